From an optimization exercise on the open Yosys and OpenROAD flow, aimed at small area, a short achievable clock period and few clock cycles; shortcuts taken in it are not production practice. RTL that was checked went through simulation tests only; none was proved equivalent to the original. Runs are listed by start time; runs that overlapped did not see each other's results, and the first one shown may already differ from the original design. The series may have gaps, and a smaller design here may also do less where the tests do not look. For runs 2 to 9 and 13 to 16, only the layout was checked, not whether the RTL still works. Power is estimated from default activity; no workload was simulated.

[design/flow/design.v]
module vad_unit (
    input  wire        clk,
    input  wire        rst,           
    input  wire        cmd_valid,
    output wire        cmd_ready,
    input  wire [1:0]  cmd_op,        
    input  wire [31:0] cmd_arg,       
    input  wire [31:0] cmd_blen,      
    input  wire        s_valid,
    output wire        s_ready,
    input  wire [31:0] s_data,
    output wire        iv_valid,
    input  wire        iv_ready,
    output wire [15:0] iv_data,
    output wire        iv_last,
    output wire [1:0]  iv_mode,
    output wire        iv_reset,
    input  wire        vd_valid,
    input  wire [1:0]  vd_code,
    output wire        done,
    output wire [31:0] result,
    output wire        rate_reject,
    output wire [31:0] hist_err,
    output wire [31:0] hist_sil,
    output wire [31:0] hist_voice,
    output wire [31:0] hist_noise,
    output wire [31:0] vad_rate,
    output wire [10:0] vad_flen,
    output wire [10:0] vad_off,
    output wire [1:0]  vad_mode
);
    localparam [1:0] OP_INIT    = 2'd1;
    localparam [1:0] OP_SETMODE = 2'd2;
    localparam [1:0] OP_PROCESS = 2'd3;
    localparam [1:0] V_SIL   = 2'd0;
    localparam [1:0] V_VOICE = 2'd1;
    localparam [1:0] V_NOISE = 2'd2;
    localparam [1:0] V_ERR   = 2'd3;
    function [15:0] quant;
        input [31:0] w;
        reg        sgn;
        reg [7:0]  e;
        reg [22:0] m;
        reg [23:0] mant;
        reg [7:0]  sh;
        reg [23:0] t;
        reg [16:0] r;
        reg [15:0] mag;
        begin
            sgn  = w[31];
            e    = w[30:23];
            m    = w[22:0];
            mant = {1'b1, m};
            if (e == 8'hFF) begin
                mag = (m != 23'd0) ? 16'd0 : 16'd32767;    
            end else if (e >= 8'd127) begin
                mag = 16'd32767;                            
            end else if (e < 8'd110) begin
                mag = 16'd0;                                
            end else begin
                sh  = 8'd134 - e;                           
                t   = mant >> sh;                           
                r   = ({1'b0, t[15:0]} + 17'd1) >> 1;       
                mag = (r > 17'd32767) ? 16'd32767 : r[15:0];
            end
            quant = sgn ? (16'd0 - mag) : mag;
        end
    endfunction
    function [10:0] frame_len;
        input [31:0] rate;
        begin
            case (rate)
                32'd8000:  frame_len = 11'd240;
                32'd16000: frame_len = 11'd480;
                32'd32000: frame_len = 11'd960;
                32'd48000: frame_len = 11'd1440;
                default:   frame_len = 11'd0;
            endcase
        end
    endfunction
    localparam S_IDLE = 1'b0;
    localparam S_RUN  = 1'b1;
    reg        state;
    reg [31:0] rate_c;
    reg [10:0] flen_c;
    reg [10:0] off_c;
    reg [1:0]  mode_c;
    reg [31:0] result_c;
    reg        rrej_c;
    reg [31:0] he_c, hs_c, hv_c, hn_c;
    reg        done_q;
    reg        ivrst_q;
    reg [31:0] rate_w;
    reg [10:0] flen_w;
    reg [10:0] off_w;
    reg [29:0] rem;
    reg [31:0] frames;
    reg [31:0] he_w, hs_w, hv_w, hn_w;
    reg        ivv_q;
    reg [15:0] ivd_q;
    reg        ivl_q;
    wire accept = cmd_valid && cmd_ready;
    wire [10:0] arg_flen   = frame_len(cmd_arg);
    wire        rate_pass  = (rate_c == 32'd0) ? (arg_flen != 11'd0)
                                               : (cmd_arg == rate_c);
    wire        take       = s_valid && s_ready;
    wire        last_samp  = (off_w + 11'd1 == flen_w);
    wire [31:0] total      = he_w + hs_w + hv_w + hn_w;
    wire        finish     = (state == S_RUN) && (rem == 30'd0) && !ivv_q &&
                             (frames == total);
    wire [34:0] five_v     = {3'd0, hv_w} * 35'd5;
    wire [34:0] four_t     = {3'd0, total} * 35'd4;
    wire [31:0] decision   = (total == 32'd0) ? 32'd0 :
                             (he_w != 32'd0)  ? 32'hFFFFFFFF :
                             (five_v >= four_t) ? 32'd1 : 32'd0;
    assign cmd_ready = (state == S_IDLE);
    assign s_ready   = (state == S_RUN) && (rem != 30'd0) && (!ivv_q || iv_ready);
    always @(posedge clk) begin
        if (rst) begin
            state    <= S_IDLE;
            rate_c   <= 32'd0;
            flen_c   <= 11'd0;
            off_c    <= 11'd0;
            mode_c   <= 2'd0;
            result_c <= 32'd0;
            rrej_c   <= 1'b0;
            he_c     <= 32'd0;
            hs_c     <= 32'd0;
            hv_c     <= 32'd0;
            hn_c     <= 32'd0;
            done_q   <= 1'b0;
            ivrst_q  <= 1'b0;
            rate_w   <= 32'd0;
            flen_w   <= 11'd0;
            off_w    <= 11'd0;
            rem      <= 30'd0;
            frames   <= 32'd0;
            he_w     <= 32'd0;
            hs_w     <= 32'd0;
            hv_w     <= 32'd0;
            hn_w     <= 32'd0;
            ivv_q    <= 1'b0;
            ivd_q    <= 16'd0;
            ivl_q    <= 1'b0;
        end else begin
            done_q  <= 1'b0;
            ivrst_q <= 1'b0;
            if (state == S_IDLE) begin
                if (accept) begin
                    case (cmd_op)
                        OP_INIT: begin
                            rate_c   <= 32'd0;
                            flen_c   <= 11'd0;
                            off_c    <= 11'd0;
                            mode_c   <= 2'd0;
                            he_c     <= 32'd0;
                            hs_c     <= 32'd0;
                            hv_c     <= 32'd0;
                            hn_c     <= 32'd0;
                            result_c <= 32'd1;
                            rrej_c   <= 1'b0;
                            ivrst_q  <= 1'b1;
                            done_q   <= 1'b1;
                        end
                        OP_SETMODE: begin
                            if (cmd_arg <= 32'd3) begin
                                mode_c   <= cmd_arg[1:0];
                                result_c <= 32'd1;
                            end else begin
                                result_c <= 32'd0;
                            end
                            rrej_c <= 1'b0;
                            done_q <= 1'b1;
                        end
                        OP_PROCESS: begin
                            if (!rate_pass) begin
                                result_c <= 32'hFFFFFFFF;
                                he_c     <= 32'd0;
                                hs_c     <= 32'd0;
                                hv_c     <= 32'd0;
                                hn_c     <= 32'd0;
                                rrej_c   <= 1'b1;
                                done_q   <= 1'b1;
                            end else begin
                                state  <= S_RUN;
                                rate_w <= cmd_arg;
                                flen_w <= (rate_c == 32'd0) ? arg_flen : flen_c;
                                off_w  <= off_c;
                                rem    <= cmd_blen[31:2];
                                frames <= 32'd0;
                                he_w   <= 32'd0;
                                hs_w   <= 32'd0;
                                hv_w   <= 32'd0;
                                hn_w   <= 32'd0;
                            end
                        end
                        default: ;
                    endcase
                end
            end else begin
                if (take) begin
                    ivv_q <= 1'b1;
                    ivd_q <= quant(s_data);
                    ivl_q <= last_samp;
                    off_w <= last_samp ? 11'd0 : off_w + 11'd1;
                    rem   <= rem - 30'd1;
                    if (last_samp)
                        frames <= frames + 32'd1;
                end else if (iv_ready) begin
                    ivv_q <= 1'b0;
                end
                if (vd_valid) begin
                    case (vd_code)
                        V_SIL:   hs_w <= hs_w + 32'd1;
                        V_VOICE: hv_w <= hv_w + 32'd1;
                        V_NOISE: hn_w <= hn_w + 32'd1;
                        default: he_w <= he_w + 32'd1;
                    endcase
                end
                if (finish) begin
                    state    <= S_IDLE;
                    rate_c   <= rate_w;
                    flen_c   <= flen_w;
                    off_c    <= off_w;
                    he_c     <= he_w;
                    hs_c     <= hs_w;
                    hv_c     <= hv_w;
                    hn_c     <= hn_w;
                    result_c <= decision;
                    rrej_c   <= 1'b0;
                    done_q   <= 1'b1;
                end
            end
        end
    end
    assign iv_valid    = ivv_q;
    assign iv_data     = ivd_q;
    assign iv_last     = ivl_q;
    assign iv_mode     = mode_c;
    assign iv_reset    = ivrst_q;
    assign done        = done_q;
    assign result      = result_c;
    assign rate_reject = rrej_c;
    assign hist_err    = he_c;
    assign hist_sil    = hs_c;
    assign hist_voice  = hv_c;
    assign hist_noise  = hn_c;
    assign vad_rate    = rate_c;
    assign vad_flen    = flen_c;
    assign vad_off     = off_c;
    assign vad_mode    = mode_c;
endmodule
[design/flow/run.sh]
#!/bin/bash
# synth_recipe.tcl (not shown) runs the flow's synth.tcl, then flattens the netlist and writes it again
# the make line also repeats each setting of config.mk as NAME=value (left out here)
make -C /OpenROAD-flow-scripts/flow DESIGN_CONFIG=/design/flow/config.mk WORK_HOME=/design/flow/orfs CLKGATE_MAP_FILE= SYNTH_SCRIPT=/design/flow/synth_recipe.tcl finish
[design/flow/config.mk]
export PLATFORM = sky130hd
export DESIGN_NAME = vad_unit
export DESIGN_NICKNAME = vad_unit
export VERILOG_FILES = /design/flow/design.v
export SDC_FILE = /design/flow/constraint.sdc
export NUM_CORES = 4
export LEC_CHECK = 0
export CAP_MARGIN = 20
export CORE_MARGIN = 2
export CORE_UTILIZATION = 40
export SLEW_MARGIN = 20
[design/flow/constraint.sdc]
create_clock -name core_clock -period 8.0 [get_ports {clk}]
set_input_delay 1.6000 -clock core_clock [delete_from_list [all_inputs] [get_ports {clk}]]
set_output_delay 1.6000 -clock core_clock [all_outputs]
set_load 0.01 [all_outputs]
==> results of run 1 <==
layout make-up:
cell class              instances  area (sq um)
multi-input cells            2786         19000
repair buffers                382          3790
inverters                     155           582
fillers                      7213         37800
flip-flops and latches        452          9050
well taps                     959          1200
clock buffers                  69          1450
clock inverters                20           236
diodes                          1          2.50
per-stage QoR:
stage	setup WS, ps	util	power, mW
floorplan	2050	-	2.54
global placement	695	0.459	2.68
detailed placement	587	0.459	2.68
CTS	1070	0.483	5.07
global route	720	0.483	5.19
finish	1030	0.483	5.03
power groups by stage:
stage          clock, mW  combinational [mW]  sequential [mW]
2_1_floorplan          0               0.239             2.30
3_3_place_gp           0               0.380             2.30
3_5_place_dp           0               0.379             2.30
4_1_cts             2.43               0.381             2.25
5_1_grt             2.52               0.417             2.25
6_report            2.39               0.385             2.25
flip-flops by register name, summed over array words and instances (netlist names), 2 cells and up:
name      flops
frames       32
he_c         32
he_w         32
hn_c         32
hn_w         32
hs_c         32
hs_w         32
hv_c         32
hv_w         32
rate_c       32
rate_w       32
rem          30
ivd_q        16
flen_c       11
flen_w       11
off_c        11
off_w        11
mode_c        2
result_c      2
kinds of logic (layout without fill, tap and decap cells):
logic type	count (synthesis)	after routing	synth area share
fa+ha+maj	203	203	0.102
compound gates	789	789	0.176
simple gates	1424	1424	0.238
other cells	0	1	0
mux	97	97	0.0358
xor+xnor	273	273	0.0871
flops	452	452	0.305
buf+inv	391	626	0.0561
worst paths after layout:
| kind | start | end | slack, ps | cells past startpoint |
|---|---|---|---|---|
| max | hv_w[4] | off_c[9] | 1030 | 17 |
| min | hs_c[8] | hs_c[8] | 450 | 2 |
| max reg2reg | hv_w[4] | off_c[9] | 1030 | 17 |
| min reg2reg | hs_c[8] | hs_c[8] | 450 | 2 |
metal layers:
metal / share of wire / wire length (um)
met5: 0.00086 / 83
met2: 0.45 / 43300
met4: 0.029 / 2780
met3: 0.071 / 6870
met1: 0.45 / 43200
worst max-delay path: cells and delay by family (launching register included):
| kind | cells | cell delay (ps) |
|---|---|---|
| and+or+nand+nor | 7 | 2680 |
| adders and majority gates | 3 | 1490 |
| AOI/OAI and AO/OA | 3 | 1340 |
| buffers and inverters | 3 | 530 |
| DFF | 1 | 490 |
| xor gates and xnor gates | 1 | 310 |
synthesized netlist by cell type (all sizes together) (9+ instances only):
cell type,count,share of area
nor4,52,0.012
buf,77,0.016
xor2,98,0.029
and4,15,0.0044
a21o,35,0.0089
a22oi,15,0.0038
mux2i,79,0.027
a31o,9,0.0027
nand2b,32,0.0068
nand3b,13,0.0033
mux2,12,0.0046
and3,54,0.011
nand4b,12,0.0035
o21ai,115,0.020
a211oi,49,0.013
fa,63,0.043
or2,19,0.0040
xnor2,163,0.049
a21boi,10,0.0025
or4,17,0.0049
nor3,63,0.011
o22ai,17,0.0036
dfxtp,452,0.31
a22o,59,0.017
o31ai,15,0.0040
o21a,30,0.0076
nand3,254,0.043
nor2b,20,0.0042
ha,140,0.059
or3,44,0.0093
clkbuf,159,0.020
nor2,358,0.045
a21oi,284,0.048
a31oi,24,0.0053
o2111ai,11,0.0033
inv,153,0.019
nand2,353,0.045
xnor3,11,0.0084
o211ai,22,0.0059
and2,19,0.0041
nand4,66,0.014
==> impl_metrics.py, run 1 <==
metrics = {
    "drt": {
        "remaining_drc_errors": 0,
        "vias": 27000,
        "wl_per_cell_um": 19.9,
        "drtPass1Iterations": 5,
        "drtAntennaViolNets": 0,
        "vias_per_cell": 5.61,
        "drt_iter0_markers": 1967,
        "routed_wl_um": 96200,
    },
    "global_routing": {
        "track_usage": 0.244,
        "grt_antenna_before_repair": 8,
        "grtUsageMet3": 0.0554,
        "overflow": 0,
        "grt_busiest_layer": "met2",
        "grt_pass1_vias": 25500,
        "grt_max_degree": 107,
        "grt_use_met1": 0.331,
        "grtUsageMet2": 0.387,
        "grt_pass1_wl_um": 149000,
    },
    "worst_setup_path": {
        "slowest_delay_ps": 880,
        "critical_path_class": "register to register",
        "critPathRequiredTime_ps": 8500,
        "end_kind": "register",
        "start_kind": "register",
        "crit_path_max_fanout": 33,
        "crit_chain": "inv_1, fa_1, fa_1, inv_1, ha_1, o21a_1, and3_1, nor3_1, xnor3_1, or4b_1, nor4b_1, nand4b_1, nor4_1, nand4_1, o311a_2, buf_4, a22o_1",
        "cp.arrival_ps": 7480,
        "cpMaxStageDelayCell": "o311a_2",
    },
    "floorplan": {
        "ios": 347,
        "start_util": 0.405,
        "die_y_um": 276,
        "num_rows": 99,
        "die_x_um": 276,
        "die-area_sq_um": 76200,
        "core_area_sq_um": 73100,
    },
    "place": {
        "port_buffers": 344,
        "dp_cells": 4733,
        "place_area_sq_um": 33600,
        "gp_congestion": 0.904,
        "hpwl_um": 73200,
    },
    "pwr": {
        "power_density_nw_per_um2": 143,
        "switchingPower_mw": 1.23,
        "power.leakage_nw": 13.4,
        "switching_share": 0.245,
        "power_frac_seq": 0.448,
        "p_int_mw": 3.80,
        "combPwrFrac": 0.077,
        "pwr-share-clk": 0.476,
        "peakVddDrop_mv": 0.164,
    },
    "logic_synthesis": {
        "ys.flop_type": "dfxtp_1",
        "async_flop_share": 0,
        "synth_edf_count": 0,
        "synth.ff_latch_count": 452,
        "netlist_area_sq_um": 29600,
        "seq_area_frac_synth": 0.305,
        "yosysWarningCount": 1,
        "syn-instance-count": 3629,
        "synth_area_per_cell_sq_um": 8.16,
        "ys_types": 114,
    },
    "timing": {
        "max_freq_mhz": 143,
        "max_slew_margin": 0.204,
        "setup_viol": 0,
        "setup_tns_ps": 0,
        "hold_viol": 0,
        "drv_slew": 0,
        "hold-worst-slack_ps": 448,
        "tightest_slew_ps": 1190,
        "fin_crit_sh": 0.872,
        "period_minus_slack_ps": 6970,
        "rsz0062_at_grt": "no",
        "final.setup_skew_ps": 26.7,
    },
    "layout": {
        "final_cell_mix": "451 x dfxtp_1, 357 x nor2_1, 353 x nand2_1",
        "final_area_sq_um": 35300,
        "nets": 4135,
        "area_growth_pct": 19.1,
        "final_common_cell": "dfxtp_1",
        "drive_gt1_frac": 0.0543,
        "final_cells": 4824,
    },
    "clocking": {
        "htreeDepth": 2,
        "clock_latency_ps": 610,
        "numCtsBuffers": 49,
        "clk_pin_slew_ps": 60,
        "cts_sinks": 452,
        "cts_hold_buf": 0,
        "cts_max_path_buffers": 3,
        "cts_setup_buffers": 0,
        "cts_tree": "built",
        "post_cts_resized": 0,
        "clock-root-buffer": "clkbuf_16",
    },
    "outcome": {
        "status": "timing/DRC/antenna clean",
    },
    "hold_path": {
        "min_path_type": "register to register",
    },
    "job": {
        "cap_violations": 0,
    },
}
Testbench counts, summed over its fixed seeds: cycles 280,034.
==> run 2, diff against run 1 <==
==> design/flow/design.v (replaced) <==
module vad_unit (
    input  wire        clk,
    input  wire        rst,           
    input  wire        cmd_valid,
    output wire        cmd_ready,
    input  wire [1:0]  cmd_op,        
    input  wire [31:0] cmd_arg,       
    input  wire [31:0] cmd_blen,      
    input  wire        s_valid,
    output wire        s_ready,
    input  wire [31:0] s_data,
    output wire        iv_valid,
    input  wire        iv_ready,
    output wire [15:0] iv_data,
    output wire        iv_last,
    output wire [1:0]  iv_mode,
    output wire        iv_reset,
    input  wire        vd_valid,
    input  wire [1:0]  vd_code,
    output wire        done,
    output wire [31:0] result,
    output wire        rate_reject,
    output wire [31:0] hist_err,
    output wire [31:0] hist_sil,
    output wire [31:0] hist_voice,
    output wire [31:0] hist_noise,
    output wire [31:0] vad_rate,
    output wire [10:0] vad_flen,
    output wire [10:0] vad_off,
    output wire [1:0]  vad_mode
);
    localparam [1:0] OP_INIT    = 2'd1;
    localparam [1:0] OP_SETMODE = 2'd2;
    localparam [1:0] OP_PROCESS = 2'd3;
    localparam [1:0] V_SIL   = 2'd0;
    localparam [1:0] V_VOICE = 2'd1;
    localparam [1:0] V_NOISE = 2'd2;
    localparam HW = 23;               
    reg        crdy;                  
    reg        acc_q;                 
    reg [1:0]  op_q;
    reg        ok_q;                  
    reg [1:0]  rc_q;                  
    reg        le3_q;                 
    reg [1:0]  lo_q;                  
    reg        locked;
    reg [1:0]  code;                  
    reg [1:0]  mode_c;
    reg        r_all;                 
    reg        r_one;                 
    reg        rrej_c;
    reg [10:0] off_c;
    reg [HW-1:0] hc_e, hc_s, hc_v, hc_n;
    reg        done_q;
    reg        ivrst_q;
    reg        run;
    reg [29:0] rem;                   
    reg [10:0] off_w;                 
    reg        nl;                    
    reg        pend;                  
    reg [HW-1:0] hw_e, hw_s, hw_v, hw_n;
    reg        sr;                    
    reg        av;                    
    reg        a_s;
    reg [7:0]  a_e;
    reg [14:0] a_m;                   
    reg        a_z;                   
    reg        a_l;
    reg        bv;                    
    reg [15:0] b_t;
    reg        b_s;
    reg        b_l;
    reg        ivv;                   
    reg [15:0] ivd;
    reg        ivl;
    reg        skv;                   
    reg [15:0] skd;
    reg        skl;
    wire        hi0    = (cmd_arg[31:16] == 16'd0);
    wire        is8k   = hi0 && (cmd_arg[15:0] == 16'd8000);
    wire        is16k  = hi0 && (cmd_arg[15:0] == 16'd16000);
    wire        is32k  = hi0 && (cmd_arg[15:0] == 16'd32000);
    wire        is48k  = hi0 && (cmd_arg[15:0] == 16'd48000);
    wire        accept = cmd_valid && crdy;
    wire        ex_init = acc_q && (op_q == OP_INIT);
    wire        ex_mode = acc_q && (op_q == OP_SETMODE);
    wire        ex_proc = acc_q && (op_q == OP_PROCESS);
    wire        pass    = ok_q && (!locked || (rc_q == code));
    wire        start   = ex_proc && pass;
    wire        rfail   = ex_proc && !pass;
    reg [10:0] flen_m2;               
    always @(*) begin
        case (code)
            2'd0:    flen_m2 = 11'd238;
            2'd1:    flen_m2 = 11'd478;
            2'd2:    flen_m2 = 11'd958;
            default: flen_m2 = 11'd1438;
        endcase
    end
    wire take = s_valid && sr;
    wire pop   = ivv && iv_ready;
    wire bpush = bv && !skv;
    wire amove = av && (!bv || bpush);
    wire av_n  = take || (av && !amove);
    wire bv_n  = amove || (bv && !bpush);
    wire skv_n = skv ? !pop : (bpush && ivv && !pop);
    wire ivv_n = skv || bpush || (ivv && !pop);
    reg [15:0] qt;
    always @(*) begin
        if (a_e == 8'hFF)
            qt = (a_m != 15'd0 || a_z) ? 16'd0 : 16'hFFFE;
        else if (a_e >= 8'd127)
            qt = 16'hFFFE;
        else if (a_e < 8'd110)
            qt = 16'd0;
        else begin
            qt = {1'b1, a_m} >> (8'd126 - a_e);
            if (qt == 16'hFFFF) qt = 16'hFFFE;
        end
    end
    wire [16:0] qsum = {b_s, b_t ^ {16{b_s}}} + 17'd1;
    wire [15:0] qd   = qsum[16:1];
    wire rem_ge1 = (rem != 30'd0);
    wire rem_ge2 = (rem[29:1] != 29'd0);
    wire rem_ge3 = (rem[29:2] != 28'd0) || (rem[1] && rem[0]);
    wire fin = run && !rem_ge1 && !bv && !ivv && !pend;
    wire [HW:0]   sn   = {1'b0, hw_s} + {1'b0, hw_n};
    wire          vmaj = ({2'b00, hw_v} >= {sn, 2'b00});
    wire          d_all = (hw_e != {HW{1'b0}});
    wire          d_one = !d_all && (hw_v != {HW{1'b0}}) && vmaj;
    wire g1      = amove ? rem_ge2 : rem_ge1;
    wire g2      = amove ? rem_ge3 : rem_ge2;
    wire more    = av_n ? g2 : g1;
    wire full_n  = av_n && bv_n && skv_n;
    wire nl_n    = take ? (!nl && (off_w == flen_m2)) : nl;
    wire pend_n  = (pend && !vd_valid) || (take && nl);
    wire run_n   = start || (run && !fin);
    wire sr_n    = run_n && more && !full_n && !(pend_n && nl_n);
    always @(posedge clk) begin
        acc_q <= accept;
        op_q  <= cmd_op;
        ok_q  <= is8k || is16k || is32k || is48k;
        rc_q  <= {is32k || is48k, is16k || is48k};
        le3_q <= (cmd_arg[31:2] == 30'd0);
        lo_q  <= cmd_arg[1:0];
        if (!av || amove) begin
            a_s <= s_data[31];
            a_e <= s_data[30:23];
            a_m <= s_data[22:8];
            a_z <= (s_data[7:0] != 8'd0);
            a_l <= nl;
        end
        if (amove) begin
            b_t <= qt;
            b_s <= a_s;
            b_l <= a_l;
        end
        if (skv ? pop : (!ivv || pop)) begin
            ivd <= skv ? skd : qd;
            ivl <= skv ? skl : b_l;
        end
        if (!skv && ivv && !pop) begin
            skd <= qd;
            skl <= b_l;
        end
        if (crdy)
            rem <= cmd_blen[31:2];
        else if (amove)
            rem <= rem - 30'd1;
        if (rst) begin
            crdy    <= 1'b1;
            acc_q   <= 1'b0;
            locked  <= 1'b0;
            code    <= 2'd0;
            mode_c  <= 2'd0;
            r_all   <= 1'b0;
            r_one   <= 1'b0;
            rrej_c  <= 1'b0;
            off_c   <= 11'd0;
            hc_e    <= {HW{1'b0}};
            hc_s    <= {HW{1'b0}};
            hc_v    <= {HW{1'b0}};
            hc_n    <= {HW{1'b0}};
            done_q  <= 1'b0;
            ivrst_q <= 1'b0;
            run     <= 1'b0;
            off_w   <= 11'd0;
            nl      <= 1'b0;
            pend    <= 1'b0;
            hw_e    <= {HW{1'b0}};
            hw_s    <= {HW{1'b0}};
            hw_v    <= {HW{1'b0}};
            hw_n    <= {HW{1'b0}};
            sr      <= 1'b0;
            av      <= 1'b0;
            bv      <= 1'b0;
            ivv     <= 1'b0;
            skv     <= 1'b0;
        end else begin
            av  <= av_n;
            bv  <= bv_n;
            ivv <= ivv_n;
            skv <= skv_n;
            sr  <= sr_n;
            run <= run_n;
            nl  <= nl_n;
            pend <= pend_n;
            if (take)
                off_w <= nl ? 11'd0 : off_w + 11'd1;
            if (vd_valid) begin
                case (vd_code)
                    V_SIL:   hw_s <= hw_s + 1'b1;
                    V_VOICE: hw_v <= hw_v + 1'b1;
                    V_NOISE: hw_n <= hw_n + 1'b1;
                    default: hw_e <= hw_e + 1'b1;
                endcase
            end
            done_q  <= ex_init || ex_mode || rfail || fin;
            ivrst_q <= ex_init;
            if (accept)
                crdy <= 1'b0;
            else if (ex_init || ex_mode || rfail || fin)
                crdy <= 1'b1;
            if (ex_init) begin
                locked <= 1'b0;
                mode_c <= 2'd0;
                off_c  <= 11'd0;
                off_w  <= 11'd0;
                nl     <= 1'b0;
                hc_e   <= {HW{1'b0}};
                hc_s   <= {HW{1'b0}};
                hc_v   <= {HW{1'b0}};
                hc_n   <= {HW{1'b0}};
                r_all  <= 1'b0;
                r_one  <= 1'b1;
                rrej_c <= 1'b0;
            end
            if (ex_mode) begin
                if (le3_q) mode_c <= lo_q;
                r_all  <= 1'b0;
                r_one  <= le3_q;
                rrej_c <= 1'b0;
            end
            if (rfail) begin
                hc_e   <= {HW{1'b0}};
                hc_s   <= {HW{1'b0}};
                hc_v   <= {HW{1'b0}};
                hc_n   <= {HW{1'b0}};
                r_all  <= 1'b1;
                r_one  <= 1'b0;
                rrej_c <= 1'b1;
            end
            if (start) begin
                code <= rc_q;
                hw_e <= {HW{1'b0}};
                hw_s <= {HW{1'b0}};
                hw_v <= {HW{1'b0}};
                hw_n <= {HW{1'b0}};
            end
            if (fin) begin
                locked <= 1'b1;
                off_c  <= off_w;
                hc_e   <= hw_e;
                hc_s   <= hw_s;
                hc_v   <= hw_v;
                hc_n   <= hw_n;
                r_all  <= d_all;
                r_one  <= d_one;
                rrej_c <= 1'b0;
            end
        end
    end
    reg [31:0] rate_o;
    reg [10:0] flen_o;
    always @(*) begin
        case (code)
            2'd0:    begin rate_o = 32'd8000;  flen_o = 11'd240;  end
            2'd1:    begin rate_o = 32'd16000; flen_o = 11'd480;  end
            2'd2:    begin rate_o = 32'd32000; flen_o = 11'd960;  end
            default: begin rate_o = 32'd48000; flen_o = 11'd1440; end
        endcase
    end
    assign cmd_ready   = crdy;
    assign s_ready     = sr;
    assign iv_valid    = ivv;
    assign iv_data     = ivd;
    assign iv_last     = ivl;
    assign iv_mode     = mode_c;
    assign iv_reset    = ivrst_q;
    assign done        = done_q;
    assign result      = {{31{r_all}}, r_all | r_one};
    assign rate_reject = rrej_c;
    assign hist_err    = {{(32-HW){1'b0}}, hc_e};
    assign hist_sil    = {{(32-HW){1'b0}}, hc_s};
    assign hist_voice  = {{(32-HW){1'b0}}, hc_v};
    assign hist_noise  = {{(32-HW){1'b0}}, hc_n};
    assign vad_rate    = locked ? rate_o : 32'd0;
    assign vad_flen    = locked ? flen_o : 11'd0;
    assign vad_off     = off_c;
    assign vad_mode    = mode_c;
endmodule
--- a/design/flow/config.mk
+++ b/design/flow/config.mk
@@ -5,6 +5,7 @@
 export SDC_FILE = /design/flow/constraint.sdc
 export NUM_CORES = 4
 export LEC_CHECK = 0
+export ABC_CLOCK_PERIOD_IN_PS = 2000
 export CAP_MARGIN = 20
 export CORE_MARGIN = 2
 export CORE_UTILIZATION = 40
==> run 2 against run 1 <==
Compared with the run above: still clean; count of clock-buffer cells in the layout shrank 14; first-iteration DRC count down 64%; via count fell by 51%; critical path depth did not move; wire length shrank 57%; synthesized cell count decreased by 51%; clock power is 25% lower; die area is 42% lower; clock skew fell by 8.8 ps; register-to-register slack better by 2700 ps; final cell count down 47%.
==> impl_metrics.py, run 2 <==
metrics = {
    "worst_setup_path": {
        "cp.arrival_ps": 4730,
        "critPathRequiredTime_ps": 8420,
        "r2r_slack_ps": 3690,
        "start_kind": "register",
        "crit_path_max_fanout": 6,
        "critical_path_class": "register to register",
        "r2r_end": "r_one",
        "end_kind": "register",
        "crit-reg2reg-launch": "hw_s[0]",
        "reg2reg_depth": 17,
    },
    "global_routing": {
        "grt_max_degree": 81,
        "grt_pass1_wl_um": 66500,
        "track_usage": 0.184,
        "grt_antenna_before_repair": 0,
        "grt_pass1_vias": 12800,
        "overflow": 0,
    },
    "clocking": {
        "cts_max_path_buffers": 3,
        "clk_pin_slew_ps": 70,
        "htreeDepth": 2,
        "clock-root-buffer": "clkbuf_16",
        "cts_tree": "built",
        "cts_sinks": 342,
        "clock_latency_ps": 550,
        "cts_hold_buf": 0,
        "cts_setup_buffers": 0,
        "numCtsBuffers": 39,
        "post_cts_resized": 0,
    },
    "pwr": {
        "power.leakage_nw": 7.80,
        "combPwrFrac": 0.068,
        "power_density_nw_per_um2": 187,
        "switching_share": 0.228,
        "power_frac_seq": 0.476,
        "switchingPower_mw": 0.902,
        "peakVddDrop_mv": 0.117,
        "pwr-share-clk": 0.456,
        "p_int_mw": 3.05,
    },
    "hold_path": {
        "holdPathStages": 0,
        "min_path_type": "register to register",
        "hold_path_end": "b_s",
        "hp-start": "a_s",
    },
    "place": {
        "port_buffers": 282,
        "hpwl_um": 30300,
        "gp_congestion": 0.864,
        "dp_cells": 2496,
    },
    "job": {
        "cap_violations": 0,
    },
    "floorplan": {
        "die_x_um": 210,
        "start_util": 0.406,
        "die_y_um": 210,
        "die-area_sq_um": 44300,
        "ios": 347,
        "core_area_sq_um": 42000,
        "num_rows": 75,
    },
    "logic_synthesis": {
        "synth_top_cell_area_share": 0.275,
        "async_flop_share": 0,
        "ys_top_cells_by_area": "dfxtp_1 27%, edfxtp_1 19%, a22o_1 5.3%",
        "yosysMostFrequentCell": "dfxtp_1",
        "synth_area_leader_cell": "dfxtp_1",
        "syn-instance-count": 1778,
        "synth_edf_count": 108,
        "seq_area_frac_synth": 0.465,
        "netlist_area_sq_um": 17000,
        "synth_area_per_cell_sq_um": 9.59,
        "yosysWarningCount": 1,
        "ys.flop_type": "dfxtp_1",
        "synthTopCellsByCount": "234 x dfxtp_1, 180 x nor2_1, 142 x nand2_1",
        "ys_types": 69,
        "synth.ff_latch_count": 342,
    },
    "layout": {
        "antenna_cells": 0,
        "final_cell_mix": "282 x clkdlybuf4s50_1, 233 x dfxtp_1, 180 x nor2_1",
        "top_register": "rem",
        "nets": 2162,
        "final_common_cell": "clkdlybuf4s50_1",
        "largest_reg_flops": 30,
        "final_cells": 2565,
        "drive_gt1_frac": 0.0533,
        "area_growth_pct": 23.8,
    },
    "timing": {
        "setup_tns_ps": 0,
        "setup_viol": 0,
        "drv_slew": 0,
        "fin_crit_sh": 0.538,
        "rsz0062_at_grt": "no",
        "tightest_slew_ps": 1070,
        "final.setup_skew_ps": 17.8,
        "max_slew_margin": 0.282,
        "max_freq_mhz": 232,
        "period_minus_slack_ps": 4310,
        "hold_viol": 0,
    },
    "drt": {
        "drt_iter0_markers": 707,
        "routed_wl_um": 41400,
        "drtAntennaViolNets": 0,
        "remaining_drc_errors": 0,
        "vias": 13300,
        "vias_per_cell": 5.19,
        "drtPass1Iterations": 5,
        "wl_per_cell_um": 16.1,
    },
    "outcome": {
        "status": "timing/DRC/antenna clean",
    },
}
## run 2: cell count changes in the layout (fill, tap and decap cells not counted), sizes merged, moves of 70 or more
cell    before  now
a21oi      284   82
dfxtp      452  234
edfxtp       0  108
ha         140   57
inv        155   43
mux2i       79    9
nand2      353  142
nand3      254   52
nor2       358  181
xnor2      163   76
## run 2: critical path, stage by stage, from the launching register on
cell	delay, ps
dfxtp_1	380
ha_1	260
inv_1	70
fa_1	200
nor2b_1	70
o2111ai_1	230
nand3_1	140
a311oi_1	470
o21bai_1	190
a211oi_1	400
xor2_1	210
ha_1	270
a21o_1	180
a211o_1	300
a211o_1	280
nor3_1	280
or4b_1	180
o31ai_2	50
## run 2: worst max-delay path by stage
stage,from,to,slack (ps),cells past startpoint
2_1_floorplan,hw_s[0],r_one,4280,18
3_5_place_dp,vd_valid,hw_s[22],3260,8
3_3_place_gp,vd_valid,hw_s[22],3290,8
6_report,hw_s[0],r_one,3690,17
4_1_cts,hw_s[0],r_one,3680,18
5_1_grt,hw_s[2],r_one,3350,17
## run 2: through the flow
stage / power (mW) / area (sq um) / util / hold WS [ps] / setup slack, ps
final: 3.95 / 21100 / 0.502 / 431 / 3690
after detailed placement: 2.19 / 19800 / 0.471 / 419 / 3260
after global placement: 2.18 / 19800 / 0.471 / 412 / 3290
after floorplan: 2.10 / 17300 / - / 400 / 4280
after CTS: 4.01 / 21100 / 0.502 / 436 / 3680
after global routing: 4.10 / 21100 / 0.502 / 450 / 3350
## run 2: power groups by stage
stage / registers (mW) / logic [mW] / clock network (mW)
4_1_cts: 1.88 / 0.270 / 1.86
6_report: 1.88 / 0.269 / 1.80
3_3_place_gp: 1.91 / 0.265 / 0
3_5_place_dp: 1.92 / 0.268 / 0
2_1_floorplan: 1.90 / 0.195 / 0
5_1_grt: 1.89 / 0.299 / 1.91
## run 2: area by class of cell
class / instances / area, sq um
Fill cell: 3864 / 20900
Inverter: 42 / 158
Sequential cell: 342 / 7930
Clock inverter: 14 / 125
Tap cell: 539 / 674
Clock buffer: 55 / 1180
Timing Repair Buffer: 292 / 2900
Multi-Input combinational cell: 1281 / 8140
## run 2: cells by family (layout without fill, tap and decap cells)
kind of cell	count (synthesis)	in the layout	share of synthesized area
DFF	342	342	0.465
other	1	62	0.000220
buffers and inverters	216	403	0.0713
AOI/OAI and AO/OA	367	367	0.143
xor gates and xnor gates	158	158	0.0812
adders and majority gates	58	58	0.0430
muxes	31	31	0.0225
and+or+nand+nor	605	605	0.174
## run 2: per-layer routing
metal | global-route usage | part of all wire | vias to the layer above
li1 | - | - | 6669
met1 | 0.237 | 0.45 | 6260
met2 | 0.311 | 0.47 | 317
met3 | 0.0298 | 0.044 | 70
met4 | 0.0704 | 0.029 | 0
met5 | 0 | 0 | -
==> run 3, diff against run 2 <==
--- a/design/flow/config.mk
+++ b/design/flow/config.mk
@@ -5,7 +5,6 @@
 export SDC_FILE = /design/flow/constraint.sdc
 export NUM_CORES = 4
 export LEC_CHECK = 0
-export ABC_CLOCK_PERIOD_IN_PS = 2000
 export CAP_MARGIN = 20
 export CORE_MARGIN = 2
 export CORE_UTILIZATION = 40
==> run 3 against run 2 <==
Compared with the run above: total power stayed put; synthesized cell count is the same; sequential cell count did not move; combinational power about the same; largest power group unchanged; wire length is the same; global-route usage unchanged; core utilization unchanged; die area stayed put; critical endpoint unchanged; hold slack did not move; clock skew stayed put; highest routed layer unchanged; design area unchanged; final cell count stayed put.
==> impl_metrics.py, run 3 <==
metrics = {
    "outcome": {
        "status": "timing/DRC/antenna clean",
    },
    "clocking": {
        "numCtsBuffers": 39,
        "htreeDepth": 2,
        "cts_sinks": 342,
        "cts_max_path_buffers": 3,
        "clk_pin_slew_ps": 70,
        "clock-root-buffer": "clkbuf_16",
        "cts_setup_buffers": 0,
        "clock_latency_ps": 550,
        "cts_tree": "built",
        "post_cts_resized": 0,
        "cts_hold_buf": 0,
    },
    "floorplan": {
        "core_area_sq_um": 42000,
        "die_y_um": 210,
        "start_util": 0.406,
        "num_rows": 75,
        "ios": 347,
        "die-area_sq_um": 44300,
        "die_x_um": 210,
    },
    "worst_setup_path": {
        "r2r_slack_ps": 3690,
        "start_kind": "register",
        "crit_path_max_fanout": 6,
        "critical_path_class": "register to register",
        "end_kind": "register",
        "critPathRequiredTime_ps": 8420,
        "cp.arrival_ps": 4730,
    },
    "global_routing": {
        "track_usage": 0.184,
        "grt_pass1_vias": 12800,
        "overflow": 0,
        "grt_antenna_before_repair": 0,
        "grt_pass1_wl_um": 66500,
        "grt_max_degree": 81,
    },
    "layout": {
        "area_growth_pct": 23.8,
        "drive_gt1_frac": 0.0533,
        "final_common_cell": "clkdlybuf4s50_1",
        "final_cell_mix": "282 x clkdlybuf4s50_1, 233 x dfxtp_1, 180 x nor2_1",
        "largest_reg_flops": 30,
        "top_register": "rem",
        "nets": 2162,
        "antenna_cells": 0,
    },
    "pwr": {
        "report.power.total_mw": 3.95,
        "peakVddDrop_mv": 0.117,
        "power_density_nw_per_um2": 187,
        "power.leakage_nw": 7.80,
    },
    "logic_synthesis": {
        "yosysWarningCount": 1,
        "synthTopCellsByCount": "234 x dfxtp_1, 180 x nor2_1, 142 x nand2_1",
        "synth_area_leader_cell": "dfxtp_1",
        "synth.ff_latch_count": 342,
        "synth_edf_count": 108,
        "async_flop_share": 0,
        "yosysMostFrequentCell": "dfxtp_1",
        "synth_top_cell_area_share": 0.275,
        "ys_types": 69,
        "ys_top_cells_by_area": "dfxtp_1 27%, edfxtp_1 19%, a22o_1 5.3%",
        "ys.flop_type": "dfxtp_1",
        "seq_area_frac_synth": 0.465,
        "netlist_area_sq_um": 17000,
        "synth_area_per_cell_sq_um": 9.59,
        "syn-instance-count": 1778,
    },
    "timing": {
        "tightest_slew_ps": 1070,
        "fin_crit_sh": 0.538,
        "setup_tns_ps": 0,
        "period_minus_slack_ps": 4310,
        "final.setup_skew_ps": 17.8,
        "max_slew_margin": 0.282,
        "drv_slew": 0,
        "hold_viol": 0,
        "rsz0062_at_grt": "no",
        "max_freq_mhz": 232,
        "setup_viol": 0,
    },
    "drt": {
        "wl_per_cell_um": 16.1,
        "drt_iter0_markers": 707,
        "remaining_drc_errors": 0,
        "drtPass1Iterations": 5,
        "vias": 13300,
        "vias_per_cell": 5.19,
        "drtAntennaViolNets": 0,
        "routed_wl_um": 41400,
    },
    "hold_path": {
        "min_path_type": "register to register",
    },
    "place": {
        "hpwl_um": 30300,
        "port_buffers": 282,
        "gp_congestion": 0.864,
    },
    "job": {
        "cap_violations": 0,
    },
}
[run 3: power breakdown]
group	internal (mW)	switching, mW
Combinational	0.124	0.144
Sequential	1.84	0.0459
Clock	1.09	0.711
[run 3: critical path, stage by stage, from the launching register on]
cell and delay [ps]:
dfxtp_1 380, ha_1 260, inv_1 70, fa_1 200
nor2b_1 70, o2111ai_1 230, nand3_1 140, a311oi_1 470
o21bai_1 190, a211oi_1 400, xor2_1 210, ha_1 270
a21o_1 180, a211o_1 300, a211o_1 280, nor3_1 280
or4b_1 180, o31ai_2 50
[run 3: logic make-up after synthesis]
group           synth area share
other cells             0.000220
xor+xnor                  0.0812
compound gates             0.143
fa+ha+maj                 0.0430
simple gates               0.174
flops                      0.465
mux                       0.0225
buf+inv                   0.0713
[run 3: final cells by class]
cell class	count	area, sq um
Clock buffer	55	1180
Inverter	42	158
Timing Repair Buffer	292	2900
Clock inverter	14	125
Multi-Input combinational cell	1281	8140
Fill cell	3864	20900
Tap cell	539	674
Sequential cell	342	7930
[run 3: metal layers]
layer / routed length (um) / global-route usage / share of wire / up-vias
met1: 18800 / 0.237 / 0.45 / 6260
met5: 0 / 0 / 0 / -
met2: 19600 / 0.311 / 0.47 / 317
met4: 1190 / 0.0704 / 0.029 / 0
li1: - / - / - / 6669
met3: 1820 / 0.0298 / 0.044 / 70
[run 3: path summary, 6_finish.rpt]
check / start / end / depth (start not counted)
worst max-delay path: hw_s[0] / r_one / 17
worst min-delay path: a_s / b_s / 0
worst max register to register: hw_s[0] / r_one / 17
worst min register to register: a_s / b_s / 0
[run 3: through the flow]
step | hold WS, ps | area, sq um | std cells | util | worst slack [ps]
6_report | 431 | 21100 | 2565 | 0.502 | 3690
5_1_grt | 450 | 21100 | 2565 | 0.502 | 3350
4_1_cts | 436 | 21100 | 2565 | 0.502 | 3680
3_5_place_dp | 419 | 19800 | 2496 | 0.471 | 3260
3_3_place_gp | 412 | 19800 | 2496 | 0.471 | 3290
2_1_floorplan | 400 | 17300 | 1839 | - | 4280
==> run 4, diff against run 3 <==
--- a/design/flow/config.mk
+++ b/design/flow/config.mk
@@ -8,4 +8,5 @@
 export CAP_MARGIN = 20
 export CORE_MARGIN = 2
 export CORE_UTILIZATION = 40
+export SETUP_SLACK_MARGIN = 4
 export SLEW_MARGIN = 20
==> run 4 against run 3 <==
Compared with the run above: still clean on timing, DRC and antenna; total power barely moved; design area grew 0.86%; first-iteration DRC count fell by 8.8%; sequential share of layout area down 0.24 points; synthesized cell count stayed put; clock power is essentially flat; worst setup slack gained 410 ps; sequential cell count unchanged; count of clock-buffer cells in the layout did not move; critical path depth increased by 1; critical path type unchanged; critical endpoint unchanged; largest cell class unchanged; largest power group unchanged.
==> impl_metrics.py, run 4 <==
metrics = {
    "logic_synthesis": {
        "synth_area_leader_cell": "dfxtp_1",
        "synth_top_cell_area_share": 0.275,
        "ys.flop_type": "dfxtp_1",
        "synth_comb_area_leader": "simple AND/OR/NAND/NOR gates",
        "synth_simple_gate_area_frac": 0.174,
        "synthAdderAreaFrac": 0.0430,
        "netlist_area_sq_um": 17000,
        "synthMuxAreaShare": 0.0225,
        "synthTopCellsByCount": "234 x dfxtp_1, 180 x nor2_1, 142 x nand2_1",
        "ys_types": 69,
        "synth-compound-area-share": 0.143,
        "synthXorXnorAreaFrac": 0.0812,
        "async_flop_share": 0,
        "synth_area_per_cell_sq_um": 9.59,
        "yosysWarningCount": 1,
        "syn-instance-count": 1778,
        "yosysMostFrequentCell": "dfxtp_1",
        "seq_area_frac_synth": 0.465,
        "ys_top_cells_by_area": "dfxtp_1 27%, edfxtp_1 19%, a22o_1 5.3%",
        "synth_edf_count": 108,
        "synth.ff_latch_count": 342,
    },
    "worst_setup_path": {
        "cp.arrival_ps": 4360,
        "critical_path_class": "register to register",
        "worstSetupEndpoint": "r_one",
        "r2r_end": "r_one",
        "reg2reg_depth": 18,
        "critPathRequiredTime_ps": 8470,
        "crit-reg2reg-launch": "hw_n[0]",
        "end_kind": "register",
        "crit_path_max_fanout": 5,
        "start_kind": "register",
        "startpoint": "hw_n[0]",
        "r2r_slack_ps": 4110,
    },
    "layout": {
        "largest_reg_flops": 30,
        "drive_gt1_frac": 0.0704,
        "multi_input_area_sq_um": 8280,
        "area_growth_pct": 24.9,
        "fillerInstances": 3847,
        "final_area_sq_um": 21300,
        "final_cell_mix": "281 x clkdlybuf4s50_1, 224 x dfxtp_1, 179 x nor2_1",
        "nets": 2166,
        "final_common_cell": "clkdlybuf4s50_1",
        "antenna_cells": 0,
        "top_register": "rem",
        "seqCellArea_sq_um": 7950,
    },
    "timing": {
        "rsz0062_at_grt": "yes",
        "setup_tns_ps": 0,
        "max_slew_margin": 0.397,
        "drv_slew": 0,
        "fin_crit_sh": 0.487,
        "tightest_slew_ps": 903,
        "final.setup_skew_ps": 17.2,
        "max_freq_mhz": 257,
        "setup_viol": 0,
        "period_minus_slack_ps": 3890,
        "hold_viol": 0,
    },
    "clocking": {
        "clk_pin_slew_ps": 60,
        "htreeDepth": 2,
        "numCtsBuffers": 39,
        "clock-root-buffer": "clkbuf_16",
        "cts_max_path_buffers": 3,
        "cts_tree": "built",
        "cts_sinks": 342,
        "clock_latency_ps": 550,
        "cts_hold_buf": 0,
    },
    "floorplan": {
        "num_rows": 75,
        "ios": 347,
        "die-area_sq_um": 44300,
        "die_y_um": 210,
        "start_util": 0.406,
        "core_area_sq_um": 42000,
        "die_x_um": 210,
    },
    "drt": {
        "vias_per_cell": 5.20,
        "drtPass1Iterations": 5,
        "vias": 13400,
        "wl_per_cell_um": 16.2,
        "drtAntennaViolNets": 0,
        "drt_iter0_markers": 645,
        "remaining_drc_errors": 0,
        "routed_wl_um": 41600,
    },
    "hold_path": {
        "min_path_type": "register to register",
    },
    "pwr": {
        "peakVddDrop_mv": 0.117,
        "power_density_nw_per_um2": 186,
        "power.leakage_nw": 7.85,
    },
    "job": {
        "cap_violations": 0,
    },
    "global_routing": {
        "overflow": 0,
        "grt_max_degree": 81,
        "grt_pass1_wl_um": 66700,
        "grt_antenna_before_repair": 0,
        "grt_pass1_vias": 12800,
        "track_usage": 0.185,
    },
    "place": {
        "port_buffers": 282,
        "place_area_sq_um": 19800,
        "hpwl_um": 30300,
        "gp_congestion": 0.864,
    },
    "outcome": {
        "status": "timing/DRC/antenna clean",
    },
}
[run 4: changes by cell type in the layout (fill, tap and decap cells not counted), moves of 3 or more]
cell	delta
dfxtp_1	-9
dfxtp_2	+7
buf_4	+4
ha_1	-4
a211oi_1	-3
a211oi_2	+3
o21ai_0	-3
[run 4: report_power, final]
group | total, mW | internal (mW) | switching [mW]
Sequential | 1.88 | 1.83 | 0.0461
Combinational | 0.272 | 0.126 | 0.146
Clock | 1.80 | 1.09 | 0.710
Total | 3.95 | 3.05 | 0.902
[run 4: per-stage QoR]
stage                     total power, mW  setup WS, ps  utilization  hold slack, ps  std cells
after floorplan                      2.10          4280            -             400       1839
after CTS                            4.01          3980        0.503             436       2565
after global routing                 4.10          3880        0.506             450       2569
after detailed placement             2.19          3260        0.471             419       2496
final                                3.95          4110        0.506             431       2569
after global placement               2.18          3290        0.471             412       2496
[run 4: cells by family (layout without fill, tap and decap cells)]
logic type      after synthesis  after routing
simple gates                605            605
flops                       342            342
compound gates              367            367
fa+ha+maj                    58             58
other cells                   1             62
buf+inv                     216            407
xor+xnor                    158            158
mux                          31             31
[run 4: worst min path at each step]
| stage | start | end | slack [ps] | cells past startpoint |
|---|---|---|---|---|
| final | a_s | b_s | 430 | 0 |
| after global routing | a_s | b_s | 450 | 0 |
| after CTS | a_s | b_s | 440 | 0 |
| after detailed placement | a_s | b_s | 420 | 0 |
| after global placement | a_s | b_s | 410 | 0 |
| after floorplan | a_l | b_l | 400 | 0 |
[run 4: area by class of cell]
class                           instances  area share
Clock buffer                           55      0.0554
Clock inverter                         14     0.00588
Inverter                               42     0.00741
Multi-Input combinational cell       1281       0.389
Sequential cell                       342       0.373
Tap cell                              539      0.0317
Timing Repair Buffer                  296       0.137
[run 4: metal layers]
| metal | up-vias | share of wire | wire, um | global-route usage |
|---|---|---|---|---|
| met4 | 0 | 0.031 | 1280 | 0.0738 |
| met5 | - | 0 | 0 | 0 |
| met3 | 73 | 0.043 | 1780 | 0.0299 |
| met1 | 6321 | 0.46 | 19000 | 0.238 |
| li1 | 6673 | - | - | - |
| met2 | 295 | 0.47 | 19600 | 0.310 |
[run 4: critical path, cell delays in order, from the launching register on]
cell and delay, ps:
dfxtp_4 370, ha_4 170, inv_1 60, fa_2 220, nor2b_2 60, o2111ai_2 210
nand3_2 130, a311oi_2 370, o21bai_2 160, a211oi_2 270, xor2_1 120, ha_1 310
a21o_1 110, a211o_1 140, a31oi_1 50, a311oi_1 240, nand4_1 110, or4b_4 520
o31ai_2 180
[run 4: repair_timing]
item | 4_1_cts | 5_1_grt
pin swaps | 2 | 9
gates resized for setup | 13 | 28
setup buffers | 0 | 4
endpoints found under the setup margin | 8 | 11
==> run 5, diff against run 4 <==
--- a/design/flow/config.mk
+++ b/design/flow/config.mk
@@ -8,5 +8,5 @@
 export CAP_MARGIN = 20
 export CORE_MARGIN = 2
 export CORE_UTILIZATION = 40
-export SETUP_SLACK_MARGIN = 4
+export SETUP_SLACK_MARGIN = 5
 export SLEW_MARGIN = 20
==> run 5 against run 4 <==
Compared with the run above: clock skew rose by 1.7 ps; global-route usage rose by 0.36 points; critical path depth did not move; first-iteration DRC count rose by 14%; total power fell by 0.95%; design area rose by 2.3%; sequential power barely moved; area after synthesis did not move; final cell count rose by 1.6%.
==> impl_metrics.py, run 5 <==
metrics = {
    "timing": {
        "tightest_slew_ps": 909,
        "setup_tns_ps": 0,
        "setup_viol": 0,
        "hold_viol": 0,
        "final.setup_skew_ps": 18.9,
        "max_slew_margin": 0.388,
        "period_minus_slack_ps": 3850,
        "max_freq_mhz": 260,
        "drv_slew": 0,
        "rsz0062_at_grt": "yes",
        "fin_crit_sh": 0.481,
    },
    "worst_setup_path": {
        "crit_path_max_fanout": 3,
        "cpMaxStageDelayCell": "a311oi_4",
        "path_buf_inv": 2,
        "end_kind": "register",
        "slowest_delay_ps": 380,
        "path_common_cell": "a211o_1",
        "critPathRequiredTime_ps": 8410,
        "cp.arrival_ps": 4260,
        "crit_chain": "ha_4, inv_2, fa_2, nor2b_4, o2111ai_2, nand3_2, a311oi_4, o21bai_2, a211oi_2, xor2_1, ha_1, a21o_1, a211o_1, buf_4, a211o_1, nor3_2, or4b_4, o31ai_2",
        "critical-path-top-delay-family": "compound AO/OA/AOI/OAI gates",
        "start_kind": "register",
        "r2r_slack_ps": 4150,
        "critical_path_class": "register to register",
    },
    "logic_synthesis": {
        "synth_simple_gate_area_frac": 0.174,
        "async_flop_share": 0,
        "synth_area_per_cell_sq_um": 9.59,
        "synthXorXnorAreaFrac": 0.0812,
        "ys_top_cells_by_area": "dfxtp_1 27%, edfxtp_1 19%, a22o_1 5.3%",
        "yosysMostFrequentCell": "dfxtp_1",
        "synth.ff_latch_count": 342,
        "synth_comb_area_leader": "simple AND/OR/NAND/NOR gates",
        "yosysWarningCount": 1,
        "synthAdderAreaFrac": 0.0430,
        "synthMuxAreaShare": 0.0225,
        "syn-instance-count": 1778,
        "ys_types": 69,
        "seq_area_frac_synth": 0.465,
        "netlist_area_sq_um": 17000,
        "synth_area_leader_cell": "dfxtp_1",
        "synthTopCellsByCount": "234 x dfxtp_1, 180 x nor2_1, 142 x nand2_1",
        "synth_top_cell_area_share": 0.275,
        "ys.flop_type": "dfxtp_1",
        "synth-compound-area-share": 0.143,
        "synth_edf_count": 108,
    },
    "place": {
        "hpwl_um": 29700,
        "place_area_sq_um": 19900,
        "port_buffers": 282,
        "gp_congestion": 0.864,
    },
    "pwr": {
        "power.leakage_nw": 9.04,
        "peakVddDrop_mv": 0.114,
        "power_density_nw_per_um2": 180,
        "report.power.total_mw": 3.92,
    },
    "clocking": {
        "cts_sinks": 342,
        "htreeDepth": 2,
        "clock-root-buffer": "clkbuf_16",
        "numCtsBuffers": 39,
        "clock_latency_ps": 540,
        "clk_pin_slew_ps": 60,
        "cts_max_path_buffers": 3,
        "cts_tree": "built",
    },
    "global_routing": {
        "grt_antenna_before_repair": 0,
        "grt_pass1_vias": 12900,
        "grt_max_degree": 93,
        "grt_pass1_wl_um": 67600,
        "track_usage": 0.188,
        "overflow": 0,
    },
    "layout": {
        "largest_reg_flops": 30,
        "nets": 2208,
        "antenna_cells": 0,
        "drive_gt1_frac": 0.125,
        "final_common_cell": "dfxtp_1",
        "multi_input_area_sq_um": 8610,
        "final_cell_mix": "214 x dfxtp_1, 170 x nor2_1, 161 x dlygate4sd2_1",
        "fillerInstances": 3908,
        "top_register": "rem",
        "seqCellArea_sq_um": 7970,
        "final_area_sq_um": 21800,
        "area_growth_pct": 27.8,
        "postLayoutCoreUtil": 0.518,
    },
    "drt": {
        "wl_met2_um": 20300,
        "remaining_drc_errors": 0,
        "drt_iter0_markers": 734,
        "drtPass1Iterations": 5,
        "met3_length_um": 1720,
        "top_layer": "met4",
        "wl_per_cell_um": 16.4,
        "routed_wl_um": 42800,
        "vias": 13600,
        "vias_per_cell": 5.19,
        "met1_length_um": 19700,
        "drtAntennaViolNets": 0,
    },
    "floorplan": {
        "num_rows": 75,
        "core_area_sq_um": 42000,
        "start_util": 0.406,
        "die_x_um": 210,
        "die-area_sq_um": 44300,
        "ios": 347,
        "die_y_um": 210,
    },
    "job": {
        "cap_violations": 0,
    },
    "hold_path": {
        "min_path_type": "register to register",
    },
    "outcome": {
        "status": "timing/DRC/antenna clean",
    },
}
[run 5: cell counts after synthesis]
Identical to the previous run, type by type.
[run 5: timing repair]
item	CTS	global route
setup endpoints to repair	386	214
cloned	2	0
pin swaps	25	42
resized for setup	293	86
hold buffers	0	0
setup buffers	29	18
[run 5: logic make-up after synthesis]
kind of cell | after synthesis
and+or+nand+nor | 605
other | 1
xor gates and xnor gates | 158
buffers and inverters | 216
AOI/OAI and AO/OA | 367
DFF | 342
adders and majority gates | 58
muxes | 31
[run 5: through the flow]
stage	setup WS (ps)	instances	hold WS [ps]
floorplan	4530	1839	400
global placement	3360	2493	411
detailed placement	3340	2493	405
CTS	4150	2593	419
global route	3960	2611	427
finish	4150	2611	423
[run 5: worst paths after layout]
kind | startpoint | endpoint | depth (start not counted)
worst min-delay path | a_s | b_s | 0
worst max-delay path | hw_n[0] | r_one | 18
worst max register to register | hw_n[0] | r_one | 18
worst min register to register | a_s | b_s | 0
[run 5: area by class of cell]
class	count	area share
Sequential cell	342	0.366
Tap cell	539	0.0310
Timing Repair Buffer	336	0.142
Inverter	42	0.00735
Clock inverter	5	0.00241
Multi-Input combinational cell	1283	0.396
Clock buffer	64	0.0561
[run 5: metal layers]
metal / up-vias / global-route usage
met5: - / 0
met4: 0 / 0.0651
met3: 69 / 0.0273
met2: 315 / 0.315
met1: 6429 / 0.250
li1: 6751 / -
[run 5: power breakdown]
group | switching [mW] | internal, mW | total [mW] | leakage (nW)
sequential | 0.0433 | 1.83 | 1.88 | 2.98
clock | 0.685 | 1.07 | 1.76 | 0.626
combinational | 0.155 | 0.127 | 0.282 | 5.44
==> run 6, diff against run 5 <==
--- a/design/flow/design.v
+++ b/design/flow/design.v
@@ -61,10 +61,11 @@
     reg [HW-1:0] hw_e, hw_s, hw_v, hw_n;
     reg        sr;                    
     reg        av;                    
-    reg        a_s;
-    reg [7:0]  a_e;
+    reg        a_s;                   
+    reg [4:0]  a_j;                   
     reg [14:0] a_m;                   
     reg        a_z;                   
+    reg        a_c;                   
     reg        a_l;
     reg        bv;                    
     reg [15:0] b_t;
@@ -76,6 +77,9 @@
     reg        skv;                   
     reg [15:0] skd;
     reg        skl;
+    reg        vdv_q;
+    reg [1:0]  vdc_q;
+    reg        fin_q;                 
     wire        hi0    = (cmd_arg[31:16] == 16'd0);
     wire        is8k   = hi0 && (cmd_arg[15:0] == 16'd8000);
     wire        is16k  = hi0 && (cmd_arg[15:0] == 16'd16000);
@@ -105,35 +109,30 @@
     wire bv_n  = amove || (bv && !bpush);
     wire skv_n = skv ? !pop : (bpush && ivv && !pop);
     wire ivv_n = skv || bpush || (ivv && !pop);
-    reg [15:0] qt;
-    always @(*) begin
-        if (a_e == 8'hFF)
-            qt = (a_m != 15'd0 || a_z) ? 16'd0 : 16'hFFFE;
-        else if (a_e >= 8'd127)
-            qt = 16'hFFFE;
-        else if (a_e < 8'd110)
-            qt = 16'd0;
-        else begin
-            qt = {1'b1, a_m} >> (8'd126 - a_e);
-            if (qt == 16'hFFFF) qt = 16'hFFFE;
-        end
-    end
+    wire [7:0]  s_e   = s_data[30:23];
+    wire        s_nan = (s_e == 8'hFF) && (s_data[22:0] != 23'd0);
+    wire        s_z   = s_nan || (s_e < 8'd110);
+    wire        s_c   = !s_nan && ((s_e >= 8'd127) ||
+                                   (s_e == 8'd126 && s_data[22:8] == 15'h7FFF));
+    wire [4:0]  s_j   = 5'd30 - s_e[4:0];         
+    wire [15:0] qsh = {1'b1, a_m} >> a_j;
+    wire [15:0] qt  = a_z ? 16'd0 : a_c ? 16'hFFFE : qsh;
     wire [16:0] qsum = {b_s, b_t ^ {16{b_s}}} + 17'd1;
     wire [15:0] qd   = qsum[16:1];
     wire rem_ge1 = (rem != 30'd0);
     wire rem_ge2 = (rem[29:1] != 29'd0);
     wire rem_ge3 = (rem[29:2] != 28'd0) || (rem[1] && rem[0]);
-    wire fin = run && !rem_ge1 && !bv && !ivv && !pend;
-    wire [HW:0]   sn   = {1'b0, hw_s} + {1'b0, hw_n};
-    wire          vmaj = ({2'b00, hw_v} >= {sn, 2'b00});
+    wire fin = run && !rem_ge1 && !bv && !ivv && !pend && !vdv_q;
+    wire signed [26:0] vdiff = $signed({4'd0, hw_v}) - $signed({2'd0, hw_s, 2'd0})
+                                                     - $signed({2'd0, hw_n, 2'd0});
     wire          d_all = (hw_e != {HW{1'b0}});
-    wire          d_one = !d_all && (hw_v != {HW{1'b0}}) && vmaj;
+    wire          d_one = !d_all && (hw_v != {HW{1'b0}}) && !vdiff[26];
     wire g1      = amove ? rem_ge2 : rem_ge1;
     wire g2      = amove ? rem_ge3 : rem_ge2;
     wire more    = av_n ? g2 : g1;
     wire full_n  = av_n && bv_n && skv_n;
     wire nl_n    = take ? (!nl && (off_w == flen_m2)) : nl;
-    wire pend_n  = (pend && !vd_valid) || (take && nl);
+    wire pend_n  = (pend && !vdv_q) || (take && nl);
     wire run_n   = start || (run && !fin);
     wire sr_n    = run_n && more && !full_n && !(pend_n && nl_n);
     always @(posedge clk) begin
@@ -145,9 +144,10 @@
         lo_q  <= cmd_arg[1:0];
         if (!av || amove) begin
             a_s <= s_data[31];
-            a_e <= s_data[30:23];
+            a_j <= s_j;
             a_m <= s_data[22:8];
-            a_z <= (s_data[7:0] != 8'd0);
+            a_z <= s_z;
+            a_c <= s_c;
             a_l <= nl;
         end
         if (amove) begin
@@ -192,6 +192,8 @@
             hw_v    <= {HW{1'b0}};
             hw_n    <= {HW{1'b0}};
             sr      <= 1'b0;
+            vdv_q   <= 1'b0;
+            fin_q   <= 1'b0;
             av      <= 1'b0;
             bv      <= 1'b0;
             ivv     <= 1'b0;
@@ -207,19 +209,22 @@
             pend <= pend_n;
             if (take)
                 off_w <= nl ? 11'd0 : off_w + 11'd1;
-            if (vd_valid) begin
-                case (vd_code)
+            if (vdv_q) begin
+                case (vdc_q)
                     V_SIL:   hw_s <= hw_s + 1'b1;
                     V_VOICE: hw_v <= hw_v + 1'b1;
                     V_NOISE: hw_n <= hw_n + 1'b1;
                     default: hw_e <= hw_e + 1'b1;
                 endcase
             end
-            done_q  <= ex_init || ex_mode || rfail || fin;
+            vdv_q   <= vd_valid;
+            vdc_q   <= vd_code;
+            fin_q   <= fin;
+            done_q  <= ex_init || ex_mode || rfail || fin_q;
             ivrst_q <= ex_init;
             if (accept)
                 crdy <= 1'b0;
-            else if (ex_init || ex_mode || rfail || fin)
+            else if (ex_init || ex_mode || rfail || fin_q)
                 crdy <= 1'b1;
             if (ex_init) begin
                 locked <= 1'b0;
@@ -257,7 +262,7 @@
                 hw_v <= {HW{1'b0}};
                 hw_n <= {HW{1'b0}};
             end
-            if (fin) begin
+            if (fin_q) begin
                 locked <= 1'b1;
                 off_c  <= off_w;
                 hc_e   <= hw_e;
==> run 6 against run 5 <==
Compared with the run above: final cell count fell by 0.15%; count of clock-buffer cells in the layout fell by 7; area after synthesis grew 0.97%; worst setup slack worse by 300 ps; clock skew shrank 3.4 ps; design area decreased by 0.98%; clock power rose by 5%; hold slack got worse by 9.9 ps; sequential cell count is 2 higher; critical endpoint unchanged; largest power group unchanged; highest routed layer unchanged.
==> impl_metrics.py, run 6 <==
metrics = {
    "outcome": {
        "status": "timing/DRC/antenna clean",
    },
    "logic_synthesis": {
        "async_flop_share": 0,
        "netlist_area_sq_um": 17200,
        "synth.ff_latch_count": 344,
        "seq_area_frac_synth": 0.463,
        "synth_edf_count": 108,
        "synth_top_cell_area_share": 0.274,
        "syn-instance-count": 1785,
        "synthTopCellsByCount": "236 x dfxtp_1, 197 x nor2_1, 143 x nand2_1",
        "ys_top_cells_by_area": "dfxtp_1 27%, edfxtp_1 19%, xnor2_1 5.5%",
        "ys.flop_type": "dfxtp_1",
        "yosysWarningCount": 1,
        "synth_area_per_cell_sq_um": 9.64,
        "synth_area_leader_cell": "dfxtp_1",
        "ys_types": 79,
        "yosysMostFrequentCell": "dfxtp_1",
    },
    "timing": {
        "final.setup_skew_ps": 15.5,
        "hold-worst-slack_ps": 413,
        "max_slew_margin": 0.412,
        "fin_crit_sh": 0.519,
        "setup_viol": 0,
        "drv_slew": 0,
        "layout_setup_ws_ps": 3850,
        "rsz0062_at_grt": "yes",
        "max_freq_mhz": 241,
        "setup_tns_ps": 0,
        "tightest_slew_ps": 876,
        "hold_viol": 0,
        "period_minus_slack_ps": 4150,
    },
    "global_routing": {
        "grt_pass1_vias": 12800,
        "grt_pass1_wl_um": 69400,
        "track_usage": 0.193,
        "overflow": 0,
        "grt_antenna_before_repair": 0,
        "grt_max_degree": 93,
    },
    "floorplan": {
        "ios": 347,
        "num_rows": 76,
        "start_util": 0.402,
        "die_y_um": 211,
        "die-area_sq_um": 44700,
        "die_x_um": 211,
        "core_area_sq_um": 42800,
    },
    "layout": {
        "fillerInstances": 3969,
        "top_register": "rem",
        "nets": 2195,
        "largest_reg_flops": 30,
        "final_cell_mix": "227 x dfxtp_1, 193 x nor2_1, 142 x nand2_1",
        "drive_gt1_frac": 0.0922,
        "final_common_cell": "dfxtp_1",
        "area_growth_pct": 25.3,
        "final_area_sq_um": 21600,
    },
    "worst_setup_path": {
        "critPathRequiredTime_ps": 8500,
        "end_kind": "register",
        "crit_path_max_fanout": 3,
        "start_kind": "register",
        "critical_path_class": "register to register",
        "cp.arrival_ps": 4650,
    },
    "job": {
        "cap_violations": 0,
    },
    "pwr": {
        "peakVddDrop_mv": 0.149,
        "power_density_nw_per_um2": 188,
        "power.leakage_nw": 8.80,
    },
    "drt": {
        "drt_iter0_markers": 743,
        "routed_wl_um": 43900,
        "wl_per_cell_um": 16.8,
        "remaining_drc_errors": 0,
        "vias": 13400,
        "vias_per_cell": 5.13,
        "drtPass1Iterations": 5,
        "drtAntennaViolNets": 0,
    },
    "clocking": {
        "cts_max_path_buffers": 3,
        "cts_hold_buf": 0,
        "numCtsBuffers": 40,
        "clk_pin_slew_ps": 60,
        "clock_latency_ps": 560,
        "cts_tree": "built",
        "clock-root-buffer": "clkbuf_16",
        "htreeDepth": 2,
        "cts_sinks": 344,
    },
    "hold_path": {
        "min_path_type": "register to register",
    },
    "place": {
        "hpwl_um": 30400,
        "gp_congestion": 0.840,
        "pre_cts_slack_ps": 3780,
        "port_buffers": 282,
        "place_area_sq_um": 20000,
    },
}
[run 6: per-layer routing]
| metal | routed length, um | vias to the layer above | part of all wire | global-route usage |
|---|---|---|---|---|
| met2 | 20400 | 342 | 0.46 | 0.315 |
| met1 | 19700 | 6337 | 0.45 | 0.256 |
| met3 | 2810 | 53 | 0.064 | 0.0469 |
| met4 | 942 | 0 | 0.021 | 0.0542 |
| met5 | 0 | - | 0 | 0 |
| li1 | - | 6634 | - | - |
[run 6: report_power, final]
| part | leakage [nW] | internal [mW] | total [mW] | switching [mW] |
|---|---|---|---|---|
| Clock | 0.650 | 1.11 | 1.84 | 0.728 |
| Combinational | 5.16 | 0.156 | 0.322 | 0.166 |
| Sequential | 2.99 | 1.84 | 1.90 | 0.0524 |
| Total | 8.80 | 3.11 | 4.05 | 0.946 |
[run 6: cell type report]
class                           count  area (sq um)  area share
Tap cell                          546           683      0.0317
Clock buffer                       57          1160      0.0537
Sequential cell                   344          8000       0.371
Antenna cell                        1          2.50    0.000116
Inverter                           74           292      0.0135
Clock inverter                     15           173     0.00801
Multi-Input combinational cell   1256          8260       0.383
Timing Repair Buffer              314          3000       0.139
[run 6: worst paths after layout]
path         cells after the start  slack [ps]  startpoint  endpoint
max                             19        3850     hw_v[2]     r_one
min                              0         410         a_s       b_s
max reg2reg                     19        3850     hw_v[2]     r_one
min reg2reg                      0         410         a_s       b_s
[run 6: logic make-up after synthesis]
kind of cell | synth area share
buffers and inverters | 0.0779
muxes | 0.0315
other | 0.000218
adders and majority gates | 0.0439
AOI/OAI and AO/OA | 0.129
xor gates and xnor gates | 0.0850
DFF | 0.463
and+or+nand+nor | 0.170
[run 6: worst max-delay path, stage by stage, from the launching register on]
cell     delay, ps
dfxtp_4        360
inv_4           70
ha_4           120
inv_1           40
fa_2           370
a21oi_4        150
nor2_2          60
o41a_1         410
o31a_1         330
a211o_1        340
a21o_1         200
a21oi_2        140
xnor2_1         80
ha_1           270
o21a_1         110
o21a_1         140
o21ai_2         50
or4_4          540
a21oi_4        140
a31o_2         160
[run 6: timing repair]
item,4_1_cts,5_1_grt
setup buffers,16,4
resized for setup,270,46
pin swaps,3,16
cloned,3,2
setup endpoints to repair,377,184
[run 6: stage by stage]
step                      power, mW   util  cells
final                          4.05  0.504   2607
after global routing           4.23  0.504   2606
after CTS                      4.10  0.500   2600
after detailed placement       2.23  0.467   2509
after global placement         2.22  0.467   2509
after floorplan                2.13      -   1846
==> run 7, diff against run 6 <==
--- a/design/flow/config.mk
+++ b/design/flow/config.mk
@@ -8,5 +8,4 @@
 export CAP_MARGIN = 20
 export CORE_MARGIN = 2
 export CORE_UTILIZATION = 40
-export SETUP_SLACK_MARGIN = 5
 export SLEW_MARGIN = 20
==> run 7 against run 6 <==
Compared with the run above: combinational power fell by 9.0%; fmax is 4.6% lower; die area unchanged; count of clock-buffer cells in the layout fell by 2; critical path type unchanged; largest cell class unchanged; highest routed layer unchanged.
==> impl_metrics.py, run 7 <==
metrics = {
    "outcome": {
        "status": "timing/DRC/antenna clean",
    },
    "drt": {
        "wl_per_cell_um": 16.2,
        "vias": 13100,
        "remaining_drc_errors": 0,
        "vias_per_cell": 5.08,
        "drt_iter0_markers": 578,
        "routed_wl_um": 41800,
        "drtAntennaViolNets": 0,
        "drtPass1Iterations": 5,
    },
    "clocking": {
        "numCtsBuffers": 39,
        "htreeDepth": 2,
        "clk_pin_slew_ps": 60,
        "cts_setup_buffers": 0,
        "clock-root-buffer": "clkbuf_16",
        "cts_max_path_buffers": 3,
        "cts_hold_buf": 0,
        "cts_sinks": 344,
        "post_cts_resized": 0,
        "cts_tree": "built",
        "clock_latency_ps": 540,
    },
    "pwr": {
        "power_density_nw_per_um2": 191,
        "power.leakage_nw": 7.92,
        "peakVddDrop_mv": 0.136,
        "report.power.total_mw": 4.08,
    },
    "timing": {
        "setup_viol": 0,
        "final.setup_skew_ps": 16.4,
        "rsz0062_at_grt": "no",
        "fin_crit_sh": 0.544,
        "setup_tns_ps": 0,
        "period_minus_slack_ps": 4350,
        "tightest_slew_ps": 1040,
        "max_freq_mhz": 230,
        "hold_viol": 0,
        "max_slew_margin": 0.308,
        "drv_slew": 0,
    },
    "layout": {
        "nets": 2170,
        "drive_gt1_frac": 0.0610,
        "largest_reg_flops": 30,
        "area_growth_pct": 24.0,
        "top_register": "rem",
        "fillerInstances": 3934,
        "final_common_cell": "clkdlybuf4s50_1",
        "final_cell_mix": "282 x clkdlybuf4s50_1, 235 x dfxtp_1, 197 x nor2_1",
    },
    "global_routing": {
        "grt_pass1_wl_um": 65900,
        "grt_antenna_before_repair": 0,
        "grt_pass1_vias": 12400,
        "overflow": 0,
        "grt_max_degree": 93,
        "track_usage": 0.184,
    },
    "logic_synthesis": {
        "synthMuxAreaShare": 0.0315,
        "synth.ff_latch_count": 344,
        "yosysMostFrequentCell": "dfxtp_1",
        "synth_edf_count": 108,
        "synthXorXnorAreaFrac": 0.0850,
        "synth-compound-area-share": 0.129,
        "async_flop_share": 0,
        "yosysWarningCount": 1,
        "synth_area_per_cell_sq_um": 9.64,
        "ys.flop_type": "dfxtp_1",
        "netlist_area_sq_um": 17200,
        "ys_types": 79,
        "seq_area_frac_synth": 0.463,
        "synth_comb_area_leader": "simple AND/OR/NAND/NOR gates",
        "synthAdderAreaFrac": 0.0439,
        "synth_simple_gate_area_frac": 0.170,
        "synth_area_leader_cell": "dfxtp_1",
        "synth_top_cell_area_share": 0.274,
        "syn-instance-count": 1785,
        "synthTopCellsByCount": "236 x dfxtp_1, 197 x nor2_1, 143 x nand2_1",
        "ys_top_cells_by_area": "dfxtp_1 27%, edfxtp_1 19%, xnor2_1 5.5%",
    },
    "worst_setup_path": {
        "end_kind": "register",
        "cp.arrival_ps": 4840,
        "r2r_end": "r_one",
        "crit_path_max_fanout": 5,
        "r2r_slack_ps": 3650,
        "crit-reg2reg-launch": "hw_s[0]",
        "reg2reg_depth": 18,
        "critPathRequiredTime_ps": 8500,
        "start_kind": "register",
        "critical_path_class": "register to register",
    },
    "floorplan": {
        "die-area_sq_um": 44700,
        "start_util": 0.402,
        "die_x_um": 211,
        "ios": 347,
        "num_rows": 76,
        "core_area_sq_um": 42800,
        "die_y_um": 211,
    },
    "job": {
        "cap_violations": 0,
    },
    "hold_path": {
        "hp-start": "a_s",
        "min_path_type": "register to register",
        "holdPathStages": 0,
        "hold_path_end": "b_s",
    },
    "place": {
        "hpwl_um": 30500,
        "gp_congestion": 0.830,
        "port_buffers": 282,
    },
}
-- run 7: critical path, cell delays in order, from the launching register on --
cell	delay, ps
dfxtp_1	440
ha_1	210
inv_1	50
fa_1	410
a21oi_2	170
nor2_1	80
o41a_1	420
o31a_1	330
a211o_1	320
a21o_1	210
a21oi_2	140
xnor2_1	100
ha_1	280
o21a_1	130
o21a_1	100
o21ai_0	60
or4_1	480
a21oi_1	200
a31o_2	170
-- run 7: cells by family (layout without fill, tap and decap cells) --
logic type / Yosys count / count (layout)
buffers and inverters: 247 / 435
flip-flops: 344 / 344
adder cells (fa/ha/maj): 60 / 60
multiplexers: 45 / 45
other: 1 / 63
AND/OR/NAND/NOR: 599 / 599
AO/OA/AOI/OAI: 322 / 322
XOR/XNOR: 167 / 167
-- run 7: worst max path at each step --
| stage | start | slack [ps] | end | depth (start not counted) |
|---|---|---|---|---|
| 6_report | hw_s[0] | 3650 | r_one | 18 |
| 5_1_grt | hw_s[0] | 3340 | r_one | 18 |
| 4_1_cts | hw_s[0] | 3660 | r_one | 18 |
| 3_5_place_dp | hw_s[0] | 3680 | r_one | 18 |
| 3_3_place_gp | hw_s[0] | 3760 | r_one | 18 |
| 2_1_floorplan | hw_v[2] | 4140 | r_one | 19 |
-- run 7: cell type report --
type,count,area [sq um],share of cell area
multi-input combinational,1255,8150,0.382
sequential,344,7970,0.373
timing repair buffer,291,2890,0.135
clock buffer,55,1160,0.0543
tap,546,683,0.0320
inverter,74,278,0.0130
clock inverter,15,211,0.00991
antenna,1,2.50,0.000117
-- run 7: where the power goes --
| group | total (mW) | leakage, nW | switching [mW] | internal (mW) |
|---|---|---|---|---|
| registers | 1.90 | 2.98 | 0.0529 | 1.85 |
| logic | 0.293 | 4.26 | 0.153 | 0.140 |
| clock network | 1.88 | 0.672 | 0.711 | 1.17 |
-- run 7: layer usage --
layer / track usage / vias to the layer above / part of all wire
li1: - / 6572 / -
met1: 0.242 / 6166 / 0.46
met2: 0.303 / 321 / 0.46
met3: 0.0457 / 41 / 0.066
met4: 0.0427 / 0 / 0.015
met5: 0 / - / 0
-- run 7: per-stage QoR --
stage	cell area (sq um)	utilization	cells	setup slack [ps]	hold slack, ps
floorplan	17400	-	1846	4140	400
global placement	20000	0.467	2510	3760	401
detailed placement	20000	0.467	2510	3680	405
CTS	21300	0.499	2580	3660	418
global route	21300	0.499	2580	3340	438
finish	21300	0.499	2581	3650	416
==> run 8, diff against run 7 <==
--- a/design/flow/design.v
+++ b/design/flow/design.v
@@ -47,7 +47,7 @@
     reg [1:0]  code;                  
     reg [1:0]  mode_c;
     reg        r_all;                 
-    reg        r_one;                 
+    reg        res0;                  
     reg        rrej_c;
     reg [10:0] off_c;
     reg [HW-1:0] hc_e, hc_s, hc_v, hc_n;
@@ -123,10 +123,17 @@
     wire rem_ge2 = (rem[29:1] != 29'd0);
     wire rem_ge3 = (rem[29:2] != 28'd0) || (rem[1] && rem[0]);
     wire fin = run && !rem_ge1 && !bv && !ivv && !pend && !vdv_q;
-    wire signed [26:0] vdiff = $signed({4'd0, hw_v}) - $signed({2'd0, hw_s, 2'd0})
-                                                     - $signed({2'd0, hw_n, 2'd0});
-    wire          d_all = (hw_e != {HW{1'b0}});
-    wire          d_one = !d_all && (hw_v != {HW{1'b0}}) && !vdiff[26];
+    wire [27:0] vx   = {5'd0, hw_v};
+    wire [27:0] vy   = ~{3'd0, hw_s, 2'd0};
+    wire [27:0] vz   = ~{3'd0, hw_n, 2'd0};
+    wire [27:0] vsum = vx ^ vy ^ vz;
+    wire [27:0] vcar = {(vx[26:0] & vy[26:0]) | (vx[26:0] & vz[26:0]) |
+                        (vy[26:0] & vz[26:0]), 1'b1};
+    wire [13:0] vlo  = {1'b0, vsum[12:0]} + {1'b0, vcar[12:0]} + 14'd1;
+    reg         vc13;
+    wire [14:0] vhi  = {1'b0, vsum[27:13]} + {1'b0, vcar[27:13]} + {14'd0, vc13};
+    wire        d_all = (hw_e != {HW{1'b0}});
+    wire        d_one = !d_all && (hw_v != {HW{1'b0}}) && !vhi[14];
     wire g1      = amove ? rem_ge2 : rem_ge1;
     wire g2      = amove ? rem_ge3 : rem_ge2;
     wire more    = av_n ? g2 : g1;
@@ -135,6 +142,25 @@
     wire pend_n  = (pend && !vdv_q) || (take && nl);
     wire run_n   = start || (run && !fin);
     wire sr_n    = run_n && more && !full_n && !(pend_n && nl_n);
+    wire clr_w = rst || ex_init || rfail || start;
+    wire hld   = rst || ex_init || rfail || fin_q;
+    wire [HW-1:0] hw_e_n = clr_w ? {HW{1'b0}} : hw_e + (vdv_q && vdc_q == 2'd3);
+    wire [HW-1:0] hw_s_n = clr_w ? {HW{1'b0}} : hw_s + (vdv_q && vdc_q == V_SIL);
+    wire [HW-1:0] hw_v_n = clr_w ? {HW{1'b0}} : hw_v + (vdv_q && vdc_q == V_VOICE);
+    wire [HW-1:0] hw_n_n = clr_w ? {HW{1'b0}} : hw_n + (vdv_q && vdc_q == V_NOISE);
+    always @(posedge clk) begin
+        hw_e <= hw_e_n;
+        hw_s <= hw_s_n;
+        hw_v <= hw_v_n;
+        hw_n <= hw_n_n;
+        if (hld) begin
+            hc_e <= hw_e_n;
+            hc_s <= hw_s_n;
+            hc_v <= hw_v_n;
+            hc_n <= hw_n_n;
+        end
+        vc13 <= vlo[13];
+    end
     always @(posedge clk) begin
         acc_q <= accept;
         op_q  <= cmd_op;
@@ -174,23 +200,15 @@
             code    <= 2'd0;
             mode_c  <= 2'd0;
             r_all   <= 1'b0;
-            r_one   <= 1'b0;
+            res0    <= 1'b0;
             rrej_c  <= 1'b0;
             off_c   <= 11'd0;
-            hc_e    <= {HW{1'b0}};
-            hc_s    <= {HW{1'b0}};
-            hc_v    <= {HW{1'b0}};
-            hc_n    <= {HW{1'b0}};
             done_q  <= 1'b0;
             ivrst_q <= 1'b0;
             run     <= 1'b0;
             off_w   <= 11'd0;
             nl      <= 1'b0;
             pend    <= 1'b0;
-            hw_e    <= {HW{1'b0}};
-            hw_s    <= {HW{1'b0}};
-            hw_v    <= {HW{1'b0}};
-            hw_n    <= {HW{1'b0}};
             sr      <= 1'b0;
             vdv_q   <= 1'b0;
             fin_q   <= 1'b0;
@@ -209,14 +227,6 @@
             pend <= pend_n;
             if (take)
                 off_w <= nl ? 11'd0 : off_w + 11'd1;
-            if (vdv_q) begin
-                case (vdc_q)
-                    V_SIL:   hw_s <= hw_s + 1'b1;
-                    V_VOICE: hw_v <= hw_v + 1'b1;
-                    V_NOISE: hw_n <= hw_n + 1'b1;
-                    default: hw_e <= hw_e + 1'b1;
-                endcase
-            end
             vdv_q   <= vd_valid;
             vdc_q   <= vd_code;
             fin_q   <= fin;
@@ -232,45 +242,29 @@
                 off_c  <= 11'd0;
                 off_w  <= 11'd0;
                 nl     <= 1'b0;
-                hc_e   <= {HW{1'b0}};
-                hc_s   <= {HW{1'b0}};
-                hc_v   <= {HW{1'b0}};
-                hc_n   <= {HW{1'b0}};
                 r_all  <= 1'b0;
-                r_one  <= 1'b1;
+                res0   <= 1'b1;
                 rrej_c <= 1'b0;
             end
             if (ex_mode) begin
                 if (le3_q) mode_c <= lo_q;
                 r_all  <= 1'b0;
-                r_one  <= le3_q;
+                res0   <= le3_q;
                 rrej_c <= 1'b0;
             end
             if (rfail) begin
-                hc_e   <= {HW{1'b0}};
-                hc_s   <= {HW{1'b0}};
-                hc_v   <= {HW{1'b0}};
-                hc_n   <= {HW{1'b0}};
                 r_all  <= 1'b1;
-                r_one  <= 1'b0;
+                res0   <= 1'b1;
                 rrej_c <= 1'b1;
             end
             if (start) begin
                 code <= rc_q;
-                hw_e <= {HW{1'b0}};
-                hw_s <= {HW{1'b0}};
-                hw_v <= {HW{1'b0}};
-                hw_n <= {HW{1'b0}};
             end
             if (fin_q) begin
                 locked <= 1'b1;
                 off_c  <= off_w;
-                hc_e   <= hw_e;
-                hc_s   <= hw_s;
-                hc_v   <= hw_v;
-                hc_n   <= hw_n;
                 r_all  <= d_all;
-                r_one  <= d_one;
+                res0   <= d_all || d_one;
                 rrej_c <= 1'b0;
             end
         end
@@ -293,7 +287,7 @@
     assign iv_mode     = mode_c;
     assign iv_reset    = ivrst_q;
     assign done        = done_q;
-    assign result      = {{31{r_all}}, r_all | r_one};
+    assign result      = {{31{r_all}}, res0};
     assign rate_reject = rrej_c;
     assign hist_err    = {{(32-HW){1'b0}}, hc_e};
     assign hist_sil    = {{(32-HW){1'b0}}, hc_s};
==> design/flow/flow/run.sh (new file) <==
#!/bin/bash
set -euo pipefail
SETUP_MARGIN=${SETUP_MARGIN:-5.0}
bash standard.sh \
    "BUFFER_PORTS_ARGS=-buffer_cell sky130_fd_sc_hd__buf_2" \
    "SETUP_SLACK_MARGIN=${SETUP_MARGIN}" \
    finish > flow_make.log 2>&1
test -f out/final.def
==> design/flow/standard.sh (new file) <==
#!/bin/bash
# synth_recipe.tcl (not shown) runs the flow's synth.tcl, then flattens the netlist and writes it again
# the make line also repeats each setting of config.mk as NAME=value (left out here)
make -C /OpenROAD-flow-scripts/flow DESIGN_CONFIG=/design/flow/config.mk WORK_HOME=/design/flow/orfs CLKGATE_MAP_FILE= SYNTH_SCRIPT=/design/flow/synth_recipe.tcl "${@:-finish}"
removed: design/flow/run.sh
==> run 8 against run 7 <==
Compared with the run above: critical endpoint is now vad_rate[6]; global-route usage decreased by 0.66 points; via count fell by 11%; total power up 0.29%; clock power decreased by 4%; hold slack better by 4.6 ps; final cell count is 9.6% lower; critical path depth shrank 15; non-clock buffer count is 9 higher; design area shrank 8.3%; register-to-register slack gained 1500 ps; area after synthesis fell by 3.4%; critical path type is now register to output pin.
==> impl_metrics.py, run 8 <==
metrics = {
    "worst_setup_path": {
        "start_kind": "register",
        "cp.arrival_ps": 1380,
        "critical_path_class": "register to output pin",
        "end_kind": "output pin",
        "critPathRequiredTime_ps": 6400,
        "reg2reg_depth": 7,
        "crit_path_max_fanout": 7,
        "r2r_slack_ps": 5200,
        "r2r_end": "hc_e[1]",
        "crit-reg2reg-launch": "code[0]",
    },
    "logic_synthesis": {
        "synth_comb_area_leader": "simple AND/OR/NAND/NOR gates",
        "synthXorXnorAreaFrac": 0.0722,
        "synth_area_leader_cell": "edfxtp_1",
        "seq_area_frac_synth": 0.536,
        "netlist_area_sq_um": 16600,
        "syn-instance-count": 1512,
        "yosysWarningCount": 1,
        "synth-compound-area-share": 0.0675,
        "ys_top_cells_by_area": "edfxtp_1 36%, dfxtp_1 17%, buf_4 4.7%",
        "synthAdderAreaFrac": 0.0548,
        "synth_simple_gate_area_frac": 0.156,
        "synthTopCellsByCount": "200 x edfxtp_1, 158 x nor2_1, 145 x dfxtp_1",
        "synth_top_cell_area_share": 0.361,
        "ys_types": 67,
        "async_flop_share": 0,
        "yosysMostFrequentCell": "edfxtp_1",
        "synth.ff_latch_count": 345,
        "synth_edf_count": 200,
        "ys.flop_type": "edfxtp_1",
        "synthMuxAreaShare": 0.0380,
        "synth_area_per_cell_sq_um": 11.0,
    },
    "floorplan": {
        "start_util": 0.406,
        "die_y_um": 208,
        "core_area_sq_um": 40900,
        "ios": 347,
        "die-area_sq_um": 43200,
        "die_x_um": 208,
        "num_rows": 74,
    },
    "timing": {
        "final.setup_skew_ps": 17.9,
        "fin_crit_sh": 0.372,
        "max_freq_mhz": 336,
        "rsz0062_at_grt": "yes",
        "max_slew_margin": 0.261,
        "setup_tns_ps": 0,
        "drv_slew": 0,
        "layout_setup_ws_ps": 5020,
        "setup_viol": 0,
        "tightest_slew_ps": 1110,
        "hold_viol": 0,
        "period_minus_slack_ps": 2980,
    },
    "hold_path": {
        "hold_path_end": "b_l",
        "hp-start": "a_l",
        "min_path_type": "register to register",
        "holdPathStages": 0,
    },
    "global_routing": {
        "grt_pass1_vias": 11200,
        "grt_antenna_before_repair": 7,
        "grt_pass1_wl_um": 60900,
        "overflow": 0,
        "track_usage": 0.177,
        "grt_max_degree": 84,
    },
    "job": {
        "cap_violations": 0,
    },
    "clocking": {
        "clock-root-buffer": "clkbuf_16",
        "cts_sinks": 345,
        "cts_tree": "built",
        "clock_latency_ps": 560,
        "htreeDepth": 2,
        "clk_pin_slew_ps": 60,
        "numCtsBuffers": 40,
        "cts_max_path_buffers": 3,
        "cts_hold_buf": 0,
    },
    "drt": {
        "vias_per_cell": 5.01,
        "routed_wl_um": 39100,
        "vias": 11700,
        "wl_per_cell_um": 16.8,
        "remaining_drc_errors": 0,
        "drt_iter0_markers": 624,
        "drtPass1Iterations": 4,
        "drtAntennaViolNets": 0,
    },
    "layout": {
        "drive_gt1_frac": 0.237,
        "fillerInstances": 3784,
        "nets": 1929,
        "final_common_cell": "buf_2",
        "largest_reg_flops": 30,
        "final_cell_mix": "279 x buf_2, 200 x edfxtp_1, 156 x nor2_1",
        "area_growth_pct": 17.8,
        "final_cells": 2332,
        "top_register": "rem",
        "postLayoutCoreUtil": 0.478,
    },
    "pwr": {
        "report.power.total_mw": 4.09,
        "power_density_nw_per_um2": 209,
        "power.leakage_nw": 7.81,
        "peakVddDrop_mv": 0.138,
    },
    "place": {
        "hpwl_um": 28200,
        "pre_cts_slack_ps": 3260,
        "dp_cells": 2240,
        "port_buffers": 282,
        "gp_congestion": 0.875,
    },
    "outcome": {
        "status": "timing/DRC/antenna clean",
    },
}
## run 8: cell types whose count changed in the layout (fill, tap and decap cells not counted), moves of 19 or more
cell             before  now
clkdlybuf4s50_1     282    0
fa_1                  1   20
a21oi_1              77   56
a22o_1              103   11
edfxtp_1            108  200
nand2_1             142   93
xnor2_1             109   81
buf_2                 0  279
nor2_1              197  156
dfxtp_1             235  139
## run 8: per-stage QoR
| stage | hold WS (ps) | instance area, sq um |
|---|---|---|
| floorplan | 400 | 16900 |
| global placement | 403 | 18000 |
| detailed placement | 407 | 18000 |
| CTS | 421 | 19500 |
| global route | 425 | 19600 |
| finish | 421 | 19600 |
## run 8: area by class of cell
type / instances / area (sq um) / share of cell area
antenna: 5 / 12.5 / 0.000639
clock buffer: 60 / 1170 / 0.0600
clock inverter: 14 / 134 / 0.00684
inverter: 73 / 280 / 0.0143
multi-input combinational: 1003 / 6770 / 0.346
sequential: 345 / 8930 / 0.456
tap: 532 / 666 / 0.0340
timing repair buffer: 300 / 1610 / 0.0823
## run 8: routing by layer
metal	part of all wire	global-route usage
met5	0.00074	0
met4	0.030	0.0682
met3	0.068	0.0430
met2	0.46	0.278
met1	0.45	0.236
## run 8: worst max-delay path: stages, from the launching register on
cell and delay, ps:
dfxtp_4 390, nor2_4 160, and2_4 170, buf_6 100
## run 8: power by group
group	total (mW)	leakage [nW]	internal, mW	switching (mW)
registers	2.01	3.21	1.95	0.0619
clock network	1.80	0.638	1.08	0.718
logic	0.276	3.96	0.115	0.161
## run 8: kinds of logic after synthesis
family	after synthesis
buf+inv	226
xor+xnor	137
fa+ha+maj	61
other cells	1
compound gates	181
mux	45
simple gates	516
flops	345
## run 8: timing repair
action,4_1_cts,5_1_grt
gates resized for setup,28,9
endpoints found under the setup margin,299,180
pin swaps,3,1
setup buffers,10,2
cloned,1,0
## run 8: worst max-delay path by stage
stage,start,to
2_1_floorplan,rst,hc_e[0]
3_3_place_gp,rst,hc_e[11]
3_5_place_dp,rst,hc_e[10]
4_1_cts,code[1],vad_rate[6]
5_1_grt,code[0],vad_rate[13]
6_report,code[0],vad_rate[6]
==> run 9, diff against run 8 <==
==> design/flow/flow/run.sh (replaced) <==
#!/bin/bash
set -euo pipefail
SETUP_MARGIN=${SETUP_MARGIN:-5.5}
bash standard.sh \
    "BUFFER_PORTS_ARGS=-buffer_cell sky130_fd_sc_hd__buf_2" \
    "SETUP_SLACK_MARGIN=${SETUP_MARGIN}" \
    finish > flow_make.log 2>&1
test -f out/final.def
==> run 9 against run 8 <==
Compared with the run above: register-to-register slack better by 310 ps; worst setup slack worse by 13 ps; sequential power hardly changed; global-route usage is 0.075 points lower; total power is 0.95% higher; count of clock-buffer cells in the layout is 12 lower; combinational power is 14% higher; via count is 0.86% higher; synthesized cell count stayed put; non-clock buffer count is 51 higher; clock power hardly changed; highest routed layer unchanged.
==> impl_metrics.py, run 9 <==
metrics = {
    "layout": {
        "multi_input_area_sq_um": 7090,
        "top_register": "rem",
        "drive_gt1_frac": 0.298,
        "postLayoutCoreUtil": 0.509,
        "fillerInstances": 3715,
        "final_cells": 2374,
        "area_growth_pct": 25.3,
        "seqCellArea_sq_um": 8970,
        "nets": 1978,
        "largest_reg_flops": 30,
        "final_area_sq_um": 20800,
        "final_common_cell": "buf_2",
        "final_cell_mix": "224 x buf_2, 200 x edfxtp_1, 152 x nor2_1",
    },
    "floorplan": {
        "start_util": 0.406,
        "die_y_um": 208,
        "ios": 347,
        "die-area_sq_um": 43200,
        "num_rows": 74,
        "die_x_um": 208,
        "core_area_sq_um": 40900,
    },
    "global_routing": {
        "grt_pass1_vias": 11300,
        "track_usage": 0.176,
        "grt_pass1_wl_um": 60800,
        "grt_antenna_before_repair": 3,
        "grt_max_degree": 84,
        "overflow": 0,
    },
    "timing": {
        "max_slew_margin": 0.328,
        "layout_setup_ws_ps": 5010,
        "hold-worst-slack_ps": 418,
        "rsz0062_at_grt": "yes",
        "setup_tns_ps": 0,
        "max_freq_mhz": 335,
        "final.setup_skew_ps": 27.0,
        "tightest_slew_ps": 1010,
        "fin_crit_sh": 0.374,
        "drv_slew": 0,
        "period_minus_slack_ps": 2990,
        "setup_viol": 0,
        "hold_viol": 0,
    },
    "worst_setup_path": {
        "end_kind": "output pin",
        "critPathRequiredTime_ps": 6400,
        "cpMaxStageDelayCell": "dfxtp_4",
        "start_kind": "register",
        "slowest_delay_ps": 400,
        "crit_chain": "nor2_4, and2_4, buf_6",
        "startpoint": "code[1]",
        "r2r_slack_ps": 5510,
        "cp.arrival_ps": 1390,
        "reg2reg_depth": 10,
        "critical_path_class": "register to output pin",
        "crit_path_max_fanout": 8,
        "crit-reg2reg-launch": "vdc_q[1]",
        "r2r_end": "hc_s[22]",
    },
    "logic_synthesis": {
        "yosysWarningCount": 1,
        "syn-instance-count": 1512,
        "synth_top_cell_area_share": 0.361,
        "seq_area_frac_synth": 0.536,
        "synth.ff_latch_count": 345,
        "ys_top_cells_by_area": "edfxtp_1 36%, dfxtp_1 17%, buf_4 4.7%",
        "netlist_area_sq_um": 16600,
        "synth_area_per_cell_sq_um": 11.0,
        "async_flop_share": 0,
        "yosysMostFrequentCell": "edfxtp_1",
        "ys.flop_type": "edfxtp_1",
        "synth_edf_count": 200,
        "synth_area_leader_cell": "edfxtp_1",
        "ys_types": 67,
        "synthTopCellsByCount": "200 x edfxtp_1, 158 x nor2_1, 145 x dfxtp_1",
    },
    "place": {
        "place_area_sq_um": 18100,
        "dp_cells": 2240,
        "gp_congestion": 0.866,
        "port_buffers": 282,
        "pre_cts_slack_ps": 3980,
        "hpwl_um": 27200,
    },
    "clocking": {
        "clock_latency_ps": 570,
        "numCtsBuffers": 38,
        "cts_sinks": 345,
        "cts_tree": "built",
        "clock-root-buffer": "clkbuf_16",
        "cts_max_path_buffers": 3,
        "htreeDepth": 2,
        "cts_hold_buf": 0,
        "clk_pin_slew_ps": 60,
    },
    "hold_path": {
        "hp-start": "a_s",
        "min_path_type": "register to register",
        "hold_path_end": "b_s",
        "holdPathStages": 0,
    },
    "pwr": {
        "power_density_nw_per_um2": 198,
        "power.leakage_nw": 8.22,
        "peakVddDrop_mv": 0.167,
        "report.power.total_mw": 4.13,
    },
    "drt": {
        "wl_per_cell_um": 16.6,
        "wl_met2_um": 18500,
        "vias_per_cell": 4.97,
        "routed_wl_um": 39300,
        "met1_length_um": 17500,
        "remaining_drc_errors": 0,
        "vias": 11800,
        "top_layer": "met5",
        "met3_length_um": 2440,
        "drt_iter0_markers": 632,
        "drtPass1Iterations": 5,
        "drtAntennaViolNets": 0,
    },
    "job": {
        "cap_violations": 0,
    },
    "outcome": {
        "status": "timing/DRC/antenna clean",
    },
}
run 9: routing by layer:
| layer | track usage | up-vias |
|---|---|---|
| li1 | - | 5818 |
| met1 | 0.234 | 5572 |
| met2 | 0.285 | 325 |
| met3 | 0.0431 | 72 |
| met4 | 0.0543 | 2 |
| met5 | 0 | - |
run 9: logic make-up after synthesis:
| family | after synthesis | share of synthesized area |
|---|---|---|
| AND/OR/NAND/NOR | 516 | 0.156 |
| flip-flops | 345 | 0.536 |
| buffers and inverters | 226 | 0.0755 |
| AO/OA/AOI/OAI | 181 | 0.0675 |
| XOR/XNOR | 137 | 0.0722 |
| adder cells (fa/ha/maj) | 61 | 0.0548 |
| multiplexers | 45 | 0.0380 |
| other | 1 | 0.000226 |
run 9: area by class of cell:
class	instances	share of cell area
sequential	345	0.431
multi-input combinational	1003	0.341
timing repair buffer	351	0.121
clock buffer	48	0.0510
tap	532	0.0320
inverter	73	0.0139
clock inverter	21	0.0108
antenna	1	0.000120
run 9: power breakdown:
part	internal, mW	switching, mW
clock network	1.08	0.732
logic	0.142	0.173
registers	1.95	0.0568
total	3.16	0.962
run 9: critical path, delay by kind of cell, from the launching register on:
family,cells,cell delay (ps)
flops,1,400
simple gates,2,310
buf+inv,1,100
run 9: timing repair:
item                                    CTS  global route
hold endpoints to repair                  0             0
gates cloned                              4             1
resized for setup                       116            71
endpoints found under the setup margin  509           256
setup buffers                            33            26
pin swaps                                 4            14
run 9: worst max-delay path by stage:
stage                     cells after the start  slack, ps           end
after global placement                        6       3990      hc_e[14]
after detailed placement                      6       3980       hc_e[4]
after CTS                                     3       4970   vad_rate[6]
after floorplan                               4       5210       hc_e[0]
after global routing                          3       4960  vad_rate[15]
final                                         3       5010   vad_rate[6]
==> run 10, diff against run 9 <==
--- a/design/flow/design.v
+++ b/design/flow/design.v
@@ -45,6 +45,7 @@
     reg [1:0]  lo_q;                  
     reg        locked;
     reg [1:0]  code;                  
+    reg        f_1000, f_0101, f_1011, f_1101, f_1110, f_0111, f_0010, f_0001;
     reg [1:0]  mode_c;
     reg        r_all;                 
     reg        res0;                  
@@ -198,6 +199,14 @@
             acc_q   <= 1'b0;
             locked  <= 1'b0;
             code    <= 2'd0;
+            f_1000  <= 1'b0;
+            f_0101  <= 1'b0;
+            f_1011  <= 1'b0;
+            f_1101  <= 1'b0;
+            f_1110  <= 1'b0;
+            f_0111  <= 1'b0;
+            f_0010  <= 1'b0;
+            f_0001  <= 1'b0;
             mode_c  <= 2'd0;
             r_all   <= 1'b0;
             res0    <= 1'b0;
@@ -238,6 +247,14 @@
                 crdy <= 1'b1;
             if (ex_init) begin
                 locked <= 1'b0;
+                f_1000 <= 1'b0;
+                f_0101 <= 1'b0;
+                f_1011 <= 1'b0;
+                f_1101 <= 1'b0;
+                f_1110 <= 1'b0;
+                f_0111 <= 1'b0;
+                f_0010 <= 1'b0;
+                f_0001 <= 1'b0;
                 mode_c <= 2'd0;
                 off_c  <= 11'd0;
                 off_w  <= 11'd0;
@@ -262,6 +279,14 @@
             end
             if (fin_q) begin
                 locked <= 1'b1;
+                f_1000 <= (code == 2'd0);
+                f_0101 <= code[0];
+                f_1011 <= (code != 2'd1);
+                f_1101 <= (code != 2'd2);
+                f_1110 <= (code != 2'd3);
+                f_0111 <= (code != 2'd0);
+                f_0010 <= (code == 2'd2);
+                f_0001 <= (code == 2'd3);
                 off_c  <= off_w;
                 r_all  <= d_all;
                 res0   <= d_all || d_one;
@@ -269,16 +294,6 @@
             end
         end
     end
-    reg [31:0] rate_o;
-    reg [10:0] flen_o;
-    always @(*) begin
-        case (code)
-            2'd0:    begin rate_o = 32'd8000;  flen_o = 11'd240;  end
-            2'd1:    begin rate_o = 32'd16000; flen_o = 11'd480;  end
-            2'd2:    begin rate_o = 32'd32000; flen_o = 11'd960;  end
-            default: begin rate_o = 32'd48000; flen_o = 11'd1440; end
-        endcase
-    end
     assign cmd_ready   = crdy;
     assign s_ready     = sr;
     assign iv_valid    = ivv;
@@ -293,8 +308,9 @@
     assign hist_sil    = {{(32-HW){1'b0}}, hc_s};
     assign hist_voice  = {{(32-HW){1'b0}}, hc_v};
     assign hist_noise  = {{(32-HW){1'b0}}, hc_n};
-    assign vad_rate    = locked ? rate_o : 32'd0;
-    assign vad_flen    = locked ? flen_o : 11'd0;
+    assign vad_rate    = {16'd0, f_0001, f_0010, f_0111, locked, locked, f_1110,
+                          f_1101, f_1011, f_0101, f_1000, 6'd0};
+    assign vad_flen    = {f_0001, f_0010, f_0111, locked, f_1110, f_1101, f_1000, 4'd0};
     assign vad_off     = off_c;
     assign vad_mode    = mode_c;
 endmodule
--- a/design/flow/config.mk
+++ b/design/flow/config.mk
@@ -8,4 +8,6 @@
 export CAP_MARGIN = 20
 export CORE_MARGIN = 2
 export CORE_UTILIZATION = 40
+export CTS_CLUSTER_DIAMETER = 80
+export CTS_CLUSTER_SIZE = 30
 export SLEW_MARGIN = 20
==> run 10 against run 9 <==
Compared with the run above: worst setup slack gained 190 ps; sequential cell count up 8; global-route usage rose by 0.94 points; critical endpoint is now hist_voice[4]; combinational power rose by 6%; count of clock-buffer cells in the layout shrank 26.
==> impl_metrics.py, run 10 <==
metrics = {
    "outcome": {
        "status": "timing/DRC/antenna clean",
    },
    "logic_synthesis": {
        "synth_area_per_cell_sq_um": 11.0,
        "async_flop_share": 0,
        "ys.flop_type": "edfxtp_1",
        "synth_area_leader_cell": "edfxtp_1",
        "netlist_area_sq_um": 16900,
        "ys_top_cells_by_area": "edfxtp_1 36%, dfxtp_1 18%, buf_4 5.0%",
        "yosysWarningCount": 1,
        "synth.ff_latch_count": 353,
        "synthTopCellsByCount": "200 x edfxtp_1, 155 x nor2_1, 153 x dfxtp_1",
        "seq_area_frac_synth": 0.536,
        "yosysMostFrequentCell": "edfxtp_1",
        "ys_types": 70,
        "synth_top_cell_area_share": 0.355,
        "synth_edf_count": 200,
        "syn-instance-count": 1535,
    },
    "timing": {
        "drv_slew": 0,
        "fin_crit_sh": 0.350,
        "tightest_slew_ps": 982,
        "hold-worst-slack_ps": 431,
        "hold_viol": 0,
        "max_slew_margin": 0.345,
        "final.setup_skew_ps": 26.6,
        "max_freq_mhz": 357,
        "setup_tns_ps": 0,
        "setup_viol": 0,
        "rsz0062_at_grt": "yes",
        "period_minus_slack_ps": 2800,
    },
    "place": {
        "place_area_sq_um": 18400,
        "hpwl_um": 28900,
        "gp_congestion": 0.815,
        "dp_cells": 2264,
        "port_buffers": 282,
    },
    "clocking": {
        "cts_max_path_buffers": 3,
        "clock_latency_ps": 560,
        "cts_sinks": 353,
        "clock-root-buffer": "clkbuf_16",
        "htreeDepth": 1,
        "cts_tree": "built",
        "numCtsBuffers": 21,
        "clk_pin_slew_ps": 100,
    },
    "layout": {
        "final_common_cell": "buf_2",
        "area_growth_pct": 23.3,
        "drive_gt1_frac": 0.305,
        "final_cell_mix": "229 x buf_2, 200 x edfxtp_1, 148 x nor2_1",
        "top_register": "rem",
        "largest_reg_flops": 30,
        "final_area_sq_um": 20800,
        "final_cells": 2383,
        "nets": 1995,
        "antenna_cells": 0,
    },
    "global_routing": {
        "grt_max_degree": 76,
        "grt_antenna_before_repair": 3,
        "grt_pass1_vias": 11800,
        "track_usage": 0.186,
        "grt_pass1_wl_um": 64600,
        "overflow": 0,
    },
    "worst_setup_path": {
        "path_buf_inv": 1,
        "critical-path-top-delay-family": "flip-flops",
        "slowest_delay_ps": 470,
        "critical_path_class": "register to output pin",
        "crit_chain": "buf_2",
        "end_kind": "output pin",
        "cp.arrival_ps": 1200,
        "start_kind": "register",
        "critPathRequiredTime_ps": 6400,
        "cpMaxStageDelayCell": "edfxtp_1",
        "crit_path_max_fanout": 1,
    },
    "floorplan": {
        "num_rows": 75,
        "die_x_um": 210,
        "start_util": 0.404,
        "core_area_sq_um": 41900,
        "die_y_um": 210,
        "die-area_sq_um": 43900,
        "ios": 347,
    },
    "hold_path": {
        "min_path_type": "register to register",
    },
    "job": {
        "cap_violations": 0,
    },
    "drt": {
        "met1_length_um": 19200,
        "drtAntennaViolNets": 0,
        "drtPass1Iterations": 5,
        "wl_per_cell_um": 17.7,
        "drt_iter0_markers": 642,
        "wl_met2_um": 20300,
        "vias": 12100,
        "met3_length_um": 1920,
        "routed_wl_um": 42200,
        "top_layer": "met5",
        "remaining_drc_errors": 0,
        "vias_per_cell": 5.10,
    },
    "pwr": {
        "report.power.total_mw": 3.64,
        "power.leakage_nw": 8.31,
        "peakVddDrop_mv": 0.167,
        "power_density_nw_per_um2": 174,
    },
}
## run 10: cell type report
cell class / instances / area (sq um)
Inverter: 69 / 272
Tap cell: 539 / 674
Clock inverter: 16 / 234
Timing Repair Buffer: 370 / 2630
Multi-Input combinational cell: 1014 / 7370
Clock buffer: 22 / 529
Sequential cell: 353 / 9140
Fill cell: 3789 / 21000
## run 10: per-stage QoR
step / worst slack [ps] / util
2_1_floorplan: 5060 / -
3_3_place_gp: 3800 / 0.439
3_5_place_dp: 3780 / 0.439
4_1_cts: 5170 / 0.485
5_1_grt: 5140 / 0.498
6_report: 5200 / 0.498
## run 10: logic make-up (layout without fill, tap and decap cells)
logic type | after synthesis | after routing | share of synthesized area
AOI/OAI and AO/OA | 181 | 181 | 0.0680
xor gates and xnor gates | 141 | 141 | 0.0730
adders and majority gates | 62 | 62 | 0.0544
buffers and inverters | 230 | 477 | 0.0762
DFF | 353 | 353 | 0.536
muxes | 45 | 45 | 0.0374
other | 1 | 62 | 0.000222
and+or+nand+nor | 522 | 523 | 0.155
## run 10: path summary, 6_finish.rpt
check / slack (ps) / from / endpoint / cells after the start
setup / recovery: 5200 / hc_v[4] / hist_voice[4] / 1
hold / removal: 430 / a_s / b_s / 0
setup reg to reg: 5380 / b_s / ivd[15] / 7
hold reg to reg: 430 / a_s / b_s / 0
## run 10: metal layers
metal	up-vias	track usage
met2	305	0.314
met3	51	0.0281
met5	-	0
met1	5919	0.254
met4	4	0.0406
li1	5868	-
## run 10: timing repair
item | in CTS | in global routing
pin swaps | 18 | 28
gates cloned | 5 | 1
gates resized for setup | 148 | 72
setup buffers | 51 | 24
hold buffers | 0 | 0
setup endpoints to repair | 491 | 265
## run 10: power by group
group          switching [mW]  internal, mW  leakage (nW)
Combinational           0.185         0.148          4.63
Clock                   0.715         0.544         0.370
Sequential             0.0620          1.98          3.30
Testbench counts for the RTL of run 10, summed over its fixed seeds: cycles 280,853.
==> run 11, diff against run 10 <==
==> design/flow/flow/run.sh (replaced) <==
#!/bin/bash
set -euo pipefail
SETUP_MARGIN=${SETUP_MARGIN:-5.0}
bash standard.sh \
    "BUFFER_PORTS_ARGS=-buffer_cell sky130_fd_sc_hd__buf_2" \
    "SETUP_SLACK_MARGIN=${SETUP_MARGIN}" \
    finish > flow_make.log 2>&1
test -f out/final.def
==> run 11 against run 10 <==
Compared with the run above: still clean; count of clock-buffer cells in the layout is 2 higher; via count is 3.5% lower; global-route usage is 0.90 points lower; hold slack better by 2.4 ps; critical path depth is 1 higher; combinational power is 17% lower; area after synthesis stayed put; design area is 6.9% lower; final cell count is 2.9% lower; die area stayed put; fmax is 3.9% lower.
==> impl_metrics.py, run 11 <==
metrics = {
    "outcome": {
        "status": "timing/DRC/antenna clean",
    },
    "pwr": {
        "power.leakage_nw": 7.70,
        "peakVddDrop_mv": 0.194,
        "power_density_nw_per_um2": 194,
    },
    "worst_setup_path": {
        "critical-path-top-delay-family": "flip-flops",
        "slowest_delay_ps": 390,
        "start_kind": "register",
        "end_kind": "output pin",
        "path_buf_inv": 2,
        "critical_path_class": "register to output pin",
        "cpMaxStageDelayCell": "dfxtp_4",
        "reg2reg_depth": 9,
        "crit-reg2reg-launch": "vdc_q[0]",
        "critPathRequiredTime_ps": 6400,
        "r2r_slack_ps": 5180,
        "crit_chain": "buf_12, buf_2",
        "startpoint": "crdy",
        "r2r_end": "hc_s[22]",
        "crit_path_max_fanout": 32,
        "cp.arrival_ps": 1310,
    },
    "clocking": {
        "cts_hold_buf": 0,
        "clock-root-buffer": "clkbuf_16",
        "clock_latency_ps": 590,
        "cts_sinks": 353,
        "htreeDepth": 1,
        "cts_tree": "built",
        "numCtsBuffers": 24,
        "cts_max_path_buffers": 3,
        "clk_pin_slew_ps": 110,
    },
    "logic_synthesis": {
        "syn-instance-count": 1535,
        "synth_edf_count": 200,
        "synth_area_leader_cell": "edfxtp_1",
        "netlist_area_sq_um": 16900,
        "async_flop_share": 0,
        "yosysMostFrequentCell": "edfxtp_1",
        "synth_top_cell_area_share": 0.355,
        "ys_top_cells_by_area": "edfxtp_1 36%, dfxtp_1 18%, buf_4 5.0%",
        "synth.ff_latch_count": 353,
        "ys_types": 70,
        "yosysWarningCount": 1,
        "synth_area_per_cell_sq_um": 11.0,
        "seq_area_frac_synth": 0.536,
        "ys.flop_type": "edfxtp_1",
        "synthTopCellsByCount": "200 x edfxtp_1, 155 x nor2_1, 153 x dfxtp_1",
    },
    "layout": {
        "nets": 1924,
        "fillerInstances": 3867,
        "final_cell_mix": "281 x buf_2, 200 x edfxtp_1, 155 x nor2_1",
        "top_register": "rem",
        "postLayoutCoreUtil": 0.464,
        "final_cells": 2315,
        "antenna_cells": 0,
        "largest_reg_flops": 30,
        "area_growth_pct": 14.7,
        "drive_gt1_frac": 0.227,
        "final_common_cell": "buf_2",
        "final_area_sq_um": 19400,
    },
    "timing": {
        "drv_slew": 0,
        "period_minus_slack_ps": 2910,
        "max_freq_mhz": 343,
        "setup_viol": 0,
        "final.setup_skew_ps": 56.2,
        "setup_tns_ps": 0,
        "rsz0062_at_grt": "no",
        "layout_setup_ws_ps": 5090,
        "max_slew_margin": 0.270,
        "tightest_slew_ps": 1080,
        "fin_crit_sh": 0.364,
        "hold_viol": 0,
    },
    "global_routing": {
        "grtUsageMet2": 0.284,
        "grt_max_degree": 85,
        "grt_pass1_vias": 11100,
        "grt_busiest_layer": "met2",
        "grt_use_met1": 0.252,
        "grt_pass1_wl_um": 61400,
        "grtUsageMet3": 0.0295,
        "overflow": 0,
        "grt_antenna_before_repair": 1,
        "track_usage": 0.177,
    },
    "drt": {
        "vias_per_cell": 5.06,
        "wl_per_cell_um": 17.1,
        "drt_iter0_markers": 651,
        "remaining_drc_errors": 0,
        "vias": 11700,
        "routed_wl_um": 39600,
        "drtAntennaViolNets": 0,
        "drtPass1Iterations": 5,
    },
    "place": {
        "gp_congestion": 0.839,
        "port_buffers": 282,
        "pre_cts_slack_ps": 3720,
        "dp_cells": 2266,
        "place_area_sq_um": 18300,
        "hpwl_um": 28700,
    },
    "floorplan": {
        "die_x_um": 210,
        "num_rows": 75,
        "core_area_sq_um": 41900,
        "die_y_um": 210,
        "ios": 347,
        "start_util": 0.404,
        "die-area_sq_um": 43900,
    },
    "job": {
        "cap_violations": 0,
    },
    "hold_path": {
        "hp-start": "a_l",
        "hold_path_end": "b_l",
        "holdPathStages": 0,
        "min_path_type": "register to register",
    },
}
-- run 11: cell counts after synthesis --
Identical to the previous run, type by type.
-- run 11: cell families (layout without fill, tap and decap cells) --
kind of cell,Yosys count,in the layout,share of synthesized area
compound gates,181,181,0.0680
xor+xnor,141,141,0.0730
simple gates,522,524,0.155
other cells,1,62,0.000222
fa+ha+maj,62,62,0.0544
buf+inv,230,408,0.0762
flops,353,353,0.536
mux,45,45,0.0374
-- run 11: how the worst max path moves through the flow --
stage          slack (ps)  cells past startpoint        end
3_3_place_gp         3700                      7    hc_n[0]
3_5_place_dp         3720                      7    hc_n[0]
6_report             5090                      2  cmd_ready
5_1_grt              5010                      9   hc_n[20]
4_1_cts              5030                      2  cmd_ready
2_1_floorplan        5020                      5    hc_e[0]
-- run 11: timing repair --
| action | in CTS | in global routing |
|---|---|---|
| endpoints found under the setup margin | 92 | 65 |
| pin swaps | 0 | 2 |
| endpoints found under the hold margin | 0 | 0 |
| resized for setup | 14 | 10 |
| setup buffers | 0 | 2 |
| gates cloned | 3 | 0 |
-- run 11: worst register-to-register path: cells and delay by family, from the launching register on --
family	cells	cell delay [ps]
fa+ha+maj	2	530
buf+inv	1	180
simple gates	5	1220
flops	1	450
xor+xnor	1	140
-- run 11: through the flow --
stage	total power, mW	hold WS [ps]
after global routing	3.91	438
final	3.76	434
after floorplan	2.27	400
after detailed placement	2.35	417
after CTS	3.80	440
after global placement	2.35	401
-- run 11: power breakdown --
group | switching, mW | internal [mW]
logic | 0.159 | 0.117
clock network | 0.801 | 0.635
registers | 0.0614 | 1.98
total | 1.02 | 2.74
-- run 11: metal layers --
| layer | wire [um] | share of wire |
|---|---|---|
| met5 | 13 | 0.00033 |
| met2 | 18000 | 0.46 |
| met1 | 18600 | 0.47 |
| met3 | 2340 | 0.059 |
| met4 | 652 | 0.016 |
-- run 11: layout make-up --
type | count | area (sq um) | share of cell area
Sequential cell | 353 | 9080 | 0.468
Multi-Input combinational cell | 1015 | 6870 | 0.354
Timing Repair Buffer | 295 | 1570 | 0.0807
Tap cell | 539 | 674 | 0.0348
Clock buffer | 24 | 601 | 0.0309
Clock inverter | 20 | 354 | 0.0182
Inverter | 69 | 262 | 0.0135
==> run 12, diff against run 11 <==
==> design/flow/flow/run.sh (replaced) <==
#!/bin/bash
set -euo pipefail
SETUP_MARGIN=${SETUP_MARGIN:-5.0}
bash standard.sh \
    "BUFFER_PORTS_ARGS=-buffer_cell sky130_fd_sc_hd__buf_1" \
    "SETUP_SLACK_MARGIN=${SETUP_MARGIN}" \
    finish > flow_make.log 2>&1
test -f out/final.def
==> run 12 against run 11 <==
Compared with the run above: wire length shrank 1.0%; still clean on timing, DRC and antenna; fmax grew 0.72%; clock power down 4%; sequential share of layout area is 1.0 points higher; critical endpoint is now hc_s[4].
==> impl_metrics.py, run 12 <==
metrics = {
    "logic_synthesis": {
        "synth_edf_count": 200,
        "synth_top_cell_area_share": 0.355,
        "yosysWarningCount": 1,
        "ys_types": 70,
        "ys_top_cells_by_area": "edfxtp_1 36%, dfxtp_1 18%, buf_4 5.0%",
        "seq_area_frac_synth": 0.536,
        "synth_area_per_cell_sq_um": 11.0,
        "syn-instance-count": 1535,
        "synth.ff_latch_count": 353,
        "synthTopCellsByCount": "200 x edfxtp_1, 155 x nor2_1, 153 x dfxtp_1",
        "yosysMostFrequentCell": "edfxtp_1",
        "synth_area_leader_cell": "edfxtp_1",
        "netlist_area_sq_um": 16900,
        "ys.flop_type": "edfxtp_1",
        "async_flop_share": 0,
    },
    "layout": {
        "top_register": "rem",
        "final_cell_mix": "282 x buf_1, 200 x edfxtp_1, 155 x nor2_1",
        "largest_reg_flops": 30,
        "nets": 1929,
        "multi_input_area_sq_um": 6870,
        "postLayoutCoreUtil": 0.454,
        "drive_gt1_frac": 0.0691,
        "antenna_cells": 0,
        "seqCellArea_sq_um": 9070,
        "final_common_cell": "buf_1",
        "area_growth_pct": 12.2,
        "final_area_sq_um": 19000,
        "fillerInstances": 3951,
    },
    "global_routing": {
        "grt_pass1_vias": 11000,
        "grt_pass1_wl_um": 61200,
        "grt_antenna_before_repair": 0,
        "track_usage": 0.175,
        "grt_max_degree": 85,
        "overflow": 0,
    },
    "floorplan": {
        "die_y_um": 210,
        "die_x_um": 210,
        "num_rows": 75,
        "die-area_sq_um": 43900,
        "ios": 347,
        "start_util": 0.404,
        "core_area_sq_um": 41900,
    },
    "timing": {
        "setup_tns_ps": 0,
        "max_slew_margin": 0.334,
        "period_minus_slack_ps": 2890,
        "drv_slew": 0,
        "fin_crit_sh": 0.361,
        "setup_viol": 0,
        "rsz0062_at_grt": "yes",
        "tightest_slew_ps": 995,
        "final.setup_skew_ps": 18.6,
        "hold-worst-slack_ps": 435,
        "max_freq_mhz": 346,
        "hold_viol": 0,
    },
    "place": {
        "place_area_sq_um": 17900,
        "gp_congestion": 0.837,
        "hpwl_um": 28400,
        "port_buffers": 282,
    },
    "drt": {
        "routed_wl_um": 39200,
        "drtPass1Iterations": 5,
        "drtAntennaViolNets": 0,
        "drt_iter0_markers": 870,
        "vias_per_cell": 5.02,
        "vias": 11600,
        "wl_per_cell_um": 16.9,
        "remaining_drc_errors": 0,
    },
    "worst_setup_path": {
        "reg2reg_depth": 9,
        "crit_path_max_fanout": 30,
        "start_kind": "input pin",
        "critPathRequiredTime_ps": 8290,
        "end_kind": "register",
        "cp.arrival_ps": 3180,
        "crit-reg2reg-launch": "vdc_q[0]",
        "critical_path_class": "input pin to register",
        "r2r_end": "hc_s[22]",
        "r2r_slack_ps": 5140,
    },
    "clocking": {
        "cts_sinks": 353,
        "cts_tree": "built",
        "clk_pin_slew_ps": 100,
        "clock-root-buffer": "clkbuf_16",
        "htreeDepth": 1,
        "cts_hold_buf": 0,
        "cts_max_path_buffers": 3,
        "clock_latency_ps": 560,
        "numCtsBuffers": 22,
    },
    "pwr": {
        "power.leakage_nw": 6.74,
        "peakVddDrop_mv": 0.174,
        "power_density_nw_per_um2": 194,
        "report.power.total_mw": 3.69,
    },
    "hold_path": {
        "hold_path_end": "b_l",
        "min_path_type": "register to register",
        "holdPathStages": 0,
        "hp-start": "a_l",
    },
    "outcome": {
        "status": "timing/DRC/antenna clean",
    },
    "job": {
        "cap_violations": 0,
    },
}
-- run 12: cell counts after synthesis --
Identical to the previous run, type by type.
-- run 12: kinds of logic (layout without fill, tap and decap cells) --
kind of cell / Yosys count / count (layout) / share of synthesized area
xor gates and xnor gates: 141 / 141 / 0.0730
DFF: 353 / 353 / 0.536
and+or+nand+nor: 522 / 524 / 0.155
AOI/OAI and AO/OA: 181 / 181 / 0.0680
adders and majority gates: 62 / 62 / 0.0544
buffers and inverters: 230 / 411 / 0.0762
muxes: 45 / 45 / 0.0374
other: 1 / 62 / 0.000222
-- run 12: through the flow --
stage | worst slack (ps) | cells
finish | 5110 | 2318
global route | 4980 | 2318
CTS | 5020 | 2309
detailed placement | 3690 | 2266
global placement | 3740 | 2266
floorplan | 5020 | 1596
-- run 12: area by class of cell --
type / count / share of cell area
Clock buffer: 24 / 0.0305
Tap cell: 539 / 0.0355
Clock inverter: 16 / 0.0156
Multi-Input combinational cell: 1015 / 0.362
Sequential cell: 353 / 0.478
Inverter: 69 / 0.0138
Timing Repair Buffer: 302 / 0.0645
-- run 12: critical path: stages --
cell      delay [ps]
buf_1             70
buf_4            210
inv_4            190
o21ai_2          100
nor2_1           140
buf_4            340
nand2b_4         220
buf_8            260
-- run 12: power by group --
group	total [mW]	leakage, nW	internal (mW)	switching [mW]
registers	2.05	3.28	1.99	0.0637
logic	0.260	3.04	0.0995	0.160
clock network	1.38	0.419	0.673	0.710
total	3.69	6.74	2.76	0.934
-- run 12: routing by layer --
| layer | global-route usage | share of wire | vias up | wire length [um] |
|---|---|---|---|---|
| li1 | - | - | 5739 | - |
| met1 | 0.249 | 0.48 | 5516 | 18700 |
| met2 | 0.279 | 0.45 | 329 | 17600 |
| met3 | 0.0278 | 0.048 | 46 | 1890 |
| met4 | 0.0470 | 0.025 | 0 | 989 |
| met5 | 0 | 0 | - | 0 |
-- run 12: worst max path at each step --
stage                  start       end  slack (ps)
floorplan                rst   hc_e[0]        5020
global placement         rst   hc_n[1]        3740
detailed placement       rst   hc_n[1]        3690
CTS                      rst   hc_s[4]        5020
global route        vdc_q[0]  hc_s[22]        4980
finish                   rst   hc_s[4]        5110
-- run 12: timing repair --
item | CTS | global route
resized for setup | 9 | 7
setup buffers | 1 | 9
pin swaps | 0 | 2
endpoints found under the hold margin | 0 | 0
gates cloned | 2 | 0
setup endpoints to repair | 137 | 68
==> run 13, diff against run 12 <==
--- a/design/flow/design.v
+++ b/design/flow/design.v
@@ -61,13 +61,6 @@
     reg        pend;                  
     reg [HW-1:0] hw_e, hw_s, hw_v, hw_n;
     reg        sr;                    
-    reg        av;                    
-    reg        a_s;                   
-    reg [4:0]  a_j;                   
-    reg [14:0] a_m;                   
-    reg        a_z;                   
-    reg        a_c;                   
-    reg        a_l;
     reg        bv;                    
     reg [15:0] b_t;
     reg        b_s;
@@ -105,9 +98,7 @@
     wire take = s_valid && sr;
     wire pop   = ivv && iv_ready;
     wire bpush = bv && !skv;
-    wire amove = av && (!bv || bpush);
-    wire av_n  = take || (av && !amove);
-    wire bv_n  = amove || (bv && !bpush);
+    wire bv_n  = take || (bv && !bpush);
     wire skv_n = skv ? !pop : (bpush && ivv && !pop);
     wire ivv_n = skv || bpush || (ivv && !pop);
     wire [7:0]  s_e   = s_data[30:23];
@@ -115,15 +106,14 @@
     wire        s_z   = s_nan || (s_e < 8'd110);
     wire        s_c   = !s_nan && ((s_e >= 8'd127) ||
                                    (s_e == 8'd126 && s_data[22:8] == 15'h7FFF));
-    wire [4:0]  s_j   = 5'd30 - s_e[4:0];         
-    wire [15:0] qsh = {1'b1, a_m} >> a_j;
-    wire [15:0] qt  = a_z ? 16'd0 : a_c ? 16'hFFFE : qsh;
+    wire [16:0] s_sh  = {1'b1, s_data[22:8], 1'b0} >> (~s_e[4:0]);
+    wire [15:0] qt    = s_z ? 16'd0 : s_c ? 16'hFFFE : s_sh[15:0];
     wire [16:0] qsum = {b_s, b_t ^ {16{b_s}}} + 17'd1;
     wire [15:0] qd   = qsum[16:1];
     wire rem_ge1 = (rem != 30'd0);
     wire rem_ge2 = (rem[29:1] != 29'd0);
     wire rem_ge3 = (rem[29:2] != 28'd0) || (rem[1] && rem[0]);
-    wire fin = run && !rem_ge1 && !bv && !ivv && !pend && !vdv_q;
+    wire fin = run && !rem_ge1 && !ivv && !pend && !vdv_q;
     wire [27:0] vx   = {5'd0, hw_v};
     wire [27:0] vy   = ~{3'd0, hw_s, 2'd0};
     wire [27:0] vz   = ~{3'd0, hw_n, 2'd0};
@@ -135,10 +125,10 @@
     wire [14:0] vhi  = {1'b0, vsum[27:13]} + {1'b0, vcar[27:13]} + {14'd0, vc13};
     wire        d_all = (hw_e != {HW{1'b0}});
     wire        d_one = !d_all && (hw_v != {HW{1'b0}}) && !vhi[14];
-    wire g1      = amove ? rem_ge2 : rem_ge1;
-    wire g2      = amove ? rem_ge3 : rem_ge2;
-    wire more    = av_n ? g2 : g1;
-    wire full_n  = av_n && bv_n && skv_n;
+    wire g1      = bpush ? rem_ge2 : rem_ge1;
+    wire g2      = bpush ? rem_ge3 : rem_ge2;
+    wire more    = bv_n ? g2 : g1;
+    wire full_n  = bv_n && ivv_n && skv_n;
     wire nl_n    = take ? (!nl && (off_w == flen_m2)) : nl;
     wire pend_n  = (pend && !vdv_q) || (take && nl);
     wire run_n   = start || (run && !fin);
@@ -169,18 +159,10 @@
         rc_q  <= {is32k || is48k, is16k || is48k};
         le3_q <= (cmd_arg[31:2] == 30'd0);
         lo_q  <= cmd_arg[1:0];
-        if (!av || amove) begin
-            a_s <= s_data[31];
-            a_j <= s_j;
-            a_m <= s_data[22:8];
-            a_z <= s_z;
-            a_c <= s_c;
-            a_l <= nl;
-        end
-        if (amove) begin
+        if (!bv || bpush) begin
             b_t <= qt;
-            b_s <= a_s;
-            b_l <= a_l;
+            b_s <= s_data[31];
+            b_l <= nl;
         end
         if (skv ? pop : (!ivv || pop)) begin
             ivd <= skv ? skd : qd;
@@ -190,10 +172,8 @@
             skd <= qd;
             skl <= b_l;
         end
-        if (crdy)
-            rem <= cmd_blen[31:2];
-        else if (amove)
-            rem <= rem - 30'd1;
+        rem   <= crdy ? cmd_blen[31:2] : rem - {29'd0, bpush};
+        vdc_q <= vd_code;
         if (rst) begin
             crdy    <= 1'b1;
             acc_q   <= 1'b0;
@@ -221,12 +201,10 @@
             sr      <= 1'b0;
             vdv_q   <= 1'b0;
             fin_q   <= 1'b0;
-            av      <= 1'b0;
             bv      <= 1'b0;
             ivv     <= 1'b0;
             skv     <= 1'b0;
         end else begin
-            av  <= av_n;
             bv  <= bv_n;
             ivv <= ivv_n;
             skv <= skv_n;
@@ -237,7 +215,6 @@
             if (take)
                 off_w <= nl ? 11'd0 : off_w + 11'd1;
             vdv_q   <= vd_valid;
-            vdc_q   <= vd_code;
             fin_q   <= fin;
             done_q  <= ex_init || ex_mode || rfail || fin_q;
             ivrst_q <= ex_init;
==> run 13 against run 12 <==
Compared with the run above: clock power is 18% lower; hold slack better by 21 ps; first-iteration DRC count is 30% lower; combinational power is 22% higher; worst setup slack worse by 8.0 ps; die area is 5.2% lower; sequential share of layout area is 2.9 points lower; via count is 0.59% higher; synthesized cell count is 1.4% higher; fmax is 0.28% lower; wire length is 0.31% lower; largest cell class unchanged; largest power group unchanged.
==> impl_metrics.py, run 13 <==
metrics = {
    "layout": {
        "largest_reg_flops": 30,
        "area_growth_pct": 11.5,
        "nets": 1930,
        "final_common_cell": "buf_1",
        "final_cells": 2306,
        "drive_gt1_frac": 0.0567,
        "postLayoutCoreUtil": 0.451,
        "antenna_cells": 0,
        "top_register": "rem",
        "final_cell_mix": "278 x buf_1, 182 x dfxtp_1, 144 x edfxtp_1",
    },
    "pwr": {
        "p_int_mw": 2.43,
        "combPwrFrac": 0.096,
        "switching_share": 0.267,
        "peakVddDrop_mv": 0.163,
        "power_density_nw_per_um2": 186,
        "switchingPower_mw": 0.887,
        "power_frac_seq": 0.564,
        "power.leakage_nw": 6.25,
        "pwr-share-clk": 0.340,
    },
    "floorplan": {
        "core_area_sq_um": 39600,
        "die_y_um": 204,
        "num_rows": 73,
        "die-area_sq_um": 41700,
        "start_util": 0.404,
        "die_x_um": 204,
        "ios": 347,
    },
    "place": {
        "pre_cts_slack_ps": 3800,
        "hpwl_um": 28400,
        "port_buffers": 282,
        "gp_congestion": 0.860,
        "dp_cells": 2263,
    },
    "timing": {
        "fin_crit_sh": 0.362,
        "setup_viol": 0,
        "hold_viol": 0,
        "rsz0062_at_grt": "yes",
        "setup_tns_ps": 0,
        "tightest_slew_ps": 949,
        "final.setup_skew_ps": 30.0,
        "max_slew_margin": 0.364,
        "period_minus_slack_ps": 2900,
        "max_freq_mhz": 345,
        "layout_setup_ws_ps": 5100,
        "drv_slew": 0,
    },
    "clocking": {
        "numCtsBuffers": 19,
        "cts_tree": "built",
        "cts_sinks": 328,
        "cts_hold_buf": 0,
        "clk_pin_slew_ps": 100,
        "cts_max_path_buffers": 3,
        "clock-root-buffer": "clkbuf_16",
        "clock_latency_ps": 550,
        "htreeDepth": 1,
    },
    "global_routing": {
        "grt_pass1_vias": 11000,
        "track_usage": 0.179,
        "overflow": 0,
        "grt_pass1_wl_um": 59600,
        "grt_max_degree": 84,
        "grt_antenna_before_repair": 2,
    },
    "logic_synthesis": {
        "yosysWarningCount": 1,
        "synthAdderAreaFrac": 0.0531,
        "synth_area_per_cell_sq_um": 10.3,
        "synth_top_cell_area_share": 0.270,
        "syn-instance-count": 1557,
        "synthXorXnorAreaFrac": 0.0700,
        "synth_edf_count": 144,
        "synth_area_leader_cell": "edfxtp_1",
        "synth-compound-area-share": 0.0914,
        "synth_comb_area_leader": "simple AND/OR/NAND/NOR gates",
        "synth.ff_latch_count": 328,
        "ys_types": 77,
        "async_flop_share": 0,
        "ys.flop_type": "dfxtp_1",
        "synth_simple_gate_area_frac": 0.171,
        "netlist_area_sq_um": 16000,
        "synthTopCellsByCount": "184 x dfxtp_1, 144 x edfxtp_1, 128 x nor2_1",
        "seq_area_frac_synth": 0.500,
        "synthMuxAreaShare": 0.0305,
        "ys_top_cells_by_area": "edfxtp_1 27%, dfxtp_1 23%, buf_4 5.3%",
        "yosysMostFrequentCell": "dfxtp_1",
    },
    "job": {
        "cap_violations": 0,
    },
    "worst_setup_path": {
        "critical_path_class": "input pin to register",
        "critPathRequiredTime_ps": 8290,
        "crit-reg2reg-launch": "vdv_q",
        "startpoint": "s_data[23]",
        "end_kind": "register",
        "start_kind": "input pin",
        "cp.arrival_ps": 3190,
        "crit_path_max_fanout": 18,
    },
    "drt": {
        "drtPass1Iterations": 4,
        "vias_per_cell": 5.07,
        "wl_per_cell_um": 16.9,
        "drtAntennaViolNets": 0,
        "vias": 11700,
        "drt_iter0_markers": 613,
        "routed_wl_um": 39100,
        "remaining_drc_errors": 0,
    },
    "outcome": {
        "status": "timing/DRC/antenna clean",
    },
    "hold_path": {
        "min_path_type": "register to register",
        "hp-start": "f_1011",
    },
}
-- run 13: cell types whose count changed in the layout (fill, tap and decap cells not counted), moves of 12 or more --
| cell | before | now |
|---|---|---|
| mux2_2 | 24 | 12 |
| edfxtp_1 | 200 | 144 |
| nor4_1 | 39 | 51 |
| xor2_1 | 52 | 39 |
| o21ai_0 | 50 | 66 |
| nor2_1 | 155 | 127 |
| nand2_1 | 107 | 124 |
| a21oi_1 | 44 | 62 |
| dfxtp_1 | 150 | 182 |
| and3_1 | 26 | 11 |
-- run 13: kinds of logic (layout without fill, tap and decap cells) --
| kind of cell | after synthesis | in the layout |
|---|---|---|
| AOI/OAI and AO/OA | 226 | 226 |
| xor gates and xnor gates | 128 | 128 |
| adders and majority gates | 56 | 56 |
| buffers and inverters | 244 | 406 |
| DFF | 328 | 328 |
| muxes | 36 | 36 |
| other | 1 | 62 |
| and+or+nand+nor | 538 | 539 |
-- run 13: power by group through the flow --
stage          Sequential [mW]  Clock [mW]  Combinational [mW]
2_1_floorplan             1.91           0               0.219
3_3_place_gp              1.91           0               0.296
3_5_place_dp              1.91           0               0.300
4_1_cts                   1.87        1.17               0.309
5_1_grt                   1.88        1.22               0.353
6_report                  1.87        1.13               0.318
-- run 13: what timing repair did --
item                       4_1_cts  5_1_grt
setup endpoints to repair      124      102
resized for setup               19       13
cloned                           1        2
pin swaps                        1        1
setup buffers                    1        5
-- run 13: area by class of cell --
type / instances / area, sq um
timing repair buffer: 297 / 1260
inverter: 75 / 287
clock inverter: 14 / 198
fill: 3781 / 21800
tap: 525 / 657
sequential: 328 / 8020
multi-input combinational: 1047 / 6960
clock buffer: 20 / 479
-- run 13: layer usage --
layer  wire length (um)  track usage  vias up  part of all wire
met5                 27            0        -           0.00069
li1                   -            -     5761                 -
met2              18400        0.300      338              0.47
met1              17900        0.246     5556              0.46
met4                654       0.0349        4             0.017
met3               2040       0.0284       40             0.052
-- run 13: through the flow --
stage	hold WS (ps)	area (sq um)	total power [mW]
3_3_place_gp	431	17000	2.21
2_1_floorplan	417	16300	2.13
4_1_cts	458	17700	3.36
5_1_grt	496	17900	3.46
6_report	457	17900	3.32
3_5_place_dp	441	17000	2.21
-- run 13: path summary, 6_finish.rpt --
| path | to | slack (ps) | depth (start not counted) |
|---|---|---|---|
| setup / recovery | b_t[3] | 5100 | 6 |
| hold / removal | f_1011 | 460 | 2 |
| setup reg to reg | hc_s[19] | 5210 | 7 |
| hold reg to reg | f_1011 | 460 | 2 |
-- run 13: worst max-delay path, cell delays in order --
cell and delay, ps:
buf_2 360, mux4_2 590, nor2b_1 150, a311o_1 300
o211ai_1 100, a21oi_1 80
==> run 14, diff against run 13 <==
--- a/design/flow/config.mk
+++ b/design/flow/config.mk
@@ -5,6 +5,7 @@
 export SDC_FILE = /design/flow/constraint.sdc
 export NUM_CORES = 4
 export LEC_CHECK = 0
+export ABC_AREA = 1
 export CAP_MARGIN = 20
 export CORE_MARGIN = 2
 export CORE_UTILIZATION = 40
==> run 14 against run 13 <==
Compared with the run above: still clean; design area grew 4.5%; core utilization down 0.26 points; synthesized cell count up 29%; sequential share of layout area decreased by 1.9 points; first-iteration DRC count up 34%; global-route usage rose by 0.89 points; total power rose by 4.6%; die area increased by 4.8%; final cell count up 21%; critical path type is now register to output pin; critical endpoint is now result[18].
==> impl_metrics.py, run 14 <==
metrics = {
    "layout": {
        "final_cell_mix": "406 x nand2_1, 277 x buf_1, 251 x nor2_1",
        "largest_reg_flops": 30,
        "top_register": "rem",
        "postLayoutCoreUtil": 0.448,
        "final_area_sq_um": 18700,
        "nets": 2400,
        "area_growth_pct": 11.1,
        "final_cells": 2793,
        "final_common_cell": "nand2_1",
        "drive_gt1_frac": 0.0515,
    },
    "logic_synthesis": {
        "synthTopCellsByCount": "409 x nand2_1, 251 x nor2_1, 225 x inv_1",
        "async_flop_share": 0,
        "seq_area_frac_synth": 0.477,
        "synth_top_cell_area_share": 0.257,
        "synth.ff_latch_count": 328,
        "synth_area_per_cell_sq_um": 8.35,
        "yosysMostFrequentCell": "nand2_1",
        "yosysWarningCount": 1,
        "synth_edf_count": 144,
        "netlist_area_sq_um": 16800,
        "synth_area_leader_cell": "edfxtp_1",
        "ys_top_cells_by_area": "edfxtp_1 26%, dfxtp_1 22%, nand2_1 9.1%",
        "ys_types": 54,
        "syn-instance-count": 2012,
        "ys.flop_type": "dfxtp_1",
    },
    "floorplan": {
        "num_rows": 75,
        "ios": 347,
        "die-area_sq_um": 43700,
        "die_x_um": 209,
        "core_area_sq_um": 41700,
        "die_y_um": 209,
        "start_util": 0.403,
    },
    "timing": {
        "setup_tns_ps": 0,
        "period_minus_slack_ps": 2840,
        "setup_viol": 0,
        "max_freq_mhz": 352,
        "tightest_slew_ps": 957,
        "layout_setup_ws_ps": 5160,
        "final.setup_skew_ps": 24.1,
        "max_slew_margin": 0.362,
        "fin_crit_sh": 0.355,
        "rsz0062_at_grt": "no",
        "drv_slew": 0,
        "hold_viol": 0,
    },
    "global_routing": {
        "overflow": 0,
        "grt_pass1_wl_um": 66500,
        "grt_antenna_before_repair": 1,
        "track_usage": 0.188,
        "grt_max_degree": 59,
        "grt_pass1_vias": 12900,
    },
    "place": {
        "dp_cells": 2746,
        "port_buffers": 282,
        "gp_congestion": 0.903,
        "place_area_sq_um": 17800,
        "pre_cts_slack_ps": 3690,
        "hpwl_um": 32400,
    },
    "drt": {
        "drtAntennaViolNets": 0,
        "vias": 13700,
        "drtPass1Iterations": 5,
        "routed_wl_um": 42300,
        "vias_per_cell": 4.91,
        "remaining_drc_errors": 0,
        "wl_per_cell_um": 15.1,
        "drt_iter0_markers": 824,
    },
    "clocking": {
        "numCtsBuffers": 21,
        "clock_latency_ps": 560,
        "cts_hold_buf": 0,
        "htreeDepth": 1,
        "cts_max_path_buffers": 3,
        "cts_sinks": 328,
        "clk_pin_slew_ps": 90,
        "clock-root-buffer": "clkbuf_16",
        "cts_tree": "built",
    },
    "hold_path": {
        "hold_path_end": "skl",
        "hp-start": "b_l",
        "holdPathStages": 0,
        "min_path_type": "register to register",
    },
    "worst_setup_path": {
        "reg2reg_depth": 11,
        "critPathRequiredTime_ps": 6400,
        "critical-path-top-delay-family": "flip-flops",
        "slowest_delay_ps": 500,
        "crit_path_max_fanout": 32,
        "r2r_slack_ps": 5240,
        "start_kind": "register",
        "crit-reg2reg-launch": "vdv_q",
        "path_buf_inv": 1,
        "r2r_end": "hc_s[16]",
        "critical_path_class": "register to output pin",
        "cp.arrival_ps": 1240,
        "end_kind": "output pin",
        "cpMaxStageDelayCell": "dfxtp_4",
        "crit_chain": "buf_1",
    },
    "pwr": {
        "power.leakage_nw": 7.30,
        "power_density_nw_per_um2": 186,
        "peakVddDrop_mv": 0.127,
    },
    "outcome": {
        "status": "timing/DRC/antenna clean",
    },
    "job": {
        "cap_violations": 0,
    },
}
run 14: final cells by class:
cell class	instances	area, sq um
diodes	1	2.50
fillers	4174	23000
multi-input cells	1359	7150
clock inverters	16	248
flip-flops and latches	328	8010
well taps	539	674
clock buffers	22	529
inverters	236	892
repair buffers	292	1150
run 14: how the worst max path moves through the flow:
| stage | startpoint | to | slack, ps | depth (start not counted) |
|---|---|---|---|---|
| after floorplan | rst | hc_e[0] | 5010 | 5 |
| after global placement | rst | hc_s[21] | 3760 | 5 |
| after detailed placement | rst | hc_s[12] | 3690 | 5 |
| after CTS | rst | hc_s[10] | 4830 | 5 |
| after global routing | vdv_q | hc_s[18] | 5000 | 11 |
| final | r_all | result[18] | 5160 | 1 |
run 14: per-layer routing:
metal / GRT usage / share of wire
met1: 0.245 / 0.44
met3: 0.0222 / 0.051
met4: 0.0530 / 0.021
met2: 0.330 / 0.49
met5: 0 / 0
run 14: metrics by stage:
step / total power, mW / hold slack, ps
6_report: 3.47 / 475
2_1_floorplan: 2.16 / 427
3_3_place_gp: 2.24 / 441
5_1_grt: 3.63 / 489
4_1_cts: 3.51 / 482
3_5_place_dp: 2.25 / 458
run 14: kinds of logic after synthesis:
logic type                 synth area share
and+or+nand+nor                       0.241
buffers and inverters                 0.115
DFF                                   0.477
AOI/OAI and AO/OA                    0.0836
adders and majority gates            0.0506
xor gates and xnor gates             0.0337
other                              0.000223
run 14: power by group:
| group | internal (mW) | switching, mW | total [mW] |
|---|---|---|---|
| Clock | 0.575 | 0.681 | 1.26 |
| Sequential | 1.82 | 0.0484 | 1.87 |
| Combinational | 0.106 | 0.238 | 0.344 |
run 14: repair_timing:
item / CTS / global route
pin swaps: 2 / 2
gates resized for setup: 14 / 10
endpoints found under the setup margin: 239 / 144
cloned: 1 / 1
setup buffers: 0 / 6
==> run 15, diff against run 14 <==
==> design/flow/config.mk (replaced) <==
export PLATFORM = sky130hd
export DESIGN_NAME = vad_unit
export DESIGN_NICKNAME = vad_unit
export VERILOG_FILES = /design/flow/design.v
export SDC_FILE = /design/flow/constraint.sdc
export NUM_CORES = 4
export LEC_CHECK = 0
export CAP_MARGIN = 20
export CORE_MARGIN = 2
export CORE_UTILIZATION = 40
export CTS_CLUSTER_DIAMETER = 60
export CTS_CLUSTER_SIZE = 40
export SLEW_MARGIN = 20
==> run 15 against run 14 <==
Compared with the run above: fmax decreased by 2.3%; sequential cell count unchanged; critical path depth increased by 1; non-clock buffer count increased by 4; sequential power about the same; clock skew increased by 1.2 ps; largest cell class unchanged; core utilization increased by 0.84 points; design area decreased by 3.1%; clock power increased by 7%; total power increased by 2.2%.
==> impl_metrics.py, run 15 <==
metrics = {
    "outcome": {
        "status": "timing/DRC/antenna clean",
    },
    "layout": {
        "top_register": "rem",
        "drive_gt1_frac": 0.0641,
        "final_cell_mix": "278 x buf_1, 182 x dfxtp_1, 144 x edfxtp_1",
        "final_common_cell": "buf_1",
        "area_growth_pct": 13.0,
        "final_cells": 2320,
        "nets": 1937,
        "antenna_cells": 0,
        "postLayoutCoreUtil": 0.456,
        "largest_reg_flops": 30,
    },
    "place": {
        "pre_cts_slack_ps": 3800,
        "dp_cells": 2263,
        "gp_congestion": 0.860,
        "hpwl_um": 28400,
        "port_buffers": 282,
    },
    "worst_setup_path": {
        "end_kind": "output pin",
        "critical_path_class": "register to output pin",
        "cp.arrival_ps": 1310,
        "crit_path_max_fanout": 31,
        "critPathRequiredTime_ps": 6400,
        "start_kind": "register",
    },
    "logic_synthesis": {
        "synth_top_cell_area_share": 0.270,
        "yosysWarningCount": 1,
        "synth_area_per_cell_sq_um": 10.3,
        "ys.flop_type": "dfxtp_1",
        "ys_types": 77,
        "async_flop_share": 0,
        "seq_area_frac_synth": 0.500,
        "netlist_area_sq_um": 16000,
        "yosysMostFrequentCell": "dfxtp_1",
        "synth_edf_count": 144,
        "synth_area_leader_cell": "edfxtp_1",
        "ys_top_cells_by_area": "edfxtp_1 27%, dfxtp_1 23%, buf_4 5.3%",
        "synthTopCellsByCount": "184 x dfxtp_1, 144 x edfxtp_1, 128 x nor2_1",
        "syn-instance-count": 1557,
        "synth.ff_latch_count": 328,
    },
    "job": {
        "cap_violations": 0,
    },
    "pwr": {
        "peakVddDrop_mv": 0.179,
        "combPwrFrac": 0.090,
        "power.leakage_nw": 6.37,
        "switching_share": 0.255,
        "p_int_mw": 2.64,
        "power_density_nw_per_um2": 196,
        "pwr-share-clk": 0.382,
        "switchingPower_mw": 0.904,
        "power_frac_seq": 0.528,
    },
    "hold_path": {
        "min_path_type": "register to register",
    },
    "global_routing": {
        "grt_pass1_wl_um": 60000,
        "overflow": 0,
        "track_usage": 0.180,
        "grt_antenna_before_repair": 2,
        "grt_max_degree": 84,
        "grt_pass1_vias": 11100,
    },
    "timing": {
        "layout_setup_ws_ps": 5090,
        "period_minus_slack_ps": 2910,
        "max_slew_margin": 0.342,
        "max_freq_mhz": 344,
        "fin_crit_sh": 0.363,
        "drv_slew": 0,
        "hold_viol": 0,
        "setup_viol": 0,
        "tightest_slew_ps": 983,
        "rsz0062_at_grt": "yes",
        "final.setup_skew_ps": 25.4,
        "setup_tns_ps": 0,
    },
    "clocking": {
        "cts_sinks": 328,
        "cts_tree": "built",
        "clk_pin_slew_ps": 80,
        "clock_latency_ps": 570,
        "clock-root-buffer": "clkbuf_16",
        "cts_max_path_buffers": 3,
        "htreeDepth": 1,
        "numCtsBuffers": 27,
    },
    "drt": {
        "vias": 11800,
        "remaining_drc_errors": 0,
        "drt_iter0_markers": 551,
        "drtAntennaViolNets": 0,
        "wl_per_cell_um": 16.8,
        "vias_per_cell": 5.07,
        "drtPass1Iterations": 5,
        "routed_wl_um": 39100,
    },
    "floorplan": {
        "die-area_sq_um": 41700,
        "die_y_um": 204,
        "die_x_um": 204,
        "ios": 347,
        "core_area_sq_um": 39600,
        "start_util": 0.404,
        "num_rows": 73,
    },
}
[run 15: changes by cell type in the layout (fill, tap and decap cells not counted), sizes merged, moves of 25 or more]
cell	before	now
nand2	417	124
inv	242	80
nor2	264	129
xnor2	17	89
o21ai	124	67
nand3	95	48
nor4	13	53
nor3	68	41
or3	0	25
[run 15: logic make-up after synthesis]
kind of cell / synth area share
AO/OA/AOI/OAI: 0.0914
XOR/XNOR: 0.0700
adder cells (fa/ha/maj): 0.0531
buffers and inverters: 0.0844
flip-flops: 0.500
multiplexers: 0.0305
other: 0.000234
AND/OR/NAND/NOR: 0.171
[run 15: per-stage QoR]
step,hold slack [ps],power (mW),area [sq um]
finish,451,3.55,18100
global route,490,3.69,18100
CTS,452,3.58,18000
detailed placement,441,2.21,17000
global placement,431,2.21,17000
floorplan,417,2.13,16300
[run 15: power by group through the flow]
stage	sequential (mW)	clock, mW	combinational, mW
floorplan	1.91	0	0.219
global placement	1.91	0	0.296
detailed placement	1.91	0	0.300
CTS	1.87	1.40	0.314
global route	1.88	1.45	0.354
finish	1.87	1.35	0.319
[run 15: final cells by class]
cell class	count	area, sq um
sequential	328	8010
tap	525	657
timing repair buffer	296	1260
inverter	75	287
fill	3766	21500
clock buffer	31	733
multi-input combinational	1047	6970
clock inverter	18	170
[run 15: metal layers]
layer / part of all wire / track usage / vias to the layer above / wire length (um)
li1: - / - / 5788 / -
met1: 0.46 / 0.246 / 5595 / 17800
met2: 0.47 / 0.301 / 336 / 18300
met3: 0.057 / 0.0279 / 39 / 2210
met4: 0.018 / 0.0430 / 4 / 685
met5: 0.00064 / 0 / - / 25
[run 15: repair_timing]
| item | CTS | global route |
|---|---|---|
| gates cloned | 2 | 1 |
| resized for setup | 21 | 11 |
| setup endpoints to repair | 124 | 57 |
| endpoints found under the hold margin | 0 | 0 |
| pin swaps | 1 | 1 |
| hold buffers | 0 | 0 |
| setup buffers | 1 | 4 |
[run 15: final timing paths]
check / startpoint / endpoint / slack, ps / cells past startpoint
worst max-delay path: crdy / cmd_ready / 5090 / 2
worst min-delay path: f_1011 / f_1011 / 450 / 2
worst max register to register: vdv_q / hc_s[21] / 5210 / 7
worst min register to register: f_1011 / f_1011 / 450 / 2
[run 15: worst max-delay path, stage by stage, from the launching register on]
cell	delay, ps
dfxtp_2	390
buf_12	190
buf_1	170
==> run 16, diff against run 15 <==
==> design/flow/flow/run.sh (replaced) <==
#!/bin/bash
set -euo pipefail
SETUP_MARGIN=${SETUP_MARGIN:-5.2}
bash standard.sh \
    "BUFFER_PORTS_ARGS=-buffer_cell sky130_fd_sc_hd__buf_1" \
    "SETUP_SLACK_MARGIN=${SETUP_MARGIN}" \
    finish > flow_make.log 2>&1
test -f out/final.def
--- a/design/flow/config.mk
+++ b/design/flow/config.mk
@@ -8,6 +8,6 @@
 export CAP_MARGIN = 20
 export CORE_MARGIN = 2
 export CORE_UTILIZATION = 40
-export CTS_CLUSTER_DIAMETER = 60
-export CTS_CLUSTER_SIZE = 40
+export CTS_CLUSTER_DIAMETER = 80
+export CTS_CLUSTER_SIZE = 30
 export SLEW_MARGIN = 20
==> run 16 against run 15 <==
Compared with the run above: area after synthesis did not move; sequential power hardly changed; synthesized cell count did not move; combinational power increased by 5%; critical path depth unchanged; via count fell by 0.18%; non-clock buffer count grew 22; clock power is 19% lower; core utilization increased by 0.44 points; sequential share of layout area decreased by 0.37 points; global-route usage shrank 0.58 points; critical path type unchanged.
==> impl_metrics.py, run 16 <==
metrics = {
    "outcome": {
        "status": "timing/DRC/antenna clean",
    },
    "logic_synthesis": {
        "yosysWarningCount": 1,
        "ys_top_cells_by_area": "edfxtp_1 27%, dfxtp_1 23%, buf_4 5.3%",
        "yosysMostFrequentCell": "dfxtp_1",
        "synth_top_cell_area_share": 0.270,
        "synth_area_leader_cell": "edfxtp_1",
        "synth_edf_count": 144,
        "netlist_area_sq_um": 16000,
        "ys.flop_type": "dfxtp_1",
        "synthTopCellsByCount": "184 x dfxtp_1, 144 x edfxtp_1, 128 x nor2_1",
        "syn-instance-count": 1557,
        "async_flop_share": 0,
        "synth.ff_latch_count": 328,
        "ys_types": 77,
        "synth_area_per_cell_sq_um": 10.3,
        "seq_area_frac_synth": 0.500,
    },
    "clocking": {
        "cts_sinks": 328,
        "cts_hold_buf": 0,
        "clock_latency_ps": 540,
        "numCtsBuffers": 18,
        "clk_pin_slew_ps": 110,
        "htreeDepth": 1,
        "clock-root-buffer": "clkbuf_16",
        "cts_max_path_buffers": 3,
        "cts_tree": "built",
    },
    "worst_setup_path": {
        "cpMaxStageDelayCell": "dfxtp_4",
        "crit_path_max_fanout": 8,
        "critPathRequiredTime_ps": 6400,
        "critical-path-top-delay-family": "flip-flops",
        "critical_path_class": "register to output pin",
        "slowest_delay_ps": 440,
        "crit_chain": "clkbuf_16, buf_6",
        "cp.arrival_ps": 1260,
        "start_kind": "register",
        "end_kind": "output pin",
        "path_buf_inv": 2,
    },
    "floorplan": {
        "ios": 347,
        "num_rows": 73,
        "die_x_um": 204,
        "start_util": 0.404,
        "die_y_um": 204,
        "core_area_sq_um": 39600,
        "die-area_sq_um": 41700,
    },
    "place": {
        "gp_congestion": 0.859,
        "hpwl_um": 26600,
        "port_buffers": 282,
        "place_area_sq_um": 17000,
    },
    "layout": {
        "drive_gt1_frac": 0.0911,
        "nets": 1952,
        "top_register": "rem",
        "seqCellArea_sq_um": 8020,
        "fillerInstances": 3768,
        "final_cell_mix": "244 x buf_1, 177 x dfxtp_1, 144 x edfxtp_1",
        "multi_input_area_sq_um": 6980,
        "antenna_cells": 0,
        "final_area_sq_um": 18300,
        "largest_reg_flops": 30,
        "area_growth_pct": 14.0,
        "final_common_cell": "buf_1",
    },
    "timing": {
        "max_slew_margin": 0.344,
        "rsz0062_at_grt": "yes",
        "hold_viol": 0,
        "max_freq_mhz": 349,
        "setup_viol": 0,
        "tightest_slew_ps": 983,
        "period_minus_slack_ps": 2860,
        "setup_tns_ps": 0,
        "drv_slew": 0,
        "final.setup_skew_ps": 34.9,
        "fin_crit_sh": 0.358,
    },
    "global_routing": {
        "track_usage": 0.175,
        "grt_max_degree": 84,
        "overflow": 0,
        "grt_pass1_wl_um": 58500,
        "grt_pass1_vias": 10900,
        "grt_antenna_before_repair": 0,
    },
    "drt": {
        "routed_wl_um": 37900,
        "drtPass1Iterations": 4,
        "wl_per_cell_um": 16.3,
        "vias": 11700,
        "drtAntennaViolNets": 0,
        "drt_iter0_markers": 671,
        "vias_per_cell": 5.05,
        "remaining_drc_errors": 0,
    },
    "job": {
        "cap_violations": 0,
    },
    "pwr": {
        "peakVddDrop_mv": 0.103,
        "power_density_nw_per_um2": 180,
        "power.leakage_nw": 6.53,
    },
    "hold_path": {
        "min_path_type": "register to register",
    },
}
-- run 16: power by group --
part	switching [mW]	internal (mW)	total (mW)
sequential	0.0520	1.82	1.87
clock	0.605	0.481	1.09
combinational	0.199	0.137	0.335
-- run 16: path summary, 6_finish.rpt --
kind	end	slack [ps]	startpoint	cells after the start
min reg2reg	f_1011	450	f_1011	2
max	result[18]	5140	r_all	2
min	f_1011	450	f_1011	2
max reg2reg	hc_s[22]	5450	vdv_q	8
-- run 16: cell families (layout without fill, tap and decap cells) --
group	after synthesis	count (layout)	synth area share
adder cells (fa/ha/maj)	56	56	0.0531
multiplexers	36	36	0.0305
buffers and inverters	244	425	0.0844
AND/OR/NAND/NOR	538	540	0.171
AO/OA/AOI/OAI	226	226	0.0914
flip-flops	328	328	0.500
XOR/XNOR	128	128	0.0700
other	1	62	0.000234
-- run 16: what timing repair did --
action / CTS / global route
setup buffers: 12 / 12
setup endpoints to repair: 171 / 68
gates cloned: 4 / 2
pin swaps: 1 / 2
resized for setup: 66 / 34
-- run 16: stage by stage --
stage,setup WS [ps],cells,util,hold WS [ps],power [mW]
after global routing,5080,2326,0.461,485,3.43
final,5140,2326,0.461,446,3.29
after floorplan,4990,1618,-,417,2.13
after CTS,5100,2312,0.454,450,3.33
after global placement,3880,2264,0.429,427,2.20
after detailed placement,3860,2265,0.429,436,2.21
-- run 16: layer usage --
metal / GRT usage / wire length (um) / part of all wire / vias to the layer above
met2: 0.296 / 18200 / 0.48 / 320
li1: - / - / - / 5814
met1: 0.240 / 17400 / 0.46 / 5581
met4: 0.0349 / 458 / 0.012 / 0
met5: 0 / 0 / 0 / -
met3: 0.0222 / 1900 / 0.050 / 26
-- run 16: area by class of cell --
class | count | area share
well taps | 525 | 0.0360
multi-input cells | 1048 | 0.382
clock buffers | 22 | 0.0272
repair inverters | 1 | 0.000274
repair buffers | 318 | 0.0923
clock inverters | 9 | 0.00706
inverters | 75 | 0.0157
flip-flops and latches | 328 | 0.439
-- run 16: worst min-delay path, cell delays in order, from the launching register on --
cell,delay (ps)
dfxtp_1,320
nand2_1,50
nand2_1,40
==> run 17, diff against run 16 <==
--- a/design/flow/design.v
+++ b/design/flow/design.v
@@ -60,6 +60,14 @@
     reg        nl;                    
     reg        pend;                  
     reg [HW-1:0] hw_e, hw_s, hw_v, hw_n;
+    reg [4:0]  ph;                    
+    reg        cy_e, cy_s, cy_v, cy_n;    
+    reg        req;                   
+    reg        absb;                  
+    reg [1:0]  vcode;                 
+    reg [1:0]  vcs;                   
+    reg        sd1, sd2, nd1, nd2;    
+    reg        enz, vnz;              
     reg        sr;                    
     reg        bv;                    
     reg [15:0] b_t;
@@ -71,9 +79,6 @@
     reg        skv;                   
     reg [15:0] skd;
     reg        skl;
-    reg        vdv_q;
-    reg [1:0]  vdc_q;
-    reg        fin_q;                 
     wire        hi0    = (cmd_arg[31:16] == 16'd0);
     wire        is8k   = hi0 && (cmd_arg[15:0] == 16'd8000);
     wire        is16k  = hi0 && (cmd_arg[15:0] == 16'd16000);
@@ -113,32 +118,39 @@
     wire rem_ge1 = (rem != 30'd0);
     wire rem_ge2 = (rem[29:1] != 29'd0);
     wire rem_ge3 = (rem[29:2] != 28'd0) || (rem[1] && rem[0]);
-    wire fin = run && !rem_ge1 && !ivv && !pend && !vdv_q;
-    wire [27:0] vx   = {5'd0, hw_v};
-    wire [27:0] vy   = ~{3'd0, hw_s, 2'd0};
-    wire [27:0] vz   = ~{3'd0, hw_n, 2'd0};
-    wire [27:0] vsum = vx ^ vy ^ vz;
-    wire [27:0] vcar = {(vx[26:0] & vy[26:0]) | (vx[26:0] & vz[26:0]) |
-                        (vy[26:0] & vz[26:0]), 1'b1};
-    wire [13:0] vlo  = {1'b0, vsum[12:0]} + {1'b0, vcar[12:0]} + 14'd1;
-    reg         vc13;
-    wire [14:0] vhi  = {1'b0, vsum[27:13]} + {1'b0, vcar[27:13]} + {14'd0, vc13};
-    wire        d_all = (hw_e != {HW{1'b0}});
-    wire        d_one = !d_all && (hw_v != {HW{1'b0}}) && !vhi[14];
+    wire ph0     = (ph == 5'd0);
+    wire ph_last = (ph == HW - 1);
+    wire fin = run && !rem_ge1 && !ivv && ph_last && (!pend || absb);
+    wire go    = req && ph0;
+    wire cin_e = ph0 ? (go && vcode == 2'd3)    : cy_e;
+    wire cin_s = ph0 ? (go && vcode == V_SIL)   : cy_s;
+    wire cin_v = ph0 ? (go && vcode == V_VOICE) : cy_v;
+    wire cin_n = ph0 ? (go && vcode == V_NOISE) : cy_n;
+    wire nb_e  = hw_e[0] ^ cin_e;
+    wire nb_s  = hw_s[0] ^ cin_s;
+    wire nb_v  = hw_v[0] ^ cin_v;
+    wire nb_n  = hw_n[0] ^ cin_n;
+    wire       sb   = ph[4:1] != 4'd0 ? !sd2 : 1'b1;    
+    wire       nbb  = ph[4:1] != 4'd0 ? !nd2 : 1'b1;    
+    wire [1:0] vcin = ph0 ? 2'd2 : vcs;
+    wire [2:0] vtot = {2'd0, nb_v} + {2'd0, sb} + {2'd0, nbb} + {1'd0, vcin};
+    wire       vmaj = vtot[2] && !sd1 && !nd1 && !nb_s && !nb_n;
+    wire       d_all = enz || nb_e;
+    wire       d_one = !d_all && (vnz || nb_v) && vmaj;
     wire g1      = bpush ? rem_ge2 : rem_ge1;
     wire g2      = bpush ? rem_ge3 : rem_ge2;
     wire more    = bv_n ? g2 : g1;
     wire full_n  = bv_n && ivv_n && skv_n;
     wire nl_n    = take ? (!nl && (off_w == flen_m2)) : nl;
-    wire pend_n  = (pend && !vdv_q) || (take && nl);
+    wire pend_n  = (pend && !(absb && ph_last)) || (take && nl);
     wire run_n   = start || (run && !fin);
     wire sr_n    = run_n && more && !full_n && !(pend_n && nl_n);
     wire clr_w = rst || ex_init || rfail || start;
-    wire hld   = rst || ex_init || rfail || fin_q;
-    wire [HW-1:0] hw_e_n = clr_w ? {HW{1'b0}} : hw_e + (vdv_q && vdc_q == 2'd3);
-    wire [HW-1:0] hw_s_n = clr_w ? {HW{1'b0}} : hw_s + (vdv_q && vdc_q == V_SIL);
-    wire [HW-1:0] hw_v_n = clr_w ? {HW{1'b0}} : hw_v + (vdv_q && vdc_q == V_VOICE);
-    wire [HW-1:0] hw_n_n = clr_w ? {HW{1'b0}} : hw_n + (vdv_q && vdc_q == V_NOISE);
+    wire hld   = rst || ex_init || rfail || fin;
+    wire [HW-1:0] hw_e_n = clr_w ? {HW{1'b0}} : {nb_e, hw_e[HW-1:1]};
+    wire [HW-1:0] hw_s_n = clr_w ? {HW{1'b0}} : {nb_s, hw_s[HW-1:1]};
+    wire [HW-1:0] hw_v_n = clr_w ? {HW{1'b0}} : {nb_v, hw_v[HW-1:1]};
+    wire [HW-1:0] hw_n_n = clr_w ? {HW{1'b0}} : {nb_n, hw_n[HW-1:1]};
     always @(posedge clk) begin
         hw_e <= hw_e_n;
         hw_s <= hw_s_n;
@@ -150,7 +162,30 @@
             hc_v <= hw_v_n;
             hc_n <= hw_n_n;
         end
-        vc13 <= vlo[13];
+        cy_e <= !clr_w && hw_e[0] && cin_e;
+        cy_s <= !clr_w && hw_s[0] && cin_s;
+        cy_v <= !clr_w && hw_v[0] && cin_v;
+        cy_n <= !clr_w && hw_n[0] && cin_n;
+        ph   <= (rst || ph_last) ? 5'd0 : ph + 5'd1;
+        if (vd_valid)
+            vcode <= vd_code;
+        if (clr_w) begin
+            vcs  <= 2'd2;
+            sd1  <= 1'b0;
+            sd2  <= 1'b0;
+            nd1  <= 1'b0;
+            nd2  <= 1'b0;
+            enz  <= 1'b0;
+            vnz  <= 1'b0;
+        end else begin
+            vcs  <= vtot[2:1];
+            sd1  <= nb_s;
+            sd2  <= sd1;
+            nd1  <= nb_n;
+            nd2  <= nd1;
+            enz  <= (enz && !ph0) || nb_e;
+            vnz  <= (vnz && !ph0) || nb_v;
+        end
     end
     always @(posedge clk) begin
         acc_q <= accept;
@@ -173,7 +208,6 @@
             skl <= b_l;
         end
         rem   <= crdy ? cmd_blen[31:2] : rem - {29'd0, bpush};
-        vdc_q <= vd_code;
         if (rst) begin
             crdy    <= 1'b1;
             acc_q   <= 1'b0;
@@ -199,8 +233,8 @@
             nl      <= 1'b0;
             pend    <= 1'b0;
             sr      <= 1'b0;
-            vdv_q   <= 1'b0;
-            fin_q   <= 1'b0;
+            req     <= 1'b0;
+            absb    <= 1'b0;
             bv      <= 1'b0;
             ivv     <= 1'b0;
             skv     <= 1'b0;
@@ -214,13 +248,13 @@
             pend <= pend_n;
             if (take)
                 off_w <= nl ? 11'd0 : off_w + 11'd1;
-            vdv_q   <= vd_valid;
-            fin_q   <= fin;
-            done_q  <= ex_init || ex_mode || rfail || fin_q;
+            req     <= (req && !ph0) || vd_valid;
+            absb    <= (absb && !ph_last) || go;
+            done_q  <= ex_init || ex_mode || rfail || fin;
             ivrst_q <= ex_init;
             if (accept)
                 crdy <= 1'b0;
-            else if (ex_init || ex_mode || rfail || fin_q)
+            else if (ex_init || ex_mode || rfail || fin)
                 crdy <= 1'b1;
             if (ex_init) begin
                 locked <= 1'b0;
@@ -254,7 +288,7 @@
             if (start) begin
                 code <= rc_q;
             end
-            if (fin_q) begin
+            if (fin) begin
                 locked <= 1'b1;
                 f_1000 <= (code == 2'd0);
                 f_0101 <= code[0];
==> design/flow/flow/run.sh (replaced) <==
#!/bin/bash
set -euo pipefail
SETUP_MARGIN=${SETUP_MARGIN:-5.0}
bash standard.sh \
    "BUFFER_PORTS_ARGS=-buffer_cell sky130_fd_sc_hd__buf_1" \
    "SETUP_SLACK_MARGIN=${SETUP_MARGIN}" \
    finish > flow_make.log 2>&1
test -f out/final.def
==> run 17 against run 16 <==
Compared with the run above: via count is 20% lower; hold slack worse by 18 ps; clock skew is 7.4 ps higher; clock power is 8% higher; wire length is 19% lower; first-iteration DRC count is 43% lower; critical path type is now input pin to register; largest cell class unchanged; highest routed layer unchanged.
==> impl_metrics.py, run 17 <==
metrics = {
    "place": {
        "gp_congestion": 0.856,
        "hpwl_um": 20800,
        "dp_cells": 1897,
        "port_buffers": 282,
    },
    "timing": {
        "hold_viol": 0,
        "period_minus_slack_ps": 2900,
        "setup_viol": 0,
        "max_slew_margin": 0.288,
        "drv_slew": 0,
        "tightest_slew_ps": 1070,
        "setup_tns_ps": 0,
        "rsz0062_at_grt": "no",
        "fin_crit_sh": 0.363,
        "hold-worst-slack_ps": 427,
        "final.setup_skew_ps": 42.3,
        "max_freq_mhz": 345,
    },
    "floorplan": {
        "die_y_um": 192,
        "core_area_sq_um": 34700,
        "die-area_sq_um": 36900,
        "ios": 347,
        "start_util": 0.408,
        "num_rows": 68,
        "die_x_um": 192,
    },
    "drt": {
        "drtAntennaViolNets": 0,
        "wl_per_cell_um": 15.9,
        "drtPass1Iterations": 4,
        "remaining_drc_errors": 0,
        "routed_wl_um": 30800,
        "drt_iter0_markers": 385,
        "vias": 9347,
        "vias_per_cell": 4.82,
    },
    "worst_setup_path": {
        "start_kind": "input pin",
        "critical_path_class": "input pin to register",
        "cp.arrival_ps": 3260,
        "r2r_slack_ps": 5160,
        "critPathRequiredTime_ps": 8360,
        "end_kind": "register",
        "crit_path_max_fanout": 13,
    },
    "global_routing": {
        "grt_pass1_wl_um": 46600,
        "overflow": 0,
        "track_usage": 0.158,
        "grt_antenna_before_repair": 0,
        "grt_pass1_vias": 8666,
        "grt_max_degree": 69,
    },
    "logic_synthesis": {
        "synthTopCellsByCount": "198 x dfxtp_1, 146 x edfxtp_1, 113 x buf_4",
        "ys_top_cells_by_area": "edfxtp_1 31%, dfxtp_1 28%, buf_4 6.0%",
        "synth.ff_latch_count": 344,
        "seq_area_frac_synth": 0.590,
        "synth_edf_count": 146,
        "synth_area_per_cell_sq_um": 11.2,
        "synth_top_cell_area_share": 0.310,
        "yosysWarningCount": 1,
        "async_flop_share": 0,
        "ys.flop_type": "dfxtp_1",
        "syn-instance-count": 1261,
        "ys_types": 67,
        "synth_area_leader_cell": "edfxtp_1",
        "yosysMostFrequentCell": "dfxtp_1",
        "netlist_area_sq_um": 14200,
    },
    "layout": {
        "area_growth_pct": 12.6,
        "nets": 1588,
        "postLayoutCoreUtil": 0.459,
        "seqCellArea_sq_um": 8360,
        "drive_gt1_frac": 0.0802,
        "fillerInstances": 3278,
        "final_cells": 1939,
        "final_cell_mix": "278 x buf_1, 194 x dfxtp_1, 146 x edfxtp_1",
        "top_register": "rem",
        "multi_input_area_sq_um": 5050,
        "final_common_cell": "buf_1",
        "largest_reg_flops": 30,
        "antenna_cells": 0,
    },
    "clocking": {
        "clk_pin_slew_ps": 110,
        "cts_max_path_buffers": 3,
        "numCtsBuffers": 19,
        "cts_tree": "built",
        "clock-root-buffer": "clkbuf_16",
        "clock_latency_ps": 540,
        "htreeDepth": 1,
        "cts_sinks": 344,
    },
    "pwr": {
        "power.leakage_nw": 5.72,
        "power_density_nw_per_um2": 217,
        "peakVddDrop_mv": 0.201,
        "report.power.total_mw": 3.46,
    },
    "job": {
        "cap_violations": 0,
    },
    "outcome": {
        "status": "timing/DRC/antenna clean",
    },
    "hold_path": {
        "min_path_type": "register to register",
    },
}
-- run 17: changes by cell type after synthesis, moves of 20 or more --
| cell | previous run | this run |
|---|---|---|
| ha_1 | 36 | 8 |
| nor2_1 | 128 | 70 |
| nand3_1 | 48 | 28 |
| xnor2_1 | 89 | 38 |
| and2_1 | 16 | 96 |
| nor4_1 | 51 | 24 |
| inv_1 | 73 | 16 |
| nor3_1 | 40 | 18 |
-- run 17: report_power, final --
part	leakage, nW	internal [mW]	switching, mW
clock	0.339	0.547	0.632
sequential	3.13	1.91	0.0561
combinational	2.25	0.120	0.196
-- run 17: logic make-up (layout without fill, tap and decap cells) --
family                   Yosys count  count (layout)  share of synthesized area
buffers and inverters            185             343                     0.0817
AND/OR/NAND/NOR                  438             441                      0.165
other                              1              62                   0.000265
adder cells (fa/ha/maj)           10              10                    0.00990
multiplexers                      42              42                     0.0386
flip-flops                       344             344                      0.590
XOR/XNOR                          66              66                     0.0408
AO/OA/AOI/OAI                    175             176                     0.0734
-- run 17: final cells by class --
type,instances,area share
tap,455,0.0357
timing repair buffer,293,0.0739
sequential,344,0.525
multi-input combinational,797,0.317
clock buffer,21,0.0303
clock inverter,12,0.0141
inverter,17,0.00401
-- run 17: path summary, 6_finish.rpt --
check	endpoint	startpoint	depth (start not counted)
max	b_t[4]	s_data[21]	8
max reg2reg	res0	ph[0]	11
min	hw_v[2]	hw_v[3]	1
min reg2reg	hw_v[2]	hw_v[3]	1
-- run 17: routing by layer --
layer	up-vias	global-route usage	share of wire
met2	248	0.265	0.48
li1	4651	-	-
met4	0	0.0344	0.019
met5	-	0	0
met1	4418	0.214	0.45
met3	30	0.0263	0.056
-- run 17: critical path, stage by stage --
cell and delay [ps]:
buf_1 130, nor4_2 300, nand4_1 180, o2111ai_2 230
o21ai_0 120, buf_4 190, or2_2 310, o21ai_0 190
-- run 17: metrics by stage --
stage	setup slack [ps]	instance area, sq um
after CTS	5000	15900
after detailed placement	4250	15000
after global placement	4260	15000
after global routing	4990	15900
after floorplan	4960	14500
final	5100	15900
-- run 17: what timing repair did --
item / CTS / global route
hold buffers: 0 / 0
endpoints found under the setup margin: 173 / 100
gates resized for setup: 14 / 14
pin swaps: 2 / 5
setup buffers: 4 / 1
gates cloned: 3 / 1
Testbench counts for the RTL of run 17, summed over its fixed seeds: cycles 282,724.
==> run 18, diff against run 17 <==
--- a/design/flow/config.mk
+++ b/design/flow/config.mk
@@ -7,7 +7,7 @@
 export LEC_CHECK = 0
 export CAP_MARGIN = 20
 export CORE_MARGIN = 2
-export CORE_UTILIZATION = 40
+export CORE_UTILIZATION = 60
 export CTS_CLUSTER_DIAMETER = 80
 export CTS_CLUSTER_SIZE = 30
 export SLEW_MARGIN = 20
==> run 18 against run 17 <==
Compared with the run above: register-to-register slack worse by 80 ps; combinational power shrank 2%; final cell count is 7.2% lower; sequential share of layout area is 1.3 points higher; critical endpoint is now res0; largest cell class unchanged; highest routed layer unchanged.
==> impl_metrics.py, run 18 <==
metrics = {
    "worst_setup_path": {
        "end_kind": "register",
        "critical_path_class": "register to register",
        "r2r_slack_ps": 5080,
        "crit_path_max_fanout": 4,
        "r2r_end": "res0",
        "reg2reg_depth": 11,
        "crit-reg2reg-launch": "ph[0]",
        "startpoint": "ph[0]",
        "cp.arrival_ps": 3330,
        "start_kind": "register",
        "critPathRequiredTime_ps": 8410,
    },
    "layout": {
        "top_register": "rem",
        "largest_reg_flops": 30,
        "fillerInstances": 1901,
        "final_common_cell": "buf_1",
        "drive_gt1_frac": 0.0729,
        "final_area_sq_um": 15600,
        "antenna_cells": 0,
        "final_cells": 1800,
        "final_cell_mix": "279 x buf_1, 196 x dfxtp_1, 146 x edfxtp_1",
        "area_growth_pct": 9.92,
        "nets": 1587,
    },
    "timing": {
        "setup_tns_ps": 0,
        "period_minus_slack_ps": 2920,
        "hold_viol": 0,
        "max_freq_mhz": 343,
        "max_slew_margin": 0.355,
        "rsz0062_at_grt": "yes",
        "drv_slew": 0,
        "setup_viol": 0,
        "fin_crit_sh": 0.365,
        "final.setup_skew_ps": 38.7,
        "tightest_slew_ps": 967,
    },
    "logic_synthesis": {
        "yosysWarningCount": 1,
        "synthMuxAreaShare": 0.0386,
        "ys.flop_type": "dfxtp_1",
        "yosysMostFrequentCell": "dfxtp_1",
        "synth_comb_area_leader": "simple AND/OR/NAND/NOR gates",
        "syn-instance-count": 1261,
        "async_flop_share": 0,
        "synth_area_per_cell_sq_um": 11.2,
        "synth-compound-area-share": 0.0734,
        "synth_simple_gate_area_frac": 0.165,
        "netlist_area_sq_um": 14200,
        "synthXorXnorAreaFrac": 0.0408,
        "synth_area_leader_cell": "edfxtp_1",
        "synthTopCellsByCount": "198 x dfxtp_1, 146 x edfxtp_1, 113 x buf_4",
        "synthAdderAreaFrac": 0.00990,
        "seq_area_frac_synth": 0.590,
        "ys_types": 67,
        "synth_top_cell_area_share": 0.310,
        "ys_top_cells_by_area": "edfxtp_1 31%, dfxtp_1 28%, buf_4 6.0%",
        "synth_edf_count": 146,
        "synth.ff_latch_count": 344,
    },
    "clocking": {
        "cts_sinks": 344,
        "numCtsBuffers": 16,
        "cts_tree": "built",
        "cts_max_path_buffers": 3,
        "htreeDepth": 1,
        "clock_latency_ps": 530,
        "cts_hold_buf": 0,
        "clock-root-buffer": "clkbuf_16",
        "clk_pin_slew_ps": 120,
    },
    "hold_path": {
        "hp-start": "hw_e[0]",
        "holdPathStages": 2,
        "hold_path_end": "cy_e",
        "min_path_type": "register to register",
    },
    "place": {
        "gp_congestion": 0.873,
        "hpwl_um": 19800,
        "port_buffers": 282,
        "dp_cells": 1762,
        "place_area_sq_um": 14900,
    },
    "drt": {
        "routed_wl_um": 28700,
        "drtPass1Iterations": 5,
        "drtAntennaViolNets": 0,
        "vias_per_cell": 5.18,
        "remaining_drc_errors": 0,
        "vias": 9328,
        "drt_iter0_markers": 473,
        "wl_per_cell_um": 16.0,
    },
    "pwr": {
        "peakVddDrop_mv": 0.198,
        "power_density_nw_per_um2": 207,
        "power.leakage_nw": 5.62,
    },
    "global_routing": {
        "grt_pass1_vias": 8525,
        "overflow": 0,
        "grt_pass1_wl_um": 44000,
        "grt_max_degree": 98,
        "track_usage": 0.222,
        "grt_antenna_before_repair": 0,
    },
    "floorplan": {
        "die_x_um": 158,
        "start_util": 0.606,
        "ios": 347,
        "core_area_sq_um": 23300,
        "num_rows": 56,
        "die_y_um": 158,
        "die-area_sq_um": 24800,
    },
    "job": {
        "cap_violations": 0,
    },
    "outcome": {
        "status": "timing/DRC/antenna clean",
    },
}
-- run 18: cell types whose count changed in the layout (fill, tap and decap cells not counted), moves of 2 or more --
cell | before | now
buf_4 | 7 | 11
buf_6 | 3 | 1
bufinv_16 | 2 | 0
clkbuf_1 | 2 | 6
clkbuf_16 | 19 | 16
clkinv_16 | 2 | 0
dfxtp_1 | 194 | 196
dfxtp_2 | 2 | 0
inv_16 | 2 | 0
inv_6 | 2 | 0
nand2_2 | 0 | 2
o21ai_1 | 6 | 4
-- run 18: per-stage QoR --
stage / hold WS (ps) / util / power (mW) / setup WS, ps
floorplan: 421 / - / 2.23 / 4960
global placement: 426 / 0.637 / 2.29 / 4000
detailed placement: 431 / 0.637 / 2.29 / 3990
CTS: 442 / 0.663 / 3.24 / 5010
global route: 471 / 0.667 / 3.35 / 4970
finish: 449 / 0.667 / 3.22 / 5080
-- run 18: worst max-delay path by stage --
stage	endpoint	cells after the start	slack, ps
2_1_floorplan	b_t[3]	8	4960
3_3_place_gp	b_t[4]	7	4000
3_5_place_dp	b_t[4]	7	3990
4_1_cts	hc_s[4]	4	5010
5_1_grt	res0	11	4970
6_report	res0	11	5080
-- run 18: cell type report --
cell class,count,area [sq um],area share
sequential,344,8360,0.537
multi-input combinational,797,5050,0.325
timing repair buffer,295,1180,0.0761
clock buffer,22,423,0.0272
tap,319,399,0.0257
clock inverter,6,76.3,0.00491
inverter,17,63.8,0.00410
-- run 18: metal layers --
metal,vias to the layer above,share of wire,global-route usage
met5,-,0,0.00414
met3,32,0.075,0.0660
met1,4401,0.45,0.308
met2,240,0.46,0.351
li1,4655,-,-
met4,0,0.017,0.0390
-- run 18: kinds of logic after synthesis --
family          Yosys count
simple gates            438
flops                   344
buf+inv                 185
compound gates          175
xor+xnor                 66
mux                      42
fa+ha+maj                10
other cells               1
-- run 18: repair_timing --
action                                  CTS  global route
endpoints found under the setup margin  144           116
pin swaps                                 1             3
cloned                                    3             1
resized for setup                        11            12
setup buffers                             3             3
-- run 18: where the power goes --
group / leakage [nW] / internal [mW] / switching (mW) / total, mW
Combinational: 2.26 / 0.119 / 0.191 / 0.310
Sequential: 3.13 / 1.91 / 0.0544 / 1.96
Clock: 0.236 / 0.395 / 0.550 / 0.946
-- run 18: worst max-delay path, stage by stage, from the launching register on --
cell,delay (ps)
dfxtp_1,350
inv_1,90
ha_1,130
or4b_4,490
mux2i_4,240
xor2_4,210
fa_1,560
a21oi_2,40
fa_2,330
nand4_1,90
o211ai_1,100
nor3b_1,150
==> run 19, diff against run 18 <==
==> design/flow/flow/run.sh (replaced) <==
#!/bin/bash
set -euo pipefail
SETUP_MARGIN=${SETUP_MARGIN:-5.15}
bash standard.sh \
    "BUFFER_PORTS_ARGS=-buffer_cell sky130_fd_sc_hd__buf_1" \
    "SETUP_SLACK_MARGIN=${SETUP_MARGIN}" \
    finish > flow_make.log 2>&1
test -f out/final.def
--- a/design/flow/config.mk
+++ b/design/flow/config.mk
@@ -7,7 +7,7 @@
 export LEC_CHECK = 0
 export CAP_MARGIN = 20
 export CORE_MARGIN = 2
-export CORE_UTILIZATION = 60
+export CORE_UTILIZATION = 40
 export CTS_CLUSTER_DIAMETER = 80
 export CTS_CLUSTER_SIZE = 30
 export SLEW_MARGIN = 20
==> run 19 against run 18 <==
Compared with the run above: total power up 6.8%; still clean on timing, DRC and antenna; count of clock-buffer cells in the layout up 3; final cell count up 9.1%; non-clock buffer count up 20; via count up 2.4%; combinational power up 9.7%; wire length up 8.3%; sequential cell count unchanged; first-iteration DRC count down 8.5%; core utilization down 19 points; global-route usage down 6.5 points; sequential share of layout area down 2.7 points.
==> impl_metrics.py, run 19 <==
metrics = {
    "global_routing": {
        "grt_pass1_vias": 8812,
        "grt_max_degree": 98,
        "grt_pass1_wl_um": 46300,
        "grt_antenna_before_repair": 0,
        "track_usage": 0.157,
        "overflow": 0,
    },
    "logic_synthesis": {
        "yosysWarningCount": 1,
        "synth-compound-area-share": 0.0734,
        "synth_area_leader_cell": "edfxtp_1",
        "synth_comb_area_leader": "simple AND/OR/NAND/NOR gates",
        "ys_top_cells_by_area": "edfxtp_1 31%, dfxtp_1 28%, buf_4 6.0%",
        "netlist_area_sq_um": 14200,
        "yosysMostFrequentCell": "dfxtp_1",
        "synth_area_per_cell_sq_um": 11.2,
        "synth.ff_latch_count": 344,
        "synthTopCellsByCount": "198 x dfxtp_1, 146 x edfxtp_1, 113 x buf_4",
        "ys.flop_type": "dfxtp_1",
        "ys_types": 67,
        "async_flop_share": 0,
        "synth_simple_gate_area_frac": 0.165,
        "synth_edf_count": 146,
        "seq_area_frac_synth": 0.590,
        "syn-instance-count": 1261,
        "synthAdderAreaFrac": 0.00990,
        "synthXorXnorAreaFrac": 0.0408,
        "synth_top_cell_area_share": 0.310,
        "synthMuxAreaShare": 0.0386,
    },
    "timing": {
        "setup_viol": 0,
        "rsz0062_at_grt": "yes",
        "period_minus_slack_ps": 2880,
        "max_freq_mhz": 348,
        "tightest_slew_ps": 1050,
        "hold_viol": 0,
        "setup_tns_ps": 0,
        "final.setup_skew_ps": 43.9,
        "hold-worst-slack_ps": 447,
        "drv_slew": 0,
        "max_slew_margin": 0.300,
        "fin_crit_sh": 0.359,
    },
    "worst_setup_path": {
        "critical_path_class": "register to output pin",
        "end_kind": "output pin",
        "cp.arrival_ps": 1280,
        "critPathRequiredTime_ps": 6400,
        "crit_path_max_fanout": 8,
        "start_kind": "register",
    },
    "floorplan": {
        "die_x_um": 192,
        "start_util": 0.408,
        "core_area_sq_um": 34700,
        "ios": 347,
        "num_rows": 68,
        "die-area_sq_um": 36900,
        "die_y_um": 192,
    },
    "place": {
        "port_buffers": 282,
        "hpwl_um": 20700,
        "dp_cells": 1897,
        "gp_congestion": 0.841,
    },
    "layout": {
        "nets": 1610,
        "final_cell_mix": "245 x buf_1, 193 x dfxtp_1, 146 x edfxtp_1",
        "drive_gt1_frac": 0.120,
        "final_cells": 1964,
        "postLayoutCoreUtil": 0.472,
        "final_common_cell": "buf_1",
        "area_growth_pct": 15.9,
        "top_register": "rem",
        "largest_reg_flops": 30,
    },
    "clocking": {
        "numCtsBuffers": 20,
        "cts_hold_buf": 0,
        "cts_sinks": 344,
        "clock-root-buffer": "clkbuf_16",
        "htreeDepth": 1,
        "cts_max_path_buffers": 3,
        "cts_tree": "built",
        "clock_latency_ps": 550,
        "clk_pin_slew_ps": 100,
    },
    "hold_path": {
        "min_path_type": "register to register",
    },
    "drt": {
        "vias": 9550,
        "drt_iter0_markers": 433,
        "wl_per_cell_um": 15.8,
        "vias_per_cell": 4.86,
        "remaining_drc_errors": 0,
        "routed_wl_um": 31100,
        "drtAntennaViolNets": 0,
        "drtPass1Iterations": 4,
    },
    "pwr": {
        "power_density_nw_per_um2": 210,
        "report.power.total_mw": 3.44,
        "peakVddDrop_mv": 0.191,
        "power.leakage_nw": 6.00,
    },
    "job": {
        "cap_violations": 0,
    },
    "outcome": {
        "status": "timing/DRC/antenna clean",
    },
}
==> run 19: cell counts after synthesis <==
No cell type changed its count.
==> run 19: worst paths after layout <==
check | start | to | slack [ps] | depth (start not counted)
setup / recovery | r_all | result[1] | 5120 | 2
hold / removal | hw_e[0] | cy_e | 450 | 2
setup reg to reg | ph[0] | res0 | 5190 | 11
hold reg to reg | hw_e[0] | cy_e | 450 | 2
==> run 19: stage by stage <==
stage | area, sq um | worst slack (ps)
floorplan | 14500 | 4970
CTS | 15900 | 5020
detailed placement | 15000 | 4250
finish | 16400 | 5120
global placement | 15000 | 4280
global route | 16400 | 5030
==> run 19: per-layer routing <==
| layer | up-vias | global-route usage | routed length (um) |
|---|---|---|---|
| met3 | 38 | 0.0391 | 2320 |
| met1 | 4501 | 0.201 | 13300 |
| li1 | 4705 | - | - |
| met4 | 0 | 0.0417 | 581 |
| met5 | - | 0 | 0 |
| met2 | 306 | 0.264 | 14900 |
==> run 19: layout make-up <==
class / count / area (sq um)
Inverter: 17 / 63.8
Fill cell: 3213 / 18300
Timing Repair Buffer: 315 / 1620
Antenna cell: 1 / 2.50
Tap cell: 455 / 569
Sequential cell: 344 / 8360
Multi-Input combinational cell: 796 / 5100
Clock inverter: 11 / 164
Clock buffer: 25 / 519
==> run 19: cells by family (layout without fill, tap and decap cells) <==
logic type,Yosys count,after routing
AND/OR/NAND/NOR,438,441
flip-flops,344,344
buffers and inverters,185,368
AO/OA/AOI/OAI,175,175
XOR/XNOR,66,66
multiplexers,42,42
adder cells (fa/ha/maj),10,10
other,1,63
==> run 19: repair_timing <==
item                       4_1_cts  5_1_grt
setup buffers                    7       18
cloned                           1        4
gates resized for setup         32       90
pin swaps                        4       14
setup endpoints to repair      151      151
==> run 19: critical path, stage by stage (launching register included) <==
cell and delay [ps]:
dfxtp_4 430, clkbuf_16 170, buf_2 130
==> run 19: power by group <==
| group | total [mW] | leakage (nW) | switching [mW] | internal, mW |
|---|---|---|---|---|
| combinational | 0.340 | 2.55 | 0.205 | 0.135 |
| clock | 1.14 | 0.331 | 0.621 | 0.517 |
| sequential | 1.96 | 3.13 | 0.0505 | 1.91 |
==> run 20, diff against run 19 <==
==> design/flow/flow/run.sh (replaced) <==
#!/bin/bash
set -euo pipefail
SETUP_MARGIN=${SETUP_MARGIN:-4.7}
bash standard.sh \
    "BUFFER_PORTS_ARGS=-buffer_cell sky130_fd_sc_hd__buf_1" \
    "SETUP_SLACK_MARGIN=${SETUP_MARGIN}" \
    finish > flow_make.log 2>&1
test -f out/final.def
--- a/design/flow/config.mk
+++ b/design/flow/config.mk
@@ -7,7 +7,7 @@
 export LEC_CHECK = 0
 export CAP_MARGIN = 20
 export CORE_MARGIN = 2
-export CORE_UTILIZATION = 40
+export CORE_UTILIZATION = 60
 export CTS_CLUSTER_DIAMETER = 80
 export CTS_CLUSTER_SIZE = 30
 export SLEW_MARGIN = 20
==> run 20 against run 19 <==
Compared with the run above: fmax fell by 9.3%; final cell count decreased by 8.7%; total power is 6.7% lower; sequential share of layout area grew 3.2 points; non-clock buffer count fell by 23.
==> impl_metrics.py, run 20 <==
metrics = {
    "place": {
        "hpwl_um": 19500,
        "port_buffers": 282,
        "gp_congestion": 0.859,
        "dp_cells": 1763,
    },
    "timing": {
        "drv_slew": 0,
        "period_minus_slack_ps": 3170,
        "hold-worst-slack_ps": 449,
        "fin_crit_sh": 0.396,
        "hold_viol": 0,
        "setup_viol": 0,
        "final.setup_skew_ps": 19.6,
        "rsz0062_at_grt": "no",
        "max_freq_mhz": 316,
        "setup_tns_ps": 0,
        "tightest_slew_ps": 1010,
        "max_slew_margin": 0.324,
    },
    "clocking": {
        "numCtsBuffers": 16,
        "clk_pin_slew_ps": 110,
        "cts_sinks": 344,
        "cts_hold_buf": 0,
        "htreeDepth": 1,
        "clock-root-buffer": "clkbuf_16",
        "clock_latency_ps": 510,
        "cts_tree": "built",
        "cts_max_path_buffers": 3,
    },
    "logic_synthesis": {
        "synth_edf_count": 146,
        "ys_types": 67,
        "ys.flop_type": "dfxtp_1",
        "yosysMostFrequentCell": "dfxtp_1",
        "syn-instance-count": 1261,
        "synth.ff_latch_count": 344,
        "netlist_area_sq_um": 14200,
        "synth_top_cell_area_share": 0.310,
        "synthTopCellsByCount": "198 x dfxtp_1, 146 x edfxtp_1, 113 x buf_4",
        "ys_top_cells_by_area": "edfxtp_1 31%, dfxtp_1 28%, buf_4 6.0%",
        "async_flop_share": 0,
        "synth_area_per_cell_sq_um": 11.2,
        "seq_area_frac_synth": 0.590,
        "yosysWarningCount": 1,
        "synth_area_leader_cell": "edfxtp_1",
    },
    "worst_setup_path": {
        "cp.arrival_ps": 3390,
        "crit_path_max_fanout": 21,
        "start_kind": "input pin",
        "crit-reg2reg-launch": "rem[13]",
        "end_kind": "register",
        "critPathRequiredTime_ps": 8220,
        "startpoint": "s_data[25]",
        "cpMaxStageDelayCell": "clkdlybuf4s15_1",
        "path_buf_inv": 1,
        "critical-path-top-delay-family": "simple AND/OR/NAND/NOR gates",
        "crit_chain": "clkdlybuf4s15_1, nand2_1, nor3_1, o2111ai_1, nand2_1, o21ai_0",
        "critical_path_class": "input pin to register",
        "slowest_delay_ps": 620,
        "path_common_cell": "nand2_1",
    },
    "layout": {
        "fillerInstances": 1931,
        "drive_gt1_frac": 0.0624,
        "nets": 1580,
        "area_growth_pct": 8.96,
        "final_cell_mix": "278 x buf_1, 196 x dfxtp_1, 146 x edfxtp_1",
        "final_cells": 1793,
        "final_common_cell": "buf_1",
        "postLayoutCoreUtil": 0.661,
        "antenna_cells": 0,
        "top_register": "rem",
        "largest_reg_flops": 30,
    },
    "floorplan": {
        "num_rows": 56,
        "die-area_sq_um": 24800,
        "die_y_um": 158,
        "core_area_sq_um": 23300,
        "start_util": 0.606,
        "die_x_um": 158,
        "ios": 347,
    },
    "outcome": {
        "status": "timing/DRC/antenna clean",
    },
    "drt": {
        "routed_wl_um": 27900,
        "drtPass1Iterations": 5,
        "vias": 9283,
        "remaining_drc_errors": 0,
        "wl_per_cell_um": 15.6,
        "drt_iter0_markers": 550,
        "vias_per_cell": 5.18,
        "drtAntennaViolNets": 0,
    },
    "global_routing": {
        "grt_max_degree": 97,
        "track_usage": 0.218,
        "grt_pass1_vias": 8154,
        "grt_antenna_before_repair": 0,
        "overflow": 0,
        "grt_pass1_wl_um": 43100,
    },
    "pwr": {
        "combPwrFrac": 0.093,
        "power_frac_seq": 0.613,
        "p_int_mw": 2.44,
        "pwr-share-clk": 0.294,
        "peakVddDrop_mv": 0.160,
        "switchingPower_mw": 0.769,
        "switching_share": 0.240,
        "power.leakage_nw": 5.60,
        "power_density_nw_per_um2": 208,
    },
    "hold_path": {
        "hp-start": "hw_e[0]",
        "min_path_type": "register to register",
    },
    "job": {
        "cap_violations": 0,
    },
}
-- run 20: cell types whose count changed in the layout (fill, tap and decap cells not counted), moves of 4 or more --
cell,before,now
buf_6,32,0
o21ai_1,11,0
clkbuf_16,22,17
buf_4,24,8
buf_1,245,278
nand2_8,4,0
o21ai_0,48,59
-- run 20: stage by stage --
| stage | worst slack [ps] | total power, mW | cell area (sq um) |
|---|---|---|---|
| 2_1_floorplan | 4720 | 2.22 | 14400 |
| 3_5_place_dp | 4000 | 2.30 | 14800 |
| 6_report | 4830 | 3.21 | 15400 |
| 3_3_place_gp | 4020 | 2.29 | 14800 |
| 5_1_grt | 4660 | 3.34 | 15400 |
| 4_1_cts | 4760 | 3.24 | 15400 |
-- run 20: tightest hold or removal path, stage by stage (launching register included) --
cell,delay (ps)
dfxtp_1,340
nand2_1,50
nor2_1,30
-- run 20: power groups by stage --
stage / logic, mW / clock network [mW] / registers [mW]
2_1_floorplan: 0.215 / 0 / 2.01
3_3_place_gp: 0.289 / 0 / 2.01
3_5_place_dp: 0.292 / 0 / 2.01
4_1_cts: 0.300 / 0.971 / 1.97
5_1_grt: 0.335 / 1.03 / 1.98
6_report: 0.298 / 0.943 / 1.97
-- run 20: cells by family after synthesis --
| kind of cell | Yosys count | share of synthesized area |
|---|---|---|
| AOI/OAI and AO/OA | 175 | 0.0734 |
| xor gates and xnor gates | 66 | 0.0408 |
| adders and majority gates | 10 | 0.00990 |
| buffers and inverters | 185 | 0.0817 |
| DFF | 344 | 0.590 |
| muxes | 42 | 0.0386 |
| other | 1 | 0.000265 |
| and+or+nand+nor | 438 | 0.165 |
-- run 20: final cells by class --
class / instances / area (sq um) / share of cell area
clock inverter: 4 / 31.3 / 0.00203
tap: 319 / 399 / 0.0259
clock buffer: 24 / 462 / 0.0299
timing repair buffer: 292 / 1190 / 0.0774
sequential: 344 / 8350 / 0.542
multi-input combinational: 793 / 4920 / 0.319
inverter: 17 / 63.8 / 0.00414
-- run 20: path summary, 6_finish.rpt --
kind	slack, ps	cells after the start	end
worst max-delay path	4830	6	b_t[1]
worst max register to register	4870	7	hc_v[3]
worst min-delay path	450	2	cy_e
worst min register to register	450	2	cy_e
-- run 20: per-layer routing --
layer  vias up  global-route usage  part of all wire  wire, um
met5         -                   0                 0         0
met4         0              0.0420             0.016       436
met3        33              0.0493             0.073      2030
met2       292               0.353              0.46     12900
met1      4336               0.304              0.45     12600
li1       4622                   -                 -         -
-- run 20: repair_timing --
action                     in CTS  in global routing
setup endpoints to repair      79                 46
resized for setup               8                  5
setup buffers                   1                  0
cloned                          1                  0
==> run 21, diff against run 20 <==
==> design/flow/flow/run.sh (replaced) <==
#!/bin/bash
set -euo pipefail
SETUP_MARGIN=${SETUP_MARGIN:-5.0}
bash standard.sh \
    "BUFFER_PORTS_ARGS=-buffer_cell sky130_fd_sc_hd__buf_1" \
    "SETUP_SLACK_MARGIN=${SETUP_MARGIN}" \
    finish > flow_make.log 2>&1
test -f out/final.def
--- a/design/flow/config.mk
+++ b/design/flow/config.mk
@@ -7,7 +7,7 @@
 export LEC_CHECK = 0
 export CAP_MARGIN = 20
 export CORE_MARGIN = 2
-export CORE_UTILIZATION = 60
+export CORE_UTILIZATION = 70
 export CTS_CLUSTER_DIAMETER = 80
 export CTS_CLUSTER_SIZE = 30
 export SLEW_MARGIN = 20
==> run 21 against run 20 <==
Compared with the run above: still clean; register-to-register slack better by 170 ps; non-clock buffer count is 8 higher; total power is 1.1% higher; die area is 14% lower; worst setup slack better by 210 ps; sequential share of layout area is 0.34 points lower; via count is 2.2% higher; critical path type is now register to register; critical endpoint is now hc_v[11].
==> impl_metrics.py, run 21 <==
metrics = {
    "drt": {
        "vias_per_cell": 5.40,
        "drtAntennaViolNets": 0,
        "remaining_drc_errors": 0,
        "drtPass1Iterations": 5,
        "drt_iter0_markers": 521,
        "vias": 9485,
        "routed_wl_um": 28800,
        "wl_per_cell_um": 16.4,
    },
    "clocking": {
        "clock-root-buffer": "clkbuf_16",
        "clock_latency_ps": 520,
        "cts_sinks": 344,
        "clk_pin_slew_ps": 110,
        "cts_max_path_buffers": 3,
        "cts_hold_buf": 0,
        "numCtsBuffers": 16,
        "cts_tree": "built",
        "htreeDepth": 1,
    },
    "timing": {
        "period_minus_slack_ps": 2960,
        "tightest_slew_ps": 963,
        "setup_tns_ps": 0,
        "setup_viol": 0,
        "max_freq_mhz": 338,
        "fin_crit_sh": 0.370,
        "drv_slew": 0,
        "max_slew_margin": 0.357,
        "rsz0062_at_grt": "yes",
        "final.setup_skew_ps": 25.6,
        "hold_viol": 0,
    },
    "layout": {
        "antenna_cells": 0,
        "final_cell_mix": "277 x buf_1, 196 x dfxtp_1, 146 x edfxtp_1",
        "drive_gt1_frac": 0.0768,
        "nets": 1591,
        "area_growth_pct": 9.67,
        "final_cells": 1755,
        "largest_reg_flops": 30,
        "final_common_cell": "buf_1",
        "postLayoutCoreUtil": 0.774,
        "top_register": "rem",
    },
    "floorplan": {
        "die-area_sq_um": 21400,
        "num_rows": 52,
        "core_area_sq_um": 20000,
        "ios": 347,
        "die_x_um": 146,
        "start_util": 0.706,
        "die_y_um": 146,
    },
    "global_routing": {
        "grt_pass1_vias": 8740,
        "grt_antenna_before_repair": 0,
        "overflow": 0,
        "grt_max_degree": 98,
        "track_usage": 0.258,
        "grt_pass1_wl_um": 44900,
    },
    "worst_setup_path": {
        "crit_path_max_fanout": 25,
        "critPathRequiredTime_ps": 8190,
        "critical_path_class": "register to register",
        "start_kind": "register",
        "end_kind": "register",
        "reg2reg_depth": 6,
        "cp.arrival_ps": 3150,
    },
    "logic_synthesis": {
        "seq_area_frac_synth": 0.590,
        "synthTopCellsByCount": "198 x dfxtp_1, 146 x edfxtp_1, 113 x buf_4",
        "syn-instance-count": 1261,
        "synth_top_cell_area_share": 0.310,
        "async_flop_share": 0,
        "ys_top_cells_by_area": "edfxtp_1 31%, dfxtp_1 28%, buf_4 6.0%",
        "synth_area_per_cell_sq_um": 11.2,
        "yosysWarningCount": 1,
        "synth_area_leader_cell": "edfxtp_1",
        "ys_types": 67,
        "yosysMostFrequentCell": "dfxtp_1",
        "netlist_area_sq_um": 14200,
        "synth_edf_count": 146,
        "synth.ff_latch_count": 344,
        "ys.flop_type": "dfxtp_1",
    },
    "outcome": {
        "status": "timing/DRC/antenna clean",
    },
    "pwr": {
        "report.power.total_mw": 3.24,
        "power.leakage_nw": 5.65,
        "power_density_nw_per_um2": 209,
        "peakVddDrop_mv": 0.204,
    },
    "place": {
        "port_buffers": 282,
        "dp_cells": 1714,
        "gp_congestion": 0.936,
        "hpwl_um": 20200,
    },
    "job": {
        "cap_violations": 0,
    },
    "hold_path": {
        "holdPathStages": 2,
        "min_path_type": "register to register",
    },
}
## run 21: cell types whose count changed in the layout (fill, tap and decap cells not counted), moves of 2 or more
| cell | change |
|---|---|
| nor4_2 | +4 |
| o21ai_0 | -3 |
| o21ai_1 | +4 |
| nand2_8 | +2 |
| nor4_1 | -4 |
| buf_4 | +9 |
| clkdlybuf4s15_1 | -2 |
| inv_8 | +2 |
## run 21: metrics by stage
stage | area, sq um | worst slack, ps | hold slack (ps)
floorplan | 14500 | 4960 | 421
global placement | 14800 | 4290 | 428
detailed placement | 14800 | 4260 | 434
CTS | 15400 | 4960 | 451
global route | 15500 | 4940 | 449
finish | 15500 | 5040 | 444
## run 21: area by class of cell
| type | count | area [sq um] |
|---|---|---|
| Multi-Input combinational cell | 796 | 5020 |
| Clock inverter | 6 | 96.3 |
| Clock buffer | 22 | 423 |
| Fill cell | 1379 | 4520 |
| Timing Repair Buffer | 300 | 1220 |
| Inverter | 17 | 63.8 |
| Sequential cell | 344 | 8360 |
| Tap cell | 270 | 338 |
## run 21: layer usage
layer	up-vias	track usage	wire length, um
li1	4651	-	-
met1	4484	0.348	12200
met2	305	0.422	13700
met3	45	0.0697	2230
met4	0	0.0621	654
met5	-	0	0
## run 21: worst paths after layout
| kind | endpoint | start | slack, ps |
|---|---|---|---|
| hold reg to reg | cy_e | hw_e[0] | 440 |
| setup reg to reg | hc_v[11] | rem[13] | 5040 |
| hold / removal | cy_e | hw_e[0] | 440 |
| setup / recovery | hc_v[11] | rem[13] | 5040 |
## run 21: cells by family after synthesis
logic type | after synthesis | synth area share
flip-flops | 344 | 0.590
multiplexers | 42 | 0.0386
buffers and inverters | 185 | 0.0817
other | 1 | 0.000265
AO/OA/AOI/OAI | 175 | 0.0734
XOR/XNOR | 66 | 0.0408
adder cells (fa/ha/maj) | 10 | 0.00990
AND/OR/NAND/NOR | 438 | 0.165
## run 21: repair_timing
item / in CTS / in global routing
endpoints found under the setup margin: 144 / 107
setup buffers: 2 / 8
resized for setup: 10 / 14
gates cloned: 2 / 1
pin swaps: 1 / 5
## run 21: worst max-delay path, stage by stage (launching register included)
cell and delay (ps):
dfxtp_1 370, or4_1 610, or4_4 580, nor4_4 140
buf_4 330, nor2_2 230, nand2_4 360
## run 21: power by group
part / internal (mW) / switching [mW] / total, mW
clock network: 0.428 / 0.534 / 0.962
registers: 1.91 / 0.0555 / 1.96
logic: 0.122 / 0.194 / 0.316
==> run 22, diff against run 21 <==
--- a/design/flow/design.v
+++ b/design/flow/design.v
@@ -40,9 +40,8 @@
     reg        acc_q;                 
     reg [1:0]  op_q;
     reg        ok_q;                  
-    reg [1:0]  rc_q;                  
     reg        le3_q;                 
-    reg [1:0]  lo_q;                  
+    reg [1:0]  x_q;                   
     reg        locked;
     reg [1:0]  code;                  
     reg        f_1000, f_0101, f_1011, f_1101, f_1110, f_0111, f_0010, f_0001;
@@ -61,6 +60,9 @@
     reg        pend;                  
     reg [HW-1:0] hw_e, hw_s, hw_v, hw_n;
     reg [4:0]  ph;                    
+    reg        ph0;                   
+    reg        ph_last;               
+    reg        fin;                   
     reg        cy_e, cy_s, cy_v, cy_n;    
     reg        req;                   
     reg        absb;                  
@@ -88,7 +90,7 @@
     wire        ex_init = acc_q && (op_q == OP_INIT);
     wire        ex_mode = acc_q && (op_q == OP_SETMODE);
     wire        ex_proc = acc_q && (op_q == OP_PROCESS);
-    wire        pass    = ok_q && (!locked || (rc_q == code));
+    wire        pass    = ok_q && (!locked || (x_q == code));
     wire        start   = ex_proc && pass;
     wire        rfail   = ex_proc && !pass;
     reg [10:0] flen_m2;               
@@ -118,9 +120,7 @@
     wire rem_ge1 = (rem != 30'd0);
     wire rem_ge2 = (rem[29:1] != 29'd0);
     wire rem_ge3 = (rem[29:2] != 28'd0) || (rem[1] && rem[0]);
-    wire ph0     = (ph == 5'd0);
-    wire ph_last = (ph == HW - 1);
-    wire fin = run && !rem_ge1 && !ivv && ph_last && (!pend || absb);
+    wire rz_n    = bpush ? !rem_ge2 : !rem_ge1;      
     wire go    = req && ph0;
     wire cin_e = ph0 ? (go && vcode == 2'd3)    : cy_e;
     wire cin_s = ph0 ? (go && vcode == V_SIL)   : cy_s;
@@ -144,6 +144,8 @@
     wire nl_n    = take ? (!nl && (off_w == flen_m2)) : nl;
     wire pend_n  = (pend && !(absb && ph_last)) || (take && nl);
     wire run_n   = start || (run && !fin);
+    wire fin_n   = (ph == HW - 2) && run_n && rz_n && !ivv_n &&
+                   (!pend_n || absb);
     wire sr_n    = run_n && more && !full_n && !(pend_n && nl_n);
     wire clr_w = rst || ex_init || rfail || start;
     wire hld   = rst || ex_init || rfail || fin;
@@ -166,7 +168,10 @@
         cy_s <= !clr_w && hw_s[0] && cin_s;
         cy_v <= !clr_w && hw_v[0] && cin_v;
         cy_n <= !clr_w && hw_n[0] && cin_n;
-        ph   <= (rst || ph_last) ? 5'd0 : ph + 5'd1;
+        ph      <= (rst || ph_last) ? 5'd0 : ph + 5'd1;
+        ph0     <= rst || ph_last;
+        ph_last <= !rst && (ph == HW - 2);
+        fin     <= !rst && fin_n;
         if (vd_valid)
             vcode <= vd_code;
         if (clr_w) begin
@@ -191,9 +196,8 @@
         acc_q <= accept;
         op_q  <= cmd_op;
         ok_q  <= is8k || is16k || is32k || is48k;
-        rc_q  <= {is32k || is48k, is16k || is48k};
+        x_q   <= cmd_op[0] ? {cmd_arg[15] || cmd_arg[14], cmd_arg[7]} : cmd_arg[1:0];
         le3_q <= (cmd_arg[31:2] == 30'd0);
-        lo_q  <= cmd_arg[1:0];
         if (!bv || bpush) begin
             b_t <= qt;
             b_s <= s_data[31];
@@ -275,7 +279,7 @@
                 rrej_c <= 1'b0;
             end
             if (ex_mode) begin
-                if (le3_q) mode_c <= lo_q;
+                if (le3_q) mode_c <= x_q;
                 r_all  <= 1'b0;
                 res0   <= le3_q;
                 rrej_c <= 1'b0;
@@ -286,7 +290,7 @@
                 rrej_c <= 1'b1;
             end
             if (start) begin
-                code <= rc_q;
+                code <= x_q;
             end
             if (fin) begin
                 locked <= 1'b1;
--- a/design/flow/config.mk
+++ b/design/flow/config.mk
@@ -7,7 +7,7 @@
 export LEC_CHECK = 0
 export CAP_MARGIN = 20
 export CORE_MARGIN = 2
-export CORE_UTILIZATION = 70
+export CORE_UTILIZATION = 60
 export CTS_CLUSTER_DIAMETER = 80
 export CTS_CLUSTER_SIZE = 30
 export SLEW_MARGIN = 20
==> run 22 against run 21 <==
Compared with the run above: still clean on timing, DRC and antenna; global-route usage fell by 4.5 points; sequential power barely moved; critical path depth fell by 4; total power fell by 1.3%; die area rose by 17%; register-to-register slack improved by 110 ps; count of clock-buffer cells in the layout rose by 2; design area rose by 0.11%; via count fell by 2.4%; sequential cell count rose by 1; synthesized cell count fell by 1.0%; wire length fell by 4.1%; largest cell class unchanged; largest power group unchanged.
==> impl_metrics.py, run 22 <==
metrics = {
    "drt": {
        "drt_iter0_markers": 503,
        "vias": 9261,
        "routed_wl_um": 27700,
        "remaining_drc_errors": 0,
        "drtPass1Iterations": 5,
        "wl_per_cell_um": 15.5,
        "vias_per_cell": 5.19,
        "drtAntennaViolNets": 0,
    },
    "clocking": {
        "clock-root-buffer": "clkbuf_16",
        "clk_pin_slew_ps": 110,
        "numCtsBuffers": 16,
        "cts_sinks": 345,
        "cts_tree": "built",
        "htreeDepth": 1,
        "clock_latency_ps": 510,
        "cts_max_path_buffers": 3,
    },
    "worst_setup_path": {
        "end_kind": "output pin",
        "cpMaxStageDelayCell": "dfxtp_2",
        "critical-path-top-delay-family": "buffers and inverters",
        "slowest_delay_ps": 350,
        "path_buf_inv": 2,
        "critPathRequiredTime_ps": 6400,
        "start_kind": "register",
        "crit_chain": "buf_12, buf_1",
        "critical_path_class": "register to output pin",
        "crit_path_max_fanout": 64,
        "crit-reg2reg-launch": "b_s",
        "r2r_slack_ps": 5150,
        "reg2reg_depth": 7,
        "cp.arrival_ps": 1310,
        "r2r_end": "ivd[15]",
    },
    "place": {
        "gp_congestion": 0.871,
        "hpwl_um": 19100,
        "pre_cts_slack_ps": 3910,
        "port_buffers": 282,
    },
    "logic_synthesis": {
        "ys_types": 77,
        "ys.flop_type": "dfxtp_1",
        "synth_top_cell_area_share": 0.309,
        "synth_area_leader_cell": "edfxtp_1",
        "syn-instance-count": 1248,
        "ys_top_cells_by_area": "edfxtp_1 31%, dfxtp_1 28%, buf_4 6.0%",
        "async_flop_share": 0,
        "synth_edf_count": 146,
        "seq_area_frac_synth": 0.590,
        "yosysMostFrequentCell": "dfxtp_1",
        "synthTopCellsByCount": "199 x dfxtp_1, 146 x edfxtp_1, 113 x buf_4",
        "yosysWarningCount": 1,
        "synth.ff_latch_count": 345,
        "netlist_area_sq_um": 14200,
        "synth_area_per_cell_sq_um": 11.4,
    },
    "global_routing": {
        "grt_pass1_vias": 8288,
        "overflow": 0,
        "grt_pass1_wl_um": 42600,
        "grt_antenna_before_repair": 0,
        "grt_max_degree": 97,
        "track_usage": 0.213,
    },
    "timing": {
        "tightest_slew_ps": 831,
        "hold_viol": 0,
        "drv_slew": 0,
        "setup_viol": 0,
        "setup_tns_ps": 0,
        "final.setup_skew_ps": 13.1,
        "max_slew_margin": 0.446,
        "layout_setup_ws_ps": 5090,
        "rsz0062_at_grt": "no",
        "period_minus_slack_ps": 2910,
        "fin_crit_sh": 0.364,
        "max_freq_mhz": 344,
    },
    "hold_path": {
        "hp-start": "hw_e[0]",
        "hold_path_end": "cy_e",
        "min_path_type": "register to register",
        "holdPathStages": 2,
    },
    "pwr": {
        "power.leakage_nw": 5.71,
        "switchingPower_mw": 0.772,
        "pwr-share-clk": 0.299,
        "p_int_mw": 2.43,
        "combPwrFrac": 0.091,
        "switching_share": 0.241,
        "peakVddDrop_mv": 0.203,
        "power_density_nw_per_um2": 206,
        "power_frac_seq": 0.609,
    },
    "outcome": {
        "status": "timing/DRC/antenna clean",
    },
    "layout": {
        "nets": 1569,
        "area_growth_pct": 9.51,
        "final_cell_mix": "279 x buf_1, 197 x dfxtp_1, 146 x edfxtp_1",
        "drive_gt1_frac": 0.0601,
        "final_common_cell": "buf_1",
        "seqCellArea_sq_um": 8370,
        "largest_reg_flops": 30,
        "fillerInstances": 1845,
        "top_register": "rem",
        "antenna_cells": 0,
        "multi_input_area_sq_um": 4960,
    },
    "floorplan": {
        "die_x_um": 158,
        "ios": 347,
        "die_y_um": 158,
        "num_rows": 56,
        "start_util": 0.608,
        "die-area_sq_um": 24900,
        "core_area_sq_um": 23300,
    },
    "job": {
        "cap_violations": 0,
    },
}
[run 22: cell count changes in the layout (fill, tap and decap cells not counted), sizes merged, moves of 5 or more]
cell | before | now
nand2 | 111 | 87
a21oi | 67 | 50
a22o | 0 | 16
o21ai | 60 | 48
nand3 | 29 | 18
and4 | 0 | 7
inv | 20 | 27
nor4 | 25 | 18
xnor2 | 38 | 32
xor2 | 28 | 34
nor2b | 12 | 7
or4 | 11 | 6
[run 22: repair_timing]
action / 4_1_cts / 5_1_grt
resized for setup: 12 / 4
hold buffers: 0 / 0
pin swaps: 1 / 2
gates cloned: 0 / 1
endpoints found under the setup margin: 124 / 96
setup buffers: 2 / 6
[run 22: per-stage QoR]
stage | instances | util | hold WS, ps | power (mW) | cell area [sq um]
finish | 1783 | 0.666 | 448 | 3.20 | 15500
floorplan | 1309 | - | 421 | 2.20 | 14500
global placement | 1746 | 0.638 | 428 | 2.27 | 14900
CTS | 1776 | 0.663 | 448 | 3.23 | 15500
detailed placement | 1746 | 0.638 | 431 | 2.27 | 14900
global route | 1783 | 0.666 | 457 | 3.33 | 15500
[run 22: logic make-up (layout without fill, tap and decap cells)]
group                      count (synthesis)  in the layout  share of synthesized area
and+or+nand+nor                          417            417                      0.161
DFF                                      345            345                      0.590
buffers and inverters                    195            349                     0.0825
AOI/OAI and AO/OA                        178            179                     0.0821
xor gates and xnor gates                  66             66                     0.0407
muxes                                     37             37                     0.0341
adders and majority gates                  9              9                    0.00899
other                                      1             62                   0.000264
[run 22: power groups by stage]
stage	sequential [mW]	clock, mW	combinational, mW
after floorplan	2.00	0	0.209
after detailed placement	1.99	0	0.283
final	1.95	0.958	0.292
after global placement	1.99	0	0.280
after global routing	1.96	1.05	0.326
after CTS	1.95	0.991	0.290
[run 22: worst min-delay path, cell delays in order (launching register included)]
cell and delay [ps]:
dfxtp_1 340, nand2_1 50, nor2_1 30
[run 22: worst max path at each step]
| stage | start | slack, ps | end | depth (start not counted) |
|---|---|---|---|---|
| after floorplan | s_data[23] | 5000 | b_t[8] | 5 |
| after global placement | s_data[25] | 3910 | b_t[4] | 6 |
| after detailed placement | s_data[25] | 3910 | b_t[2] | 6 |
| after CTS | s_data[27] | 5030 | b_t[5] | 6 |
| after global routing | s_data[22] | 5000 | b_t[8] | 6 |
| final | crdy | 5090 | cmd_ready | 2 |
[run 22: per-layer routing]
layer	routed length (um)	part of all wire	GRT usage	vias to the layer above
met5	0	0	0	-
met3	2140	0.078	0.0520	37
li1	-	-	-	4628
met4	571	0.021	0.0537	0
met1	12200	0.44	0.284	4293
met2	12700	0.46	0.351	303
[run 22: final cells by class]
type	count	share of cell area
Clock inverter	4	0.00322
Timing Repair Buffer	298	0.0782
Multi-Input combinational cell	770	0.319
Tap cell	319	0.0257
Sequential cell	345	0.539
Clock buffer	24	0.0291
Inverter	23	0.00556
Testbench counts for the RTL of run 22, summed over its fixed seeds: cycles 282,724.
==> run 23, diff against run 22 <==
==> design/flow/flow/run.sh (replaced) <==
#!/bin/bash
set -euo pipefail
SETUP_MARGIN=${SETUP_MARGIN:-5.3}
bash standard.sh \
    "BUFFER_PORTS_ARGS=-buffer_cell sky130_fd_sc_hd__buf_1" \
    "SETUP_SLACK_MARGIN=${SETUP_MARGIN}" \
    finish > flow_make.log 2>&1
test -f out/final.def
==> run 23 against run 22 <==
Compared with the run above: via count is 1.9% higher; hold slack gained 4.9 ps; count of clock-buffer cells in the layout is 1 lower; final cell count rose by 0.90%; die area is the same; sequential power about the same; critical endpoint is now result[21].
==> impl_metrics.py, run 23 <==
metrics = {
    "worst_setup_path": {
        "critical_path_class": "register to output pin",
        "startpoint": "r_all",
        "cpMaxStageDelayCell": "dfxtp_4",
        "slowest_delay_ps": 390,
        "worstSetupEndpoint": "result[21]",
        "r2r_end": "ivd[15]",
        "critPathRequiredTime_ps": 6400,
        "end_kind": "output pin",
        "cp.arrival_ps": 1180,
        "crit_path_max_fanout": 16,
        "r2r_slack_ps": 5350,
        "path_buf_inv": 2,
        "crit-reg2reg-launch": "b_t[1]",
        "reg2reg_depth": 7,
        "start_kind": "register",
        "crit_chain": "buf_12, buf_2",
        "critical-path-top-delay-family": "flip-flops",
        "crit_cells": 2,
    },
    "logic_synthesis": {
        "ys_types": 77,
        "synth.ff_latch_count": 345,
        "syn-instance-count": 1248,
        "ys.flop_type": "dfxtp_1",
        "synth_top_cell_area_share": 0.309,
        "synth_edf_count": 146,
        "ys_top_cells_by_area": "edfxtp_1 31%, dfxtp_1 28%, buf_4 6.0%",
        "netlist_area_sq_um": 14200,
        "synth_area_leader_cell": "edfxtp_1",
        "synthTopCellsByCount": "199 x dfxtp_1, 146 x edfxtp_1, 113 x buf_4",
        "async_flop_share": 0,
        "seq_area_frac_synth": 0.590,
        "yosysMostFrequentCell": "dfxtp_1",
        "synth_area_per_cell_sq_um": 11.4,
        "yosysWarningCount": 1,
    },
    "drt": {
        "drtAntennaViolNets": 0,
        "drt_iter0_markers": 495,
        "wl_per_cell_um": 16.2,
        "vias_per_cell": 5.25,
        "drtPass1Iterations": 4,
        "remaining_drc_errors": 0,
        "routed_wl_um": 29200,
        "vias": 9440,
    },
    "floorplan": {
        "start_util": 0.608,
        "die-area_sq_um": 24900,
        "num_rows": 56,
        "ios": 347,
        "die_x_um": 158,
        "die_y_um": 158,
        "core_area_sq_um": 23300,
    },
    "layout": {
        "final_cell_mix": "211 x buf_1, 188 x dfxtp_1, 146 x edfxtp_1",
        "antenna_cells": 0,
        "final_common_cell": "buf_1",
        "largest_reg_flops": 30,
        "drive_gt1_frac": 0.140,
        "nets": 1585,
        "seqCellArea_sq_um": 8390,
        "multi_input_area_sq_um": 5110,
        "area_growth_pct": 13.1,
        "top_register": "rem",
        "fillerInstances": 1819,
    },
    "pwr": {
        "report.power.total_mw": 3.22,
        "power_frac_seq": 0.604,
        "combPwrFrac": 0.099,
        "switchingPower_mw": 0.782,
        "power_density_nw_per_um2": 201,
        "pwr-share-clk": 0.297,
        "peakVddDrop_mv": 0.198,
        "p_int_mw": 2.44,
        "switching_share": 0.242,
        "power.leakage_nw": 6.15,
    },
    "timing": {
        "final.setup_skew_ps": 18.9,
        "rsz0062_at_grt": "yes",
        "setup_tns_ps": 0,
        "max_freq_mhz": 360,
        "fin_crit_sh": 0.348,
        "max_slew_margin": 0.416,
        "tightest_slew_ps": 875,
        "hold-worst-slack_ps": 453,
        "setup_viol": 0,
        "period_minus_slack_ps": 2780,
        "drv_slew": 0,
        "hold_viol": 0,
    },
    "outcome": {
        "status": "timing/DRC/antenna clean",
    },
    "clocking": {
        "cts_max_path_buffers": 3,
        "cts_hold_buf": 0,
        "clock_latency_ps": 500,
        "htreeDepth": 1,
        "cts_tree": "built",
        "cts_sinks": 345,
        "clock-root-buffer": "clkbuf_16",
        "clk_pin_slew_ps": 110,
        "numCtsBuffers": 16,
    },
    "hold_path": {
        "min_path_type": "register to register",
        "hp-start": "hw_s[10]",
    },
    "global_routing": {
        "overflow": 0,
        "grt_pass1_wl_um": 44200,
        "grt_max_degree": 97,
        "track_usage": 0.223,
        "grt_pass1_vias": 8630,
        "grt_antenna_before_repair": 0,
    },
    "place": {
        "hpwl_um": 19800,
        "gp_congestion": 0.855,
        "port_buffers": 282,
    },
    "job": {
        "cap_violations": 0,
    },
}
## run 23: cell count changes in the layout (fill, tap and decap cells not counted), sizes merged
cell,before,now
bufbuf,0,1
inv,27,26
clkinv,0,2
clkbuf,25,54
buf,297,282
## run 23: area by class of cell
cell class              instances  share of cell area
flip-flops and latches        345               0.522
multi-input cells             770               0.318
repair buffers                314              0.0974
clock buffers                  23              0.0279
well taps                     319              0.0249
inverters                      23             0.00538
clock inverters                 5             0.00351
## run 23: power by group through the flow
stage,Clock (mW),Sequential [mW],Combinational [mW]
after floorplan,0,2.00,0.213
after global placement,0,1.99,0.282
after detailed placement,0,1.99,0.286
after CTS,0.980,1.95,0.310
after global routing,1.04,1.96,0.353
final,0.958,1.95,0.319
## run 23: metrics by stage
stage	util	area, sq um	setup WS, ps	std cells
2_1_floorplan	-	14600	5000	1309
3_3_place_gp	0.639	14900	4010	1745
3_5_place_dp	0.639	14900	3920	1745
4_1_cts	0.677	15800	5200	1787
5_1_grt	0.688	16100	5170	1799
6_report	0.688	16100	5220	1799
## run 23: metal layers
layer	track usage	vias to the layer above	part of all wire	wire (um)
li1	-	4651	-	-
met1	0.292	4438	0.43	12400
met2	0.378	322	0.48	14000
met3	0.0520	29	0.077	2260
met4	0.0524	0	0.018	520
met5	0	-	0	0
## run 23: cells by family after synthesis
kind of cell / synth area share
xor+xnor: 0.0407
mux: 0.0341
compound gates: 0.0821
buf+inv: 0.0825
flops: 0.590
simple gates: 0.161
fa+ha+maj: 0.00899
other cells: 0.000264
## run 23: worst reg2reg max path, cell delays in order (launching register included)
cell and delay [ps]:
edfxtp_1 460, xor2_1 190, ha_2 210, or4b_4 490
or4_1 410, o31a_1 240, a21o_1 170, mux2_4 250
## run 23: worst min path at each step
stage | end | slack [ps] | cells past startpoint
floorplan | cy_e | 420 | 2
global placement | cy_s | 430 | 2
detailed placement | cy_s | 430 | 2
CTS | cy_v | 450 | 2
global route | cy_s | 470 | 2
finish | hw_s[9] | 450 | 1
## run 23: what timing repair did
action | CTS | global route
setup buffers | 11 | 12
resized for setup | 69 | 71
cloned | 3 | 0
endpoints found under the setup margin | 157 | 141
pin swaps | 5 | 12
==> run 24, diff against run 23 <==
==> design/flow/flow/run.sh (replaced) <==
#!/bin/bash
set -euo pipefail
SETUP_MARGIN=${SETUP_MARGIN:-5.6}
bash standard.sh \
    "BUFFER_PORTS_ARGS=-buffer_cell sky130_fd_sc_hd__buf_1" \
    "SETUP_SLACK_MARGIN=${SETUP_MARGIN}" \
    finish > flow_make.log 2>&1
test -f out/final.def
==> run 24 against run 23 <==
Compared with the run above: still clean; worst setup slack got worse by 18 ps; sequential share of layout area decreased by 4.5 points; wire length increased by 13%; synthesized cell count unchanged; register-to-register slack improved by 50 ps; critical path depth unchanged; fmax decreased by 0.65%; hold slack got worse by 6.7 ps; highest routed layer unchanged.
==> impl_metrics.py, run 24 <==
metrics = {
    "logic_synthesis": {
        "ys_top_cells_by_area": "edfxtp_1 31%, dfxtp_1 28%, buf_4 6.0%",
        "yosysWarningCount": 1,
        "synthXorXnorAreaFrac": 0.0407,
        "async_flop_share": 0,
        "synthMuxAreaShare": 0.0341,
        "synth_top_cell_area_share": 0.309,
        "synth_area_per_cell_sq_um": 11.4,
        "ys_types": 77,
        "synth-compound-area-share": 0.0821,
        "synthAdderAreaFrac": 0.00899,
        "synth_simple_gate_area_frac": 0.161,
        "synth_edf_count": 146,
        "syn-instance-count": 1248,
        "netlist_area_sq_um": 14200,
        "synth.ff_latch_count": 345,
        "ys.flop_type": "dfxtp_1",
        "synth_comb_area_leader": "simple AND/OR/NAND/NOR gates",
        "synthTopCellsByCount": "199 x dfxtp_1, 146 x edfxtp_1, 113 x buf_4",
        "yosysMostFrequentCell": "dfxtp_1",
        "synth_area_leader_cell": "edfxtp_1",
        "seq_area_frac_synth": 0.590,
    },
    "timing": {
        "tightest_slew_ps": 792,
        "max_slew_margin": 0.471,
        "layout_setup_ws_ps": 5200,
        "drv_slew": 0,
        "setup_tns_ps": 0,
        "fin_crit_sh": 0.350,
        "hold-worst-slack_ps": 446,
        "setup_viol": 0,
        "period_minus_slack_ps": 2800,
        "final.setup_skew_ps": 16.7,
        "max_freq_mhz": 357,
        "hold_viol": 0,
        "rsz0062_at_grt": "yes",
    },
    "drt": {
        "vias_per_cell": 5.44,
        "drtPass1Iterations": 5,
        "routed_wl_um": 33100,
        "wl_per_cell_um": 17.7,
        "remaining_drc_errors": 0,
        "vias": 10100,
        "drtAntennaViolNets": 0,
        "drt_iter0_markers": 654,
    },
    "clocking": {
        "clock-root-buffer": "clkbuf_16",
        "cts_sinks": 345,
        "cts_max_path_buffers": 3,
        "clk_pin_slew_ps": 110,
        "clock_latency_ps": 510,
        "cts_tree": "built",
        "numCtsBuffers": 16,
        "htreeDepth": 1,
    },
    "global_routing": {
        "track_usage": 0.248,
        "grt_pass1_vias": 9505,
        "grt_pass1_wl_um": 48900,
        "overflow": 0,
        "grt_antenna_before_repair": 3,
        "grt_max_degree": 97,
    },
    "worst_setup_path": {
        "startpoint": "r_all",
        "cpMaxStageDelayCell": "dfxtp_4",
        "r2r_end": "ivd[15]",
        "crit_chain": "buf_12, buf_2",
        "reg2reg_depth": 7,
        "cp.arrival_ps": 1200,
        "start_kind": "register",
        "critPathRequiredTime_ps": 6400,
        "crit_path_max_fanout": 16,
        "critical_path_class": "register to output pin",
        "crit-reg2reg-launch": "b_s",
        "end_kind": "output pin",
        "r2r_slack_ps": 5400,
        "worstSetupEndpoint": "result[24]",
        "slowest_delay_ps": 400,
    },
    "pwr": {
        "peakVddDrop_mv": 0.163,
        "power_density_nw_per_um2": 188,
        "report.power.total_mw": 3.33,
        "power.leakage_nw": 7.17,
    },
    "layout": {
        "postLayoutCoreUtil": 0.758,
        "final_cell_mix": "165 x dfxtp_1, 146 x edfxtp_1, 94 x and2_1",
        "final_area_sq_um": 17700,
        "final_common_cell": "dfxtp_1",
        "top_register": "rem",
        "largest_reg_flops": 30,
        "final_cells": 1865,
        "area_growth_pct": 24.6,
        "drive_gt1_frac": 0.301,
        "nets": 1648,
    },
    "place": {
        "dp_cells": 1744,
        "gp_congestion": 0.850,
        "port_buffers": 282,
        "pre_cts_slack_ps": 4010,
        "hpwl_um": 19600,
        "place_area_sq_um": 15000,
    },
    "hold_path": {
        "min_path_type": "register to register",
    },
    "floorplan": {
        "core_area_sq_um": 23300,
        "ios": 347,
        "die_x_um": 158,
        "die_y_um": 158,
        "start_util": 0.608,
        "die-area_sq_um": 24900,
        "num_rows": 56,
    },
    "outcome": {
        "status": "timing/DRC/antenna clean",
    },
    "job": {
        "cap_violations": 0,
    },
}
run 24: cell counts after synthesis:
Identical to the previous run, type by type.
run 24: critical path: cells and delay by family (launching register included):
kind | cells | cell delay (ps)
buffers and inverters | 2 | 280
DFF | 1 | 400
run 24: area by class of cell:
cell class | instances | area, sq um
Inverter | 23 | 98.8
Sequential cell | 345 | 8440
Clock inverter | 5 | 73.8
Timing Repair Buffer | 376 | 2810
Tap cell | 319 | 399
Antenna cell | 3 | 7.51
Multi-Input combinational cell | 771 | 5400
Fill cell | 1542 | 5650
Clock buffer | 23 | 448
run 24: kinds of logic after synthesis:
logic type	count (synthesis)
muxes	37
buffers and inverters	195
other	1
and+or+nand+nor	417
adders and majority gates	9
DFF	345
AOI/OAI and AO/OA	178
xor gates and xnor gates	66
run 24: report_power, final:
part	total, mW	internal (mW)	leakage (nW)	switching (mW)
Clock	0.975	0.428	0.254	0.548
Sequential	1.95	1.90	3.15	0.0470
Combinational	0.409	0.186	3.76	0.222
run 24: metal layers:
layer / vias up / wire length (um) / track usage
met4: 0 / 815 / 0.0719
met2: 429 / 16100 / 0.427
met1: 4851 / 13700 / 0.319
li1: 4804 / - / -
met3: 53 / 2350 / 0.0474
met5: - / 0 / 0
run 24: what timing repair did:
action                                  in CTS  in global routing
setup buffers                               55                 18
cloned                                      11                  6
hold buffers                                 0                  0
endpoints found under the setup margin     481                292
pin swaps                                   30                 27
gates resized for setup                    303                134
run 24: worst min-delay path by stage:
stage | startpoint | depth (start not counted) | end | slack (ps)
final | hw_e[0] | 2 | cy_e | 450
after global routing | hw_e[0] | 2 | cy_e | 470
after floorplan | hw_e[0] | 2 | cy_e | 420
after CTS | hw_e[0] | 2 | cy_e | 450
after detailed placement | hw_e[0] | 2 | cy_e | 430
after global placement | hw_e[0] | 2 | cy_e | 430
==> run 25, diff against run 24 <==
==> design/flow/flow/run.sh (replaced) <==
#!/bin/bash
set -euo pipefail
SETUP_MARGIN=${SETUP_MARGIN:-5.40}
bash standard.sh \
    "BUFFER_PORTS_ARGS=-buffer_cell sky130_fd_sc_hd__buf_1" \
    "SETUP_SLACK_MARGIN=${SETUP_MARGIN}" \
    finish > flow_make.log 2>&1
test -f out/final.def
==> run 25 against run 24 <==
Compared with the run above: worst setup slack better by 3.2 ps; die area unchanged; fmax increased by 0.11%; combinational power shrank 15%; register-to-register slack got worse by 30 ps; sequential share of layout area is 2.5 points higher; global-route usage shrank 2.0 points; hold slack better by 9.3 ps; via count fell by 5.7%; highest routed layer unchanged.
==> impl_metrics.py, run 25 <==
metrics = {
    "outcome": {
        "status": "timing/DRC/antenna clean",
    },
    "floorplan": {
        "num_rows": 56,
        "die_y_um": 158,
        "start_util": 0.608,
        "ios": 347,
        "core_area_sq_um": 23300,
        "die-area_sq_um": 24900,
        "die_x_um": 158,
    },
    "drt": {
        "drtPass1Iterations": 6,
        "routed_wl_um": 30100,
        "vias": 9561,
        "remaining_drc_errors": 0,
        "vias_per_cell": 5.28,
        "drtAntennaViolNets": 0,
        "drt_iter0_markers": 512,
        "wl_per_cell_um": 16.6,
    },
    "timing": {
        "max_freq_mhz": 358,
        "max_slew_margin": 0.480,
        "tightest_slew_ps": 779,
        "drv_slew": 0,
        "layout_setup_ws_ps": 5200,
        "hold_viol": 0,
        "period_minus_slack_ps": 2800,
        "setup_tns_ps": 0,
        "final.setup_skew_ps": 24.9,
        "rsz0062_at_grt": "yes",
        "setup_viol": 0,
        "fin_crit_sh": 0.350,
    },
    "hold_path": {
        "min_path_type": "register to register",
    },
    "place": {
        "place_area_sq_um": 14900,
        "pre_cts_slack_ps": 3940,
        "hpwl_um": 19700,
        "port_buffers": 282,
        "dp_cells": 1745,
        "gp_congestion": 0.887,
    },
    "worst_setup_path": {
        "critical_path_class": "register to output pin",
        "r2r_end": "ivd[15]",
        "cp.arrival_ps": 1200,
        "crit_path_max_fanout": 16,
        "r2r_slack_ps": 5370,
        "crit-reg2reg-launch": "b_s",
        "startpoint": "r_all",
        "reg2reg_depth": 7,
        "start_kind": "register",
        "worstSetupEndpoint": "result[2]",
        "end_kind": "output pin",
        "critPathRequiredTime_ps": 6400,
    },
    "logic_synthesis": {
        "seq_area_frac_synth": 0.590,
        "syn-instance-count": 1248,
        "async_flop_share": 0,
        "synth_edf_count": 146,
        "synth.ff_latch_count": 345,
        "yosysWarningCount": 1,
        "synthTopCellsByCount": "199 x dfxtp_1, 146 x edfxtp_1, 113 x buf_4",
        "yosysMostFrequentCell": "dfxtp_1",
        "netlist_area_sq_um": 14200,
        "ys.flop_type": "dfxtp_1",
        "ys_top_cells_by_area": "edfxtp_1 31%, dfxtp_1 28%, buf_4 6.0%",
        "synth_top_cell_area_share": 0.309,
        "ys_types": 77,
        "synth_area_leader_cell": "edfxtp_1",
        "synth_area_per_cell_sq_um": 11.4,
    },
    "global_routing": {
        "grt_max_degree": 97,
        "grt_antenna_before_repair": 0,
        "grt_pass1_vias": 8977,
        "overflow": 0,
        "grt_pass1_wl_um": 45200,
        "track_usage": 0.228,
    },
    "clocking": {
        "cts_tree": "built",
        "clock_latency_ps": 520,
        "clock-root-buffer": "clkbuf_16",
        "cts_sinks": 345,
        "clk_pin_slew_ps": 110,
        "cts_max_path_buffers": 3,
        "numCtsBuffers": 16,
        "htreeDepth": 1,
    },
    "job": {
        "cap_violations": 0,
    },
    "pwr": {
        "pwr-share-clk": 0.301,
        "p_int_mw": 2.50,
        "power_density_nw_per_um2": 196,
        "power.leakage_nw": 6.74,
        "power_frac_seq": 0.593,
        "combPwrFrac": 0.106,
        "peakVddDrop_mv": 0.193,
        "switchingPower_mw": 0.790,
        "switching_share": 0.240,
    },
    "layout": {
        "final_area_sq_um": 16800,
        "top_register": "rem",
        "drive_gt1_frac": 0.261,
        "largest_reg_flops": 30,
        "final_cells": 1812,
        "nets": 1598,
        "final_cell_mix": "166 x dfxtp_1, 146 x edfxtp_1, 97 x and2_1",
        "area_growth_pct": 18.1,
        "antenna_cells": 0,
        "final_common_cell": "dfxtp_1",
    },
}
run 25: cell counts after synthesis:
No cell type changed its count.
run 25: critical path, cell delays in order (launching register included):
cell and delay (ps):
dfxtp_4 390, buf_12 140, buf_2 140
run 25: per-layer routing:
| metal | vias up | GRT usage | part of all wire |
|---|---|---|---|
| li1 | 4676 | - | - |
| met1 | 4489 | 0.292 | 0.42 |
| met2 | 351 | 0.397 | 0.49 |
| met3 | 45 | 0.0531 | 0.076 |
| met4 | 0 | 0.0446 | 0.017 |
| met5 | - | 0 | 0 |
run 25: logic make-up after synthesis:
logic type / Yosys count / share of synthesized area
buffers and inverters: 195 / 0.0825
DFF: 345 / 0.590
adders and majority gates: 9 / 0.00899
AOI/OAI and AO/OA: 178 / 0.0821
xor gates and xnor gates: 66 / 0.0407
and+or+nand+nor: 417 / 0.161
muxes: 37 / 0.0341
other: 1 / 0.000264
run 25: stage by stage:
stage | utilization | hold WS (ps) | power (mW)
final | 0.718 | 455 | 3.29
after detailed placement | 0.640 | 432 | 2.28
after floorplan | - | 421 | 2.21
after global routing | 0.718 | 470 | 3.41
after CTS | 0.694 | 448 | 3.28
after global placement | 0.640 | 428 | 2.27
run 25: layout make-up:
class	count	area [sq um]
clock buffer	23	448
inverter	23	86.3
timing repair buffer	328	2110
clock inverter	5	80.1
fill	1726	6570
tap	319	399
sequential	345	8420
multi-input combinational	769	5210
run 25: how the worst min path moves through the flow:
stage | to | from | slack, ps | cells past startpoint
finish | cy_s | hw_s[0] | 460 | 2
CTS | cy_s | hw_s[0] | 450 | 2
detailed placement | cy_s | hw_s[0] | 430 | 2
floorplan | cy_e | hw_e[0] | 420 | 2
global placement | hw_s[10] | hw_s[11] | 430 | 1
global route | cy_s | hw_s[0] | 470 | 2
run 25: power groups by stage:
stage | Sequential [mW] | Clock [mW] | Combinational (mW)
6_report | 1.95 | 0.988 | 0.348
5_1_grt | 1.96 | 1.07 | 0.382
4_1_cts | 1.95 | 1.01 | 0.321
3_5_place_dp | 1.99 | 0 | 0.285
3_3_place_gp | 1.99 | 0 | 0.282
2_1_floorplan | 2.00 | 0 | 0.213
run 25: what timing repair did:
action                     4_1_cts  5_1_grt
setup endpoints to repair      294      313
setup buffers                   29        6
cloned                           3        1
pin swaps                       16       21
hold buffers                     0        0
gates resized for setup        193      189
==> run 26, diff against run 25 <==
==> design/flow/flow/run.sh (replaced) <==
#!/bin/bash
set -euo pipefail
SETUP_MARGIN=${SETUP_MARGIN:-5.25}
bash standard.sh \
    "BUFFER_PORTS_ARGS=-buffer_cell sky130_fd_sc_hd__buf_1" \
    "SETUP_SLACK_MARGIN=${SETUP_MARGIN}" \
    finish > flow_make.log 2>&1
test -f out/final.def
==> run 26 against run 25 <==
Compared with the run above: largest power group unchanged; total power shrank 2.0%; clock skew shrank 5.1 ps; via count shrank 1.9%; sequential cell count is the same; core utilization shrank 3.8 points; design area shrank 5.3%; die area is the same.
==> impl_metrics.py, run 26 <==
metrics = {
    "logic_synthesis": {
        "yosysWarningCount": 1,
        "ys_types": 77,
        "seq_area_frac_synth": 0.590,
        "syn-instance-count": 1248,
        "synth_top_cell_area_share": 0.309,
        "synth_area_leader_cell": "edfxtp_1",
        "netlist_area_sq_um": 14200,
        "synth_area_per_cell_sq_um": 11.4,
        "async_flop_share": 0,
        "ys_top_cells_by_area": "edfxtp_1 31%, dfxtp_1 28%, buf_4 6.0%",
        "synth.ff_latch_count": 345,
        "yosysMostFrequentCell": "dfxtp_1",
        "ys.flop_type": "dfxtp_1",
        "synth_edf_count": 146,
        "synthTopCellsByCount": "199 x dfxtp_1, 146 x edfxtp_1, 113 x buf_4",
    },
    "worst_setup_path": {
        "start_kind": "register",
        "reg2reg_depth": 9,
        "critPathRequiredTime_ps": 6400,
        "r2r_slack_ps": 5340,
        "crit-reg2reg-launch": "ph[2]",
        "crit_chain": "buf_12, buf_2",
        "r2r_end": "res0",
        "end_kind": "output pin",
        "cpMaxStageDelayCell": "dfxtp_4",
        "cp.arrival_ps": 1180,
        "critical_path_class": "register to output pin",
        "slowest_delay_ps": 390,
        "crit_path_max_fanout": 16,
    },
    "timing": {
        "final.setup_skew_ps": 19.8,
        "setup_viol": 0,
        "period_minus_slack_ps": 2780,
        "hold-worst-slack_ps": 453,
        "setup_tns_ps": 0,
        "tightest_slew_ps": 880,
        "max_slew_margin": 0.412,
        "drv_slew": 0,
        "fin_crit_sh": 0.348,
        "rsz0062_at_grt": "yes",
        "max_freq_mhz": 359,
        "hold_viol": 0,
    },
    "floorplan": {
        "die_x_um": 158,
        "core_area_sq_um": 23300,
        "num_rows": 56,
        "die_y_um": 158,
        "start_util": 0.608,
        "die-area_sq_um": 24900,
        "ios": 347,
    },
    "global_routing": {
        "grt_pass1_vias": 8583,
        "track_usage": 0.221,
        "grt_pass1_wl_um": 43900,
        "overflow": 0,
        "grt_antenna_before_repair": 0,
        "grt_max_degree": 97,
    },
    "clocking": {
        "cts_tree": "built",
        "cts_sinks": 345,
        "clk_pin_slew_ps": 110,
        "clock-root-buffer": "clkbuf_16",
        "cts_max_path_buffers": 3,
        "numCtsBuffers": 16,
        "htreeDepth": 1,
        "clock_latency_ps": 510,
    },
    "layout": {
        "drive_gt1_frac": 0.107,
        "largest_reg_flops": 30,
        "final_cell_mix": "242 x buf_1, 194 x dfxtp_1, 146 x edfxtp_1",
        "antenna_cells": 0,
        "top_register": "rem",
        "area_growth_pct": 11.9,
        "final_common_cell": "buf_1",
        "postLayoutCoreUtil": 0.681,
        "final_area_sq_um": 15900,
        "nets": 1579,
    },
    "hold_path": {
        "hp-start": "hw_s[5]",
        "holdPathStages": 1,
        "hold_path_end": "hw_s[4]",
        "min_path_type": "register to register",
    },
    "drt": {
        "vias_per_cell": 5.23,
        "vias": 9384,
        "drtAntennaViolNets": 0,
        "routed_wl_um": 29100,
        "drtPass1Iterations": 4,
        "drt_iter0_markers": 516,
        "wl_per_cell_um": 16.2,
        "remaining_drc_errors": 0,
    },
    "place": {
        "place_area_sq_um": 14900,
        "gp_congestion": 0.855,
        "port_buffers": 282,
        "hpwl_um": 19800,
    },
    "pwr": {
        "power.leakage_nw": 6.00,
        "power_density_nw_per_um2": 203,
        "report.power.total_mw": 3.22,
        "peakVddDrop_mv": 0.197,
    },
    "job": {
        "cap_violations": 0,
    },
    "outcome": {
        "status": "timing/DRC/antenna clean",
    },
}
-- run 26: metal layers --
metal  GRT usage  up-vias  wire length [um]
met4      0.0615        0               694
li1            -     4651                 -
met2       0.370      315             13700
met3      0.0545       36              2300
met5           0        -                 0
met1       0.287     4382             12400
-- run 26: timing repair --
action | CTS | global route
gates resized for setup | 57 | 29
pin swaps | 2 | 10
hold buffers | 0 | 0
setup endpoints to repair | 148 | 142
cloned | 2 | 2
setup buffers | 8 | 8
hold endpoints to repair | 0 | 0
-- run 26: how the worst max path moves through the flow --
stage | from | end | slack, ps | cells after the start
floorplan | s_data[23] | b_t[8] | 5000 | 5
global placement | s_data[25] | b_t[4] | 4010 | 6
detailed placement | s_data[25] | b_t[3] | 3920 | 6
CTS | r_all | result[6] | 5200 | 2
global route | ph[1] | res0 | 5170 | 9
finish | r_all | result[21] | 5220 | 2
-- run 26: final cells by class --
type                    instances  area, sq um
clock inverters                 5         56.3
inverters                      23         86.3
flip-flops and latches        345         8380
multi-input cells             770         5060
well taps                     319          399
clock buffers                  23          448
repair buffers                308         1450
fillers                      1841         7450
-- run 26: report_power, final --
| group | leakage [nW] | internal (mW) | total (mW) | switching [mW] |
|---|---|---|---|---|
| clock network | 0.244 | 0.412 | 0.961 | 0.549 |
| logic | 2.62 | 0.122 | 0.312 | 0.190 |
| registers | 3.14 | 1.90 | 1.95 | 0.0443 |
-- run 26: cells by family (layout without fill, tap and decap cells) --
group / count (synthesis) / in the layout / share of synthesized area
AOI/OAI and AO/OA: 178 / 179 / 0.0821
xor gates and xnor gates: 66 / 66 / 0.0407
adders and majority gates: 9 / 9 / 0.00899
buffers and inverters: 195 / 359 / 0.0825
DFF: 345 / 345 / 0.590
muxes: 37 / 37 / 0.0341
other: 1 / 62 / 0.000264
and+or+nand+nor: 417 / 417 / 0.161
-- run 26: per-stage QoR --
step                      worst slack (ps)  instances
after CTS                             5200       1783
after global placement                4010       1745
final                                 5220       1793
after detailed placement              3920       1745
after floorplan                       5000       1309
after global routing                  5170       1793
-- run 26: critical path: cells and delay by family (launching register included) --
kind                   cells  cell delay (ps)
DFF                        1              390
buffers and inverters      2              290
==> run 27, diff against run 26 <==
==> design/flow/flow/run.sh (replaced) <==
#!/bin/bash
set -euo pipefail
SETUP_MARGIN=${SETUP_MARGIN:-5.2}
bash standard.sh \
    "BUFFER_PORTS_ARGS=-buffer_cell sky130_fd_sc_hd__buf_1" \
    "SETUP_SLACK_MARGIN=${SETUP_MARGIN}" \
    finish > flow_make.log 2>&1
test -f out/final.def
==> run 27 against run 26 <==
Compared with the run above: hold slack got worse by 3.8 ps; critical path depth unchanged; sequential power barely moved; worst setup slack better by 3.7 ps; first-iteration DRC count fell by 6.0%; critical path type unchanged; largest power group unchanged.
==> impl_metrics.py, run 27 <==
metrics = {
    "floorplan": {
        "die_y_um": 158,
        "start_util": 0.608,
        "core_area_sq_um": 23300,
        "num_rows": 56,
        "die_x_um": 158,
        "ios": 347,
        "die-area_sq_um": 24900,
    },
    "drt": {
        "drtAntennaViolNets": 0,
        "wl_met2_um": 13200,
        "routed_wl_um": 28300,
        "vias": 9384,
        "met1_length_um": 12400,
        "met3_length_um": 2060,
        "vias_per_cell": 5.22,
        "top_layer": "met4",
        "wl_per_cell_um": 15.7,
        "drtPass1Iterations": 4,
        "remaining_drc_errors": 0,
        "drt_iter0_markers": 485,
    },
    "logic_synthesis": {
        "synth_top_cell_area_share": 0.309,
        "syn-instance-count": 1248,
        "synth-compound-area-share": 0.0821,
        "seq_area_frac_synth": 0.590,
        "ys.flop_type": "dfxtp_1",
        "async_flop_share": 0,
        "synth_area_per_cell_sq_um": 11.4,
        "synthTopCellsByCount": "199 x dfxtp_1, 146 x edfxtp_1, 113 x buf_4",
        "synth_edf_count": 146,
        "synth_comb_area_leader": "simple AND/OR/NAND/NOR gates",
        "synth.ff_latch_count": 345,
        "yosysMostFrequentCell": "dfxtp_1",
        "synthAdderAreaFrac": 0.00899,
        "synthXorXnorAreaFrac": 0.0407,
        "synth_simple_gate_area_frac": 0.161,
        "ys_types": 77,
        "synthMuxAreaShare": 0.0341,
        "synth_area_leader_cell": "edfxtp_1",
        "yosysWarningCount": 1,
        "ys_top_cells_by_area": "edfxtp_1 31%, dfxtp_1 28%, buf_4 6.0%",
        "netlist_area_sq_um": 14200,
    },
    "worst_setup_path": {
        "critical_path_class": "register to output pin",
        "crit_path_max_fanout": 16,
        "end_kind": "output pin",
        "critPathRequiredTime_ps": 6400,
        "cp.arrival_ps": 1180,
        "start_kind": "register",
    },
    "layout": {
        "fillerInstances": 1810,
        "nets": 1583,
        "final_cells": 1797,
        "largest_reg_flops": 30,
        "area_growth_pct": 12.3,
        "final_cell_mix": "247 x buf_1, 195 x dfxtp_1, 146 x edfxtp_1",
        "multi_input_area_sq_um": 5060,
        "antenna_cells": 0,
        "top_register": "rem",
        "drive_gt1_frac": 0.104,
        "postLayoutCoreUtil": 0.683,
        "final_common_cell": "buf_1",
        "seqCellArea_sq_um": 8380,
    },
    "timing": {
        "fin_crit_sh": 0.348,
        "rsz0062_at_grt": "yes",
        "period_minus_slack_ps": 2780,
        "setup_viol": 0,
        "final.setup_skew_ps": 19.1,
        "max_freq_mhz": 360,
        "setup_tns_ps": 0,
        "tightest_slew_ps": 873,
        "hold_viol": 0,
        "drv_slew": 0,
        "max_slew_margin": 0.417,
    },
    "job": {
        "cap_violations": 0,
    },
    "clocking": {
        "cts_max_path_buffers": 3,
        "numCtsBuffers": 16,
        "clock-root-buffer": "clkbuf_16",
        "clk_pin_slew_ps": 110,
        "cts_tree": "built",
        "htreeDepth": 1,
        "cts_sinks": 345,
        "clock_latency_ps": 510,
        "cts_hold_buf": 0,
    },
    "place": {
        "hpwl_um": 18800,
        "gp_congestion": 0.860,
        "port_buffers": 282,
        "dp_cells": 1744,
    },
    "hold_path": {
        "min_path_type": "register to register",
    },
    "global_routing": {
        "track_usage": 0.214,
        "grt_max_degree": 81,
        "overflow": 0,
        "grt_antenna_before_repair": 0,
        "grt_pass1_vias": 8417,
        "grt_pass1_wl_um": 42900,
    },
    "outcome": {
        "status": "timing/DRC/antenna clean",
    },
    "pwr": {
        "peakVddDrop_mv": 0.175,
        "power.leakage_nw": 6.02,
        "power_density_nw_per_um2": 203,
    },
}
-- run 27: cell counts after synthesis --
Identical to the previous run, type by type.
-- run 27: routing by layer --
layer | vias to the layer above | global-route usage
li1 | 4660 | -
met5 | - | 0
met4 | 0 | 0.0554
met1 | 4367 | 0.285
met3 | 36 | 0.0498
met2 | 321 | 0.354
-- run 27: area by class of cell --
class	instances	share of cell area
clock inverter	6	0.00432
multi-input combinational	770	0.317
inverter	23	0.00542
sequential	345	0.526
tap	319	0.0250
timing repair buffer	312	0.0942
clock buffer	22	0.0279
-- run 27: power breakdown --
| part | leakage [nW] | internal [mW] | switching (mW) | total [mW] |
|---|---|---|---|---|
| Combinational | 2.63 | 0.125 | 0.191 | 0.317 |
| Clock | 0.251 | 0.426 | 0.543 | 0.969 |
| Sequential | 3.14 | 1.90 | 0.0451 | 1.95 |
| Total | 6.02 | 2.45 | 0.779 | 3.23 |
-- run 27: through the flow --
step	hold WS [ps]	power [mW]	cell area (sq um)	setup WS (ps)
final	449	3.23	15900	5220
after floorplan	421	2.21	14600	5000
after global placement	428	2.27	14900	4010
after CTS	447	3.25	15700	5190
after detailed placement	432	2.28	14900	3930
after global routing	466	3.35	15900	5170
-- run 27: critical path, cell delays in order (launching register included) --
cell	delay, ps
dfxtp_4	380
buf_12	140
buf_4	140
-- run 27: path summary, 6_finish.rpt --
kind | from | end | slack (ps) | depth (start not counted)
min reg2reg | hw_s[0] | cy_s | 450 | 2
min | hw_s[0] | cy_s | 450 | 2
max reg2reg | b_s | ivd[15] | 5290 | 7
max | r_all | result[17] | 5220 | 2
-- run 27: kinds of logic after synthesis --
kind of cell	count (synthesis)
compound gates	178
xor+xnor	66
fa+ha+maj	9
buf+inv	195
flops	345
mux	37
other cells	1
simple gates	417
-- run 27: timing repair --
| item | in CTS | in global routing |
|---|---|---|
| endpoints found under the hold margin | 0 | 0 |
| gates cloned | 0 | 4 |
| pin swaps | 2 | 4 |
| setup endpoints to repair | 145 | 117 |
| setup buffers | 11 | 10 |
| gates resized for setup | 50 | 31 |
==> run 28, diff against run 27 <==
--- a/design/flow/config.mk
+++ b/design/flow/config.mk
@@ -10,4 +10,5 @@
 export CORE_UTILIZATION = 60
 export CTS_CLUSTER_DIAMETER = 80
 export CTS_CLUSTER_SIZE = 30
+export PLACE_DENSITY = 0.75
 export SLEW_MARGIN = 20
==> run 28 against run 27 <==
Compared with the run above: still clean on timing, DRC and antenna; via count rose by 2.2%; die area is the same; fmax down 0.41%; synthesized cell count stayed put; global-route usage is 0.54 points higher; count of clock-buffer cells in the layout rose by 1; worst setup slack got worse by 11 ps; hold slack better by 6.0 ps; first-iteration DRC count grew 4.1%; design area fell by 0.11%; largest power group unchanged; highest routed layer unchanged.
==> impl_metrics.py, run 28 <==
metrics = {
    "outcome": {
        "status": "timing/DRC/antenna clean",
    },
    "logic_synthesis": {
        "ys.flop_type": "dfxtp_1",
        "ys_types": 77,
        "synth_area_per_cell_sq_um": 11.4,
        "synth_edf_count": 146,
        "ys_top_cells_by_area": "edfxtp_1 31%, dfxtp_1 28%, buf_4 6.0%",
        "syn-instance-count": 1248,
        "netlist_area_sq_um": 14200,
        "synth.ff_latch_count": 345,
        "synth_area_leader_cell": "edfxtp_1",
        "seq_area_frac_synth": 0.590,
        "synthTopCellsByCount": "199 x dfxtp_1, 146 x edfxtp_1, 113 x buf_4",
        "async_flop_share": 0,
        "yosysMostFrequentCell": "dfxtp_1",
        "yosysWarningCount": 1,
        "synth_top_cell_area_share": 0.309,
    },
    "floorplan": {
        "ios": 347,
        "start_util": 0.608,
        "num_rows": 56,
        "core_area_sq_um": 23300,
        "die_x_um": 158,
        "die-area_sq_um": 24900,
        "die_y_um": 158,
    },
    "timing": {
        "drv_slew": 0,
        "hold_viol": 0,
        "tightest_slew_ps": 905,
        "hold-worst-slack_ps": 455,
        "final.setup_skew_ps": 27.8,
        "setup_tns_ps": 0,
        "fin_crit_sh": 0.349,
        "rsz0062_at_grt": "yes",
        "period_minus_slack_ps": 2790,
        "max_slew_margin": 0.396,
        "layout_setup_ws_ps": 5210,
        "max_freq_mhz": 358,
        "setup_viol": 0,
    },
    "drt": {
        "drtAntennaViolNets": 0,
        "remaining_drc_errors": 0,
        "vias_per_cell": 5.34,
        "vias": 9590,
        "drt_iter0_markers": 505,
        "wl_per_cell_um": 16.4,
        "drtPass1Iterations": 5,
        "routed_wl_um": 29400,
    },
    "layout": {
        "nets": 1581,
        "top_register": "rem",
        "largest_reg_flops": 30,
        "postLayoutCoreUtil": 0.682,
        "final_common_cell": "buf_1",
        "area_growth_pct": 12.2,
        "final_cell_mix": "250 x buf_1, 194 x dfxtp_1, 146 x edfxtp_1",
        "drive_gt1_frac": 0.102,
    },
    "pwr": {
        "power.leakage_nw": 5.97,
        "peakVddDrop_mv": 0.178,
        "power_density_nw_per_um2": 203,
    },
    "worst_setup_path": {
        "crit_chain": "buf_1, or4_1, nor2_4, a211oi_4, buf_4, nor4bb_1",
        "critical_path_class": "input pin to register",
        "start_kind": "input pin",
        "critPathRequiredTime_ps": 8300,
        "slowest_delay_ps": 570,
        "crit_path_max_fanout": 12,
        "cpMaxStageDelayCell": "or4_1",
        "cp.arrival_ps": 3090,
        "end_kind": "register",
    },
    "clocking": {
        "clock_latency_ps": 510,
        "clock-root-buffer": "clkbuf_16",
        "cts_sinks": 345,
        "htreeDepth": 1,
        "cts_max_path_buffers": 3,
        "numCtsBuffers": 16,
        "clk_pin_slew_ps": 110,
        "cts_tree": "built",
        "cts_hold_buf": 0,
    },
    "place": {
        "gp_congestion": 0.890,
        "pre_cts_slack_ps": 3970,
        "port_buffers": 282,
        "hpwl_um": 19800,
    },
    "global_routing": {
        "overflow": 0,
        "track_usage": 0.219,
        "grt_pass1_wl_um": 43800,
        "grt_antenna_before_repair": 1,
        "grt_pass1_vias": 8685,
        "grt_max_degree": 97,
    },
    "job": {
        "cap_violations": 0,
    },
    "hold_path": {
        "min_path_type": "register to register",
    },
}
run 28: cell counts after synthesis:
Identical to the previous run, type by type.
run 28: per-layer routing:
| layer | share of wire | global-route usage |
|---|---|---|
| met5 | 0 | 0 |
| met2 | 0.49 | 0.381 |
| met4 | 0.026 | 0.0632 |
| met3 | 0.075 | 0.0501 |
| met1 | 0.41 | 0.275 |
run 28: repair_timing:
action / in CTS / in global routing
cloned: 1 / 2
resized for setup: 28 / 70
setup buffers: 12 / 8
pin swaps: 2 / 4
setup endpoints to repair: 147 / 99
run 28: layout make-up:
cell class | instances | area (sq um)
Fill cell | 1743 | 7420
Sequential cell | 345 | 8380
Inverter | 23 | 86.3
Timing Repair Buffer | 310 | 1470
Clock buffer | 23 | 469
Tap cell | 319 | 399
Clock inverter | 5 | 52.6
Antenna cell | 1 | 2.50
Multi-Input combinational cell | 770 | 5060
run 28: cell families (layout without fill, tap and decap cells):
| kind of cell | after synthesis | after routing | share of synthesized area |
|---|---|---|---|
| adder cells (fa/ha/maj) | 9 | 9 | 0.00899 |
| AO/OA/AOI/OAI | 178 | 179 | 0.0821 |
| buffers and inverters | 195 | 361 | 0.0825 |
| other | 1 | 63 | 0.000264 |
| AND/OR/NAND/NOR | 417 | 417 | 0.161 |
| XOR/XNOR | 66 | 66 | 0.0407 |
| multiplexers | 37 | 37 | 0.0341 |
| flip-flops | 345 | 345 | 0.590 |
run 28: critical path: cells and delay by family:
kind | cells | cell delay, ps
buffers and inverters | 2 | 260
and+or+nand+nor | 3 | 1140
AOI/OAI and AO/OA | 1 | 100
run 28: per-stage QoR:
stage | std cells | power (mW) | instance area [sq um]
4_1_cts | 1785 | 3.24 | 15700
5_1_grt | 1796 | 3.36 | 15900
2_1_floorplan | 1309 | 2.21 | 14600
3_5_place_dp | 1744 | 2.28 | 14900
3_3_place_gp | 1744 | 2.27 | 14900
6_report | 1796 | 3.24 | 15900
run 28: path summary, 6_finish.rpt:
check | start | to | cells past startpoint | slack (ps)
setup / recovery | s_data[5] | b_t[0] | 6 | 5210
hold / removal | hw_e[1] | hw_e[0] | 1 | 460
setup reg to reg | vcode[0] | res0 | 11 | 5210
hold reg to reg | hw_e[1] | hw_e[0] | 1 | 460
run 28: report_power, final:
group | internal, mW | switching [mW] | total, mW
clock network | 0.429 | 0.540 | 0.969
registers | 1.90 | 0.0463 | 1.95
logic | 0.125 | 0.191 | 0.316
total | 2.46 | 0.778 | 3.24
==> run 29, diff against run 28 <==
--- a/design/flow/config.mk
+++ b/design/flow/config.mk
@@ -8,7 +8,7 @@
 export CAP_MARGIN = 20
 export CORE_MARGIN = 2
 export CORE_UTILIZATION = 60
-export CTS_CLUSTER_DIAMETER = 80
-export CTS_CLUSTER_SIZE = 30
-export PLACE_DENSITY = 0.75
+export CTS_BUF_LIST = sky130_fd_sc_hd__clkbuf_8
+export CTS_CLUSTER_DIAMETER = 50
+export CTS_CLUSTER_SIZE = 20
 export SLEW_MARGIN = 20
==> run 29 against run 28 <==
Compared with the run above: final cell count increased by 1.6%; sequential power about the same; synthesized cell count unchanged; sequential cell count unchanged; first-iteration DRC count decreased by 3.2%; count of clock-buffer cells in the layout increased by 9; hold slack got worse by 11 ps.
==> impl_metrics.py, run 29 <==
metrics = {
    "pwr": {
        "combPwrFrac": 0.093,
        "power_density_nw_per_um2": 208,
        "power_frac_seq": 0.578,
        "power.leakage_nw": 6.30,
        "switchingPower_mw": 0.911,
        "switching_share": 0.270,
        "peakVddDrop_mv": 0.168,
        "pwr-share-clk": 0.329,
        "p_int_mw": 2.46,
    },
    "logic_synthesis": {
        "syn-instance-count": 1248,
        "async_flop_share": 0,
        "ys_top_cells_by_area": "edfxtp_1 31%, dfxtp_1 28%, buf_4 6.0%",
        "synth_edf_count": 146,
        "netlist_area_sq_um": 14200,
        "seq_area_frac_synth": 0.590,
        "synth_top_cell_area_share": 0.309,
        "ys.flop_type": "dfxtp_1",
        "synth.ff_latch_count": 345,
        "synth_area_leader_cell": "edfxtp_1",
        "synth_area_per_cell_sq_um": 11.4,
        "yosysWarningCount": 1,
        "ys_types": 77,
        "yosysMostFrequentCell": "dfxtp_1",
        "synthTopCellsByCount": "199 x dfxtp_1, 146 x edfxtp_1, 113 x buf_4",
    },
    "clocking": {
        "numCtsBuffers": 31,
        "clk_pin_slew_ps": 110,
        "clock_latency_ps": 620,
        "cts_sinks": 345,
        "cts_max_path_buffers": 3,
        "cts_tree": "built",
        "clock-root-buffer": "clkbuf_8",
        "htreeDepth": 1,
    },
    "place": {
        "hpwl_um": 18800,
        "port_buffers": 282,
        "pre_cts_slack_ps": 3930,
        "gp_congestion": 0.860,
    },
    "floorplan": {
        "core_area_sq_um": 23300,
        "die_y_um": 158,
        "die_x_um": 158,
        "start_util": 0.608,
        "die-area_sq_um": 24900,
        "num_rows": 56,
        "ios": 347,
    },
    "layout": {
        "nets": 1595,
        "seqCellArea_sq_um": 8390,
        "antenna_cells": 0,
        "top_register": "rem",
        "largest_reg_flops": 30,
        "multi_input_area_sq_um": 5000,
        "area_growth_pct": 14.2,
        "final_common_cell": "dfxtp_1",
        "final_cell_mix": "191 x dfxtp_1, 180 x buf_1, 146 x edfxtp_1",
        "drive_gt1_frac": 0.165,
        "fillerInstances": 1786,
    },
    "outcome": {
        "status": "timing/DRC/antenna clean",
    },
    "job": {
        "cap_violations": 0,
    },
    "worst_setup_path": {
        "critPathRequiredTime_ps": 6400,
        "crit-reg2reg-launch": "b_s",
        "critical_path_class": "register to output pin",
        "start_kind": "register",
        "cp.arrival_ps": 1330,
        "end_kind": "output pin",
        "startpoint": "r_all",
        "critical-path-top-delay-family": "flip-flops",
        "crit_chain": "buf_12, buf_2",
        "slowest_delay_ps": 430,
        "cpMaxStageDelayCell": "dfxtp_4",
        "path_buf_inv": 2,
        "crit_path_max_fanout": 16,
    },
    "global_routing": {
        "grt_pass1_wl_um": 43400,
        "grt_max_degree": 81,
        "track_usage": 0.216,
        "grt_pass1_vias": 8605,
        "overflow": 0,
        "grt_antenna_before_repair": 0,
    },
    "drt": {
        "drtPass1Iterations": 4,
        "remaining_drc_errors": 0,
        "vias": 9422,
        "vias_per_cell": 5.17,
        "drtAntennaViolNets": 0,
        "routed_wl_um": 28200,
        "drt_iter0_markers": 489,
        "wl_per_cell_um": 15.5,
    },
    "timing": {
        "fin_crit_sh": 0.366,
        "setup_viol": 0,
        "hold_viol": 0,
        "period_minus_slack_ps": 2930,
        "tightest_slew_ps": 897,
        "setup_tns_ps": 0,
        "rsz0062_at_grt": "yes",
        "max_freq_mhz": 341,
        "max_slew_margin": 0.402,
        "layout_setup_ws_ps": 5070,
        "drv_slew": 0,
        "final.setup_skew_ps": 33.7,
    },
    "hold_path": {
        "hp-start": "hw_e[0]",
        "min_path_type": "register to register",
    },
}
[run 29: cell counts after synthesis]
No cell type changed its count.
[run 29: timing repair]
action                     4_1_cts  5_1_grt
setup buffers                   10       11
pin swaps                        2        4
setup endpoints to repair      162      206
resized for setup               73       90
cloned                           1        0
hold buffers                     0        0
[run 29: cell type report]
class | count | share of cell area
clock inverters | 26 | 0.0170
flip-flops and latches | 345 | 0.518
multi-input cells | 769 | 0.308
well taps | 319 | 0.0246
clock buffers | 32 | 0.0272
inverters | 23 | 0.00533
repair buffers | 310 | 0.0997
[run 29: worst reg2reg max path: stages, from the launching register on]
cell and delay [ps]:
edfxtp_1 480, xor2_1 180, ha_2 270, or4b_4 500, or4_1 400, o31a_1 240, a21o_1 170, mux2_4 250
[run 29: cells by family (layout without fill, tap and decap cells)]
family | Yosys count | count (layout) | synth area share
AOI/OAI and AO/OA | 178 | 178 | 0.0821
xor gates and xnor gates | 66 | 66 | 0.0407
adders and majority gates | 9 | 9 | 0.00899
buffers and inverters | 195 | 391 | 0.0825
DFF | 345 | 345 | 0.590
muxes | 37 | 37 | 0.0341
other | 1 | 62 | 0.000264
and+or+nand+nor | 417 | 417 | 0.161
[run 29: power groups by stage]
stage | combinational, mW | clock [mW] | sequential (mW)
floorplan | 0.212 | 0 | 2.00
global placement | 0.274 | 0 | 2.00
detailed placement | 0.277 | 0 | 2.00
CTS | 0.300 | 1.14 | 1.95
global route | 0.349 | 1.20 | 1.96
finish | 0.314 | 1.11 | 1.95
[run 29: metrics by stage]
step	total power, mW	util	area, sq um	instances	hold WS (ps)
6_report	3.37	0.694	16200	1824	444
4_1_cts	3.39	0.683	15900	1813	446
2_1_floorplan	2.21	-	14600	1309	421
5_1_grt	3.51	0.694	16200	1824	455
3_3_place_gp	2.27	0.639	14900	1744	428
3_5_place_dp	2.28	0.639	14900	1744	432
[run 29: worst paths after layout]
path / end / cells after the start / slack, ps
setup / recovery: result[14] / 2 / 5070
hold / removal: cy_e / 2 / 440
setup reg to reg: ivd[15] / 7 / 5260
hold reg to reg: cy_e / 2 / 440
[run 29: per-layer routing]
| layer | vias to the layer above | global-route usage | wire length, um |
|---|---|---|---|
| li1 | 4697 | - | - |
| met2 | 341 | 0.361 | 13300 |
| met4 | 0 | 0.0532 | 484 |
| met3 | 37 | 0.0512 | 2220 |
| met5 | - | 0 | 0 |
| met1 | 4347 | 0.285 | 12200 |
==> run 30, diff against run 29 <==
--- a/design/flow/config.mk
+++ b/design/flow/config.mk
@@ -8,7 +8,6 @@
 export CAP_MARGIN = 20
 export CORE_MARGIN = 2
 export CORE_UTILIZATION = 60
-export CTS_BUF_LIST = sky130_fd_sc_hd__clkbuf_8
-export CTS_CLUSTER_DIAMETER = 50
-export CTS_CLUSTER_SIZE = 20
+export CTS_CLUSTER_DIAMETER = 70
+export CTS_CLUSTER_SIZE = 36
 export SLEW_MARGIN = 20
==> run 30 against run 29 <==
Compared with the run above: count of clock-buffer cells in the layout is 13 lower; critical endpoint is now result[17]; still clean; largest cell class unchanged; clock skew decreased by 8.4 ps; largest power group unchanged; wire length is 0.78% higher; critical path type unchanged; critical path depth stayed put.
==> impl_metrics.py, run 30 <==
metrics = {
    "logic_synthesis": {
        "synth_top_cell_area_share": 0.309,
        "synthTopCellsByCount": "199 x dfxtp_1, 146 x edfxtp_1, 113 x buf_4",
        "async_flop_share": 0,
        "seq_area_frac_synth": 0.590,
        "ys_types": 77,
        "synth_edf_count": 146,
        "synth_area_leader_cell": "edfxtp_1",
        "syn-instance-count": 1248,
        "yosysWarningCount": 1,
        "ys_top_cells_by_area": "edfxtp_1 31%, dfxtp_1 28%, buf_4 6.0%",
        "ys.flop_type": "dfxtp_1",
        "yosysMostFrequentCell": "dfxtp_1",
        "synth_area_per_cell_sq_um": 11.4,
        "netlist_area_sq_um": 14200,
        "synth.ff_latch_count": 345,
    },
    "layout": {
        "final_common_cell": "buf_1",
        "fillerInstances": 1808,
        "nets": 1587,
        "area_growth_pct": 12.8,
        "final_cells": 1802,
        "antenna_cells": 0,
        "largest_reg_flops": 30,
        "final_area_sq_um": 16000,
        "drive_gt1_frac": 0.109,
        "final_cell_mix": "247 x buf_1, 195 x dfxtp_1, 146 x edfxtp_1",
        "top_register": "rem",
    },
    "timing": {
        "final.setup_skew_ps": 25.2,
        "max_freq_mhz": 359,
        "hold_viol": 0,
        "drv_slew": 0,
        "setup_viol": 0,
        "period_minus_slack_ps": 2790,
        "rsz0062_at_grt": "yes",
        "layout_setup_ws_ps": 5210,
        "fin_crit_sh": 0.348,
        "tightest_slew_ps": 870,
        "max_slew_margin": 0.419,
        "setup_tns_ps": 0,
    },
    "global_routing": {
        "overflow": 0,
        "grt_antenna_before_repair": 0,
        "grt_max_degree": 81,
        "track_usage": 0.214,
        "grt_pass1_wl_um": 43000,
        "grt_pass1_vias": 8503,
    },
    "drt": {
        "routed_wl_um": 28400,
        "drtPass1Iterations": 4,
        "drt_iter0_markers": 491,
        "wl_per_cell_um": 15.8,
        "drtAntennaViolNets": 0,
        "remaining_drc_errors": 0,
        "vias_per_cell": 5.24,
        "vias": 9435,
    },
    "place": {
        "pre_cts_slack_ps": 3930,
        "port_buffers": 282,
        "place_area_sq_um": 14900,
        "hpwl_um": 18800,
        "dp_cells": 1744,
        "gp_congestion": 0.860,
    },
    "worst_setup_path": {
        "cp.arrival_ps": 1190,
        "critPathRequiredTime_ps": 6400,
        "critical_path_class": "register to output pin",
        "crit_chain": "buf_12, buf_4",
        "crit_path_max_fanout": 16,
        "critical-path-top-delay-family": "flip-flops",
        "cpMaxStageDelayCell": "dfxtp_4",
        "start_kind": "register",
        "slowest_delay_ps": 380,
        "path_buf_inv": 2,
        "end_kind": "output pin",
    },
    "clocking": {
        "clock-root-buffer": "clkbuf_16",
        "cts_tree": "built",
        "htreeDepth": 1,
        "numCtsBuffers": 17,
        "clk_pin_slew_ps": 120,
        "cts_max_path_buffers": 3,
        "cts_sinks": 345,
        "clock_latency_ps": 520,
    },
    "floorplan": {
        "die-area_sq_um": 24900,
        "ios": 347,
        "die_x_um": 158,
        "num_rows": 56,
        "die_y_um": 158,
        "start_util": 0.608,
        "core_area_sq_um": 23300,
    },
    "pwr": {
        "report.power.total_mw": 3.31,
        "peakVddDrop_mv": 0.185,
        "power.leakage_nw": 6.04,
        "power_density_nw_per_um2": 207,
    },
    "job": {
        "cap_violations": 0,
    },
    "hold_path": {
        "min_path_type": "register to register",
    },
    "outcome": {
        "status": "timing/DRC/antenna clean",
    },
}
run 30: cell counts after synthesis:
No cell type changed its count.
run 30: power breakdown:
group          switching [mW]  leakage [nW]  internal (mW)
logic                   0.191          2.63          0.125
registers              0.0452          3.14           1.90
clock network           0.567         0.274          0.480
run 30: area by class of cell:
class,count,area (sq um),area share
clock buffer,19,433,0.0271
timing repair buffer,315,1510,0.0942
tap,319,399,0.0249
inverter,23,86.3,0.00539
sequential,345,8380,0.524
multi-input combinational,770,5050,0.315
clock inverter,11,153,0.00954
run 30: logic make-up after synthesis:
kind of cell / count (synthesis) / synth area share
mux: 37 / 0.0341
compound gates: 178 / 0.0821
simple gates: 417 / 0.161
other cells: 1 / 0.000264
xor+xnor: 66 / 0.0407
buf+inv: 195 / 0.0825
flops: 345 / 0.590
fa+ha+maj: 9 / 0.00899
run 30: worst paths after layout:
check	cells past startpoint	slack, ps	from	end
hold / removal	1	440	hw_s[5]	hw_s[4]
setup reg to reg	7	5280	b_t[1]	ivd[15]
hold reg to reg	1	440	hw_s[5]	hw_s[4]
setup / recovery	2	5210	r_all	result[17]
run 30: per-layer routing:
metal | wire length, um | part of all wire | global-route usage
met3 | 2180 | 0.077 | 0.0512
met1 | 12300 | 0.43 | 0.282
met2 | 13400 | 0.47 | 0.357
met5 | 0 | 0 | 0
met4 | 539 | 0.019 | 0.0558
run 30: timing repair:
action	in CTS	in global routing
endpoints found under the setup margin	145	130
gates cloned	0	4
pin swaps	2	4
setup buffers	12	12
gates resized for setup	51	28
hold buffers	0	0
run 30: metrics by stage:
stage	hold WS, ps	utilization
2_1_floorplan	421	-
3_3_place_gp	428	0.639
3_5_place_dp	432	0.639
4_1_cts	447	0.674
5_1_grt	466	0.686
6_report	441	0.686
==> run 31, diff against run 30 <==
==> design/flow/flow/run.sh (replaced) <==
#!/bin/bash
set -euo pipefail
SETUP_MARGIN=${SETUP_MARGIN:-5.25}
bash standard.sh \
    "BUFFER_PORTS_ARGS=-buffer_cell sky130_fd_sc_hd__buf_1" \
    "SETUP_SLACK_MARGIN=${SETUP_MARGIN}" \
    finish > flow_make.log 2>&1
test -f out/final.def
--- a/design/flow/config.mk
+++ b/design/flow/config.mk
@@ -7,7 +7,7 @@
 export LEC_CHECK = 0
 export CAP_MARGIN = 20
 export CORE_MARGIN = 2
-export CORE_UTILIZATION = 60
-export CTS_CLUSTER_DIAMETER = 70
-export CTS_CLUSTER_SIZE = 36
+export CORE_UTILIZATION = 55
+export CTS_CLUSTER_DIAMETER = 80
+export CTS_CLUSTER_SIZE = 30
 export SLEW_MARGIN = 20
==> run 31 against run 30 <==
Compared with the run above: core utilization is 5.3 points lower; sequential cell count stayed put; non-clock buffer count is 5 lower; count of clock-buffer cells in the layout is 4 higher; total power is 2.5% lower; largest power group unchanged; worst setup slack better by 4.5 ps.
==> impl_metrics.py, run 31 <==
metrics = {
    "outcome": {
        "status": "timing/DRC/antenna clean",
    },
    "drt": {
        "drt_iter0_markers": 671,
        "drtAntennaViolNets": 0,
        "vias": 9392,
        "wl_per_cell_um": 16.3,
        "routed_wl_um": 29400,
        "remaining_drc_errors": 0,
        "vias_per_cell": 5.20,
        "drtPass1Iterations": 5,
    },
    "logic_synthesis": {
        "synthXorXnorAreaFrac": 0.0407,
        "synth-compound-area-share": 0.0821,
        "ys_types": 77,
        "ys_top_cells_by_area": "edfxtp_1 31%, dfxtp_1 28%, buf_4 6.0%",
        "syn-instance-count": 1248,
        "synth.ff_latch_count": 345,
        "synthTopCellsByCount": "199 x dfxtp_1, 146 x edfxtp_1, 113 x buf_4",
        "synth_area_per_cell_sq_um": 11.4,
        "synth_top_cell_area_share": 0.309,
        "synth_comb_area_leader": "simple AND/OR/NAND/NOR gates",
        "async_flop_share": 0,
        "yosysWarningCount": 1,
        "seq_area_frac_synth": 0.590,
        "yosysMostFrequentCell": "dfxtp_1",
        "synth_edf_count": 146,
        "netlist_area_sq_um": 14200,
        "synth_simple_gate_area_frac": 0.161,
        "synthMuxAreaShare": 0.0341,
        "synthAdderAreaFrac": 0.00899,
        "ys.flop_type": "dfxtp_1",
        "synth_area_leader_cell": "edfxtp_1",
    },
    "clocking": {
        "clk_pin_slew_ps": 110,
        "cts_sinks": 345,
        "clock_latency_ps": 510,
        "clock-root-buffer": "clkbuf_16",
        "cts_max_path_buffers": 3,
        "numCtsBuffers": 16,
        "cts_hold_buf": 0,
        "htreeDepth": 1,
        "cts_tree": "built",
    },
    "place": {
        "pre_cts_slack_ps": 3900,
        "place_area_sq_um": 14900,
        "port_buffers": 282,
        "gp_congestion": 0.857,
        "hpwl_um": 19600,
    },
    "layout": {
        "final_cell_mix": "240 x buf_1, 195 x dfxtp_1, 146 x edfxtp_1",
        "area_growth_pct": 12.6,
        "nets": 1581,
        "multi_input_area_sq_um": 5050,
        "seqCellArea_sq_um": 8380,
        "drive_gt1_frac": 0.106,
        "postLayoutCoreUtil": 0.633,
        "final_common_cell": "buf_1",
        "final_area_sq_um": 16000,
        "fillerInstances": 2061,
        "antenna_cells": 0,
        "top_register": "rem",
        "largest_reg_flops": 30,
    },
    "timing": {
        "period_minus_slack_ps": 2780,
        "drv_slew": 0,
        "max_freq_mhz": 360,
        "fin_crit_sh": 0.348,
        "setup_tns_ps": 0,
        "rsz0062_at_grt": "yes",
        "setup_viol": 0,
        "final.setup_skew_ps": 21.3,
        "hold_viol": 0,
        "max_slew_margin": 0.400,
        "layout_setup_ws_ps": 5220,
        "tightest_slew_ps": 898,
    },
    "worst_setup_path": {
        "critPathRequiredTime_ps": 6400,
        "cpMaxStageDelayCell": "dfxtp_4",
        "critical_path_class": "register to output pin",
        "crit_path_max_fanout": 16,
        "cp.arrival_ps": 1180,
        "crit_chain": "buf_12, buf_2",
        "slowest_delay_ps": 390,
        "end_kind": "output pin",
        "start_kind": "register",
    },
    "global_routing": {
        "track_usage": 0.211,
        "grt_pass1_vias": 8763,
        "grt_antenna_before_repair": 0,
        "grt_pass1_wl_um": 45800,
        "overflow": 0,
        "grt_max_degree": 77,
    },
    "floorplan": {
        "ios": 347,
        "num_rows": 58,
        "core_area_sq_um": 25300,
        "die-area_sq_um": 27100,
        "start_util": 0.562,
        "die_x_um": 165,
        "die_y_um": 165,
    },
    "pwr": {
        "peakVddDrop_mv": 0.198,
        "pwr-share-clk": 0.296,
        "power_frac_seq": 0.604,
        "p_int_mw": 2.45,
        "power_density_nw_per_um2": 202,
        "power.leakage_nw": 6.06,
        "report.power.total_mw": 3.23,
        "switching_share": 0.242,
        "combPwrFrac": 0.100,
        "switchingPower_mw": 0.783,
    },
    "hold_path": {
        "min_path_type": "register to register",
    },
    "job": {
        "cap_violations": 0,
    },
}
run 31: changes by cell type in the layout (fill, tap and decap cells not counted), moves of 2 or more:
| cell | previous run | this run |
|---|---|---|
| buf_12 | 4 | 6 |
| bufinv_16 | 2 | 0 |
| clkbuf_2 | 0 | 4 |
| inv_6 | 2 | 0 |
| buf_1 | 247 | 240 |
| buf_4 | 27 | 14 |
| clkinvlp_4 | 3 | 0 |
| buf_8 | 0 | 2 |
| clkbuf_1 | 2 | 6 |
| clkbuf_16 | 20 | 18 |
| buf_2 | 27 | 34 |
| bufbuf_16 | 0 | 3 |
run 31: cell families (layout without fill, tap and decap cells):
kind of cell / count (synthesis) / after routing
AO/OA/AOI/OAI: 178 / 179
XOR/XNOR: 66 / 66
adder cells (fa/ha/maj): 9 / 9
buffers and inverters: 195 / 361
flip-flops: 345 / 345
multiplexers: 37 / 37
other: 1 / 62
AND/OR/NAND/NOR: 417 / 417
run 31: cell type report:
cell class	instances	area share
tap	330	0.0258
sequential	345	0.524
inverter	23	0.00540
clock inverter	5	0.00345
clock buffer	23	0.0280
multi-input combinational	770	0.316
timing repair buffer	310	0.0967
run 31: worst paths after layout:
check        startpoint         to  slack [ps]  depth (start not counted)
max               r_all  result[1]        5220                          2
min             hw_e[0]       cy_e         450                          2
max reg2reg       ph[2]       res0        5350                          9
min reg2reg     hw_e[0]       cy_e         450                          2
run 31: critical path: cells and delay by family, from the launching register on:
family	cells	cell delay [ps]
flops	1	390
buf+inv	2	280
run 31: per-stage QoR:
stage	hold slack, ps	instances
floorplan	421	1309
global placement	428	1756
detailed placement	432	1756
CTS	444	1800
global route	466	1806
finish	446	1806
run 31: timing repair:
action                                  4_1_cts  5_1_grt
endpoints found under the setup margin      262      158
gates resized for setup                      63       27
setup buffers                                12        5
pin swaps                                     3        5
cloned                                        4        1
run 31: per-layer routing:
layer  GRT usage  wire [um]  share of wire
met1       0.280      12800           0.44
met4      0.0518        669          0.023
met3      0.0512       2190          0.075
met2       0.351      13700           0.47
met5           0          0              0
run 31: power by group through the flow:
stage          Sequential [mW]  Clock [mW]  Combinational, mW
6_report                  1.95       0.957              0.324
5_1_grt                   1.96        1.04              0.360
4_1_cts                   1.95       0.987              0.317
3_5_place_dp              1.99           0              0.286
3_3_place_gp              1.99           0              0.284
2_1_floorplan             2.00           0              0.213
==> run 32, diff against run 31 <==
--- a/design/flow/config.mk
+++ b/design/flow/config.mk
@@ -7,7 +7,7 @@
 export LEC_CHECK = 0
 export CAP_MARGIN = 20
 export CORE_MARGIN = 2
-export CORE_UTILIZATION = 55
+export CORE_UTILIZATION = 65
 export CTS_CLUSTER_DIAMETER = 80
 export CTS_CLUSTER_SIZE = 30
 export SLEW_MARGIN = 20
==> run 32 against run 31 <==
Compared with the run above: still clean on timing, DRC and antenna; worst setup slack better by 6.3 ps; wire length fell by 2.3%; count of clock-buffer cells in the layout rose by 1; synthesized cell count unchanged; final cell count is 2.5% lower; global-route usage is 2.8 points higher; total power grew 0.29%; design area hardly changed; register-to-register slack got worse by 40 ps.
==> impl_metrics.py, run 32 <==
metrics = {
    "layout": {
        "seqCellArea_sq_um": 8380,
        "final_area_sq_um": 16000,
        "final_common_cell": "buf_1",
        "antenna_cells": 0,
        "drive_gt1_frac": 0.109,
        "top_register": "rem",
        "final_cell_mix": "242 x buf_1, 195 x dfxtp_1, 146 x edfxtp_1",
        "nets": 1585,
        "postLayoutCoreUtil": 0.739,
        "largest_reg_flops": 30,
        "fillerInstances": 1510,
        "multi_input_area_sq_um": 5070,
        "area_growth_pct": 12.6,
    },
    "floorplan": {
        "core_area_sq_um": 21600,
        "ios": 347,
        "num_rows": 54,
        "die_x_um": 152,
        "start_util": 0.656,
        "die-area_sq_um": 23000,
        "die_y_um": 152,
    },
    "global_routing": {
        "grt_pass1_vias": 8566,
        "grt_antenna_before_repair": 1,
        "track_usage": 0.239,
        "grt_pass1_wl_um": 44000,
        "overflow": 0,
        "grt_max_degree": 97,
    },
    "worst_setup_path": {
        "end_kind": "output pin",
        "critical-path-top-delay-family": "flip-flops",
        "path_buf_inv": 2,
        "start_kind": "register",
        "slowest_delay_ps": 390,
        "cp.arrival_ps": 1180,
        "cpMaxStageDelayCell": "dfxtp_4",
        "crit_path_max_fanout": 16,
        "crit_chain": "buf_12, buf_2",
        "critical_path_class": "register to output pin",
        "critPathRequiredTime_ps": 6400,
    },
    "timing": {
        "hold_viol": 0,
        "setup_tns_ps": 0,
        "fin_crit_sh": 0.347,
        "max_freq_mhz": 360,
        "drv_slew": 0,
        "tightest_slew_ps": 892,
        "hold-worst-slack_ps": 448,
        "rsz0062_at_grt": "yes",
        "period_minus_slack_ps": 2780,
        "final.setup_skew_ps": 16.2,
        "max_slew_margin": 0.405,
        "setup_viol": 0,
    },
    "place": {
        "gp_congestion": 0.884,
        "place_area_sq_um": 14900,
        "hpwl_um": 19300,
        "port_buffers": 282,
    },
    "clocking": {
        "clock-root-buffer": "clkbuf_16",
        "numCtsBuffers": 16,
        "cts_tree": "built",
        "clock_latency_ps": 510,
        "cts_hold_buf": 0,
        "cts_max_path_buffers": 3,
        "clk_pin_slew_ps": 100,
        "htreeDepth": 1,
        "cts_sinks": 345,
    },
    "logic_synthesis": {
        "yosysMostFrequentCell": "dfxtp_1",
        "ys_top_cells_by_area": "edfxtp_1 31%, dfxtp_1 28%, buf_4 6.0%",
        "synth_edf_count": 146,
        "synth_area_leader_cell": "edfxtp_1",
        "async_flop_share": 0,
        "synth_top_cell_area_share": 0.309,
        "seq_area_frac_synth": 0.590,
        "ys.flop_type": "dfxtp_1",
        "synthTopCellsByCount": "199 x dfxtp_1, 146 x edfxtp_1, 113 x buf_4",
        "netlist_area_sq_um": 14200,
        "synth_area_per_cell_sq_um": 11.4,
        "yosysWarningCount": 1,
        "synth.ff_latch_count": 345,
        "syn-instance-count": 1248,
        "ys_types": 77,
    },
    "pwr": {
        "power_density_nw_per_um2": 203,
        "report.power.total_mw": 3.24,
        "power.leakage_nw": 6.05,
        "peakVddDrop_mv": 0.181,
    },
    "drt": {
        "wl_per_cell_um": 16.3,
        "drtAntennaViolNets": 0,
        "routed_wl_um": 28700,
        "remaining_drc_errors": 0,
        "vias_per_cell": 5.44,
        "drtPass1Iterations": 4,
        "drt_iter0_markers": 536,
        "vias": 9574,
    },
    "outcome": {
        "status": "timing/DRC/antenna clean",
    },
    "job": {
        "cap_violations": 0,
    },
    "hold_path": {
        "min_path_type": "register to register",
    },
}
## run 32: cell counts after synthesis
No cell type changed its count.
## run 32: area by class of cell
cell class | instances | area share
clock buffer | 24 | 0.0296
clock inverter | 4 | 0.00313
inverter | 23 | 0.00541
multi-input combinational | 770 | 0.318
sequential | 345 | 0.525
tap | 280 | 0.0219
timing repair buffer | 314 | 0.0976
## run 32: cell families (layout without fill, tap and decap cells)
family          count (synthesis)  in the layout  synth area share
simple gates                  417            417             0.161
flops                         345            345             0.590
buf+inv                       195            365            0.0825
compound gates                178            179            0.0821
xor+xnor                       66             66            0.0407
mux                            37             37            0.0341
fa+ha+maj                       9              9           0.00899
other cells                     1             62          0.000264
## run 32: what timing repair did
item,4_1_cts,5_1_grt
cloned,3,2
resized for setup,60,29
hold endpoints to repair,0,0
setup buffers,13,8
pin swaps,3,7
setup endpoints to repair,142,112
## run 32: path summary, 6_finish.rpt
path,from,end,slack (ps),cells after the start
max,r_all,result[16],5220,2
min,hw_s[5],hw_s[4],450,1
max reg2reg,b_s,ivd[15],5310,8
min reg2reg,hw_s[5],hw_s[4],450,1
## run 32: power by group
| part | internal, mW | leakage (nW) | total (mW) | switching (mW) |
|---|---|---|---|---|
| Sequential | 1.90 | 3.14 | 1.95 | 0.0446 |
| Clock | 0.431 | 0.251 | 0.970 | 0.539 |
| Combinational | 0.129 | 2.67 | 0.321 | 0.193 |
## run 32: routing by layer
layer,track usage,share of wire,vias to the layer above
met5,0,0.00059,-
met1,0.310,0.41,4522
met3,0.0626,0.082,38
met2,0.400,0.48,339
met4,0.0657,0.025,2
li1,-,-,4673
## run 32: through the flow
step	std cells	setup slack, ps
final	1760	5220
after global routing	1760	5120
after CTS	1750	5210
after detailed placement	1706	3950
after floorplan	1309	5000
after global placement	1706	4000

==> separate check: timing with driven ports <==
The results above use ideal ports. As a check the final layouts listed here were re-extracted and re-timed, cells and wires unchanged. Step 1: set_driving_cell puts a clkbuf_16 on clk and a buf_2 on each other input, an assumption about the parent block. Step 2 times the ports against the registers' clock, not the clock port: input delays grow and output delays shrink by t, the midpoint of the rising clock arrivals with the driver on. a / b / c = ideal / step 1 / step 2; a / b = the first two.
run | shift t [ns] | setup WS [ns] | worst setup path at the end | latest minus earliest clock arrival (ns) | cell pins on the clock port's net
run 1 | 0.667 | 1.026 / 1.026 / 0.512 | input to register | 0.028 / 0.029 | 1
run 2 | 0.596 | 3.693 / 3.693 / 3.276 | input to register | 0.025 / 0.024 | 1
run 3 | 0.596 | 3.693 / 3.693 / 3.276 | input to register | 0.025 / 0.024 | 1
run 4 | 0.597 | 4.105 / 4.105 / 3.654 | input to register | 0.023 / 0.023 | 1
run 5 | 0.589 | 4.154 / 4.154 / 4.154 | register to register | 0.020 / 0.020 | 1
run 6 | 0.605 | 3.851 / 3.851 / 3.851 | register to register | 0.017 / 0.016 | 1
run 7 | 0.595 | 3.652 / 3.652 / 3.652 | register to register | 0.022 / 0.021 | 1
run 8 | 0.602 | 5.025 / 4.970 / 4.581 | input to register | 0.018 / 0.018 | 1
run 9 | 0.614 | 5.011 / 4.959 / 4.897 | input to register | 0.029 / 0.028 | 1
run 10 | 0.602 | 5.202 / 5.149 / 4.945 | input to register | 0.028 / 0.028 | 1
run 11 | 0.621 | 5.089 / 5.035 / 4.573 | input to register | 0.056 / 0.056 | 1
run 12 | 0.605 | 5.109 / 5.089 / 4.534 | input to register | 0.019 / 0.018 | 1
run 13 | 0.585 | 5.101 / 5.058 / 4.545 | input to register | 0.032 / 0.031 | 1
run 14 | 0.597 | 5.161 / 5.108 / 4.633 | input to register | 0.026 / 0.026 | 1
run 15 | 0.605 | 5.093 / 5.043 / 4.525 | input to register | 0.026 / 0.025 | 1
run 16 | 0.574 | 5.138 / 5.090 / 4.738 | input to register | 0.036 / 0.037 | 1
run 17 | 0.562 | 5.100 / 5.112 / 4.559 | input to register | 0.046 / 0.047 | 1
run 18 | 0.555 | 5.080 / 5.066 / 4.590 | input to register | 0.038 / 0.039 | 1
run 19 | 0.578 | 5.125 / 5.075 / 4.603 | input to register | 0.044 / 0.044 | 1
run 20 | 0.542 | 4.831 / 4.852 / 4.310 | input to register | 0.020 / 0.020 | 1
run 21 | 0.550 | 5.041 / 5.041 / 4.580 | input to register | 0.030 / 0.030 | 1
run 22 | 0.555 | 5.090 / 5.040 / 4.564 | input to register | 0.015 / 0.015 | 1
run 23 | 0.546 | 5.219 / 5.169 / 4.759 | input to register | 0.020 / 0.020 | 1
run 24 | 0.548 | 5.200 / 5.152 / 4.784 | input to register | 0.017 / 0.017 | 1
run 25 | 0.557 | 5.204 / 5.154 / 4.764 | input to register | 0.027 / 0.027 | 1
run 26 | 0.548 | 5.216 / 5.166 / 4.777 | input to register | 0.019 / 0.020 | 1
run 27 | 0.550 | 5.220 / 5.171 / 4.733 | input to register | 0.019 / 0.019 | 1
run 28 | 0.542 | 5.208 / 5.180 / 4.685 | input to register | 0.028 / 0.028 | 1
run 29 | 0.645 | 5.071 / 5.025 / 4.653 | input to register | 0.034 / 0.034 | 1
run 30 | 0.556 | 5.214 / 5.166 / 4.714 | input to register | 0.032 / 0.031 | 1
run 31 | 0.546 | 5.219 / 5.170 / 4.716 | input to register | 0.024 / 0.023 | 1
run 32 | 0.548 | 5.225 / 5.175 / 4.734 | input to register | 0.017 / 0.017 | 1
After both steps setup and hold are still met in every run listed. The setup slack of run 12, which loses most, moves by -0.020 ns with the drivers and by -0.575 ns with both steps.
